Source: an optimization exercise on an open RTL-to-GDS flow (aim: a short achievable clock period and few clock cycles). Production flows keep margins and buffers that such runs may drop. Where RTL was checked, it was by simulation tests only, not by an equivalence proof against the original. Order is by start time. A run may have started before the one above it ended, and the first run may already hold edits. Not every run is shown, and edits may drop behaviour that the tests do not exercise. Only the layout flow was run in runs 7 to 11 and 15; the RTL was not checked for function there. Power is estimated from default activity; no workload was simulated.

[flow/design.v]
module cu_codec (
    input  wire        clk,
    input  wire        rst_n,
    input  wire        req_valid,
    output wire        req_ready,
    input  wire [7:0]  req_op,
    input  wire [31:0] req_a,
    input  wire [31:0] req_v,
    input  wire [31:0] req_r,
    input  wire        close,
    output reg         rsp_valid,
    output reg  [2:0]  rsp_code,
    output reg  [2:0]  rsp_kind,
    output reg  [31:0] rsp_fuel,
    output reg  [3:0]  rsp_start,
    output reg  [3:0]  rsp_mode,
    output reg  [7:0]  rsp_pit,
    output reg  [3:0]  rsp_display,
    output reg  [4:0]  rsp_tm_addr,
    output reg  [31:0] rsp_tm_stamp,
    output reg  [3:0]  rsp_tm_sector,
    output reg  [31:0] rsp_version,
    output reg  [15:0] rsp_raw_len,
    output reg  [63:0] rsp_raw_head,
    output reg  [15:0] discards,
    output wire        tx_valid,
    input  wire        tx_ready,
    output wire [7:0]  tx_data,
    output wire        tx_last,
    input  wire [1:0]  tx_status,
    input  wire        rx_valid,
    output wire        rx_ready,
    input  wire [7:0]  rx_data,
    input  wire        rx_last,
    input  wire        rx_timeout,
    input  wire        rx_ioerr,
    output reg         diag_valid,
    output reg  [7:0]  diag_byte
);
    localparam [2:0] E_OK = 3'd0, E_VALID = 3'd1, E_FORMAT = 3'd2, E_CHKSUM = 3'd3,
                     E_TIMEOUT = 3'd4, E_IO = 3'd5, E_ILLEGAL = 3'd6;
    localparam [2:0] K_NONE = 3'd0, K_STATUS = 3'd1, K_TIMER = 3'd2, K_RAW = 3'd3,
                     K_VERSION = 3'd4;
    reg st_idle, st_send, st_await;
    reg closed;
    reg [7:0] txd;
    reg       txl;
    assign req_ready = st_idle;
    assign tx_valid  = st_send;
    assign tx_data   = txd;
    assign tx_last   = txl;
    assign rx_ready  = st_await;
    reg [7:0] key;
    reg [2:0] len;
    reg [3:0] n1, n2, n3, n4;
    reg [3:0] chk;               
    reg [3:0] vlo;               
    reg       is_ign, is_lap, is_poll, is_ver, second;
    reg [2:0] idx;               
    wire [7:0] o     = req_op;
    wire       grp0  = (o[7:4] == 4'h0);
    wire       op_w3  = grp0 && (o[3:0] == 4'h1 || o[3:0] == 4'h2 || o[3:0] == 4'h3);
    wire       op_pos = grp0 && (o[3:0] == 4'h4);
    wire       op_clr = grp0 && (o[3:0] == 4'h5);
    wire       op_lap = grp0 && (o[3:0] == 4'h6);
    wire       op_ign = grp0 && (o[3:0] == 4'h7);
    wire       op_rst = grp0 && (o[3:0] == 4'h8);
    wire       op_ver = grp0 && (o[3:0] == 4'h9);
    wire       op_pol = grp0 && (o[3:0] == 4'hA);
    wire       op_btn = (o[7:4] == 4'h1) && (o[3:0] <= 4'h5);
    wire       op_ww  = op_w3 | op_pos | op_clr | op_lap;
    wire       legal  = op_ww | op_ign | op_rst | op_ver | op_pol | op_btn;
    wire a_ok = (req_a[31:3] == 29'd0);
    wire n_ok = (req_v[31:4] == 28'd0);
    wire b_ok = (req_v[31:8] == 24'd0);
    wire r_ok = (req_r[31:4] == 28'd0);
    wire p_ok = n_ok && (req_v[3:0] != 4'd0) && (req_v[3:0] <= 4'd8);
    wire err1 = ((op_w3 | op_pos) & ~a_ok) | (op_w3 & ~n_ok) | (op_pos & ~p_ok) |
                (op_lap & ~b_ok);
    wire err2 = ((op_w3 | op_pos) & ~r_ok) | (op_ign & ~b_ok);
    wire v_err = ~legal | err1 | err2;
    wire [2:0] v_code = ~legal ? E_ILLEGAL : err1 ? E_VALID : err2 ? E_FORMAT :
                        E_IO;    
    reg [7:0] f_key;
    reg [2:0] f_len;
    reg [4:0] f_word;
    reg [2:0] f_addr;
    reg [3:0] f_val, f_rep;
    reg [3:0] f_n1, f_n2, f_n3, f_n4;
    always @(*) begin
        f_word = (o[3:0] == 4'h1) ? 5'd0 : (o[3:0] == 4'h2) ? 5'd1 :
                 (o[3:0] == 4'h3) ? 5'd2 : (o[3:0] == 4'h6) ? 5'd17 : 5'd6;
        f_addr = op_lap ? 3'd7 : op_clr ? 3'd0 : req_a[2:0];
        f_val  = op_lap ? req_v[7:4] : op_clr ? 4'd0 : req_v[3:0];
        f_rep  = op_lap ? 4'd1 : op_clr ? 4'd9 : req_r[3:0];
        f_key  = 8'h3F;
        f_len  = 3'd1;
        f_n1   = 4'd0;
        f_n2   = 4'd0;
        f_n3   = 4'd0;
        f_n4   = 4'd0;
        if (op_ww) begin
            f_key = 8'h4A; f_len = 3'd6;
            f_n1 = f_word[3:0]; f_n2 = {f_addr, f_word[4]}; f_n3 = f_val; f_n4 = f_rep;
        end else if (op_ign) begin
            f_key = 8'h3A; f_len = 3'd4;
            f_n1 = req_v[3:0]; f_n2 = req_v[7:4];
        end else if (op_rst) begin
            f_key = 8'h3D; f_len = 3'd3;
            f_n1 = 4'd1;
        end else if (op_ver) begin
            f_key = 8'h30;
        end else if (op_btn) begin
            f_key = 8'h54; f_len = 3'd2;
            case (o[2:0])
                3'd0:    f_n1 = 4'd1;
                3'd1:    f_n1 = 4'd2;
                3'd2:    f_n1 = 4'd5;
                3'd3:    f_n1 = 4'd6;
                3'd4:    f_n1 = 4'd7;
                default: f_n1 = 4'd8;
            endcase
        end
    end
    wire accept  = st_idle & req_valid;
    wire acc_go  = accept & ~v_err & ~closed & ~close;
    wire acc_rsp = accept & (v_err | closed | close);
    wire       tx_take = st_send & tx_ready;
    wire [2:0] nidx    = idx + 3'd1;
    reg  [3:0] nnib;
    always @(*) begin
        case (nidx)
            3'd1:    nnib = n1;
            3'd2:    nnib = n2;
            3'd3:    nnib = is_ign ? chk : n3;
            3'd4:    nnib = n4;
            default: nnib = chk;
        endcase
    end
    wire tx_end = tx_take & txl;
    wire tx_ok  = tx_end & (tx_status == 2'd0);
    wire tx_bad = tx_end & (tx_status != 2'd0);
    reg         first;           
    reg         drop;            
    reg  [3:0]  sacc;            
    reg         tkq;             
    reg  [7:0]  rxq;
    reg  [4:0]  posq;            
    reg         f1_3a;           
    reg         ok5, ok11, ok15, ok17;
    wire        rx_take = st_await & rx_valid;
    wire        rx_evt  = rx_timeout | rx_ioerr;
    wire        rx_dat  = rx_take & ~rx_evt;
    wire        eq_key  = (rx_data == key);
    wire [3:0]  sum_pre = sacc + (tkq ? rxq[3:0] : 4'd0);
    wire        eq_chk  = (rx_data == {4'h3, sum_pre});
    wire        matched = first ? eq_key : ~drop;
    wire        lap_first = is_lap & ~second;
    wire        big  = |rsp_raw_len[15:5];
    wire [4:0]  pos  = first ? 5'd0 : (big ? 5'd31 : rsp_raw_len[4:0]);
    wire        p_ge18 = big | (pos >= 5'd18);
    reg         use_b;
    reg  [2:0]  a_code, a_kind, b_kind;
    always @(*) begin
        use_b  = 1'b0;
        a_code = E_OK;
        a_kind = K_NONE;
        b_kind = K_NONE;
        if (is_poll) begin
            if (pos < 5'd2) begin
                a_code = E_FORMAT;
            end else if (f1_3a) begin
                b_kind = K_STATUS;
                if (pos < 5'd15) a_code = E_FORMAT;
                else if (pos == 5'd15) use_b = 1'b1;
                else if (pos == 5'd16) begin
                    a_code = ok15 ? E_OK : E_CHKSUM; a_kind = ok15 ? K_STATUS : K_NONE;
                end else if (pos == 5'd17) begin
                    use_b = ~ok15; a_kind = K_STATUS;
                end else begin
                    a_code = (ok15 | ok17) ? E_OK : E_CHKSUM;
                    a_kind = (ok15 | ok17) ? K_STATUS : K_NONE;
                end
            end else begin
                b_kind = K_TIMER;
                if (pos < 5'd11) a_code = E_FORMAT;
                else if (pos == 5'd11) use_b = 1'b1;
                else begin
                    a_code = ok11 ? E_OK : E_CHKSUM; a_kind = ok11 ? K_TIMER : K_NONE;
                end
            end
        end else if (is_ver) begin
            b_kind = K_VERSION;
            if (pos < 5'd5) a_code = E_FORMAT;
            else if (pos == 5'd5) use_b = 1'b1;
            else begin
                a_code = ok5 ? E_OK : E_CHKSUM; a_kind = ok5 ? K_VERSION : K_NONE;
            end
        end else begin
            a_kind = K_RAW;
        end
    end
    wire [2:0] d_code = use_b ? (eq_chk ? E_OK : E_CHKSUM) : a_code;
    wire [2:0] d_kind = use_b ? (eq_chk ? b_kind : K_NONE) : a_kind;
    wire rx_done = rx_dat & rx_last & matched;      
    wire rx_fin  = (rx_take & rx_evt) | (rx_done & ~lap_first);
    wire rx_next = rx_done & lap_first;             
    always @(posedge clk) begin
        if (st_idle) begin
            rsp_code <= v_code;
            rsp_kind <= K_NONE;
        end else if (st_send) begin
            rsp_code <= (tx_status == 2'd1) ? E_TIMEOUT : E_IO;
            rsp_kind <= K_NONE;
        end else begin
            rsp_code <= rx_evt ? (rx_timeout ? E_TIMEOUT : E_IO) : d_code;
            rsp_kind <= rx_evt ? K_NONE : d_kind;
        end
        diag_byte <= rx_data;
        if (!rst_n) begin
            st_idle    <= 1'b1;
            st_send    <= 1'b0;
            st_await   <= 1'b0;
            closed     <= 1'b0;
            rsp_valid  <= 1'b0;
            diag_valid <= 1'b0;
            discards   <= 16'd0;
            tkq        <= 1'b0;
        end else begin
            if (close)
                closed <= 1'b1;
            rsp_valid  <= acc_rsp | tx_bad | rx_fin;
            diag_valid <= rx_dat & first & ~eq_key;
            st_idle    <= (st_idle & ~acc_go) | tx_bad | rx_fin;
            st_send    <= acc_go | (st_send & ~tx_end) | rx_next;
            st_await   <= tx_ok | (st_await & ~rx_fin & ~rx_next);
            tkq        <= rx_dat;
            if (accept)
                discards <= 16'd0;
            else if (rx_dat & first & ~eq_key & ~&discards)
                discards <= discards + 16'd1;
        end
        if (accept) begin
            key     <= f_key;
            len     <= f_len;
            n1      <= f_n1;
            n2      <= f_n2;
            n3      <= f_n3;
            n4      <= f_n4;
            vlo     <= req_v[3:0];
            is_ign  <= op_ign;
            is_lap  <= op_lap;
            is_poll <= op_pol;
            is_ver  <= op_ver;
            second  <= 1'b0;
        end else if (rx_next) begin
            second  <= 1'b1;
            n1      <= 4'd2;         
            n3      <= vlo;
        end
        chk <= key[3:0] + n1 + n2 + n3 + n4;
        if (accept) begin
            txd <= f_key;
            txl <= (f_len == 3'd1);
            idx <= 3'd0;
        end else if (tx_take) begin
            if (txl) begin
                txd <= key;
                txl <= (len == 3'd1);
                idx <= 3'd0;
            end else begin
                txd <= {4'h3, nnib};
                txl <= (nidx == len - 3'd1);
                idx <= nidx;
            end
        end
        rxq  <= rx_data;
        posq <= pos;
        if (tx_ok)
            first <= 1'b1;
        if (rx_dat) begin
            first <= rx_last;
            if (first) begin
                drop         <= ~eq_key;
                rsp_raw_len  <= 16'd1;
                rsp_raw_head <= {56'd0, rx_data};
            end else begin
                if (~&rsp_raw_len)
                    rsp_raw_len <= rsp_raw_len + 16'd1;
                if (pos < 5'd8)
                    rsp_raw_head[pos[2:0]*8 +: 8] <= rx_data;
            end
            if (pos == 5'd1)  f1_3a <= (rx_data == 8'h3A);
            if (pos == 5'd5)  ok5   <= eq_chk;
            if (pos == 5'd11) ok11  <= eq_chk;
            if (pos == 5'd15) ok15  <= eq_chk;
            if (pos == 5'd17) ok17  <= eq_chk;
        end
        if (rx_dat & first)
            sacc <= 4'd0;
        else
            sacc <= sum_pre;
        if (tkq) begin
            case (posq)
                5'd1: begin
                    rsp_tm_addr       <= {1'b0, rxq[3:0]} - 5'd1;
                    rsp_version[7:0]  <= rxq;
                end
                5'd2: begin
                    rsp_fuel[3:0]       <= rxq[3:0];
                    rsp_tm_stamp[27:24] <= rxq[3:0];
                    rsp_version[15:8]   <= rxq;
                end
                5'd3: begin
                    rsp_fuel[7:4]       <= rxq[3:0];
                    rsp_tm_stamp[31:28] <= rxq[3:0];
                    rsp_version[23:16]  <= rxq;
                end
                5'd4: begin
                    rsp_fuel[11:8]      <= rxq[3:0];
                    rsp_tm_stamp[19:16] <= rxq[3:0];
                    rsp_version[31:24]  <= rxq;
                end
                5'd5: begin
                    rsp_fuel[15:12]     <= rxq[3:0];
                    rsp_tm_stamp[23:20] <= rxq[3:0];
                end
                5'd6: begin
                    rsp_fuel[19:16]     <= rxq[3:0];
                    rsp_tm_stamp[11:8]  <= rxq[3:0];
                end
                5'd7: begin
                    rsp_fuel[23:20]     <= rxq[3:0];
                    rsp_tm_stamp[15:12] <= rxq[3:0];
                end
                5'd8: begin
                    rsp_fuel[27:24]     <= rxq[3:0];
                    rsp_tm_stamp[3:0]   <= rxq[3:0];
                end
                5'd9: begin
                    rsp_fuel[31:28]     <= rxq[3:0];
                    rsp_tm_stamp[7:4]   <= rxq[3:0];
                end
                5'd10: begin
                    rsp_start     <= rxq[3:0];
                    rsp_tm_sector <= rxq[3:0];
                end
                5'd11: rsp_mode         <= rxq[3:0];
                5'd12: rsp_pit[3:0]     <= rxq[3:0];
                5'd13: rsp_pit[7:4]     <= rxq[3:0];
                5'd14: rsp_display      <= rxq[3:0];
                default: ;
            endcase
        end
    end
endmodule
[flow/run.sh]
#!/bin/bash
# synth_recipe.tcl (not shown) runs the flow's synth.tcl, then flattens the netlist and writes it again
# the make line also repeats each setting of config.mk as NAME=value (left out here)
make -C /OpenROAD-flow-scripts/flow DESIGN_CONFIG=/design/flow/config.mk WORK_HOME=/design/flow/orfs CLKGATE_MAP_FILE= SYNTH_SCRIPT=/design/flow/synth_recipe.tcl finish
[flow/config.mk]
export PLATFORM = sky130hd
export DESIGN_NAME = cu_codec
export DESIGN_NICKNAME = cu_codec
export VERILOG_FILES = /design/flow/design.v
export SDC_FILE = /design/flow/constraint.sdc
export NUM_CORES = 4
export LEC_CHECK = 0
export CAP_MARGIN = 20
export CORE_MARGIN = 2
export CORE_UTILIZATION = 40
export PLACE_DENSITY = 0.6
export SLEW_MARGIN = 20
[flow/constraint.sdc]
create_clock -name core_clock -period 12.0 [get_ports {clk}]
set_input_delay 2.4000 -clock core_clock [delete_from_list [all_inputs] [get_ports {clk}]]
set_output_delay 2.4000 -clock core_clock [all_outputs]
set_load 0.01 [all_outputs]
==> results of run 1 <==
==> logic make-up after synthesis <==
group           after synthesis
simple gates                403
fa+ha+maj                    32
xor+xnor                     53
buf+inv                     128
other cells                   1
mux                           3
flops                       260
compound gates              203
==> path summary, 6_finish.rpt <==
kind / startpoint / end / slack, ps / cells after the start
setup reg to reg: rsp_raw_len[10] / rsp_raw_head[54] / 7760 / 12
hold reg to reg: closed / closed / 470 / 1
setup / recovery: req_op[1] / st_idle / 7170 / 7
hold / removal: closed / closed / 470 / 1
==> cells in the mapped netlist, drive strengths merged, types with 4 or more instances <==
master | number | area share (%)
nor2b | 5 | 0.25
edfxtp | 206 | 50
a21oi | 41 | 1.7
nor4 | 35 | 2.1
nand2 | 66 | 2.0
xnor2 | 22 | 1.6
a221o | 7 | 0.56
and3 | 8 | 0.40
o22ai | 4 | 0.20
clkbuf | 26 | 0.79
fa | 9 | 1.4
nand3 | 30 | 1.2
buf | 64 | 3.5
xor2 | 30 | 2.1
a211oi | 5 | 0.30
o21a | 4 | 0.24
dfxtp | 54 | 8.7
o21ai | 26 | 1.0
nor3b | 7 | 0.42
nand4 | 19 | 0.96
or4 | 5 | 0.30
inv | 38 | 1.1
o31ai | 6 | 0.36
a31oi | 5 | 0.30
a22oi | 50 | 3.0
nor3 | 29 | 1.4
a21o | 4 | 0.24
ha | 23 | 2.3
a22o | 20 | 1.5
and2 | 15 | 0.75
nand2b | 10 | 0.50
nor2 | 143 | 4.3
and4 | 4 | 0.28
or2 | 4 | 0.20
or3 | 9 | 0.45
==> metrics by stage <==
stage | total power [uW] | utilization (%) | setup WS (ps) | instance area (um^2)
after floorplan | 1060 | - | 7340 | 12400
after detailed placement | 1140 | 52.9 | 6590 | 16200
after CTS | 2020 | 56.0 | 7190 | 17100
final | 2000 | 56.0 | 7170 | 17100
after global routing | 2070 | 56.0 | 6960 | 17100
after global placement | 1130 | 52.9 | 6640 | 16200
==> per-layer routing <==
layer	vias to the layer above	share of wire [%]	wire length (um)	track usage, %
met2	353	52	18700	39.8
met4	2	2.6	933	5.65
met1	4691	40	14300	25.8
met3	62	5.4	1920	3.33
met5	-	0.045	16	0
li1	4643	-	-	-
==> state kept, by name (all words and copies together), names as in the netlist, 4 cells and up <==
name           flops
rsp_version       23
chk                4
discards          16
diag_byte          8
posq               5
n1                 4
txd                7
rsp_mode           4
rsp_fuel          26
n4                 4
rsp_raw_len       16
rsp_raw_head      64
rsp_pit            8
n3                 4
sacc               4
n2                 4
rsp_display        4
vlo                4
key                7
rsp_tm_sector      4
rsp_tm_addr        5
==> power breakdown <==
| part | internal [uW] | switching [uW] | total, uW | leakage, uW |
|---|---|---|---|---|
| Sequential | 981 | 10.0 | 991 | 0.00226 |
| Combinational | 67.1 | 58.1 | 125 | 0.00328 |
| Clock | 528 | 357 | 885 | 0.000455 |
==> layout make-up <==
class	instances	share of cell area, %
inverter	38	0.832
sequential	260	42.4
tap	396	2.89
clock inverter	17	1.18
multi-input combinational	695	26.2
clock buffer	35	4.36
timing repair buffer	381	22.1
==> run notes, run 1 <==
- **Top-Level Pins** 372
- **fraction of the mapped netlist area in simple logic gates** 16.6%
- **Reg clk slew, reported paths** 60 ps
- **number of global-route vias before repair** 9578
- **vertical extent of the die** 180 um
- **Port Buffer Count** 370
- **share of async-settable or async-resettable flops after synthesis** 0%
- **maximum buffer depth of the clock tree** 3
- **CTS H-tree depth** 1
- **number of synthesized register bits** 260
- **Die ar.** 32500 um^2
- **Layout area overhead** 37.9%
- **xor/xnor share of the synthesized area** 3.86%
- **worst hold margin** 474 ps
- **multi-input logic area** 4500 um^2
- **Fmax achieved** 0.207 GHz
- **wire per inst** 19.6 um
- **TritonCTS clock tree** built
- **fin nets** 1559
- **sum of negative setup slack** 0 ps
- **Min Clock Period, post-route** 4830 ps
- **non-filler instance count after layout** 1822
- **post-cts gate resize count** 0
- **first-pass GRT wire length** 55600 um
- **antenna diode count** 0
- **pin count of the biggest net entering global routing** 86
- **buffer and inverter count on the worst path** 1
- **family of cells with the greatest summed delay on the critical path** simple AND/OR/NAND/NOR gates
- **antenna violations before repair** 1
- **post-detailed-route via-to-cell ratio** 5.35
- **Overflow after GRT** 0
- **dominant register cell in the synthesized netlist** sky130_fd_sc_hd__edfxtp_1
- **VDD IR-drop max** 0.0996 mV
- **compound-gate portion of the synthesized area** 11.6%
- **final routed DRC violation total** 0
- **max-slew headroom at the worst pin** 29.6%
- **placed cell count** 1770
- **flip-flop and latch area** 7270 um^2
- **status** complete, no violations
- **largest family of logic cells by synthesized area** simple AND/OR/NAND/NOR gates
- **final weighted congestion in routability-driven placement** 0.854
- **largest driver fanout on the critical path** 24
- **number of hold-repair buffers added at the cts stage** 0
- **most common cell after layout, fill and taps aside** sky130_fd_sc_hd__clkdlybuf4s50_1
- **largest stage delay on the critical path** 1010 ps
- **fraction of layout cells with a size suffix above 1** 5.47%
- **total wirelength of the detailed-routed design** 35800 um
- **mux cell area share after synthesis** 0.242%
- **Synth cell types** 79
- **required time reported for the critical path endpoint** 12410 ps
- **maximum capacitance violations** 0
- **Starting Density** 40.6%
- **post-synth design cell area** 12400 um^2
- **cells traversed along the worst timing path** clkdlybuf4s50_1, or2_2, o41ai_1, nor3_1, or4b_2, nor4_2, o211ai_1
- **library cell used as clock root buffer** sky130_fd_sc_hd__clkbuf_16
- **first-iteration detailed-routing DRC count** 763
- **Critical Setup Path Class** input pin to register
- **drt pass-1 iters** 5
- **num rows** 64
- **cts bufs inserted** 28
- **area of the core region** 30600 um^2
- **number of fillers in the final layout** 2627
- **number of max-slew violations in the final report** 0
- **leakage power** 0.00599 uW
- **die width** 180 um
- **vias after detailed routing** 9751
- **commonest non-fill, non-tap cells in the layout** sky130_fd_sc_hd__clkdlybuf4s50_1 (370), sky130_fd_sc_hd__edfxtp_1 (206), sky130_fd_sc_hd__nor2_1 (143)
- **share of the yosys chip area belonging to registers** 58.5%
- **share of the clock period used by the worst path after layout** 40.3%
- **HPWL Detailed** 26700 um
- **power density over the cells** 117 nW/um^2
- **Final Hold Vio Count** 0
- **largest clock skew in the final design** 18.2 ps
- **unrepaired setup endpoints after global routing** no
- **total routing usage reported by global routing** 21.5%
- **class of the tightest hold or removal check** register to register
- **setup violators final** 0
- **Arrival @ worst endpoint** 5240 ps
- **Detail Route Antenna Nets** 0
- **startpoint types** input pin
- **number of warnings issued by yosys** 1
- **Tightest Pin Transition** 1050 ps
- **clock latency on the worst-skew pair** 550 ps
- **Setup Buffers After CTS** 0
- **Adder-Cell Fraction of Synth Area** 3.76%
- **CP max-delay cell** sky130_fd_sc_hd__clkdlybuf4s50_1
- **number of enable-type register cells in the synthesized netlist** 206
- **mean instance size in the synthesized netlist** 11.5 um^2
- **number of clock sinks** 260
- **element type at the critical path end** register
- **gate count of the mapped netlist** 1083
Testbench counts, summed over its fixed seeds: cycles 116,133.
==> run 2, diff against run 1 <==
--- a/flow/config.mk
+++ b/flow/config.mk
@@ -6,4 +6,5 @@
 export NUM_CORES = 4
 export LEC_CHECK = 0
+export ABC_CLOCK_PERIOD_IN_PS = 1000
 export CAP_MARGIN = 20
 export CORE_MARGIN = 2
==> run notes, run 2 <==
- **status** complete, no violations, unchanged
- **maximum buffer depth of the clock tree** 3, unchanged
- **required time reported for the critical path endpoint** 12410 ps, about the same
- **Crit Reg-Reg Startpoint** rsp_raw_len[10], unchanged
- **most area-hungry cell type in the Yosys netlist** sky130_fd_sc_hd__edfxtp_1, unchanged
- **num rows** 64, unchanged
- **first-iteration detailed-routing DRC count** 763, unchanged
- **number of clock sinks** 260, unchanged
- **number of global-route vias before repair** 9578, unchanged
- **setup violators final** 0, unchanged
- **cts bufs inserted** 28, unchanged
- **largest family of logic cells by synthesized area** simple AND/OR/NAND/NOR gates, unchanged
- **number of synthesized register bits** 260, unchanged
- **Detail Route Antenna Nets** 0, unchanged
- **total wirelength of the detailed-routed design** 35800 um, unchanged
- **share of Yosys cell area claimed by the top area cell type** 49.8%, unchanged
- **TritonCTS clock tree** built, unchanged
- **fin nets** 1559, unchanged
- **Fmax achieved** 0.207 GHz, unchanged
- **area of the core region** 30600 um^2, unchanged
- **unrepaired setup endpoints after global routing** no, unchanged
- **antenna diode count** 0, unchanged
- **Reg clk slew, reported paths** 60 ps, about the same
- **Port Buffer Count** 370, unchanged
- **wire per inst** 19.6 um, unchanged
- **xor/xnor share of the synthesized area** 3.86%, unchanged
- **Final Hold Vio Count** 0, unchanged
- **number of warnings issued by yosys** 1, unchanged
- **post-cts gate resize count** 0, unchanged
- **post-detailed-route via-to-cell ratio** 5.35, unchanged
- **share of the yosys chip area belonging to registers** 58.5%, unchanged
- **fraction of layout cells with a size suffix above 1** 5.47%, unchanged
- **element type at the critical path end** register, unchanged
- **mux cell area share after synthesis** 0.242%, unchanged
- **Adder-Cell Fraction of Synth Area** 3.76%, unchanged
- **Hold Path Origin** closed, unchanged
- **biggest area contributors in the synthesized netlist** sky130_fd_sc_hd__edfxtp_1 (50%), sky130_fd_sc_hd__dfxtp_1 (8.7%), sky130_fd_sc_hd__nor2_1 (4.3%), unchanged
- **antenna violations before repair** 1, unchanged
- **fraction of the mapped netlist area in simple logic gates** 16.6%, unchanged
- **dominant register cell in the synthesized netlist** sky130_fd_sc_hd__edfxtp_1, unchanged
- **Tightest Pin Transition** 1050 ps, unchanged
- **first-pass GRT wire length** 55600 um, unchanged
- **die width** 180 um, unchanged
- **total routing usage reported by global routing** 21.5%, unchanged
- **Setup Buffers After CTS** 0, unchanged
- **share of async-settable or async-resettable flops after synthesis** 0%, unchanged
- **number of enable-type register cells in the synthesized netlist** 206, unchanged
- **post-synth design cell area** 12400 um^2, unchanged
- **number of max-slew violations in the final report** 0, unchanged
- **Top-Level Pins** 372, unchanged
- **largest driver fanout on the critical path** 24, unchanged
- **pin count of the biggest net entering global routing** 86, unchanged
- **class of the tightest hold or removal check** register to register, unchanged
- **source of the critical timing path** req_op[1], unchanged
- **largest reg by FF count** rsp_raw_head, unchanged
- **Critical Setup Path Class** input pin to register, unchanged
- **gate count of the mapped netlist** 1083, unchanged
- **mean instance size in the synthesized netlist** 11.5 um^2, unchanged
- **share of the clock period used by the worst path after layout** 40.3%, unchanged
- **top cell types by occurrence after synthesis** sky130_fd_sc_hd__edfxtp_1 (206), sky130_fd_sc_hd__nor2_1 (143), sky130_fd_sc_hd__nand2_1 (66), unchanged
- **Die ar.** 32500 um^2, unchanged
- **max reg flops** 64, unchanged
- **Min Clock Period, post-route** 4830 ps, unchanged
- **number of fillers in the final layout** 2627, unchanged
- **clock latency on the worst-skew pair** 550 ps, about the same
- **leakage power** 0.00599 uW, unchanged
- **Overflow after GRT** 0, unchanged
- **CTS H-tree depth** 1, unchanged
- **VDD IR-drop max** 0.0996 mV, unchanged
- **largest clock skew in the final design** 18.2 ps, unchanged
- **HPWL Detailed** 26700 um, unchanged
- **final routed DRC violation total** 0, unchanged
- **final weighted congestion in routability-driven placement** 0.854, unchanged
- **maximum capacitance violations** 0, unchanged
- **commonest non-fill, non-tap cells in the layout** sky130_fd_sc_hd__clkdlybuf4s50_1 (370), sky130_fd_sc_hd__edfxtp_1 (206), sky130_fd_sc_hd__nor2_1 (143), unchanged
- **max-slew headroom at the worst pin** 29.6%, unchanged
- **startpoint types** input pin, unchanged
- **Arrival @ worst endpoint** 5240 ps, about the same
- **Synth cell types** 79, unchanged
- **Power, Total** 2000 uW, unchanged
- **most common cell after layout, fill and taps aside** sky130_fd_sc_hd__clkdlybuf4s50_1, unchanged
- **Layout area overhead** 37.9%, unchanged
- **Regs by FF count** rsp_raw_head x64, rsp_fuel x26, rsp_version x23, unchanged
- **power density over the cells** 117 nW/um^2, unchanged
- **sum of negative setup slack** 0 ps, unchanged
- **library cell used as clock root buffer** sky130_fd_sc_hd__clkbuf_16, unchanged
- **cell with the most instances after synthesis** sky130_fd_sc_hd__edfxtp_1, unchanged
- **vias after detailed routing** 9751, unchanged
- **number of hold-repair buffers added at the cts stage** 0, unchanged
- **drt pass-1 iters** 5, unchanged
- **compound-gate portion of the synthesized area** 11.6%, unchanged
- **Starting Density** 40.6%, unchanged
- **vertical extent of the die** 180 um, unchanged
-- run 2: cell counts in the layout (fill, tap and decap cells not counted) --
No cell type changed its count.
-- run 2: cell type report --
class	instances	area, um^2	share of cell area, %
Multi-Input combinational cell	695	4500	26.2
Inverter	38	143	0.832
Sequential cell	260	7270	42.4
Clock buffer	35	747	4.36
Clock inverter	17	203	1.18
Tap cell	396	495	2.89
Timing Repair Buffer	381	3790	22.1
-- run 2: stage by stage --
| stage | hold WS [ps] | instances | instance area (um^2) | util, % | setup WS, ps |
|---|---|---|---|---|---|
| after detailed placement | 459 | 1770 | 16200 | 52.9 | 6590 |
| after CTS | 473 | 1822 | 17100 | 56.0 | 7190 |
| final | 474 | 1822 | 17100 | 56.0 | 7170 |
| after global routing | 483 | 1822 | 17100 | 56.0 | 6960 |
| after global placement | 444 | 1770 | 16200 | 52.9 | 6640 |
| after floorplan | 431 | 1083 | 12400 | - | 7340 |
-- run 2: per-layer routing --
| layer | global-route usage, % | wire length [um] |
|---|---|---|
| met2 | 39.8 | 18700 |
| met1 | 25.8 | 14300 |
| met5 | 0 | 16 |
| met3 | 3.33 | 1920 |
| met4 | 5.65 | 933 |
-- run 2: kinds of logic (layout without fill, tap and decap cells) --
family          count (synthesis)  after routing
compound gates                203            203
xor+xnor                       53             53
fa+ha+maj                      32             32
buf+inv                       128            471
flops                         260            260
mux                             3              3
other cells                     1              1
simple gates                  403            403
-- run 2: path summary, 6_finish.rpt --
kind | endpoint | slack, ps | cells past startpoint
worst max register to register | rsp_raw_head[54] | 7760 | 12
worst min-delay path | closed | 470 | 1
worst max-delay path | st_idle | 7170 | 7
worst min register to register | closed | 470 | 1
-- run 2: worst max-delay path: stages --
cell and delay (ps):
sky130_fd_sc_hd__clkdlybuf4s50_1 1010, sky130_fd_sc_hd__or2_2 390, sky130_fd_sc_hd__o41ai_1 150, sky130_fd_sc_hd__nor3_1 280
sky130_fd_sc_hd__or4b_2 640, sky130_fd_sc_hd__nor4_2 260, sky130_fd_sc_hd__o211ai_1 120
-- run 2: power breakdown --
part	switching (uW)	internal, uW
logic	58.1	67.1
registers	10.0	981
clock network	357	528
==> run 3, diff against run 2 <==
==> flow/flow/run.sh (new file) <==
#!/bin/bash
# The standard layout (standard.sh: standard synthesis, floorplan,
# placement, CTS, routing, finish) with the same SDC and settings, but with
# the resizer's setup repair aiming for a larger slack margin, so that the
# layout is optimised beyond the constraint's 12 ns.
set -euo pipefail
export SETUP_SLACK_MARGIN=8.8
bash standard.sh finish > standard_flow.log 2>&1
==> flow/standard.sh (new file) <==
#!/bin/bash
# synth_recipe.tcl (not shown) runs the flow's synth.tcl, then flattens the netlist and writes it again
# the make line also repeats each setting of config.mk as NAME=value (left out here)
make -C /OpenROAD-flow-scripts/flow DESIGN_CONFIG=/design/flow/config.mk WORK_HOME=/design/flow/orfs CLKGATE_MAP_FILE= SYNTH_SCRIPT=/design/flow/synth_recipe.tcl "${@:-finish}"
removed: flow/run.sh
==> run notes, run 3 <==
- **number of max-slew violations in the final report** 0, unchanged
- **Critical Setup Path Class** input pin to register, unchanged
- **number of hold-repair buffers added at the cts stage** 0, unchanged
- **final worst setup slack** 8330 ps, was 7170 ps
- **leakage power** 0.00759 uW, was 0.00599 uW
- **mean instance size in the synthesized netlist** 11.5 um^2, unchanged
- **area of the core region** 30600 um^2, unchanged
- **cell with the most instances after synthesis** sky130_fd_sc_hd__edfxtp_1, unchanged
- **Reg clk slew, reported paths** 60 ps, about the same
- **first-iteration detailed-routing DRC count** 717, was 763
- **Top-Level Pins** 372, unchanged
- **element type at the critical path end** register, unchanged
- **total wirelength of the detailed-routed design** 42800 um, was 35800 um
- **top cell types by occurrence after synthesis** sky130_fd_sc_hd__edfxtp_1 (206), sky130_fd_sc_hd__nor2_1 (143), sky130_fd_sc_hd__nand2_1 (66), unchanged
- **num rows** 64, unchanged
- **share of async-settable or async-resettable flops after synthesis** 0%, unchanged
- **largest reg by FF count** rsp_raw_head, unchanged
- **fin nets** 1755, was 1559
- **share of Yosys cell area claimed by the top area cell type** 49.8%, unchanged
- **HPWL Detailed** 28000 um, was 26700 um
- **most common cell after layout, fill and taps aside** sky130_fd_sc_hd__edfxtp_1, was sky130_fd_sc_hd__clkdlybuf4s50_1
- **power density over the cells** 105 nW/um^2, was 117 nW/um^2
- **Hold Path Origin** closed, unchanged
- **Overflow after GRT** 0, unchanged
- **required time reported for the critical path endpoint** 12390 ps, was 12410 ps
- **vertical extent of the die** 180 um, unchanged
- **Final Hold Vio Count** 0, unchanged
- **pin count of the biggest net entering global routing** 71, was 86
- **Die ar.** 32500 um^2, unchanged
- **number of enable-type register cells in the synthesized netlist** 206, unchanged
- **fraction of layout cells with a size suffix above 1** 45.0%, was 5.47%
- **Tightest Pin Transition** 1110 ps, was 1050 ps
- **Crit Reg-Reg Startpoint** rsp_raw_len[5], was rsp_raw_len[10]
- **Min Clock Period, post-route** 3670 ps, was 4830 ps
- **worst r2r dst** rsp_code[1], was rsp_raw_head[54]
- **xor/xnor share of the synthesized area** 3.86%, unchanged
- **instance area at placement** 16400 um^2, was 16200 um^2
- **CTS H-tree depth** 1, unchanged
- **Endpoint, Worst Hold** closed, unchanged
- **cells on worst reg2reg path** 13, was 12
- **Fmax achieved** 0.272 GHz, was 0.207 GHz
- **die width** 180 um, unchanged
- **Synth cell types** 79, unchanged
- **wire per inst** 21.2 um, was 19.6 um
- **post-synth design cell area** 12400 um^2, unchanged
- **gate count of the mapped netlist** 1083, unchanged
- **sum of negative setup slack** 0 ps, unchanged
- **largest clock skew in the final design** 19.4 ps, was 18.2 ps
- **Detail Route Antenna Nets** 0, unchanged
- **status** complete, no violations, unchanged
- **clock latency on the worst-skew pair** 560 ps, was 550 ps
- **maximum buffer depth of the clock tree** 3, unchanged
- **share of the clock period used by the worst path after layout** 30.6%, was 40.3%
- **final routed DRC violation total** 0, unchanged
- **compound-gate portion of the synthesized area** 11.6%, unchanged
- **post-detailed-route via-to-cell ratio** 5.42, was 5.35
- **Arrival @ worst endpoint** 4060 ps, was 5240 ps
- **number of synthesized register bits** 260, unchanged
- **most area-hungry cell type in the Yosys netlist** sky130_fd_sc_hd__edfxtp_1, unchanged
- **vias after detailed routing** 10.9k, was 9751
- **worst hold margin** 472 ps, was 474 ps
- **commonest non-fill, non-tap cells in the layout** sky130_fd_sc_hd__edfxtp_1 (206), sky130_fd_sc_hd__buf_2 (185), sky130_fd_sc_hd__buf_4 (159), was sky130_fd_sc_hd__clkdlybuf4s50_1 (370), sky130_fd_sc_hd__edfxtp_1 (206), sky130_fd_sc_hd__nor2_1 (143)
- **startpoint types** input pin, unchanged
- **total routing usage reported by global routing** 24.7%, was 21.5%
- **Port Buffer Count** 370, unchanged
- **number of global-route vias before repair** 10.8k, was 9578
- **share of the yosys chip area belonging to registers** 58.5%, unchanged
- **cts bufs inserted** 28, unchanged
- **Regs by FF count** rsp_raw_head x64, rsp_fuel x26, rsp_version x23, unchanged
- **Final Instance Area** 19200 um^2, was 17100 um^2
- **worst setup slack after placement** 6570 ps, was 6590 ps
- **reg2reg setup slack** 8670 ps, was 7760 ps
- **antenna violations before repair** 1, unchanged
- **Adder-Cell Fraction of Synth Area** 3.76%, unchanged
- **dominant register cell in the synthesized netlist** sky130_fd_sc_hd__edfxtp_1, unchanged
- **Hold Crit Depth** 1, unchanged
- **fraction of the mapped netlist area in simple logic gates** 16.6%, unchanged
- **max reg flops** 64, unchanged
- **drt pass-1 iters** 5, unchanged
- **number of clock sinks** 260, unchanged
- **maximum capacitance violations** 0, unchanged
- **setup violators final** 0, unchanged
- **Starting Density** 40.6%, unchanged
- **library cell used as clock root buffer** sky130_fd_sc_hd__clkbuf_16, unchanged
- **mux cell area share after synthesis** 0.242%, unchanged
- **unrepaired setup endpoints after global routing** yes, was no
- **largest driver fanout on the critical path** 3, was 24
- **largest family of logic cells by synthesized area** simple AND/OR/NAND/NOR gates, unchanged
- **number of warnings issued by yosys** 1, unchanged
- **antenna diode count** 0, unchanged
- **TritonCTS clock tree** built, unchanged
- **max-slew headroom at the worst pin** 25.6%, was 29.6%
- **final weighted congestion in routability-driven placement** 0.873, was 0.854
- **VDD IR-drop max** 0.0986 mV, was 0.0996 mV
- **class of the tightest hold or removal check** register to register, unchanged
- **biggest area contributors in the synthesized netlist** sky130_fd_sc_hd__edfxtp_1 (50%), sky130_fd_sc_hd__dfxtp_1 (8.7%), sky130_fd_sc_hd__nor2_1 (4.3%), unchanged
- **first-pass GRT wire length** 62600 um, was 55600 um
- **Layout area overhead** 54.8%, was 37.9%
==> run 3: cell count changes in the layout (fill, tap and decap cells not counted), sizes merged, moves of 2 or more <==
cell           delta
bufbuf            +2
clkdlybuf4s15    +15
clkbuf           +12
dlygate4sd2      +22
dlymetal6s2s     +14
o21a              +3
clkdlybuf4s50   -336
clkinv            +2
buf             +461
==> run 3: per-layer routing <==
metal | vias to the layer above | wire length [um] | global-route usage [%]
met4 | 0 | 2470 | 13.8
met5 | - | 0 | 0
met2 | 486 | 21800 | 44.5
met1 | 5295 | 15800 | 27.3
li1 | 5029 | - | -
met3 | 128 | 2660 | 4.49
==> run 3: worst max-delay path, cell delays in order <==
cell                       delay, ps
sky130_fd_sc_hd__buf_6           100
sky130_fd_sc_hd__nor3_4          210
sky130_fd_sc_hd__buf_12          140
sky130_fd_sc_hd__o41ai_4          70
sky130_fd_sc_hd__nor3_2          210
sky130_fd_sc_hd__or4b_4          520
sky130_fd_sc_hd__nor4_4          300
sky130_fd_sc_hd__o211ai_1        110
==> run 3: power breakdown <==
group | leakage [uW] | internal (uW) | total [uW] | switching [uW]
Combinational | 0.00487 | 86.1 | 170 | 83.8
Sequential | 0.00227 | 979 | 987 | 8.58
Clock | 0.000451 | 504 | 860 | 355
==> run 3: final cells by class <==
class / count / area [um^2]
flip-flops and latches: 260 / 7350
repair buffers: 573 / 4760
clock buffers: 33 / 739
clock inverters: 18 / 180
well taps: 396 / 495
fillers: 2430 / 11300
inverters: 38 / 146
multi-input cells: 699 / 5580
==> run 3: cell families (layout without fill, tap and decap cells) <==
logic type | Yosys count | count (layout)
simple gates | 403 | 404
other cells | 1 | 1
fa+ha+maj | 32 | 32
flops | 260 | 260
mux | 3 | 3
compound gates | 203 | 206
buf+inv | 128 | 662
xor+xnor | 53 | 53
==> run 3: per-stage QoR <==
step	utilization [%]	instances	power, uW
global placement	53.7	1768	1140
finish	62.9	2017	2020
detailed placement	53.7	1768	1140
global route	62.9	2017	2080
floorplan	-	1083	1070
CTS	59.8	1967	2020
==> run 3: worst max path at each step <==
| stage | from | endpoint | slack [ps] | cells after the start |
|---|---|---|---|---|
| after detailed placement | rx_data[1] | discards[15] | 6570 | 7 |
| final | req_op[7] | st_idle | 8330 | 8 |
| after global routing | req_op[7] | st_idle | 8220 | 8 |
| after global placement | rx_data[1] | discards[15] | 6640 | 7 |
| after floorplan | rx_data[4] | n1[0] | 8050 | 6 |
| after CTS | rsp_fuel[6] | rsp_tm_stamp[30] | 8330 | 2 |
==> run 3: timing repair <==
| item | CTS | global route |
|---|---|---|
| gates cloned | 4 | 3 |
| setup buffers | 144 | 47 |
| resized for setup | 1425 | 166 |
| endpoints found under the setup margin | 519 | 432 |
| pin swaps | 75 | 84 |
==> run 4, diff against run 3 <==
==> flow/design.v (replaced) <==
module cu_codec (
    input  wire        clk,
    input  wire        rst_n,
    input  wire        req_valid,
    output wire        req_ready,
    input  wire [7:0]  req_op,
    input  wire [31:0] req_a,
    input  wire [31:0] req_v,
    input  wire [31:0] req_r,
    input  wire        close,
    output reg         rsp_valid,
    output reg  [2:0]  rsp_code,
    output reg  [2:0]  rsp_kind,
    output reg  [31:0] rsp_fuel,
    output reg  [3:0]  rsp_start,
    output reg  [3:0]  rsp_mode,
    output reg  [7:0]  rsp_pit,
    output reg  [3:0]  rsp_display,
    output reg  [4:0]  rsp_tm_addr,
    output reg  [31:0] rsp_tm_stamp,
    output reg  [3:0]  rsp_tm_sector,
    output reg  [31:0] rsp_version,
    output reg  [15:0] rsp_raw_len,
    output reg  [63:0] rsp_raw_head,
    output reg  [15:0] discards,
    output wire        tx_valid,
    input  wire        tx_ready,
    output wire [7:0]  tx_data,
    output wire        tx_last,
    input  wire [1:0]  tx_status,
    input  wire        rx_valid,
    output wire        rx_ready,
    input  wire [7:0]  rx_data,
    input  wire        rx_last,
    input  wire        rx_timeout,
    input  wire        rx_ioerr,
    output reg         diag_valid,
    output reg  [7:0]  diag_byte
);
    localparam [2:0] E_OK = 3'd0, E_VALID = 3'd1, E_FORMAT = 3'd2, E_CHKSUM = 3'd3,
                     E_TIMEOUT = 3'd4, E_IO = 3'd5, E_ILLEGAL = 3'd6;
    localparam [2:0] K_NONE = 3'd0, K_STATUS = 3'd1, K_TIMER = 3'd2, K_RAW = 3'd3,
                     K_VERSION = 3'd4;
    integer i;
    reg st_idle, st_send, st_await;
    reg closed;
    reg [7:0] txd;
    reg       txl;
    assign req_ready = st_idle;
    assign tx_valid  = st_send;
    assign tx_data   = txd;
    assign tx_last   = txl;
    assign rx_ready  = st_await;
    reg [7:0] key;
    reg [2:0] len;
    reg [3:0] n1, n2, n3, n4;
    reg [3:0] chk;               
    reg [3:0] vlo;               
    reg       is_ign, is_lap, is_poll, is_ver;
    reg       sent1, sent2;      
    reg [2:0] idx;               
    wire [7:0] o      = req_op;
    wire       grp0   = (o[7:4] == 4'h0);
    wire       op_w3  = grp0 && (o[3:0] == 4'h1 || o[3:0] == 4'h2 || o[3:0] == 4'h3);
    wire       op_pos = grp0 && (o[3:0] == 4'h4);
    wire       op_clr = grp0 && (o[3:0] == 4'h5);
    wire       op_lap = grp0 && (o[3:0] == 4'h6);
    wire       op_ign = grp0 && (o[3:0] == 4'h7);
    wire       op_rst = grp0 && (o[3:0] == 4'h8);
    wire       op_ver = grp0 && (o[3:0] == 4'h9);
    wire       op_pol = grp0 && (o[3:0] == 4'hA);
    wire       op_btn = (o[7:4] == 4'h1) && (o[3:0] <= 4'h5);
    wire       op_ww  = op_w3 | op_pos | op_clr | op_lap;
    wire       legal  = op_ww | op_ign | op_rst | op_ver | op_pol | op_btn;
    wire a_ok = (req_a[31:3] == 29'd0);
    wire n_ok = (req_v[31:4] == 28'd0);
    wire b_ok = (req_v[31:8] == 24'd0);
    wire r_ok = (req_r[31:4] == 28'd0);
    wire p_ok = n_ok && (req_v[3:0] != 4'd0) && (req_v[3:0] <= 4'd8);
    wire err1 = ((op_w3 | op_pos) & ~a_ok) | (op_w3 & ~n_ok) | (op_pos & ~p_ok) |
                (op_lap & ~b_ok);
    wire err2 = ((op_w3 | op_pos) & ~r_ok) | (op_ign & ~b_ok);
    wire v_go = (op_w3 & a_ok & n_ok & r_ok) | (op_pos & a_ok & p_ok & r_ok) |
                ((op_lap | op_ign) & b_ok) | op_clr | op_rst | op_ver | op_pol | op_btn;
    wire [2:0] v_code = ~legal ? E_ILLEGAL : err1 ? E_VALID : err2 ? E_FORMAT :
                        E_IO;    
    reg [7:0] f_key;
    reg [2:0] f_len;
    reg [4:0] f_word;
    reg [2:0] f_addr;
    reg [3:0] f_val, f_rep;
    reg [3:0] f_n1, f_n2, f_n3, f_n4;
    always @(*) begin
        f_word = (o[3:0] == 4'h1) ? 5'd0 : (o[3:0] == 4'h2) ? 5'd1 :
                 (o[3:0] == 4'h3) ? 5'd2 : (o[3:0] == 4'h6) ? 5'd17 : 5'd6;
        f_addr = op_lap ? 3'd7 : op_clr ? 3'd0 : req_a[2:0];
        f_val  = op_lap ? req_v[7:4] : op_clr ? 4'd0 : req_v[3:0];
        f_rep  = op_lap ? 4'd1 : op_clr ? 4'd9 : req_r[3:0];
        f_key  = 8'h3F;
        f_len  = 3'd1;
        f_n1   = 4'd0;
        f_n2   = 4'd0;
        f_n3   = 4'd0;
        f_n4   = 4'd0;
        if (op_ww) begin
            f_key = 8'h4A; f_len = 3'd6;
            f_n1 = f_word[3:0]; f_n2 = {f_addr, f_word[4]}; f_n3 = f_val; f_n4 = f_rep;
        end else if (op_ign) begin
            f_key = 8'h3A; f_len = 3'd4;
            f_n1 = req_v[3:0]; f_n2 = req_v[7:4];
        end else if (op_rst) begin
            f_key = 8'h3D; f_len = 3'd3;
            f_n1 = 4'd1;
        end else if (op_ver) begin
            f_key = 8'h30;
        end else if (op_btn) begin
            f_key = 8'h54; f_len = 3'd2;
            case (o[2:0])
                3'd0:    f_n1 = 4'd1;
                3'd1:    f_n1 = 4'd2;
                3'd2:    f_n1 = 4'd5;
                3'd3:    f_n1 = 4'd6;
                3'd4:    f_n1 = 4'd7;
                default: f_n1 = 4'd8;
            endcase
        end
    end
    wire accept  = st_idle & req_valid;
    wire acc_go  = accept & v_go & ~closed & ~close;
    wire acc_rsp = accept & ~(v_go & ~closed & ~close);
    wire       lap2 = is_lap & sent1;       
    wire [3:0] e_n1 = lap2 ? 4'd2 : n1;
    wire [3:0] e_n3 = lap2 ? vlo  : n3;
    reg  [3:0] cur_nib, nxt_nib;
    wire [2:0] nidx = idx + 3'd1;
    always @(*) begin
        case (idx)
            3'd1:    cur_nib = e_n1;
            3'd2:    cur_nib = n2;
            3'd3:    cur_nib = is_ign ? chk : e_n3;
            3'd4:    cur_nib = n4;
            default: cur_nib = chk;
        endcase
        case (nidx)
            3'd1:    nxt_nib = e_n1;
            3'd2:    nxt_nib = n2;
            3'd3:    nxt_nib = is_ign ? chk : e_n3;
            3'd4:    nxt_nib = n4;
            default: nxt_nib = chk;
        endcase
    end
    wire [7:0] cur_byte = (idx == 3'd0) ? key : {4'h3, cur_nib};
    wire [7:0] nxt_byte = txl ? key : {4'h3, nxt_nib};
    wire       nxt_last = txl ? (len == 3'd1) : (nidx == len - 3'd1);
    wire tx_take = st_send & tx_ready;
    wire tx_end  = tx_take & txl;
    wire tx_ok   = tx_end & (tx_status == 2'd0);
    wire tx_bad  = tx_end & (tx_status != 2'd0);
    reg         first;           
    reg  [15:0] rlen;            
    reg         drop;            
    reg  [3:0]  sacc;            
    reg         tkq;             
    reg  [7:0]  rxq;
    reg  [4:0]  posq;            
    reg         f1_3a;           
    reg         ok5, ok11, ok15, ok17;
    reg  [63:0] head_n;          
    reg  [15:0] disc_n;          
    wire        lap_first = is_lap & ~sent2;
    wire        big  = |rlen[15:5];
    wire [4:0]  pos  = first ? 5'd0 : (big ? 5'd31 : rlen[4:0]);
    wire        q0     = tkq & (posq == 5'd0);
    wire [3:0]  s_base = (posq == 5'd0) ? 4'd0 : sacc;
    wire [3:0]  s_next = tkq ? s_base + rxq[3:0] : sacc;    
    wire        q_chk  = (rxq == {4'h3, s_base});
    wire        q_key  = (rxq == key);
    wire        e_drop = q0 ? ~q_key : drop;
    wire        e_f1   = (tkq & (posq == 5'd1)) ? (rxq == 8'h3A) : f1_3a;
    wire        e_ok5  = (tkq & (posq == 5'd5))  ? q_chk : ok5;
    wire        e_ok11 = (tkq & (posq == 5'd11)) ? q_chk : ok11;
    wire        e_ok15 = (tkq & (posq == 5'd15)) ? q_chk : ok15;
    wire        e_ok17 = (tkq & (posq == 5'd17)) ? q_chk : ok17;
    reg  [63:0] e_head;          
    always @(*) begin
        e_head = ~head_n;
        if (tkq) begin
            if (posq == 5'd0)
                e_head = {56'd0, rxq};
            else
                for (i = 1; i < 8; i = i + 1)
                    if (posq == i) e_head[i*8 +: 8] = rxq;
        end
    end
    wire        inc_disc = q0 & ~q_key & ~&(~disc_n);
    reg         use_b;
    reg  [2:0]  a_code, a_kind, b_kind;
    always @(*) begin
        use_b  = 1'b0;
        a_code = E_OK;
        a_kind = K_NONE;
        b_kind = K_NONE;
        if (is_poll) begin
            if (pos < 5'd2) begin
                a_code = E_FORMAT;
            end else if (e_f1) begin
                b_kind = K_STATUS;
                if (pos < 5'd15) a_code = E_FORMAT;
                else if (pos == 5'd15) use_b = 1'b1;
                else if (pos == 5'd16) begin
                    a_code = e_ok15 ? E_OK : E_CHKSUM; a_kind = e_ok15 ? K_STATUS : K_NONE;
                end else if (pos == 5'd17) begin
                    use_b = ~e_ok15; a_kind = K_STATUS;
                end else begin
                    a_code = (e_ok15 | e_ok17) ? E_OK : E_CHKSUM;
                    a_kind = (e_ok15 | e_ok17) ? K_STATUS : K_NONE;
                end
            end else begin
                b_kind = K_TIMER;
                if (pos < 5'd11) a_code = E_FORMAT;
                else if (pos == 5'd11) use_b = 1'b1;
                else begin
                    a_code = e_ok11 ? E_OK : E_CHKSUM; a_kind = e_ok11 ? K_TIMER : K_NONE;
                end
            end
        end else if (is_ver) begin
            b_kind = K_VERSION;
            if (pos < 5'd5) a_code = E_FORMAT;
            else if (pos == 5'd5) use_b = 1'b1;
            else begin
                a_code = e_ok5 ? E_OK : E_CHKSUM; a_kind = e_ok5 ? K_VERSION : K_NONE;
            end
        end else begin
            a_kind = K_RAW;
        end
    end
    wire        rx_take = st_await & rx_valid;
    wire        rx_evt  = rx_timeout | rx_ioerr;
    wire        rx_dat  = rx_take & ~rx_evt;
    wire        eq_key  = (rx_data == key);
    wire        eq_chk  = (rx_data == {4'h3, s_next});
    wire        matched = first ? eq_key : ~e_drop;
    wire [2:0]  d_code  = use_b ? (eq_chk ? E_OK : E_CHKSUM) : a_code;
    wire [2:0]  d_kind  = use_b ? (eq_chk ? b_kind : K_NONE) : a_kind;
    wire rx_done = rx_dat & rx_last & matched;      
    wire rx_fin  = (rx_take & rx_evt) | (rx_done & ~lap_first);
    wire rx_next = rx_done & lap_first;             
    always @(posedge clk) begin
        if (!rst_n) begin
            st_idle    <= 1'b1;
            st_send    <= 1'b0;
            st_await   <= 1'b0;
            closed     <= 1'b0;
            rsp_valid  <= 1'b0;
            diag_valid <= 1'b0;
            tkq        <= 1'b0;
            disc_n     <= 16'hFFFF;
            discards   <= 16'd0;
        end else begin
            if (close)
                closed <= 1'b1;
            rsp_valid  <= acc_rsp | tx_bad | rx_fin;
            st_idle    <= (st_idle & ~acc_go) | tx_bad | rx_fin;
            st_send    <= acc_go | (st_send & ~tx_end) | rx_next;
            st_await   <= tx_ok | (st_await & ~rx_fin & ~rx_next);
            tkq        <= rx_dat;
            diag_valid <= q0 & ~q_key;
            if (accept) begin
                disc_n   <= 16'hFFFF;
                discards <= 16'd0;
            end else begin
                disc_n   <= ~(~disc_n + {15'd0, inc_disc});
                discards <= ~disc_n + {15'd0, inc_disc};
            end
        end
    end
    always @(posedge clk) begin
        if (st_idle) begin
            rsp_code <= v_code;
            rsp_kind <= K_NONE;
        end else if (st_send) begin
            rsp_code <= (tx_status == 2'd1) ? E_TIMEOUT : E_IO;
            rsp_kind <= K_NONE;
        end else begin
            rsp_code <= rx_evt ? (rx_timeout ? E_TIMEOUT : E_IO) : d_code;
            rsp_kind <= rx_evt ? K_NONE : d_kind;
        end
        if (st_idle) begin
            key     <= f_key;
            len     <= f_len;
            n1      <= f_n1;
            n2      <= f_n2;
            n3      <= f_n3;
            n4      <= f_n4;
            vlo     <= req_v[3:0];
            is_ign  <= op_ign;
            is_lap  <= op_lap;
            is_poll <= op_pol;
            is_ver  <= op_ver;
            sent1   <= 1'b0;
            sent2   <= 1'b0;
        end else if (tx_ok) begin
            sent1   <= 1'b1;
            sent2   <= sent1;
        end
        chk <= key[3:0] + e_n1 + n2 + e_n3 + n4;
        if (st_idle) begin
            txd <= f_key;
            txl <= (f_len == 3'd1);
            idx <= 3'd0;
        end else if (tx_take) begin
            txd <= nxt_byte;
            txl <= nxt_last;
            idx <= txl ? 3'd0 : nidx;
        end else begin
            txd <= cur_byte;
            txl <= (idx == len - 3'd1);
        end
        if (tx_ok)
            first <= 1'b1;
        else if (rx_take)
            first <= rx_last;
        if (rx_take)
            rlen <= first ? 16'd1 : (&rlen ? rlen : rlen + 16'd1);
        rsp_raw_len <= first ? 16'd1 : (&rlen ? rlen : rlen + 16'd1);
        for (i = 0; i < 8; i = i + 1)
            rsp_raw_head[i*8 +: 8] <= (pos == i) ? rx_data :
                                      (first ? 8'd0 : e_head[i*8 +: 8]);
        rxq       <= rx_data;
        posq      <= pos;
        diag_byte <= rxq;
        sacc      <= s_next;
        drop      <= e_drop;
        f1_3a     <= e_f1;
        ok5       <= e_ok5;
        ok11      <= e_ok11;
        ok15      <= e_ok15;
        ok17      <= e_ok17;
        head_n    <= ~e_head;
    end
    reg [31:0] fuel_n, stamp_n, ver_n;
    reg [3:0]  start_n, mode_n, disp_n, sect_n;
    reg [7:0]  pit_n;
    reg [4:0]  addr_n;
    reg [31:0] e_fuel, e_stamp, e_ver;
    reg [3:0]  e_start, e_mode, e_disp, e_sect;
    reg [7:0]  e_pit;
    reg [4:0]  e_addr;
    always @(*) begin
        e_fuel  = ~fuel_n;
        e_stamp = ~stamp_n;
        e_ver   = ~ver_n;
        e_start = ~start_n;
        e_mode  = ~mode_n;
        e_disp  = ~disp_n;
        e_sect  = ~sect_n;
        e_pit   = ~pit_n;
        e_addr  = ~addr_n;
        if (tkq) begin
            case (posq)
                5'd1: begin
                    e_addr        = {1'b0, rxq[3:0]} - 5'd1;
                    e_ver[7:0]    = rxq;
                end
                5'd2: begin
                    e_fuel[3:0]    = rxq[3:0];
                    e_stamp[27:24] = rxq[3:0];
                    e_ver[15:8]    = rxq;
                end
                5'd3: begin
                    e_fuel[7:4]    = rxq[3:0];
                    e_stamp[31:28] = rxq[3:0];
                    e_ver[23:16]   = rxq;
                end
                5'd4: begin
                    e_fuel[11:8]   = rxq[3:0];
                    e_stamp[19:16] = rxq[3:0];
                    e_ver[31:24]   = rxq;
                end
                5'd5: begin
                    e_fuel[15:12]  = rxq[3:0];
                    e_stamp[23:20] = rxq[3:0];
                end
                5'd6: begin
                    e_fuel[19:16]  = rxq[3:0];
                    e_stamp[11:8]  = rxq[3:0];
                end
                5'd7: begin
                    e_fuel[23:20]  = rxq[3:0];
                    e_stamp[15:12] = rxq[3:0];
                end
                5'd8: begin
                    e_fuel[27:24]  = rxq[3:0];
                    e_stamp[3:0]   = rxq[3:0];
                end
                5'd9: begin
                    e_fuel[31:28]  = rxq[3:0];
                    e_stamp[7:4]   = rxq[3:0];
                end
                5'd10: begin
                    e_start = rxq[3:0];
                    e_sect  = rxq[3:0];
                end
                5'd11: e_mode      = rxq[3:0];
                5'd12: e_pit[3:0]  = rxq[3:0];
                5'd13: e_pit[7:4]  = rxq[3:0];
                5'd14: e_disp      = rxq[3:0];
                default: ;
            endcase
        end
    end
    always @(posedge clk) begin
        fuel_n  <= ~e_fuel;
        stamp_n <= ~e_stamp;
        ver_n   <= ~e_ver;
        start_n <= ~e_start;
        mode_n  <= ~e_mode;
        disp_n  <= ~e_disp;
        sect_n  <= ~e_sect;
        pit_n   <= ~e_pit;
        addr_n  <= ~e_addr;
        rsp_fuel      <= e_fuel;
        rsp_tm_stamp  <= e_stamp;
        rsp_version   <= e_ver;
        rsp_start     <= e_start;
        rsp_mode      <= e_mode;
        rsp_display   <= e_disp;
        rsp_tm_sector <= e_sect;
        rsp_pit       <= e_pit;
        rsp_tm_addr   <= e_addr;
    end
endmodule
==> run notes, run 4 <==
- **share of the clock period used by the worst path after layout** 30.4%, was 30.6%
- **first-iteration detailed-routing DRC count** 814, was 717
- **Starting Density** 40.3%, was 40.6%
- **Arrival @ worst endpoint** 4060 ps, about the same
- **first-pass GRT wire length** 84100 um, was 62600 um
- **power density over the cells** 142 nW/um^2, was 105 nW/um^2
- **Reg clk slew, reported paths** 60 ps, about the same
- **most common cell after layout, fill and taps aside** sky130_fd_sc_hd__dfxtp_1, was sky130_fd_sc_hd__edfxtp_1
- **post-detailed-route via-to-cell ratio** 5.09, was 5.42
- **final weighted congestion in routability-driven placement** 0.888, was 0.873
- **class of the tightest hold or removal check** register to register, unchanged
- **antenna diode count** 0, unchanged
- **drt pass-1 iters** 7, was 5
- **Final Hold Vio Count** 0, unchanged
- **total wirelength of the detailed-routed design** 56300 um, was 42800 um
- **CP max-delay cell** sky130_fd_sc_hd__a21oi_2, was sky130_fd_sc_hd__or4b_4
- **setup violators final** 0, unchanged
- **largest stage delay on the critical path** 690 ps, was 520 ps
- **num rows** 79, was 64
- **Min Clock Period, post-route** 3650 ps, was 3670 ps
- **cts bufs inserted** 51, was 28
- **share of async-settable or async-resettable flops after synthesis** 0%, unchanged
- **Tightest Pin Transition** 1010 ps, was 1110 ps
- **library cell used as clock root buffer** sky130_fd_sc_hd__clkbuf_16, unchanged
- **Detail Route Antenna Nets** 0, unchanged
- **Regs by FF count** head_n x64, rsp_raw_head x64, was rsp_raw_head x64, rsp_fuel x26, rsp_version x23
- **cells traversed along the worst timing path** clkdlybuf4s50_1, inv_1, a21oi_2, nand2_1, was buf_6, nor3_4, buf_12, o41ai_4, nor3_2, or4b_4, nor4_4, o211ai_1
- **largest clock skew in the final design** 16.3 ps, was 19.4 ps
- **number of warnings issued by yosys** 1, unchanged
- **share of Yosys cell area claimed by the top area cell type** 52.2%, was 49.8%
- **Top-Level Pins** 372, unchanged
- **gate count of the mapped netlist** 1908, was 1083
- **pin count of the biggest net entering global routing** 74, was 71
- **Overflow after GRT** 0, unchanged
- **total routing usage reported by global routing** 22.8%, was 24.7%
- **maximum capacitance violations** 0, unchanged
- **largest driver fanout on the critical path** 16, was 3
- **Critical Setup Path Class** input pin to register, unchanged
- **required time reported for the critical path endpoint** 12410 ps, was 12390 ps
- **number of synthesized register bits** 538, was 260
- **max-slew headroom at the worst pin** 32.5%, was 25.6%
- **Layout area overhead** 38.3%, was 54.8%
- **die width** 220 um, was 180 um
- **unrepaired setup endpoints after global routing** yes, unchanged
- **top cell types by occurrence after synthesis** sky130_fd_sc_hd__dfxtp_1 (488), sky130_fd_sc_hd__nand2_1 (246), sky130_fd_sc_hd__inv_1 (171), was sky130_fd_sc_hd__edfxtp_1 (206), sky130_fd_sc_hd__nor2_1 (143), sky130_fd_sc_hd__nand2_1 (66)
- **placed cell count** 2811, was 1768
- **sum of negative setup slack** 0 ps, unchanged
- **fin nets** 2460, was 1755
- **post-synth design cell area** 18700 um^2, was 12400 um^2
- **final routed DRC violation total** 0, unchanged
- **biggest area contributors in the synthesized netlist** sky130_fd_sc_hd__dfxtp_1 (52%), sky130_fd_sc_hd__edfxtp_1 (8.0%), sky130_fd_sc_hd__nand2_1 (4.9%), was sky130_fd_sc_hd__edfxtp_1 (50%), sky130_fd_sc_hd__dfxtp_1 (8.7%), sky130_fd_sc_hd__nor2_1 (4.3%)
- **maximum buffer depth of the clock tree** 3, unchanged
- **area of the core region** 46400 um^2, was 30600 um^2
- **clock latency on the worst-skew pair** 600 ps, was 560 ps
- **HPWL Detailed** 40000 um, was 28000 um
- **dominant register cell in the synthesized netlist** sky130_fd_sc_hd__dfxtp_1, was sky130_fd_sc_hd__edfxtp_1
- **number of clock sinks** 538, was 260
- **element type at the critical path end** register, unchanged
- **number of global-route vias before repair** 14.6k, was 10.8k
- **commonest non-fill, non-tap cells in the layout** sky130_fd_sc_hd__dfxtp_1 (301), sky130_fd_sc_hd__nand2_1 (241), sky130_fd_sc_hd__buf_6 (200), was sky130_fd_sc_hd__edfxtp_1 (206), sky130_fd_sc_hd__buf_2 (185), sky130_fd_sc_hd__buf_4 (159)
- **number of max-slew violations in the final report** 0, unchanged
- **cell with the most instances after synthesis** sky130_fd_sc_hd__dfxtp_1, was sky130_fd_sc_hd__edfxtp_1
- **non-filler instance count after layout** 2956, was 2017
- **startpoint types** input pin, unchanged
- **Fmax achieved** 0.274 GHz, was 0.272 GHz
- **VDD IR-drop max** 0.115 mV, was 0.0986 mV
- **Die ar.** 48500 um^2, was 32500 um^2
- **antenna violations before repair** 0, was 1
- **wire per inst** 19.0 um, was 21.2 um
- **mean instance size in the synthesized netlist** 9.80 um^2, was 11.5 um^2
- **fraction of layout cells with a size suffix above 1** 31.8%, was 45.0%
- **most area-hungry cell type in the Yosys netlist** sky130_fd_sc_hd__dfxtp_1, was sky130_fd_sc_hd__edfxtp_1
- **vertical extent of the die** 220 um, was 180 um
- **share of the yosys chip area belonging to registers** 60.3%, was 58.5%
- **number of enable-type register cells in the synthesized netlist** 50, was 206
- **number of fillers in the final layout** 4169, was 2430
- **Synth cell types** 74, was 79
- **leakage power** 0.0113 uW, was 0.00759 uW
- **CTS H-tree depth** 2, was 1
- **Port Buffer Count** 370, unchanged
- **TritonCTS clock tree** built, unchanged
- **vias after detailed routing** 15.0k, was 10.9k
- **status** complete, no violations, unchanged
[run 4: cell types whose count changed in the layout (fill, tap and decap cells not counted), moves of 105 or more]
cell,previous run,this run
sky130_fd_sc_hd__inv_1,33,169
sky130_fd_sc_hd__nand2_1,46,241
sky130_fd_sc_hd__edfxtp_1,206,50
sky130_fd_sc_hd__a21oi_1,29,134
sky130_fd_sc_hd__dfxtp_2,18,176
sky130_fd_sc_hd__dfxtp_1,21,301
[run 4: stage by stage]
stage          util, %  instance area (um^2)  total power, uW  worst slack, ps  hold WS (ps)
2_1_floorplan        -                 19000             1950             7990           326
3_3_place_gp      49.9                 23100             2050             6880           412
3_5_place_dp      49.9                 23100             2050             6850           414
4_1_cts           54.5                 25300             3720             8360           420
5_1_grt           55.8                 25900             3810             8260           427
6_report          55.8                 25900             3680             8350           414
[run 4: power breakdown]
| group | leakage [uW] | switching, uW | internal, uW | total (uW) |
|---|---|---|---|---|
| Sequential | 0.00442 | 23.1 | 1830 | 1850 |
| Combinational | 0.00603 | 87.3 | 85.2 | 173 |
| Clock | 0.000871 | 674 | 982 | 1660 |
[run 4: repair_timing]
action,in CTS,in global routing
setup buffers,33,17
hold buffers,0,0
gates resized for setup,1681,123
cloned,1,0
pin swaps,66,30
setup endpoints to repair,363,319
[run 4: final cells by class]
class	instances	area, um^2	area share, %
repair buffers	439	4110	15.9
flip-flops and latches	538	11500	44.6
clock buffers	74	1510	5.85
inverters	172	658	2.54
clock inverters	20	238	0.919
multi-input cells	1106	7050	27.3
well taps	607	759	2.94
[run 4: per-layer routing]
layer / up-vias / share of wire (%) / routed length, um / global-route usage, %
li1: 7290 / - / - / -
met1: 7148 / 42 / 23900 / 28.9
met2: 510 / 48 / 26900 / 38.3
met3: 97 / 6.7 / 3790 / 4.95
met4: 0 / 3.1 / 1730 / 7.70
met5: - / 0 / 0 / 0
[run 4: final timing paths]
check                           slack (ps)     endpoint  depth (start not counted)  startpoint
worst max register to register        8630   disc_n[14]                         11     posq[1]
worst min-delay path                   410  rsp_fuel[3]                          1   fuel_n[3]
worst min register to register         410  rsp_fuel[3]                          1   fuel_n[3]
worst max-delay path                  8350    disc_n[6]                          4       rst_n
[run 4: cell families (layout without fill, tap and decap cells)]
logic type / Yosys count / after routing / share of synthesized area, %
compound gates: 412 / 412 / 13.8
fa+ha+maj: 29 / 29 / 2.30
mux: 12 / 12 / 0.669
other cells: 1 / 1 / 0.0200
simple gates: 594 / 594 / 14.8
xor+xnor: 58 / 58 / 2.72
flops: 538 / 538 / 60.3
buf+inv: 264 / 705 / 5.44
[run 4: critical path: cells and delay by family]
family	cells	cell delay (ps)
buffers and inverters	2	760
AO/OA/AOI/OAI	1	690
AND/OR/NAND/NOR	1	190
Testbench counts for the RTL of run 4, summed over its fixed seeds: cycles 116,133.
==> run 5, diff against run 4 <==
==> flow/flow/run.sh (replaced) <==
#!/bin/bash
# The standard layout (standard.sh: standard synthesis, floorplan,
# placement, CTS, routing, finish) with the same SDC and settings, except:
#  * port buffers are sky130_fd_sc_hd__buf_4 (ORFS otherwise picks
#    clkdlybuf4s50_1, a slow delay buffer, for every port);
#  * the resizer's setup repair aims for a larger slack margin, so that the
#    layout is optimised beyond the constraint's 12 ns.
set -euo pipefail
export BUFFER_PORTS_ARGS="-buffer_cell sky130_fd_sc_hd__buf_4"
export SETUP_SLACK_MARGIN=8.8
bash standard.sh finish > standard_flow.log 2>&1
==> run notes, run 5 <==
- **reg2reg setup slack** 8700 ps, was 8630 ps
- **wire per inst** 19.1 um, was 19.0 um
- **required time reported for the critical path endpoint** 12520 ps, was 12410 ps
- **instance area at placement** 22200 um^2, was 23100 um^2
- **number of hold-repair buffers added at the cts stage** 0, unchanged
- **number of enable-type register cells in the synthesized netlist** 50, unchanged
- **worst r2r dst** chk[3], was disc_n[14]
- **vias after detailed routing** 15.2k, was 15.0k
- **CTS H-tree depth** 2, unchanged
- **Endpoint, Worst Hold** rsp_version[21], was rsp_fuel[3]
- **Comb pwr share** 4.9%, was 4.7%
- **number of clock sinks** 538, unchanged
- **final weighted congestion in routability-driven placement** 0.888, about the same
- **number of global-route vias before repair** 15.0k, was 14.6k
- **biggest area contributors in the synthesized netlist** sky130_fd_sc_hd__dfxtp_1 (52%), sky130_fd_sc_hd__edfxtp_1 (8.0%), sky130_fd_sc_hd__nand2_1 (4.9%), unchanged
- **post-detailed-route via-to-cell ratio** 5.08, was 5.09
- **class of the tightest hold or removal check** register to register, unchanged
- **Final Hold Vio Count** 0, unchanged
- **num rows** 79, unchanged
- **Synth cell types** 74, unchanged
- **leakage power** 0.0117 uW, was 0.0113 uW
- **cts bufs inserted** 53, was 51
- **number of fillers in the final layout** 3906, was 4169
- **placed cell count** 2809, was 2811
- **sum of negative setup slack** 0 ps, unchanged
- **drt pass-1 iters** 5, was 7
- **maximum buffer depth of the clock tree** 3, unchanged
- **GR met2 Demand/Resource** 40.2%, was 38.3%
- **routing layer with the top usage in global route** met2, unchanged
- **Hold Path Origin** ver_n[21], was fuel_n[3]
- **Die ar.** 48500 um^2, unchanged
- **Tightest Pin Transition** 1040 ps, was 1010 ps
- **first-iteration detailed-routing DRC count** 929, was 814
- **largest clock skew in the final design** 16.2 ps, was 16.3 ps
- **unrepaired setup endpoints after global routing** yes, unchanged
- **first-pass GRT wire length** 85500 um, was 84100 um
- **Final Instance Area** 26700 um^2, was 25900 um^2
- **total wirelength of the detailed-routed design** 57100 um, was 56300 um
- **post-layout util** 57.6%, was 55.8%
- **Sw Ratio** 21.6%, was 21.3%
- **dominant register cell in the synthesized netlist** sky130_fd_sc_hd__dfxtp_1, unchanged
- **clock share of power** 45.4%, was 45.0%
- **multi-input logic area** 7190 um^2, was 7050 um^2
- **library cell used as clock root buffer** sky130_fd_sc_hd__clkbuf_16, unchanged
- **Starting Density** 40.3%, unchanged
- **share of Yosys cell area claimed by the top area cell type** 52.2%, unchanged
- **switching power summed over all nets** 803 uW, was 785 uW
- **final routed DRC violation total** 0, unchanged
- **vertical extent of the die** 220 um, unchanged
- **fin nets** 2488, was 2460
- **antenna violations before repair** 0, unchanged
- **die width** 220 um, unchanged
- **VDD IR-drop max** 0.0972 mV, was 0.115 mV
- **mean instance size in the synthesized netlist** 9.80 um^2, unchanged
- **final worst setup slack** 8350 ps, about the same
- **antenna diode count** 0, unchanged
- **total routing usage reported by global routing** 23.1%, was 22.8%
- **post-synth design cell area** 18700 um^2, unchanged
- **power density over the cells** 139 nW/um^2, was 142 nW/um^2
- **met1 Track Usage GR** 28.9%, about the same
- **internal power summed over all cells** 2920 uW, was 2900 uW
- **flip-flop and latch area** 11600 um^2, was 11500 um^2
- **TritonCTS clock tree** built, unchanged
- **Min Clock Period, post-route** 3650 ps, about the same
- **clock latency on the worst-skew pair** 600 ps, about the same
- **most area-hungry cell type in the Yosys netlist** sky130_fd_sc_hd__dfxtp_1, unchanged
- **Crit Reg-Reg Startpoint** n2[1], was posq[1]
- **number of max-slew violations in the final report** 0, unchanged
- **Hold Crit Depth** 1, unchanged
- **Port Buffer Count** 370, unchanged
- **setup violators final** 0, unchanged
- **pin count of the biggest net entering global routing** 83, was 74
- **worst setup slack after placement** 7340 ps, was 6850 ps
- **share of the yosys chip area belonging to registers** 60.3%, unchanged
- **share of the clock period used by the worst path after layout** 30.4%, about the same
- **Detail Route Antenna Nets** 0, unchanged
- **number of warnings issued by yosys** 1, unchanged
- **Top-Level Pins** 372, unchanged
- **sequential share of power** 49.7%, was 50.4%
- **non-filler instance count after layout** 2987, was 2956
- **Arrival @ worst endpoint** 4160 ps, was 4060 ps
- **share of async-settable or async-resettable flops after synthesis** 0%, unchanged
- **met3 usage** 4.16%, was 4.95%
- **startpoint types** input pin, unchanged
- **element type at the critical path end** register, unchanged
- **cells on worst reg2reg path** 12, was 11
- **area of the core region** 46400 um^2, unchanged
- **status** complete, no violations, unchanged
- **HPWL Detailed** 39200 um, was 40000 um
- **maximum capacitance violations** 0, unchanged
- **commonest non-fill, non-tap cells in the layout** sky130_fd_sc_hd__buf_6 (269), sky130_fd_sc_hd__dfxtp_2 (243), sky130_fd_sc_hd__nand2_1 (240), was sky130_fd_sc_hd__dfxtp_1 (301), sky130_fd_sc_hd__nand2_1 (241), sky130_fd_sc_hd__buf_6 (200)
- **cell with the most instances after synthesis** sky130_fd_sc_hd__dfxtp_1, unchanged
- **max-slew headroom at the worst pin** 30.4%, was 32.5%
- **Layout area overhead** 42.9%, was 38.3%
- **number of synthesized register bits** 538, unchanged
- **Regs by FF count** head_n x64, rsp_raw_head x64, unchanged
- **fraction of layout cells with a size suffix above 1** 38.6%, was 31.8%
- **Critical Setup Path Class** input pin to register, unchanged
- **Reg clk slew, reported paths** 60 ps, about the same
- **largest driver fanout on the critical path** 3, was 16
- **Overflow after GRT** 0, unchanged
- **gate count of the mapped netlist** 1908, unchanged
- **top cell types by occurrence after synthesis** sky130_fd_sc_hd__dfxtp_1 (488), sky130_fd_sc_hd__nand2_1 (246), sky130_fd_sc_hd__inv_1 (171), unchanged
- **Fmax achieved** 0.274 GHz, about the same
- **most common cell after layout, fill and taps aside** sky130_fd_sc_hd__buf_6, was sky130_fd_sc_hd__dfxtp_1
-- run 5: cell counts after synthesis --
No cell type changed its count.
-- run 5: repair_timing --
action,in CTS,in global routing
endpoints found under the setup margin,326,304
setup buffers,39,37
resized for setup,562,110
cloned,3,0
pin swaps,41,51
-- run 5: cell type report --
type | count | area share [%]
inverter | 172 | 2.45
tap | 607 | 2.84
clock inverter | 15 | 0.782
multi-input combinational | 1107 | 26.9
sequential | 538 | 43.5
timing repair buffer | 464 | 17.6
clock buffer | 84 | 5.97
-- run 5: per-layer routing --
layer / part of all wire (%) / vias up
li1: - / 7358
met1: 42 / 7183
met2: 49 / 538
met3: 6.0 / 90
met4: 2.7 / 0
met5: 0 / -
-- run 5: worst max path at each step --
stage / start / endpoint / slack, ps
6_report: req_a[30] / st_send / 8350
5_1_grt: req_a[30] / st_send / 8240
4_1_cts: req_v[7] / st_idle / 8450
3_5_place_dp: req_v[13] / st_send / 7340
3_3_place_gp: req_v[13] / st_send / 7450
2_1_floorplan: req_op[5] / st_idle / 7990
-- run 5: metrics by stage --
stage          power (uW)  hold slack, ps
2_1_floorplan        1950             326
3_3_place_gp         2040             412
3_5_place_dp         2040             411
4_1_cts              3750             412
5_1_grt              3850             430
6_report             3720             415
-- run 5: cells by family after synthesis --
family / share of synthesized area, %
other: 0.0200
adder cells (fa/ha/maj): 2.30
buffers and inverters: 5.44
AND/OR/NAND/NOR: 14.8
multiplexers: 0.669
XOR/XNOR: 2.72
AO/OA/AOI/OAI: 13.8
flip-flops: 60.3
-- run 5: power by group through the flow --
stage	logic [uW]	registers (uW)	clock network (uW)
2_1_floorplan	66.3	1890	0
3_3_place_gp	145	1890	0
3_5_place_dp	147	1890	0
4_1_cts	169	1850	1730
5_1_grt	193	1850	1800
6_report	181	1850	1690
-- run 5: worst max-delay path, stage by stage --
cell and delay (ps):
sky130_fd_sc_hd__buf_6 100, sky130_fd_sc_hd__nor4_4 280, sky130_fd_sc_hd__nand4_1 260, sky130_fd_sc_hd__nor4_4 330, sky130_fd_sc_hd__nand4b_1 150, sky130_fd_sc_hd__a311oi_2 330, sky130_fd_sc_hd__nand3_1 110, sky130_fd_sc_hd__a31oi_1 200
==> run 6, diff against run 5 <==
--- a/flow/design.v
+++ b/flow/design.v
@@ -43,5 +43,5 @@
                      K_VERSION = 3'd4;
     integer i;
-    reg st_idle, st_send, st_await;
+    reg st_idle, st_check, st_send, st_await;
     reg closed;
     reg [7:0] txd;
@@ -78,11 +78,12 @@
     wire r_ok = (req_r[31:4] == 28'd0);
     wire p_ok = n_ok && (req_v[3:0] != 4'd0) && (req_v[3:0] <= 4'd8);
-    wire err1 = ((op_w3 | op_pos) & ~a_ok) | (op_w3 & ~n_ok) | (op_pos & ~p_ok) |
-                (op_lap & ~b_ok);
-    wire err2 = ((op_w3 | op_pos) & ~r_ok) | (op_ign & ~b_ok);
-    wire v_go = (op_w3 & a_ok & n_ok & r_ok) | (op_pos & a_ok & p_ok & r_ok) |
-                ((op_lap | op_ign) & b_ok) | op_clr | op_rst | op_ver | op_pol | op_btn;
-    wire [2:0] v_code = ~legal ? E_ILLEGAL : err1 ? E_VALID : err2 ? E_FORMAT :
-                        E_IO;    
+    wire op_chk  = op_w3 | op_pos | op_lap | op_ign;
+    wire op_free = op_clr | op_rst | op_ver | op_pol | op_btn;
+    reg  c_a_ok, c_n_ok, c_b_ok, c_r_ok, c_p_ok;
+    reg  c_w3, c_pos, c_lap, c_ign;
+    wire c_err1 = ((c_w3 | c_pos) & ~c_a_ok) | (c_w3 & ~c_n_ok) | (c_pos & ~c_p_ok) |
+                  (c_lap & ~c_b_ok);
+    wire c_err2 = ((c_w3 | c_pos) & ~c_r_ok) | (c_ign & ~c_b_ok);
+    wire c_go   = ~c_err1 & ~c_err2 & ~closed & ~close;
     reg [7:0] f_key;
     reg [2:0] f_len;
@@ -127,6 +128,9 @@
     end
     wire accept  = st_idle & req_valid;
-    wire acc_go  = accept & v_go & ~closed & ~close;
-    wire acc_rsp = accept & ~(v_go & ~closed & ~close);
+    wire acc_go  = accept & op_free & ~closed & ~close;
+    wire acc_chk = accept & op_chk;
+    wire acc_rsp = accept & ~op_chk & ~(op_free & ~closed & ~close);
+    wire chk_go  = st_check & c_go;
+    wire chk_rsp = st_check & ~c_go;
     wire       lap2 = is_lap & sent1;       
     wire [3:0] e_n1 = lap2 ? 4'd2 : n1;
@@ -249,4 +253,5 @@
         if (!rst_n) begin
             st_idle    <= 1'b1;
+            st_check   <= 1'b0;
             st_send    <= 1'b0;
             st_await   <= 1'b0;
@@ -260,7 +265,8 @@
             if (close)
                 closed <= 1'b1;
-            rsp_valid  <= acc_rsp | tx_bad | rx_fin;
-            st_idle    <= (st_idle & ~acc_go) | tx_bad | rx_fin;
-            st_send    <= acc_go | (st_send & ~tx_end) | rx_next;
+            rsp_valid  <= acc_rsp | chk_rsp | tx_bad | rx_fin;
+            st_idle    <= (st_idle & ~acc_go & ~acc_chk) | chk_rsp | tx_bad | rx_fin;
+            st_check   <= acc_chk;
+            st_send    <= acc_go | chk_go | (st_send & ~tx_end) | rx_next;
             st_await   <= tx_ok | (st_await & ~rx_fin & ~rx_next);
             tkq        <= rx_dat;
@@ -277,5 +283,8 @@
     always @(posedge clk) begin
         if (st_idle) begin
-            rsp_code <= v_code;
+            rsp_code <= legal ? E_IO : E_ILLEGAL;
+            rsp_kind <= K_NONE;
+        end else if (st_check) begin
+            rsp_code <= c_err1 ? E_VALID : c_err2 ? E_FORMAT : E_IO;
             rsp_kind <= K_NONE;
         end else if (st_send) begin
@@ -300,4 +309,13 @@
             sent1   <= 1'b0;
             sent2   <= 1'b0;
+            c_a_ok  <= a_ok;
+            c_n_ok  <= n_ok;
+            c_b_ok  <= b_ok;
+            c_r_ok  <= r_ok;
+            c_p_ok  <= p_ok;
+            c_w3    <= op_w3;
+            c_pos   <= op_pos;
+            c_lap   <= op_lap;
+            c_ign   <= op_ign;
         end else if (tx_ok) begin
             sent1   <= 1'b1;
--- a/flow/config.mk
+++ b/flow/config.mk
@@ -9,5 +9,5 @@
 export CAP_MARGIN = 20
 export CORE_MARGIN = 2
-export CORE_UTILIZATION = 40
+export CORE_UTILIZATION = 50
 export PLACE_DENSITY = 0.6
 export SLEW_MARGIN = 20
==> run notes, run 6 <==
- **maximum capacitance violations** 0, unchanged
- **Reg clk slew, reported paths** 60 ps, about the same
- **area of the core region** 37500 um^2, was 46400 um^2
- **cells traversed along the worst timing path** buf_6, was buf_6, nor4_4, nand4_1, nor4_4, nand4b_1, a311oi_2, nand3_1, a31oi_1
- **required time reported for the critical path endpoint** 9600 ps, was 12520 ps
- **Sw Ratio** 21.7%, was 21.6%
- **fin nets** 2452, was 2488
- **share of async-settable or async-resettable flops after synthesis** 0%, unchanged
- **Overflow after GRT** 0, unchanged
- **Die ar.** 39400 um^2, was 48500 um^2
- **first-iteration detailed-routing DRC count** 1025, was 929
- **sum of negative setup slack** 0 ps, unchanged
- **antenna diode count** 0, unchanged
- **num rows** 71, was 79
- **Endpoint, Worst Hold** rsp_fuel[26], was rsp_version[21]
- **final weighted congestion in routability-driven placement** 0.875, was 0.888
- **fraction of the mapped netlist area in simple logic gates** 14.1%, was 14.8%
- **number of synthesized register bits** 546, was 538
- **startpoint types** register, was input pin
- **fraction of layout cells with a size suffix above 1** 36.9%, was 38.6%
- **cells on worst reg2reg path** 12, unchanged
- **vertical extent of the die** 199 um, was 220 um
- **cts bufs inserted** 52, was 53
- **clock share of power** 43.6%, was 45.4%
- **final routed DRC violation total** 0, unchanged
- **Final Hold Vio Count** 0, unchanged
- **share of the clock period used by the worst path after layout** 28.9%, was 30.4%
- **TritonCTS clock tree** built, unchanged
- **Hold Crit Depth** 1, unchanged
- **pin count of the biggest net entering global routing** 75, was 83
- **Adder-Cell Fraction of Synth Area** 2.21%, was 2.30%
- **reg2reg setup slack** 8710 ps, was 8700 ps
- **share of the yosys chip area belonging to registers** 60.7%, was 60.3%
- **number of warnings issued by yosys** 1, unchanged
- **sequential share of power** 50.5%, was 49.7%
- **setup violators final** 0, unchanged
- **class of the tightest hold or removal check** register to register, unchanged
- **HPWL Detailed** 37200 um, was 39200 um
- **mean instance size in the synthesized netlist** 9.91 um^2, was 9.80 um^2
- **dominant register cell in the synthesized netlist** sky130_fd_sc_hd__dfxtp_1, unchanged
- **status** complete, no violations, unchanged
- **buffer and inverter count on the worst path** 1, unchanged
- **leakage power** 0.0115 uW, was 0.0117 uW
- **post-detailed-route via-to-cell ratio** 5.22, was 5.08
- **family of cells with the greatest summed delay on the critical path** flip-flops, was simple AND/OR/NAND/NOR gates
- **Arrival @ worst endpoint** 1070 ps, was 4160 ps
- **Comb pwr share** 5.9%, was 4.9%
- **largest clock skew in the final design** 14.4 ps, was 16.2 ps
- **Crit Reg-Reg Startpoint** n2[1], unchanged
- **biggest area contributors in the synthesized netlist** sky130_fd_sc_hd__dfxtp_1 (52%), sky130_fd_sc_hd__edfxtp_1 (9.0%), sky130_fd_sc_hd__nand2_1 (5.0%), was sky130_fd_sc_hd__dfxtp_1 (52%), sky130_fd_sc_hd__edfxtp_1 (8.0%), sky130_fd_sc_hd__nand2_1 (4.9%)
- **die width** 199 um, was 220 um
- **most area-hungry cell type in the Yosys netlist** sky130_fd_sc_hd__dfxtp_1, unchanged
- **drt pass-1 iters** 8, was 5
- **unrepaired setup endpoints after global routing** yes, unchanged
- **Regs by FF count** head_n x64, rsp_raw_head x64, unchanged
- **vias after detailed routing** 14.9k, was 15.2k
- **cell with the most instances after synthesis** sky130_fd_sc_hd__dfxtp_1, unchanged
- **Layout area overhead** 37.9%, was 42.9%
- **final worst setup slack** 8530 ps, was 8350 ps
- **Hold Path Origin** fuel_n[26], was ver_n[21]
- **element type at the critical path end** primary output, was register
- **max-slew headroom at the worst pin** 37.1%, was 30.4%
- **worst setup slack after placement** 7750 ps, was 7340 ps
- **number of global-route vias before repair** 14.5k, was 15.0k
- **power density over the cells** 145 nW/um^2, was 139 nW/um^2
- **Port Buffer Count** 370, unchanged
- **CTS H-tree depth** 2, unchanged
- **Critical Setup Path Class** register to primary output, was input pin to register
- **gate count of the mapped netlist** 1911, was 1908
- **total wirelength of the detailed-routed design** 53300 um, was 57100 um
- **clock latency on the worst-skew pair** 590 ps, was 600 ps
- **share of Yosys cell area claimed by the top area cell type** 51.7%, was 52.2%
- **largest stage delay on the critical path** 360 ps, was 330 ps
- **Top-Level Pins** 372, unchanged
- **most common cell after layout, fill and taps aside** sky130_fd_sc_hd__buf_6, unchanged
- **post-synth design cell area** 18900 um^2, was 18700 um^2
- **maximum buffer depth of the clock tree** 3, unchanged
- **antenna violations before repair** 0, unchanged
- **Power, Total** 3790 uW, was 3720 uW
- **first-pass GRT wire length** 80400 um, was 85500 um
- **xor/xnor share of the synthesized area** 2.77%, was 2.72%
- **top cell types by occurrence after synthesis** sky130_fd_sc_hd__dfxtp_1 (489), sky130_fd_sc_hd__nand2_1 (253), sky130_fd_sc_hd__inv_1 (176), was sky130_fd_sc_hd__dfxtp_1 (488), sky130_fd_sc_hd__nand2_1 (246), sky130_fd_sc_hd__inv_1 (171)
- **Synth cell types** 75, was 74
- **commonest non-fill, non-tap cells in the layout** sky130_fd_sc_hd__buf_6 (263), sky130_fd_sc_hd__nand2_1 (245), sky130_fd_sc_hd__dfxtp_1 (241), sky130_fd_sc_hd__dfxtp_2 (241), sky130_fd_sc_hd__inv_1 (170), was sky130_fd_sc_hd__buf_6 (269), sky130_fd_sc_hd__dfxtp_2 (243), sky130_fd_sc_hd__nand2_1 (240)
- **Starting Density** 50.5%, was 40.3%
- **number of max-slew violations in the final report** 0, unchanged
- **CP max-delay cell** sky130_fd_sc_hd__dfxtp_4, was sky130_fd_sc_hd__nor4_4
- **worst r2r dst** chk[3], unchanged
- **number of enable-type register cells in the synthesized netlist** 57, was 50
- **largest family of logic cells by synthesized area** simple AND/OR/NAND/NOR gates, unchanged
- **largest driver fanout on the critical path** 4, was 3
- **total routing usage reported by global routing** 26.5%, was 23.1%
- **Detail Route Antenna Nets** 0, unchanged
- **Min Clock Period, post-route** 3470 ps, was 3650 ps
- **number of clock sinks** 546, was 538
- **Fmax achieved** 0.288 GHz, was 0.274 GHz
- **internal power summed over all cells** 2970 uW, was 2920 uW
- **compound-gate portion of the synthesized area** 13.6%, was 13.8%
- **VDD IR-drop max** 0.104 mV, was 0.0972 mV
- **wire per inst** 18.7 um, was 19.1 um
- **mux cell area share after synthesis** 1.19%, was 0.669%
- **number of hold-repair buffers added at the cts stage** 0, unchanged
- **library cell used as clock root buffer** sky130_fd_sc_hd__clkbuf_16, unchanged
- **Tightest Pin Transition** 943 ps, was 1040 ps
- **switching power summed over all nets** 823 uW, was 803 uW
## run 6: changes by cell type after synthesis, sizes merged, moves of 6 or more
cell	delta
o31ai	+14
nor3	-11
nor4	-11
o21a	-10
nand3	-9
a221oi	+8
a21boi	+7
edfxtp	+7
nand2	+7
nor2	+7
mux2	+6
## run 6: area by class of cell
type / instances / area (um^2)
sequential: 546 / 11800
timing repair buffer: 425 / 4270
clock inverter: 22 / 250
fill: 2843 / 11400
inverter: 176 / 668
tap: 511 / 639
clock buffer: 72 / 1490
multi-input combinational: 1100 / 6970
## run 6: layer usage
| layer | routed length, um | track usage [%] | share of wire, % | up-vias |
|---|---|---|---|---|
| met5 | 0 | 0 | 0 | - |
| met2 | 25600 | 44.9 | 48 | 517 |
| met4 | 1300 | 7.93 | 2.4 | 0 |
| met1 | 22400 | 33.4 | 42 | 7054 |
| met3 | 3900 | 6.75 | 7.3 | 83 |
| li1 | - | - | - | 7237 |
## run 6: cell families after synthesis
group	Yosys count
flops	546
xor+xnor	60
simple gates	579
mux	20
buf+inv	265
other cells	1
compound gates	412
fa+ha+maj	28
## run 6: what timing repair did
item | 4_1_cts | 5_1_grt
setup buffers | 31 | 13
setup endpoints to repair | 314 | 308
gates resized for setup | 526 | 78
pin swaps | 39 | 31
gates cloned | 0 | 0
## run 6: worst max-delay path by stage
stage	startpoint	endpoint	slack (ps)	depth (start not counted)
after CTS	st_idle	req_ready	8500	1
after global routing	st_await	rx_ready	8490	1
after floorplan	req_op[2]	rsp_code[1]	8130	8
after detailed placement	req_op[3]	st_idle	7750	8
after global placement	req_op[3]	st_idle	7800	8
final	st_await	rx_ready	8530	1
## run 6: power by group through the flow
| stage | Sequential (uW) | Clock (uW) | Combinational [uW] |
|---|---|---|---|
| 4_1_cts | 1910 | 1680 | 220 |
| 3_3_place_gp | 1950 | 0 | 192 |
| 6_report | 1910 | 1650 | 225 |
| 2_1_floorplan | 1940 | 0 | 86.7 |
| 3_5_place_dp | 1950 | 0 | 193 |
| 5_1_grt | 1920 | 1760 | 242 |
## run 6: metrics by stage
step | instances | area [um^2] | hold WS [ps] | util (%)
global route | 2852 | 26100 | 432 | 69.7
global placement | 2714 | 22300 | 412 | 59.4
detailed placement | 2714 | 22300 | 412 | 59.4
finish | 2852 | 26100 | 413 | 69.7
CTS | 2839 | 25800 | 416 | 68.8
floorplan | 1911 | 19200 | 326 | -
Testbench counts for the RTL of run 6, summed over its fixed seeds: cycles 117,208.
==> run 7, diff against run 6 <==
--- a/flow/design.v
+++ b/flow/design.v
@@ -52,10 +52,9 @@
     assign tx_last   = txl;
     assign rx_ready  = st_await;
-    reg [7:0] key;
-    reg [2:0] len;
-    reg [3:0] n1, n2, n3, n4;
+    reg [7:0] q_op;
+    reg [2:0] q_a;
+    reg [7:0] q_v;
+    reg [3:0] q_r;
     reg [3:0] chk;               
-    reg [3:0] vlo;               
-    reg       is_ign, is_lap, is_poll, is_ver;
     reg       sent1, sent2;      
     reg [2:0] idx;               
@@ -86,42 +85,56 @@
     wire c_err2 = ((c_w3 | c_pos) & ~c_r_ok) | (c_ign & ~c_b_ok);
     wire c_go   = ~c_err1 & ~c_err2 & ~closed & ~close;
-    reg [7:0] f_key;
-    reg [2:0] f_len;
-    reg [4:0] f_word;
-    reg [2:0] f_addr;
-    reg [3:0] f_val, f_rep;
-    reg [3:0] f_n1, f_n2, f_n3, f_n4;
+    wire [7:0] f_key = op_ww  ? 8'h4A : op_ign ? 8'h3A : op_rst ? 8'h3D :
+                       op_ver ? 8'h30 : op_btn ? 8'h54 : 8'h3F;
+    wire [7:0] lo     = q_op;
+    wire       l_grp0 = (lo[7:4] == 4'h0);
+    wire       l_w3   = l_grp0 && (lo[3:0] == 4'h1 || lo[3:0] == 4'h2 || lo[3:0] == 4'h3);
+    wire       l_pos  = l_grp0 && (lo[3:0] == 4'h4);
+    wire       l_clr  = l_grp0 && (lo[3:0] == 4'h5);
+    wire       is_lap = l_grp0 && (lo[3:0] == 4'h6);
+    wire       is_ign = l_grp0 && (lo[3:0] == 4'h7);
+    wire       l_rst  = l_grp0 && (lo[3:0] == 4'h8);
+    wire       is_ver = l_grp0 && (lo[3:0] == 4'h9);
+    wire       is_poll = l_grp0 && (lo[3:0] == 4'hA);
+    wire       l_btn  = (lo[7:4] == 4'h1) && (lo[3:0] <= 4'h5);
+    wire       l_ww   = l_w3 | l_pos | l_clr | is_lap;
+    reg [7:0] key;
+    reg [2:0] len;
+    reg [4:0] l_word;
+    reg [2:0] l_addr;
+    reg [3:0] l_val, l_rep;
+    reg [3:0] n1, n2, n3, n4;
     always @(*) begin
-        f_word = (o[3:0] == 4'h1) ? 5'd0 : (o[3:0] == 4'h2) ? 5'd1 :
-                 (o[3:0] == 4'h3) ? 5'd2 : (o[3:0] == 4'h6) ? 5'd17 : 5'd6;
-        f_addr = op_lap ? 3'd7 : op_clr ? 3'd0 : req_a[2:0];
-        f_val  = op_lap ? req_v[7:4] : op_clr ? 4'd0 : req_v[3:0];
-        f_rep  = op_lap ? 4'd1 : op_clr ? 4'd9 : req_r[3:0];
-        f_key  = 8'h3F;
-        f_len  = 3'd1;
-        f_n1   = 4'd0;
-        f_n2   = 4'd0;
-        f_n3   = 4'd0;
-        f_n4   = 4'd0;
-        if (op_ww) begin
-            f_key = 8'h4A; f_len = 3'd6;
-            f_n1 = f_word[3:0]; f_n2 = {f_addr, f_word[4]}; f_n3 = f_val; f_n4 = f_rep;
-        end else if (op_ign) begin
-            f_key = 8'h3A; f_len = 3'd4;
-            f_n1 = req_v[3:0]; f_n2 = req_v[7:4];
-        end else if (op_rst) begin
-            f_key = 8'h3D; f_len = 3'd3;
-            f_n1 = 4'd1;
-        end else if (op_ver) begin
-            f_key = 8'h30;
-        end else if (op_btn) begin
-            f_key = 8'h54; f_len = 3'd2;
-            case (o[2:0])
-                3'd0:    f_n1 = 4'd1;
-                3'd1:    f_n1 = 4'd2;
-                3'd2:    f_n1 = 4'd5;
-                3'd3:    f_n1 = 4'd6;
-                3'd4:    f_n1 = 4'd7;
-                default: f_n1 = 4'd8;
+        l_word = (lo[3:0] == 4'h1) ? 5'd0 : (lo[3:0] == 4'h2) ? 5'd1 :
+                 (lo[3:0] == 4'h3) ? 5'd2 : (lo[3:0] == 4'h6) ? 5'd17 : 5'd6;
+        l_addr = is_lap ? 3'd7 : l_clr ? 3'd0 : q_a;
+        l_val  = is_lap ? q_v[7:4] : l_clr ? 4'd0 : q_v[3:0];
+        l_rep  = is_lap ? 4'd1 : l_clr ? 4'd9 : q_r;
+        key = 8'h3F;
+        len = 3'd1;
+        n1  = 4'd0;
+        n2  = 4'd0;
+        n3  = 4'd0;
+        n4  = 4'd0;
+        if (l_ww) begin
+            key = 8'h4A; len = 3'd6;
+            n1 = l_word[3:0]; n2 = {l_addr, l_word[4]}; n3 = l_val; n4 = l_rep;
+        end else if (is_ign) begin
+            key = 8'h3A; len = 3'd4;
+            n1 = q_v[3:0]; n2 = q_v[7:4];
+        end else if (l_rst) begin
+            key = 8'h3D; len = 3'd3;
+            n1 = 4'd1;
+        end else if (is_ver) begin
+            key = 8'h30;
+        end else if (l_btn) begin
+            key = 8'h54; len = 3'd2;
+            case (lo[2:0])
+                3'd0:    n1 = 4'd1;
+                3'd1:    n1 = 4'd2;
+                3'd2:    n1 = 4'd5;
+                3'd3:    n1 = 4'd6;
+                3'd4:    n1 = 4'd7;
+                default: n1 = 4'd8;
             endcase
         end
@@ -135,5 +148,5 @@
     wire       lap2 = is_lap & sent1;       
     wire [3:0] e_n1 = lap2 ? 4'd2 : n1;
-    wire [3:0] e_n3 = lap2 ? vlo  : n3;
+    wire [3:0] e_n3 = lap2 ? q_v[3:0] : n3;
     reg  [3:0] cur_nib, nxt_nib;
     wire [2:0] nidx = idx + 3'd1;
@@ -242,12 +255,17 @@
     wire        rx_evt  = rx_timeout | rx_ioerr;
     wire        rx_dat  = rx_take & ~rx_evt;
-    wire        eq_key  = (rx_data == key);
-    wire        eq_chk  = (rx_data == {4'h3, s_next});
-    wire        matched = first ? eq_key : ~e_drop;
+    reg  [3:0]  tgt;             
+    wire        eq_chk  = (rx_data[7:4] == 4'h3) & (rx_data[3:0] == tgt);
     wire [2:0]  d_code  = use_b ? (eq_chk ? E_OK : E_CHKSUM) : a_code;
     wire [2:0]  d_kind  = use_b ? (eq_chk ? b_kind : K_NONE) : a_kind;
-    wire rx_done = rx_dat & rx_last & matched;      
-    wire rx_fin  = (rx_take & rx_evt) | (rx_done & ~lap_first);
-    wire rx_next = rx_done & lap_first;             
+    wire rx_done = rx_dat & rx_last & ~first & ~e_drop;   
+    wire rx_one  = rx_dat & rx_last & first;              
+    reg  lastq;
+    wire d1      = tkq & (posq == 5'd0) & lastq;          
+    wire d1_fin  = d1 & q_key & ~lap_first;
+    wire d1_next = d1 & q_key & lap_first;
+    wire d1_more = d1 & ~q_key;
+    wire rx_fin  = (rx_take & rx_evt) | (rx_done & ~lap_first) | d1_fin;
+    wire rx_next = (rx_done & lap_first) | d1_next;       
     always @(posedge clk) begin
         if (!rst_n) begin
@@ -269,5 +287,5 @@
             st_check   <= acc_chk;
             st_send    <= acc_go | chk_go | (st_send & ~tx_end) | rx_next;
-            st_await   <= tx_ok | (st_await & ~rx_fin & ~rx_next);
+            st_await   <= tx_ok | d1_more | (st_await & ~(rx_take & rx_evt) & ~rx_done & ~rx_one);
             tkq        <= rx_dat;
             diag_valid <= q0 & ~q_key;
@@ -291,4 +309,7 @@
             rsp_code <= (tx_status == 2'd1) ? E_TIMEOUT : E_IO;
             rsp_kind <= K_NONE;
+        end else if (d1) begin
+            rsp_code <= (is_poll | is_ver) ? E_FORMAT : E_OK;
+            rsp_kind <= (is_poll | is_ver) ? K_NONE : K_RAW;
         end else begin
             rsp_code <= rx_evt ? (rx_timeout ? E_TIMEOUT : E_IO) : d_code;
@@ -296,15 +317,8 @@
         end
         if (st_idle) begin
-            key     <= f_key;
-            len     <= f_len;
-            n1      <= f_n1;
-            n2      <= f_n2;
-            n3      <= f_n3;
-            n4      <= f_n4;
-            vlo     <= req_v[3:0];
-            is_ign  <= op_ign;
-            is_lap  <= op_lap;
-            is_poll <= op_pol;
-            is_ver  <= op_ver;
+            q_op    <= req_op;
+            q_a     <= req_a[2:0];
+            q_v     <= req_v[7:0];
+            q_r     <= req_r[3:0];
             sent1   <= 1'b0;
             sent2   <= 1'b0;
@@ -325,5 +339,5 @@
         if (st_idle) begin
             txd <= f_key;
-            txl <= (f_len == 3'd1);
+            txl <= op_ver | op_pol;
             idx <= 3'd0;
         end else if (tx_take) begin
@@ -339,11 +353,14 @@
         else if (rx_take)
             first <= rx_last;
-        if (rx_take)
+        if (rx_take) begin
             rlen <= first ? 16'd1 : (&rlen ? rlen : rlen + 16'd1);
+            tgt  <= first ? rx_data[3:0] : tgt + rx_data[3:0];
+        end
         rsp_raw_len <= first ? 16'd1 : (&rlen ? rlen : rlen + 16'd1);
         for (i = 0; i < 8; i = i + 1)
-            rsp_raw_head[i*8 +: 8] <= (pos == i) ? rx_data :
-                                      (first ? 8'd0 : e_head[i*8 +: 8]);
+            rsp_raw_head[i*8 +: 8] <= (pos == i && !d1) ? rx_data :
+                                      ((first && !d1) ? 8'd0 : e_head[i*8 +: 8]);
         rxq       <= rx_data;
+        lastq     <= rx_last;
         posq      <= pos;
         diag_byte <= rxq;
==> run notes, run 7 <==
- **fraction of layout cells with a size suffix above 1** 37.7%, was 36.9%
- **sum of negative setup slack** 0 ps, unchanged
- **dominant register cell in the synthesized netlist** sky130_fd_sc_hd__dfxtp_1, unchanged
- **Arrival @ worst endpoint** 4840 ps, was 1070 ps
- **status** complete, no violations, unchanged
- **cell with the most instances after synthesis** sky130_fd_sc_hd__dfxtp_1, unchanged
- **maximum capacitance violations** 0, unchanged
- **Synth cell types** 103, was 75
- **Die ar.** 41100 um^2, was 39400 um^2
- **gate count of the mapped netlist** 2021, was 1911
- **class of the tightest hold or removal check** register to register, unchanged
- **largest family of logic cells by synthesized area** simple AND/OR/NAND/NOR gates, unchanged
- **Reg clk slew, reported paths** 60 ps, about the same
- **Overflow after GRT** 0, unchanged
- **clock latency on the worst-skew pair** 600 ps, was 590 ps
- **worst r2r dst** chk[3], unchanged
- **number of enable-type register cells in the synthesized netlist** 56, was 57
- **unrepaired setup endpoints after global routing** yes, unchanged
- **fraction of the mapped netlist area in simple logic gates** 16.7%, was 14.1%
- **antenna violations before repair** 2, was 0
- **maximum buffer depth of the clock tree** 3, unchanged
- **required time reported for the critical path endpoint** 12530 ps, was 9600 ps
- **non-filler instance count after layout** 2984, was 2852
- **element type at the critical path end** register, was primary output
- **pin count of the biggest net entering global routing** 77, was 75
- **share of the clock period used by the worst path after layout** 35.9%, was 28.9%
- **total routing usage reported by global routing** 28.3%, was 26.5%
- **Top-Level Pins** 372, unchanged
- **Layout area overhead** 38.1%, was 37.9%
- **number of max-slew violations in the final report** 0, unchanged
- **number of fillers in the final layout** 2947, was 2843
- **number of clock sinks** 542, was 546
- **CTS H-tree depth** 2, unchanged
- **share of async-settable or async-resettable flops after synthesis** 0%, unchanged
- **VDD IR-drop max** 0.118 mV, was 0.104 mV
- **wire per inst** 20.0 um, was 18.7 um
- **Power, Total** 3680 uW, was 3790 uW
- **Detail Route Antenna Nets** 0, unchanged
- **mean instance size in the synthesized netlist** 9.78 um^2, was 9.91 um^2
- **num rows** 72, was 71
- **first-pass GRT wire length** 90400 um, was 80400 um
- **fin nets** 2579, was 2452
- **CP max-delay cell** sky130_fd_sc_hd__fa_1, was sky130_fd_sc_hd__dfxtp_4
- **TritonCTS clock tree** built, unchanged
- **Port Buffer Count** 370, unchanged
- **top cell types by occurrence after synthesis** sky130_fd_sc_hd__dfxtp_1 (486), sky130_fd_sc_hd__nand2_1 (233), sky130_fd_sc_hd__inv_1 (192), was sky130_fd_sc_hd__dfxtp_1 (489), sky130_fd_sc_hd__nand2_1 (253), sky130_fd_sc_hd__inv_1 (176)
- **library cell used as clock root buffer** sky130_fd_sc_hd__clkbuf_16, unchanged
- **Tightest Pin Transition** 1050 ps, was 943 ps
- **post-detailed-route via-to-cell ratio** 5.44, was 5.22
- **biggest area contributors in the synthesized netlist** sky130_fd_sc_hd__dfxtp_1 (49%), sky130_fd_sc_hd__edfxtp_1 (8.5%), sky130_fd_sc_hd__nand2_1 (4.4%), was sky130_fd_sc_hd__dfxtp_1 (52%), sky130_fd_sc_hd__edfxtp_1 (9.0%), sky130_fd_sc_hd__nand2_1 (5.0%)
- **vertical extent of the die** 203 um, was 199 um
- **area of the core region** 38800 um^2, was 37500 um^2
- **Adder-Cell Fraction of Synth Area** 2.53%, was 2.21%
- **leakage power** 0.0119 uW, was 0.0115 uW
- **first-iteration detailed-routing DRC count** 1003, was 1025
- **worst setup path endpoint** chk[3], was rx_ready
- **cts bufs inserted** 52, unchanged
- **number of warnings issued by yosys** 1, unchanged
- **cells on worst reg2reg path** 14, was 12
- **Regs by FF count** head_n x64, rsp_raw_head x64, unchanged
- **most area-hungry cell type in the Yosys netlist** sky130_fd_sc_hd__dfxtp_1, unchanged
- **total wirelength of the detailed-routed design** 59800 um, was 53300 um
- **Min Clock Period, post-route** 4310 ps, was 3470 ps
- **Critical Setup Path Class** register to register, was register to primary output
- **Final Hold Vio Count** 0, unchanged
- **largest clock skew in the final design** 22.2 ps, was 14.4 ps
- **final weighted congestion in routability-driven placement** 0.930, was 0.875
- **max-slew headroom at the worst pin** 29.7%, was 37.1%
- **largest stage delay on the critical path** 520 ps, was 360 ps
- **vias after detailed routing** 16.2k, was 14.9k
- **share of the yosys chip area belonging to registers** 57.7%, was 60.7%
- **most common cell after layout, fill and taps aside** sky130_fd_sc_hd__buf_6, unchanged
- **cells traversed along the worst timing path** buf_4, or3b_1, a2111oi_4, fa_1, fa_1, inv_1, fa_1, inv_1, fa_2, xnor2_2, xnor2_2, xnor2_1, xnor2_1, xnor2_1, was buf_6
- **largest driver fanout on the critical path** 4, unchanged
- **reg2reg setup slack** 7690 ps, was 8710 ps
- **share of Yosys cell area claimed by the top area cell type** 49.2%, was 51.7%
- **source of the critical timing path** q_op[0], was st_await
- **setup violators final** 0, unchanged
- **compound-gate portion of the synthesized area** 14.2%, was 13.6%
- **xor/xnor share of the synthesized area** 2.08%, was 2.77%
- **Starting Density** 50.9%, was 50.5%
- **power density over the cells** 135 nW/um^2, was 145 nW/um^2
- **startpoint types** register, unchanged
- **final routed DRC violation total** 0, unchanged
- **die width** 203 um, was 199 um
- **number of synthesized register bits** 542, was 546
- **multi-input logic area** 7940 um^2, was 6970 um^2
- **drt pass-1 iters** 5, was 8
- **flip-flop and latch area** 11700 um^2, was 11800 um^2
- **Crit Reg-Reg Startpoint** q_op[0], was n2[1]
- **post-synth design cell area** 19800 um^2, was 18900 um^2
- **placed cell count** 2813, was 2714
- **number of global-route vias before repair** 15.9k, was 14.5k
- **commonest non-fill, non-tap cells in the layout** sky130_fd_sc_hd__buf_6 (265), sky130_fd_sc_hd__dfxtp_1 (245), sky130_fd_sc_hd__dfxtp_2 (234), was sky130_fd_sc_hd__buf_6 (263), sky130_fd_sc_hd__nand2_1 (245), sky130_fd_sc_hd__dfxtp_1 (241), sky130_fd_sc_hd__dfxtp_2 (241), sky130_fd_sc_hd__inv_1 (170)
- **HPWL Detailed** 40200 um, was 37200 um
- **Fmax achieved** 0.232 GHz, was 0.288 GHz
- **mux cell area share after synthesis** 0.741%, was 1.19%
[run 7: stage by stage]
stage | setup WS, ps | area (um^2) | utilization (%) | hold slack (ps)
floorplan | 7900 | 20200 | - | 326
global placement | 7130 | 23200 | 59.7 | 410
detailed placement | 7150 | 23200 | 59.7 | 414
CTS | 7730 | 26900 | 69.3 | 416
global route | 7560 | 27300 | 70.3 | 431
finish | 7690 | 27300 | 70.3 | 416
[run 7: cells by family after synthesis]
family	after synthesis
mux	13
other cells	1
compound gates	432
xor+xnor	47
simple gates	651
flops	542
fa+ha+maj	34
buf+inv	301
[run 7: final cells by class]
type                       count  area share (%)
antenna                        2          0.0183
sequential                   542            43.0
tap                          518            2.38
clock buffer                  74            5.49
clock inverter                22           0.972
inverter                     192            2.66
multi-input combinational   1178            29.1
timing repair buffer         456            16.4
[run 7: power by group]
part | internal [uW] | switching [uW] | leakage (uW)
combinational | 74.5 | 86.1 | 0.00663
clock | 982 | 692 | 0.000871
sequential | 1840 | 10.6 | 0.00442
[run 7: timing repair]
item | CTS | global route
setup buffers | 54 | 19
setup endpoints to repair | 300 | 300
resized for setup | 529 | 75
pin swaps | 29 | 30
hold buffers | 0 | 0
[run 7: worst min path at each step]
stage | from | end | cells past startpoint
floorplan | rxq[4] | diag_byte[4] | 0
detailed placement | ver_n[5] | rsp_version[5] | 1
CTS | fuel_n[27] | rsp_fuel[27] | 1
global route | ver_n[30] | rsp_version[30] | 1
finish | ver_n[7] | rsp_version[7] | 1
global placement | stamp_n[0] | rsp_tm_stamp[0] | 1
[run 7: routing by layer]
metal  vias up  share of wire (%)  global-route usage (%)
li1       7718                  -                       -
met1      7774                 43                    37.7
met2       591                 46                    45.5
met3       148                6.7                    5.71
met4         0                3.8                    11.3
met5         -                  0                       0
[run 7: worst max-delay path: cells and delay by family, from the launching register on]
| kind | cells | cell delay [ps] |
|---|---|---|
| compound gates | 1 | 440 |
| buf+inv | 3 | 280 |
| xor+xnor | 5 | 800 |
| fa+ha+maj | 4 | 1900 |
| simple gates | 1 | 390 |
| flops | 1 | 440 |
==> run 8, diff against run 7 <==
--- a/flow/config.mk
+++ b/flow/config.mk
@@ -10,4 +10,6 @@
 export CORE_MARGIN = 2
 export CORE_UTILIZATION = 50
+export CTS_CLUSTER_DIAMETER = 80
+export CTS_CLUSTER_SIZE = 24
 export PLACE_DENSITY = 0.6
 export SLEW_MARGIN = 20
==> run notes, run 8 <==
- **status** complete, no violations, unchanged
- **vias after detailed routing** 15.9k, was 16.2k
- **max-slew headroom at the worst pin** 30.2%, was 29.7%
- **clock share of power** 34.9%, was 45.4%
- **number of fillers in the final layout** 3068, was 2947
- **final weighted congestion in routability-driven placement** 0.930, unchanged
- **switching power summed over all nets** 700 uW, was 789 uW
- **Die ar.** 41100 um^2, unchanged
- **maximum capacitance violations** 0, unchanged
- **TritonCTS clock tree** built, unchanged
- **cts bufs inserted** 29, was 52
- **Detail Route Antenna Nets** 0, unchanged
- **number of warnings issued by yosys** 1, unchanged
- **element type at the critical path end** register, unchanged
- **Comb pwr share** 5.2%, was 4.4%
- **sum of negative setup slack** 0 ps, unchanged
- **largest clock skew in the final design** 23.9 ps, was 22.2 ps
- **total wirelength of the detailed-routed design** 58100 um, was 59800 um
- **Fmax achieved** 0.233 GHz, was 0.232 GHz
- **metal2 WL** 26800 um, was 27700 um
- **mean instance size in the synthesized netlist** 9.78 um^2, unchanged
- **startpoint types** register, unchanged
- **Top-Level Pins** 372, unchanged
- **share of async-settable or async-resettable flops after synthesis** 0%, unchanged
- **maximum buffer depth of the clock tree** 3, unchanged
- **drt pass-1 iters** 5, unchanged
- **number of max-slew violations in the final report** 0, unchanged
- **HPWL Detailed** 40200 um, unchanged
- **Overflow after GRT** 0, unchanged
- **number of global-route vias before repair** 15.5k, was 15.9k
- **setup violators final** 0, unchanged
- **top cell types by occurrence after synthesis** sky130_fd_sc_hd__dfxtp_1 (486), sky130_fd_sc_hd__nand2_1 (233), sky130_fd_sc_hd__inv_1 (192), unchanged
- **most area-hungry cell type in the Yosys netlist** sky130_fd_sc_hd__dfxtp_1, unchanged
- **power density over the cells** 117 nW/um^2, was 135 nW/um^2
- **required time reported for the critical path endpoint** 12530 ps, about the same
- **pin count of the biggest net entering global routing** 77, unchanged
- **clock latency on the worst-skew pair** 610 ps, was 600 ps
- **CTS H-tree depth** 1, was 2
- **share of the clock period used by the worst path after layout** 35.8%, was 35.9%
- **total routing usage reported by global routing** 27.6%, was 28.3%
- **number of hold-repair buffers added at the cts stage** 0, unchanged
- **Starting Density** 50.9%, unchanged
- **share of Yosys cell area claimed by the top area cell type** 49.2%, unchanged
- **cell with the most instances after synthesis** sky130_fd_sc_hd__dfxtp_1, unchanged
- **number of clock sinks** 542, unchanged
- **Port Buffer Count** 370, unchanged
- **Regs by FF count** head_n x64, rsp_raw_head x64, unchanged
- **post-synth design cell area** 19800 um^2, unchanged
- **sequential share of power** 59.9%, was 50.2%
- **share of the yosys chip area belonging to registers** 57.7%, unchanged
- **unrepaired setup endpoints after global routing** yes, unchanged
- **Power, Total** 3080 uW, was 3680 uW
- **gate count of the mapped netlist** 2021, unchanged
- **Arrival @ worst endpoint** 4830 ps, was 4840 ps
- **total length of routed met3 wires** 3110 um, was 4020 um
- **library cell used as clock root buffer** sky130_fd_sc_hd__clkbuf_16, unchanged
- **first-iteration detailed-routing DRC count** 1003, unchanged
- **leakage power** 0.0114 uW, was 0.0119 uW
- **post-detailed-route via-to-cell ratio** 5.42, was 5.44
- **post-layout util** 67.9%, was 70.3%
- **most common cell after layout, fill and taps aside** sky130_fd_sc_hd__buf_6, unchanged
- **Reg clk slew, reported paths** 100 ps, was 60 ps
- **fin nets** 2552, was 2579
- **Sw Ratio** 22.7%, was 21.4%
- **internal power summed over all cells** 2380 uW, was 2900 uW
- **largest driver fanout on the critical path** 7, was 4
- **commonest non-fill, non-tap cells in the layout** sky130_fd_sc_hd__buf_6 (262), sky130_fd_sc_hd__dfxtp_1 (247), sky130_fd_sc_hd__dfxtp_2 (230), was sky130_fd_sc_hd__buf_6 (265), sky130_fd_sc_hd__dfxtp_1 (245), sky130_fd_sc_hd__dfxtp_2 (234)
- **multi-input logic area** 7930 um^2, was 7940 um^2
- **Final Hold Vio Count** 0, unchanged
- **final routed DRC violation total** 0, unchanged
- **vertical extent of the die** 203 um, unchanged
- **DRT met1 WL** 26100 um, was 25800 um
- **number of enable-type register cells in the synthesized netlist** 56, unchanged
- **Layout area overhead** 33.4%, was 38.1%
- **biggest area contributors in the synthesized netlist** sky130_fd_sc_hd__dfxtp_1 (49%), sky130_fd_sc_hd__edfxtp_1 (8.5%), sky130_fd_sc_hd__nand2_1 (4.4%), unchanged
- **highest layer used for signal routing** met5, was met4
- **area of the core region** 38800 um^2, unchanged
- **VDD IR-drop max** 0.146 mV, was 0.118 mV
- **Tightest Pin Transition** 1040 ps, was 1050 ps
- **Synth cell types** 103, unchanged
- **die width** 203 um, unchanged
- **flip-flop and latch area** 11700 um^2, about the same
- **class of the tightest hold or removal check** register to register, unchanged
- **antenna violations before repair** 2, unchanged
- **wire per inst** 19.9 um, was 20.0 um
- **number of synthesized register bits** 542, unchanged
- **dominant register cell in the synthesized netlist** sky130_fd_sc_hd__dfxtp_1, unchanged
- **Min Clock Period, post-route** 4300 ps, was 4310 ps
- **first-pass GRT wire length** 88700 um, was 90400 um
- **Critical Setup Path Class** register to register, unchanged
- **fraction of layout cells with a size suffix above 1** 36.4%, was 37.7%
- **num rows** 72, unchanged
-- run 8: cell counts after synthesis --
No cell type changed its count.
-- run 8: critical path, cell delays in order (launching register included) --
cell and delay [ps]:
sky130_fd_sc_hd__edfxtp_1 440, sky130_fd_sc_hd__or3_4 490, sky130_fd_sc_hd__buf_12 160, sky130_fd_sc_hd__nor2_4 260, sky130_fd_sc_hd__nor2_2 100, sky130_fd_sc_hd__fa_1 470
sky130_fd_sc_hd__fa_1 490, sky130_fd_sc_hd__inv_1 50, sky130_fd_sc_hd__fa_1 480, sky130_fd_sc_hd__inv_1 60, sky130_fd_sc_hd__fa_2 400, sky130_fd_sc_hd__xnor2_2 160
sky130_fd_sc_hd__xnor2_2 140, sky130_fd_sc_hd__xnor2_1 140, sky130_fd_sc_hd__xnor2_1 230, sky130_fd_sc_hd__xnor2_1 140
-- run 8: cells by family (layout without fill, tap and decap cells) --
kind of cell | after synthesis | count (layout) | share of synthesized area (%)
xor+xnor | 47 | 47 | 2.08
mux | 13 | 13 | 0.741
flops | 542 | 542 | 57.7
other cells | 1 | 3 | 0.0190
compound gates | 432 | 432 | 14.2
simple gates | 651 | 651 | 16.7
fa+ha+maj | 34 | 34 | 2.53
buf+inv | 301 | 687 | 6.00
-- run 8: per-layer routing --
| layer | up-vias | GRT usage [%] |
|---|---|---|
| li1 | 7633 | - |
| met1 | 7594 | 37.9 |
| met2 | 510 | 44.4 |
| met3 | 117 | 3.79 |
| met4 | 2 | 10.4 |
| met5 | - | 1.07 |
-- run 8: cell type report --
type	count	area share [%]
clock inverters	7	0.417
repair buffers	452	16.9
clock buffers	36	2.93
multi-input cells	1178	30.1
diodes	2	0.0190
inverters	192	2.75
well taps	518	2.46
flip-flops and latches	542	44.5
-- run 8: metrics by stage --
step / instances / area (um^2) / setup slack [ps] / hold slack (ps)
floorplan: 2021 / 20200 / 7900 / 326
global placement: 2813 / 23200 / 7130 / 410
detailed placement: 2813 / 23200 / 7150 / 414
CTS: 2910 / 26000 / 7730 / 415
global route: 2927 / 26400 / 7540 / 435
finish: 2927 / 26400 / 7700 / 412
-- run 8: final timing paths --
path	start	endpoint	slack [ps]	cells after the start
setup / recovery	q_op[7]	chk[3]	7700	15
hold / removal	fuel_n[11]	rsp_fuel[11]	410	1
setup reg to reg	q_op[7]	chk[3]	7700	15
hold reg to reg	fuel_n[11]	rsp_fuel[11]	410	1
-- run 8: repair_timing --
| item | 4_1_cts | 5_1_grt |
|---|---|---|
| setup endpoints to repair | 300 | 300 |
| setup buffers | 54 | 15 |
| pin swaps | 31 | 36 |
| resized for setup | 518 | 80 |
-- run 8: power by group through the flow --
| stage | Clock (uW) | Combinational, uW | Sequential (uW) |
|---|---|---|---|
| global route | 1170 | 170 | 1850 |
| CTS | 1100 | 153 | 1850 |
| global placement | 0 | 124 | 1900 |
| floorplan | 0 | 64.6 | 1890 |
| finish | 1080 | 161 | 1850 |
| detailed placement | 0 | 125 | 1900 |
==> run 9, diff against run 8 <==
--- a/flow/design.v
+++ b/flow/design.v
@@ -57,4 +57,5 @@
     reg [3:0] q_r;
     reg [3:0] chk;               
+    reg [3:0] nr1, nr2, nr3, nr4, ps1, ps2;
     reg       sent1, sent2;      
     reg [2:0] idx;               
@@ -92,12 +93,12 @@
     wire       l_pos  = l_grp0 && (lo[3:0] == 4'h4);
     wire       l_clr  = l_grp0 && (lo[3:0] == 4'h5);
-    wire       is_lap = l_grp0 && (lo[3:0] == 4'h6);
-    wire       is_ign = l_grp0 && (lo[3:0] == 4'h7);
+    wire       l_lap  = l_grp0 && (lo[3:0] == 4'h6);
+    wire       l_ign  = l_grp0 && (lo[3:0] == 4'h7);
     wire       l_rst  = l_grp0 && (lo[3:0] == 4'h8);
-    wire       is_ver = l_grp0 && (lo[3:0] == 4'h9);
-    wire       is_poll = l_grp0 && (lo[3:0] == 4'hA);
+    wire       l_ver  = l_grp0 && (lo[3:0] == 4'h9);
     wire       l_btn  = (lo[7:4] == 4'h1) && (lo[3:0] <= 4'h5);
-    wire       l_ww   = l_w3 | l_pos | l_clr | is_lap;
-    reg [7:0] key;
+    wire       l_ww   = l_w3 | l_pos | l_clr | l_lap;
+    reg [7:0] key;               
+    reg       is_lap, is_ign, is_poll, is_ver;
     reg [2:0] len;
     reg [4:0] l_word;
@@ -108,8 +109,7 @@
         l_word = (lo[3:0] == 4'h1) ? 5'd0 : (lo[3:0] == 4'h2) ? 5'd1 :
                  (lo[3:0] == 4'h3) ? 5'd2 : (lo[3:0] == 4'h6) ? 5'd17 : 5'd6;
-        l_addr = is_lap ? 3'd7 : l_clr ? 3'd0 : q_a;
-        l_val  = is_lap ? q_v[7:4] : l_clr ? 4'd0 : q_v[3:0];
-        l_rep  = is_lap ? 4'd1 : l_clr ? 4'd9 : q_r;
-        key = 8'h3F;
+        l_addr = l_lap ? 3'd7 : l_clr ? 3'd0 : q_a;
+        l_val  = l_lap ? q_v[7:4] : l_clr ? 4'd0 : q_v[3:0];
+        l_rep  = l_lap ? 4'd1 : l_clr ? 4'd9 : q_r;
         len = 3'd1;
         n1  = 4'd0;
@@ -118,16 +118,14 @@
         n4  = 4'd0;
         if (l_ww) begin
-            key = 8'h4A; len = 3'd6;
+            len = 3'd6;
             n1 = l_word[3:0]; n2 = {l_addr, l_word[4]}; n3 = l_val; n4 = l_rep;
-        end else if (is_ign) begin
-            key = 8'h3A; len = 3'd4;
+        end else if (l_ign) begin
+            len = 3'd4;
             n1 = q_v[3:0]; n2 = q_v[7:4];
         end else if (l_rst) begin
-            key = 8'h3D; len = 3'd3;
+            len = 3'd3;
             n1 = 4'd1;
-        end else if (is_ver) begin
-            key = 8'h30;
         end else if (l_btn) begin
-            key = 8'h54; len = 3'd2;
+            len = 3'd2;
             case (lo[2:0])
                 3'd0:    n1 = 4'd1;
@@ -318,4 +316,9 @@
         if (st_idle) begin
             q_op    <= req_op;
+            key     <= f_key;
+            is_lap  <= op_lap;
+            is_ign  <= op_ign;
+            is_poll <= op_pol;
+            is_ver  <= op_ver;
             q_a     <= req_a[2:0];
             q_v     <= req_v[7:0];
@@ -336,5 +339,11 @@
             sent2   <= sent1;
         end
-        chk <= key[3:0] + e_n1 + n2 + e_n3 + n4;
+        nr1 <= e_n1;
+        nr2 <= n2;
+        nr3 <= e_n3;
+        nr4 <= n4;
+        ps1 <= key[3:0] + nr1 + nr2;
+        ps2 <= nr3 + nr4;
+        chk <= ps1 + ps2;
         if (st_idle) begin
             txd <= f_key;
--- a/flow/config.mk
+++ b/flow/config.mk
@@ -10,6 +10,4 @@
 export CORE_MARGIN = 2
 export CORE_UTILIZATION = 50
-export CTS_CLUSTER_DIAMETER = 80
-export CTS_CLUSTER_SIZE = 24
 export PLACE_DENSITY = 0.6
 export SLEW_MARGIN = 20
==> run notes, run 9 <==
- **Starting Density** 50.6%, was 50.9%
- **placed cell count** 2811, was 2813
- **largest driver fanout on the critical path** 4, was 7
- **Fmax achieved** 0.274 GHz, was 0.233 GHz
- **clock latency on the worst-skew pair** 610 ps, about the same
- **most common cell after layout, fill and taps aside** sky130_fd_sc_hd__dfxtp_1, was sky130_fd_sc_hd__buf_6
- **cell with the most instances after synthesis** sky130_fd_sc_hd__dfxtp_1, unchanged
- **final weighted congestion in routability-driven placement** 0.878, was 0.930
- **wire per inst** 18.8 um, was 19.9 um
- **maximum capacitance violations** 0, unchanged
- **HPWL Detailed** 38200 um, was 40200 um
- **non-filler instance count after layout** 2946, was 2927
- **Synth cell types** 77, was 103
- **fraction of layout cells with a size suffix above 1** 35.2%, was 36.4%
- **family of cells with the greatest summed delay on the critical path** simple AND/OR/NAND/NOR gates, was adder cells
- **share of async-settable or async-resettable flops after synthesis** 0%, unchanged
- **element type at the critical path end** register, unchanged
- **cells traversed along the worst timing path** buf_12, ha_4, nor2_2, nand4_1, or4_4, or2_4, o221a_4, nor3_2, a211oi_2, was or3_4, buf_12, nor2_4, nor2_2, fa_1, fa_1, inv_1, fa_1, inv_1, fa_2, xnor2_2, xnor2_2, xnor2_1, xnor2_1, xnor2_1
- **number of synthesized register bits** 575, was 542
- **dominant register cell in the synthesized netlist** sky130_fd_sc_hd__dfxtp_1, unchanged
- **number of warnings issued by yosys** 1, unchanged
- **cells on worst reg2reg path** 11, was 15
- **Die ar.** 41800 um^2, was 41100 um^2
- **Overflow after GRT** 0, unchanged
- **setup violators final** 0, unchanged
- **gate count of the mapped netlist** 2008, was 2021
- **library cell used as clock root buffer** sky130_fd_sc_hd__clkbuf_16, unchanged
- **CP max-delay cell** sky130_fd_sc_hd__or4_4, was sky130_fd_sc_hd__or3_4
- **largest clock skew in the final design** 13.3 ps, was 23.9 ps
- **fin nets** 2533, was 2552
- **startpoint types** input pin, was register
- **TritonCTS clock tree** built, unchanged
- **first-pass GRT wire length** 84500 um, was 88700 um
- **die width** 204 um, was 203 um
- **most area-hungry cell type in the Yosys netlist** sky130_fd_sc_hd__dfxtp_1, unchanged
- **cts bufs inserted** 56, was 29
- **required time reported for the critical path endpoint** 12500 ps, was 12530 ps
- **Tightest Pin Transition** 938 ps, was 1040 ps
- **max-slew headroom at the worst pin** 37.3%, was 30.2%
- **share of Yosys cell area claimed by the top area cell type** 50.9%, was 49.2%
- **vertical extent of the die** 204 um, was 203 um
- **Critical Setup Path Class** input pin to register, was register to register
- **Regs by FF count** head_n x64, rsp_raw_head x64, unchanged
- **sum of negative setup slack** 0 ps, unchanged
- **unrepaired setup endpoints after global routing** yes, unchanged
- **mean instance size in the synthesized netlist** 10.0 um^2, was 9.78 um^2
- **class of the tightest hold or removal check** register to register, unchanged
- **antenna violations before repair** 0, was 2
- **top cell types by occurrence after synthesis** sky130_fd_sc_hd__dfxtp_1 (510), sky130_fd_sc_hd__nand2_1 (211), sky130_fd_sc_hd__a21oi_1 (189), was sky130_fd_sc_hd__dfxtp_1 (486), sky130_fd_sc_hd__nand2_1 (233), sky130_fd_sc_hd__inv_1 (192)
- **cell depth of the worst setup path** 9, was 15
- **Min Clock Period, post-route** 3640 ps, was 4300 ps
- **total wirelength of the detailed-routed design** 55300 um, was 58100 um
- **Hold Crit Depth** 1, unchanged
- **maximum buffer depth of the clock tree** 3, unchanged
- **biggest area contributors in the synthesized netlist** sky130_fd_sc_hd__dfxtp_1 (51%), sky130_fd_sc_hd__edfxtp_1 (9.7%), sky130_fd_sc_hd__a21oi_1 (4.7%), was sky130_fd_sc_hd__dfxtp_1 (49%), sky130_fd_sc_hd__edfxtp_1 (8.5%), sky130_fd_sc_hd__nand2_1 (4.4%)
- **largest stage delay on the critical path** 480 ps, was 490 ps
- **number of clock sinks** 575, was 542
- **num rows** 73, was 72
- **buffer and inverter count on the worst path** 1, was 3
- **area of the core region** 39600 um^2, was 38800 um^2
- **antenna diode count** 0, was 2
- **VDD IR-drop max** 0.111 mV, was 0.146 mV
- **drt pass-1 iters** 5, unchanged
- **status** complete, no violations, unchanged
- **Top-Level Pins** 372, unchanged
- **total routing usage reported by global routing** 26.0%, was 27.6%
- **number of fillers in the final layout** 3004, was 3068
- **Reg clk slew, reported paths** 60 ps, was 100 ps
- **Detail Route Antenna Nets** 0, unchanged
- **final routed DRC violation total** 0, unchanged
- **share of the clock period used by the worst path after layout** 30.4%, was 35.8%
- **Final Hold Vio Count** 0, unchanged
- **share of the yosys chip area belonging to registers** 60.6%, was 57.7%
- **post-synth design cell area** 20100 um^2, was 19800 um^2
- **number of enable-type register cells in the synthesized netlist** 65, was 56
- **power density over the cells** 154 nW/um^2, was 117 nW/um^2
- **CTS H-tree depth** 2, was 1
- **vias after detailed routing** 15.6k, was 15.9k
- **leakage power** 0.0121 uW, was 0.0114 uW
- **number of max-slew violations in the final report** 0, unchanged
- **pin count of the biggest net entering global routing** 76, was 77
- **number of global-route vias before repair** 15.3k, was 15.5k
- **Port Buffer Count** 370, unchanged
- **post-detailed-route via-to-cell ratio** 5.30, was 5.42
- **commonest non-fill, non-tap cells in the layout** sky130_fd_sc_hd__dfxtp_1 (264), sky130_fd_sc_hd__buf_6 (256), sky130_fd_sc_hd__dfxtp_2 (239), was sky130_fd_sc_hd__buf_6 (262), sky130_fd_sc_hd__dfxtp_1 (247), sky130_fd_sc_hd__dfxtp_2 (230)
- **Arrival @ worst endpoint** 4140 ps, was 4830 ps
- **first-iteration detailed-routing DRC count** 944, was 1003
- **Layout area overhead** 35.9%, was 33.4%
-- run 9: cell count changes after synthesis, moves of 11 or more --
cell	previous run	this run
sky130_fd_sc_hd__clkbuf_1	75	95
sky130_fd_sc_hd__dfxtp_1	486	510
sky130_fd_sc_hd__nand2_1	233	211
sky130_fd_sc_hd__nor4_1	41	30
sky130_fd_sc_hd__and2_1	18	29
sky130_fd_sc_hd__o21ai_0	60	40
sky130_fd_sc_hd__nand3_1	40	29
sky130_fd_sc_hd__nor3_1	26	42
sky130_fd_sc_hd__buf_2	22	5
sky130_fd_sc_hd__a21oi_1	166	189
-- run 9: metrics by stage --
| stage | hold slack (ps) | area (um^2) | power [uW] | setup slack, ps | utilization (%) |
|---|---|---|---|---|---|
| after global routing | 424 | 27300 | 4340 | 8320 | 68.8 |
| after floorplan | 329 | 20300 | 2160 | 7920 | - |
| after CTS | 415 | 26800 | 4220 | 8370 | 67.7 |
| final | 411 | 27300 | 4190 | 8360 | 68.8 |
| after detailed placement | 412 | 23400 | 2290 | 7590 | 58.9 |
| after global placement | 409 | 23300 | 2280 | 7620 | 58.9 |
-- run 9: repair_timing --
action / CTS / global route
setup buffers: 9 / 22
setup endpoints to repair: 328 / 275
pin swaps: 11 / 7
resized for setup: 486 / 81
hold buffers: 0 / 0
-- run 9: area by class of cell --
cell class / count / area (um^2) / area share, %
clock inverters: 27 / 372 / 1.36
flip-flops and latches: 575 / 12500 / 45.8
repair buffers: 414 / 4170 / 15.3
clock buffers: 77 / 1700 / 6.21
inverters: 186 / 706 / 2.59
well taps: 525 / 657 / 2.41
multi-input cells: 1142 / 7190 / 26.4
-- run 9: logic make-up (layout without fill, tap and decap cells) --
family / after synthesis / in the layout / synth area share [%]
AND/OR/NAND/NOR: 608 / 608 / 14.7
XOR/XNOR: 53 / 53 / 2.31
multiplexers: 21 / 21 / 1.12
adder cells (fa/ha/maj): 35 / 35 / 2.48
buffers and inverters: 291 / 704 / 5.49
flip-flops: 575 / 575 / 60.6
AO/OA/AOI/OAI: 424 / 424 / 13.3
other: 1 / 1 / 0.0187
-- run 9: routing by layer --
layer | share of wire (%) | vias to the layer above | global-route usage, % | wire (um)
met5 | 0 | - | 0 | 0
met4 | 2.4 | 0 | 7.12 | 1350
met3 | 6.6 | 88 | 5.61 | 3630
met2 | 49 | 551 | 44.7 | 26900
met1 | 42 | 7393 | 33.0 | 23400
li1 | - | 7569 | - | -
-- run 9: final timing paths --
kind / end / slack (ps) / from
min: rsp_version[20] / 410 / ver_n[20]
max reg2reg: rsp_code[0] / 8760 / posq[0]
min reg2reg: rsp_version[20] / 410 / ver_n[20]
max: rsp_code[0] / 8360 / rx_data[2]
-- run 9: power breakdown --
group	internal, uW	switching [uW]
registers	2000	43.5
clock network	1160	744
logic	126	117
==> run 10, diff against run 9 <==
--- a/flow/design.v
+++ b/flow/design.v
@@ -43,5 +43,5 @@
                      K_VERSION = 3'd4;
     integer i;
-    reg st_idle, st_check, st_send, st_await;
+    reg st_idle, st_send, st_await;
     reg closed;
     reg [7:0] txd;
@@ -57,35 +57,15 @@
     reg [3:0] q_r;
     reg [3:0] chk;               
-    reg [3:0] nr1, nr2, nr3, nr4, ps1, ps2;
+    reg [3:0] ps1, ps2;
     reg       sent1, sent2;      
     reg [2:0] idx;               
-    wire [7:0] o      = req_op;
-    wire       grp0   = (o[7:4] == 4'h0);
-    wire       op_w3  = grp0 && (o[3:0] == 4'h1 || o[3:0] == 4'h2 || o[3:0] == 4'h3);
-    wire       op_pos = grp0 && (o[3:0] == 4'h4);
-    wire       op_clr = grp0 && (o[3:0] == 4'h5);
-    wire       op_lap = grp0 && (o[3:0] == 4'h6);
-    wire       op_ign = grp0 && (o[3:0] == 4'h7);
-    wire       op_rst = grp0 && (o[3:0] == 4'h8);
-    wire       op_ver = grp0 && (o[3:0] == 4'h9);
-    wire       op_pol = grp0 && (o[3:0] == 4'hA);
-    wire       op_btn = (o[7:4] == 4'h1) && (o[3:0] <= 4'h5);
-    wire       op_ww  = op_w3 | op_pos | op_clr | op_lap;
-    wire       legal  = op_ww | op_ign | op_rst | op_ver | op_pol | op_btn;
-    wire a_ok = (req_a[31:3] == 29'd0);
-    wire n_ok = (req_v[31:4] == 28'd0);
-    wire b_ok = (req_v[31:8] == 24'd0);
-    wire r_ok = (req_r[31:4] == 28'd0);
-    wire p_ok = n_ok && (req_v[3:0] != 4'd0) && (req_v[3:0] <= 4'd8);
-    wire op_chk  = op_w3 | op_pos | op_lap | op_ign;
-    wire op_free = op_clr | op_rst | op_ver | op_pol | op_btn;
-    reg  c_a_ok, c_n_ok, c_b_ok, c_r_ok, c_p_ok;
-    reg  c_w3, c_pos, c_lap, c_ign;
-    wire c_err1 = ((c_w3 | c_pos) & ~c_a_ok) | (c_w3 & ~c_n_ok) | (c_pos & ~c_p_ok) |
-                  (c_lap & ~c_b_ok);
-    wire c_err2 = ((c_w3 | c_pos) & ~c_r_ok) | (c_ign & ~c_b_ok);
-    wire c_go   = ~c_err1 & ~c_err2 & ~closed & ~close;
-    wire [7:0] f_key = op_ww  ? 8'h4A : op_ign ? 8'h3A : op_rst ? 8'h3D :
-                       op_ver ? 8'h30 : op_btn ? 8'h54 : 8'h3F;
+    wire       req_go;           
+    wire [2:0] req_code;         
+    wire [7:0] f_key;            
+    wire       f_one, op_lap, op_ign, op_pol, op_ver;
+    cu_codec_req u_req (
+        .op(req_op), .a(req_a), .v(req_v), .r(req_r),
+        .go(req_go), .code(req_code), .key(f_key), .one(f_one),
+        .lap(op_lap), .ign(op_ign), .pol(op_pol), .ver(op_ver));
     wire [7:0] lo     = q_op;
     wire       l_grp0 = (lo[7:4] == 4'h0);
@@ -139,9 +119,4 @@
     end
     wire accept  = st_idle & req_valid;
-    wire acc_go  = accept & op_free & ~closed & ~close;
-    wire acc_chk = accept & op_chk;
-    wire acc_rsp = accept & ~op_chk & ~(op_free & ~closed & ~close);
-    wire chk_go  = st_check & c_go;
-    wire chk_rsp = st_check & ~c_go;
     wire       lap2 = is_lap & sent1;       
     wire [3:0] e_n1 = lap2 ? 4'd2 : n1;
@@ -168,8 +143,5 @@
     wire [7:0] nxt_byte = txl ? key : {4'h3, nxt_nib};
     wire       nxt_last = txl ? (len == 3'd1) : (nidx == len - 3'd1);
-    wire tx_take = st_send & tx_ready;
-    wire tx_end  = tx_take & txl;
-    wire tx_ok   = tx_end & (tx_status == 2'd0);
-    wire tx_bad  = tx_end & (tx_status != 2'd0);
+    wire tx_take, tx_ok;
     reg         first;           
     reg  [15:0] rlen;            
@@ -250,24 +222,46 @@
         end
     end
-    wire        rx_take = st_await & rx_valid;
-    wire        rx_evt  = rx_timeout | rx_ioerr;
-    wire        rx_dat  = rx_take & ~rx_evt;
     reg  [3:0]  tgt;             
-    wire        eq_chk  = (rx_data[7:4] == 4'h3) & (rx_data[3:0] == tgt);
-    wire [2:0]  d_code  = use_b ? (eq_chk ? E_OK : E_CHKSUM) : a_code;
-    wire [2:0]  d_kind  = use_b ? (eq_chk ? b_kind : K_NONE) : a_kind;
-    wire rx_done = rx_dat & rx_last & ~first & ~e_drop;   
-    wire rx_one  = rx_dat & rx_last & first;              
+    wire        eq_chk;
+    cu_codec_eq u_eq (.d(rx_data), .t(tgt), .eq(eq_chk));
     reg  lastq;
-    wire d1      = tkq & (posq == 5'd0) & lastq;          
-    wire d1_fin  = d1 & q_key & ~lap_first;
-    wire d1_next = d1 & q_key & lap_first;
-    wire d1_more = d1 & ~q_key;
-    wire rx_fin  = (rx_take & rx_evt) | (rx_done & ~lap_first) | d1_fin;
-    wire rx_next = (rx_done & lap_first) | d1_next;       
+    wire d1 = tkq & (posq == 5'd0) & lastq;              
+    wire rx_take, rx_dat;
+    wire n_idle, n_send, n_await, n_rsp, n_first;
+    cu_codec_ctl u_ctl (
+        .st_idle(st_idle), .st_send(st_send), .st_await(st_await),
+        .closed(closed), .close(close), .req_valid(req_valid), .go(req_go),
+        .tx_ready(tx_ready), .txl(txl), .tx_status(tx_status),
+        .rx_valid(rx_valid), .rx_last(rx_last), .rx_timeout(rx_timeout), .rx_ioerr(rx_ioerr),
+        .first(first), .drop(e_drop), .lap_first(lap_first), .d1(d1), .d1_key(q_key),
+        .n_idle(n_idle), .n_send(n_send), .n_await(n_await), .n_rsp(n_rsp), .n_first(n_first),
+        .tx_take(tx_take), .tx_ok(tx_ok), .rx_take(rx_take), .rx_dat(rx_dat));
+    wire [2:0] n_code, n_kind;
+    cu_codec_code u_code (
+        .st_idle(st_idle), .st_send(st_send), .d1(d1), .req_code(req_code),
+        .tx_status(tx_status), .rx_timeout(rx_timeout), .rx_ioerr(rx_ioerr), .eq(eq_chk),
+        .use_b(use_b), .a_code(a_code), .a_kind(a_kind), .b_kind(b_kind),
+        .d1_code((is_poll | is_ver) ? E_FORMAT : E_OK),
+        .d1_kind((is_poll | is_ver) ? K_NONE : K_RAW),
+        .code(n_code), .kind(n_kind));
+    wire [7:0] n_txd;
+    wire       n_txl;
+    cu_codec_txn u_txn (
+        .st_idle(st_idle), .take(tx_take), .key0(f_key), .one0(f_one),
+        .nxt(nxt_byte), .nxt_last(nxt_last), .cur(cur_byte), .cur_last(idx == len - 3'd1),
+        .txd(n_txd), .txl(n_txl));
+    wire [3:0] n_tgt;
+    cu_codec_tgt u_tgt (.first(first), .t(tgt), .d(rx_data[3:0]), .n(n_tgt));
+    reg  [7:0] hsel;
+    always @(*)
+        for (i = 0; i < 8; i = i + 1)
+            hsel[i] = (pos == i) && !d1;
+    wire [63:0] n_head;
+    cu_codec_head u_head (.d(rx_data), .sel(hsel), .clr(first & ~d1), .h(e_head), .n(n_head));
+    wire [15:0] n_disc;
+    cu_codec_disc u_disc (.clr(accept), .v(~disc_n + {15'd0, inc_disc}), .n(n_disc));
     always @(posedge clk) begin
         if (!rst_n) begin
             st_idle    <= 1'b1;
-            st_check   <= 1'b0;
             st_send    <= 1'b0;
             st_await   <= 1'b0;
@@ -281,37 +275,17 @@
             if (close)
                 closed <= 1'b1;
-            rsp_valid  <= acc_rsp | chk_rsp | tx_bad | rx_fin;
-            st_idle    <= (st_idle & ~acc_go & ~acc_chk) | chk_rsp | tx_bad | rx_fin;
-            st_check   <= acc_chk;
-            st_send    <= acc_go | chk_go | (st_send & ~tx_end) | rx_next;
-            st_await   <= tx_ok | d1_more | (st_await & ~(rx_take & rx_evt) & ~rx_done & ~rx_one);
+            rsp_valid  <= n_rsp;
+            st_idle    <= n_idle;
+            st_send    <= n_send;
+            st_await   <= n_await;
             tkq        <= rx_dat;
             diag_valid <= q0 & ~q_key;
-            if (accept) begin
-                disc_n   <= 16'hFFFF;
-                discards <= 16'd0;
-            end else begin
-                disc_n   <= ~(~disc_n + {15'd0, inc_disc});
-                discards <= ~disc_n + {15'd0, inc_disc};
-            end
+            disc_n     <= ~n_disc;
+            discards   <= n_disc;
         end
     end
     always @(posedge clk) begin
-        if (st_idle) begin
-            rsp_code <= legal ? E_IO : E_ILLEGAL;
-            rsp_kind <= K_NONE;
-        end else if (st_check) begin
-            rsp_code <= c_err1 ? E_VALID : c_err2 ? E_FORMAT : E_IO;
-            rsp_kind <= K_NONE;
-        end else if (st_send) begin
-            rsp_code <= (tx_status == 2'd1) ? E_TIMEOUT : E_IO;
-            rsp_kind <= K_NONE;
-        end else if (d1) begin
-            rsp_code <= (is_poll | is_ver) ? E_FORMAT : E_OK;
-            rsp_kind <= (is_poll | is_ver) ? K_NONE : K_RAW;
-        end else begin
-            rsp_code <= rx_evt ? (rx_timeout ? E_TIMEOUT : E_IO) : d_code;
-            rsp_kind <= rx_evt ? K_NONE : d_kind;
-        end
+        rsp_code <= n_code;
+        rsp_kind <= n_kind;
         if (st_idle) begin
             q_op    <= req_op;
@@ -326,48 +300,24 @@
             sent1   <= 1'b0;
             sent2   <= 1'b0;
-            c_a_ok  <= a_ok;
-            c_n_ok  <= n_ok;
-            c_b_ok  <= b_ok;
-            c_r_ok  <= r_ok;
-            c_p_ok  <= p_ok;
-            c_w3    <= op_w3;
-            c_pos   <= op_pos;
-            c_lap   <= op_lap;
-            c_ign   <= op_ign;
         end else if (tx_ok) begin
             sent1   <= 1'b1;
             sent2   <= sent1;
         end
-        nr1 <= e_n1;
-        nr2 <= n2;
-        nr3 <= e_n3;
-        nr4 <= n4;
-        ps1 <= key[3:0] + nr1 + nr2;
-        ps2 <= nr3 + nr4;
+        ps1 <= key[3:0] + e_n1 + n2;
+        ps2 <= e_n3 + n4;
         chk <= ps1 + ps2;
-        if (st_idle) begin
-            txd <= f_key;
-            txl <= op_ver | op_pol;
+        txd <= n_txd;
+        txl <= n_txl;
+        if (st_idle)
             idx <= 3'd0;
-        end else if (tx_take) begin
-            txd <= nxt_byte;
-            txl <= nxt_last;
+        else if (tx_take)
             idx <= txl ? 3'd0 : nidx;
-        end else begin
-            txd <= cur_byte;
-            txl <= (idx == len - 3'd1);
-        end
-        if (tx_ok)
-            first <= 1'b1;
-        else if (rx_take)
-            first <= rx_last;
+        first <= n_first;
         if (rx_take) begin
             rlen <= first ? 16'd1 : (&rlen ? rlen : rlen + 16'd1);
-            tgt  <= first ? rx_data[3:0] : tgt + rx_data[3:0];
+            tgt  <= n_tgt;
         end
         rsp_raw_len <= first ? 16'd1 : (&rlen ? rlen : rlen + 16'd1);
-        for (i = 0; i < 8; i = i + 1)
-            rsp_raw_head[i*8 +: 8] <= (pos == i && !d1) ? rx_data :
-                                      ((first && !d1) ? 8'd0 : e_head[i*8 +: 8]);
+        rsp_raw_head <= n_head;
         rxq       <= rx_data;
         lastq     <= rx_last;
@@ -475,2 +425,184 @@
     end
 endmodule
+module cu_codec_req (
+    input  wire [7:0]  op,
+    input  wire [31:0] a,
+    input  wire [31:0] v,
+    input  wire [31:0] r,
+    output wire        go,       
+    output wire [2:0]  code,     
+    output wire [7:0]  key,      
+    output wire        one,      
+    output wire        lap,
+    output wire        ign,
+    output wire        pol,
+    output wire        ver
+);
+    wire grp0   = (op[7:4] == 4'h0);
+    wire op_w3  = grp0 && (op[3:0] == 4'h1 || op[3:0] == 4'h2 || op[3:0] == 4'h3);
+    wire op_pos = grp0 && (op[3:0] == 4'h4);
+    wire op_clr = grp0 && (op[3:0] == 4'h5);
+    wire op_rst = grp0 && (op[3:0] == 4'h8);
+    wire op_btn = (op[7:4] == 4'h1) && (op[3:0] <= 4'h5);
+    assign lap  = grp0 && (op[3:0] == 4'h6);
+    assign ign  = grp0 && (op[3:0] == 4'h7);
+    assign ver  = grp0 && (op[3:0] == 4'h9);
+    assign pol  = grp0 && (op[3:0] == 4'hA);
+    wire op_ww  = op_w3 | op_pos | op_clr | lap;
+    wire legal  = op_ww | ign | op_rst | ver | pol | op_btn;
+    wire a_ok = (a[31:3] == 29'd0);
+    wire n_ok = (v[31:4] == 28'd0);
+    wire b_ok = (v[31:8] == 24'd0);
+    wire r_ok = (r[31:4] == 28'd0);
+    wire p_ok = n_ok && (v[3:0] != 4'd0) && (v[3:0] <= 4'd8);
+    wire err1 = ((op_w3 | op_pos) & ~a_ok) | (op_w3 & ~n_ok) | (op_pos & ~p_ok) | (lap & ~b_ok);
+    wire err2 = ((op_w3 | op_pos) & ~r_ok) | (ign & ~b_ok);
+    assign go   = legal & ~err1 & ~err2;
+    assign code = ~legal ? 3'd6 : err1 ? 3'd1 : err2 ? 3'd2 : 3'd5;
+    assign key  = op_ww ? 8'h4A : ign ? 8'h3A : op_rst ? 8'h3D :
+                  ver   ? 8'h30 : op_btn ? 8'h54 : 8'h3F;
+    assign one  = ver | pol;
+endmodule
+module cu_codec_ctl (
+    input  wire       st_idle,
+    input  wire       st_send,
+    input  wire       st_await,
+    input  wire       closed,
+    input  wire       close,
+    input  wire       req_valid,
+    input  wire       go,
+    input  wire       tx_ready,
+    input  wire       txl,
+    input  wire [1:0] tx_status,
+    input  wire       rx_valid,
+    input  wire       rx_last,
+    input  wire       rx_timeout,
+    input  wire       rx_ioerr,
+    input  wire       first,
+    input  wire       drop,
+    input  wire       lap_first,
+    input  wire       d1,
+    input  wire       d1_key,
+    output wire       n_idle,
+    output wire       n_send,
+    output wire       n_await,
+    output wire       n_rsp,
+    output wire       n_first,
+    output wire       tx_take,
+    output wire       tx_ok,
+    output wire       rx_take,
+    output wire       rx_dat
+);
+    wire accept  = st_idle & req_valid;
+    wire ok      = go & ~closed & ~close;
+    wire acc_go  = accept & ok;
+    wire acc_rsp = accept & ~ok;
+    assign tx_take = st_send & tx_ready;
+    wire   tx_end  = tx_take & txl;
+    assign tx_ok   = tx_end & (tx_status == 2'd0);
+    wire   tx_bad  = tx_end & (tx_status != 2'd0);
+    assign rx_take = st_await & rx_valid;
+    wire   rx_evt  = rx_timeout | rx_ioerr;
+    assign rx_dat  = rx_take & ~rx_evt;
+    wire rx_done = rx_dat & rx_last & ~first & ~drop;
+    wire rx_one  = rx_dat & rx_last & first;
+    wire d1_fin  = d1 & d1_key & ~lap_first;
+    wire d1_next = d1 & d1_key & lap_first;
+    wire d1_more = d1 & ~d1_key;
+    wire rx_fin  = (rx_take & rx_evt) | (rx_done & ~lap_first) | d1_fin;
+    wire rx_next = (rx_done & lap_first) | d1_next;
+    assign n_rsp   = acc_rsp | tx_bad | rx_fin;
+    assign n_idle  = (st_idle & ~acc_go) | tx_bad | rx_fin;
+    assign n_send  = acc_go | (st_send & ~tx_end) | rx_next;
+    assign n_await = tx_ok | d1_more | (st_await & ~(rx_take & rx_evt) & ~rx_done & ~rx_one);
+    assign n_first = tx_ok | (rx_take ? rx_last : first);
+endmodule
+module cu_codec_code (
+    input  wire       st_idle,
+    input  wire       st_send,
+    input  wire       d1,
+    input  wire [2:0] req_code,
+    input  wire [1:0] tx_status,
+    input  wire       rx_timeout,
+    input  wire       rx_ioerr,
+    input  wire       eq,
+    input  wire       use_b,
+    input  wire [2:0] a_code,
+    input  wire [2:0] a_kind,
+    input  wire [2:0] b_kind,
+    input  wire [2:0] d1_code,
+    input  wire [2:0] d1_kind,
+    output reg  [2:0] code,
+    output reg  [2:0] kind
+);
+    always @(*) begin
+        if (st_idle) begin
+            code = req_code;
+            kind = 3'd0;
+        end else if (st_send) begin
+            code = (tx_status == 2'd1) ? 3'd4 : 3'd5;
+            kind = 3'd0;
+        end else if (d1) begin
+            code = d1_code;
+            kind = d1_kind;
+        end else if (rx_timeout | rx_ioerr) begin
+            code = rx_timeout ? 3'd4 : 3'd5;
+            kind = 3'd0;
+        end else if (use_b) begin
+            code = eq ? 3'd0 : 3'd3;
+            kind = eq ? b_kind : 3'd0;
+        end else begin
+            code = a_code;
+            kind = a_kind;
+        end
+    end
+endmodule
+module cu_codec_eq (
+    input  wire [7:0] d,
+    input  wire [3:0] t,
+    output wire       eq
+);
+    assign eq = (d == {4'h3, t});
+endmodule
+module cu_codec_txn (
+    input  wire       st_idle,
+    input  wire       take,
+    input  wire [7:0] key0,
+    input  wire       one0,
+    input  wire [7:0] nxt,
+    input  wire       nxt_last,
+    input  wire [7:0] cur,
+    input  wire       cur_last,
+    output wire [7:0] txd,
+    output wire       txl
+);
+    assign txd = st_idle ? key0 : take ? nxt : cur;
+    assign txl = st_idle ? one0 : take ? nxt_last : cur_last;
+endmodule
+module cu_codec_tgt (
+    input  wire       first,
+    input  wire [3:0] t,
+    input  wire [3:0] d,
+    output wire [3:0] n
+);
+    assign n = first ? d : t + d;
+endmodule
+module cu_codec_head (
+    input  wire [7:0]  d,
+    input  wire [7:0]  sel,
+    input  wire        clr,
+    input  wire [63:0] h,
+    output reg  [63:0] n
+);
+    integer i;
+    always @(*)
+        for (i = 0; i < 8; i = i + 1)
+            n[i*8 +: 8] = sel[i] ? d : (clr ? 8'd0 : h[i*8 +: 8]);
+endmodule
+module cu_codec_disc (
+    input  wire        clr,
+    input  wire [15:0] v,
+    output wire [15:0] n
+);
+    assign n = clr ? 16'd0 : v;
+endmodule
--- a/flow/config.mk
+++ b/flow/config.mk
@@ -12,2 +12,3 @@
 export PLACE_DENSITY = 0.6
 export SLEW_MARGIN = 20
+export SYNTH_HIERARCHICAL = 1
==> run notes, run 10 <==
- **status** complete, no violations, unchanged
- **cell with the most instances after synthesis** sky130_fd_sc_hd__dfxtp_1, unchanged
- **number of synthesized register bits** 553, was 575
- **element type at the critical path end** register, unchanged
- **power density over the cells** 143 nW/um^2, was 154 nW/um^2
- **sum of negative setup slack** 0 ps, unchanged
- **most area-hungry cell type in the Yosys netlist** sky130_fd_sc_hd__dfxtp_1, unchanged
- **area of the core region** 39700 um^2, was 39600 um^2
- **Final Hold Vio Count** 0, unchanged
- **fin nets** 2572, was 2533
- **gate count of the mapped netlist** 2024, was 2008
- **number of clock sinks** 553, was 575
- **TritonCTS clock tree** built, unchanged
- **Layout area overhead** 35.5%, was 35.9%
- **number of warnings issued by yosys** 9, was 1
- **Top-Level Pins** 372, unchanged
- **pin count of the biggest net entering global routing** 69, was 76
- **HPWL Detailed** 39200 um, was 38200 um
- **number of max-slew violations in the final report** 0, unchanged
- **startpoint types** input pin, unchanged
- **dominant register cell in the synthesized netlist** sky130_fd_sc_hd__dfxtp_1, unchanged
- **top cell types by occurrence after synthesis** sky130_fd_sc_hd__dfxtp_1 (494), sky130_fd_sc_hd__inv_1 (257), sky130_fd_sc_hd__nand2_1 (161), was sky130_fd_sc_hd__dfxtp_1 (510), sky130_fd_sc_hd__nand2_1 (211), sky130_fd_sc_hd__a21oi_1 (189)
- **die width** 205 um, was 204 um
- **Port Buffer Count** 371, was 370
- **Fmax achieved** 0.254 GHz, was 0.274 GHz
- **clock latency on the worst-skew pair** 610 ps, about the same
- **number of fillers in the final layout** 3066, was 3004
- **number of global-route vias before repair** 15.5k, was 15.3k
- **Reg clk slew, reported paths** 60 ps, about the same
- **final routed DRC violation total** 0, unchanged
- **cts bufs inserted** 54, was 56
- **Synth cell types** 93, was 77
- **vias after detailed routing** 15.8k, was 15.6k
- **max-slew headroom at the worst pin** 34.8%, was 37.3%
- **wire per inst** 18.8 um, about the same
- **DRT met1 WL** 24000 um, was 23400 um
- **library cell used as clock root buffer** sky130_fd_sc_hd__clkbuf_16, unchanged
- **CTS H-tree depth** 2, unchanged
- **mean instance size in the synthesized netlist** 9.95 um^2, was 10.0 um^2
- **Power, Total** 3910 uW, was 4190 uW
- **share of the yosys chip area belonging to registers** 57.9%, was 60.6%
- **drt pass-1 iters** 6, was 5
- **Critical Setup Path Class** input pin to register, unchanged
- **total wirelength of the detailed-routed design** 56100 um, was 55300 um
- **leakage power** 0.0128 uW, was 0.0121 uW
- **instance area at placement** 23300 um^2, was 23400 um^2
- **post-detailed-route via-to-cell ratio** 5.29, was 5.30
- **commonest non-fill, non-tap cells in the layout** sky130_fd_sc_hd__buf_6 (263), sky130_fd_sc_hd__inv_1 (253), sky130_fd_sc_hd__dfxtp_1 (247), was sky130_fd_sc_hd__dfxtp_1 (264), sky130_fd_sc_hd__buf_6 (256), sky130_fd_sc_hd__dfxtp_2 (239)
- **Die ar.** 41900 um^2, was 41800 um^2
- **first-iteration detailed-routing DRC count** 1075, was 944
- **maximum capacitance violations** 0, unchanged
- **Regs by FF count** head_n x64, rsp_raw_head x64, unchanged
- **Arrival @ worst endpoint** 4490 ps, was 4140 ps
- **Tightest Pin Transition** 977 ps, was 938 ps
- **biggest area contributors in the synthesized netlist** sky130_fd_sc_hd__dfxtp_1 (49%), sky130_fd_sc_hd__edfxtp_1 (8.8%), sky130_fd_sc_hd__inv_1 (4.8%), was sky130_fd_sc_hd__dfxtp_1 (51%), sky130_fd_sc_hd__edfxtp_1 (9.7%), sky130_fd_sc_hd__a21oi_1 (4.7%)
- **Overflow after GRT** 0, unchanged
- **fraction of layout cells with a size suffix above 1** 36.1%, was 35.2%
- **share of async-settable or async-resettable flops after synthesis** 0%, unchanged
- **required time reported for the critical path endpoint** 12560 ps, was 12500 ps
- **class of the tightest hold or removal check** register to register, unchanged
- **vertical extent of the die** 205 um, was 204 um
- **first-pass GRT wire length** 85800 um, was 84500 um
- **metal2 WL** 26900 um, about the same
- **num rows** 73, unchanged
- **highest layer used for signal routing** met4, unchanged
- **Final Instance Area** 27300 um^2, about the same
- **total length of routed met3 wires** 3870 um, was 3630 um
- **final weighted congestion in routability-driven placement** 0.842, was 0.878
- **total routing usage reported by global routing** 26.4%, was 26.0%
- **share of the clock period used by the worst path after layout** 32.8%, was 30.4%
- **VDD IR-drop max** 0.0953 mV, was 0.111 mV
- **multi-input logic area** 7540 um^2, was 7190 um^2
- **flip-flop and latch area** 12000 um^2, was 12500 um^2
- **number of enable-type register cells in the synthesized netlist** 59, was 65
- **share of Yosys cell area claimed by the top area cell type** 49.1%, was 50.9%
- **setup violators final** 0, unchanged
- **largest driver fanout on the critical path** 3, was 4
- **Min Clock Period, post-route** 3940 ps, was 3640 ps
- **post-synth design cell area** 20100 um^2, about the same
- **Starting Density** 50.7%, was 50.6%
- **Detail Route Antenna Nets** 0, unchanged
- **largest clock skew in the final design** 25.7 ps, was 13.3 ps
- **antenna violations before repair** 1, was 0
- **unrepaired setup endpoints after global routing** yes, unchanged
- **maximum buffer depth of the clock tree** 3, unchanged
- **most common cell after layout, fill and taps aside** sky130_fd_sc_hd__buf_6, was sky130_fd_sc_hd__dfxtp_1
[run 10: kinds of logic after synthesis]
kind of cell | count (synthesis) | share of synthesized area [%]
flip-flops | 553 | 57.9
buffers and inverters | 351 | 7.13
AO/OA/AOI/OAI | 429 | 14.3
multiplexers | 26 | 1.32
XOR/XNOR | 58 | 2.52
AND/OR/NAND/NOR | 571 | 14.4
adder cells (fa/ha/maj) | 34 | 2.40
other | 2 | 0.0373
[run 10: timing repair]
item / in CTS / in global routing
setup buffers: 26 / 14
pin swaps: 15 / 28
gates cloned: 1 / 1
hold buffers: 0 / 0
gates resized for setup: 503 / 96
endpoints found under the setup margin: 332 / 328
[run 10: layout make-up]
cell class	count	area share, %
repair buffers	426	15.5
clock inverters	22	0.789
well taps	525	2.41
inverters	258	3.56
diodes	1	0.00917
clock buffers	80	6.14
multi-input cells	1123	27.6
flip-flops and latches	553	43.9
[run 10: per-module statistics from Yosys (local to each module, per instance)]
module | cells inside | cell area, um^2
cu_codec_disc | 17 | 144
cu_codec_eq | 7 | 57.6
cu_codec | 1675 | 17800
cu_codec_ctl | 33 | 201
cu_codec_tgt | 26 | 219
cu_codec_txn | 30 | 206
cu_codec_req | 91 | 566
cu_codec_head | 108 | 752
cu_codec_code | 37 | 233
[run 10: path summary, 6_finish.rpt]
kind,from,endpoint,slack [ps],cells past startpoint
hold / removal,stamp_n[3],rsp_tm_stamp[3],410,1
setup reg to reg,posq[4],rsp_code[1],8610,15
setup / recovery,req_a[20],st_send,8060,10
hold reg to reg,stamp_n[3],rsp_tm_stamp[3],410,1
[run 10: per-stage QoR]
step	cells	hold slack, ps	setup WS, ps	utilization (%)
2_1_floorplan	2027	329	7740	-
3_3_place_gp	2843	411	7290	58.8
3_5_place_dp	2843	412	7300	58.8
4_1_cts	2972	417	8080	67.6
5_1_grt	2987	430	8000	68.6
6_report	2988	412	8060	68.7
[run 10: critical path, cell delays in order]
cell and delay, ps:
sky130_fd_sc_hd__buf_4 110, sky130_fd_sc_hd__nor4_2 260, sky130_fd_sc_hd__nand4_1 110, sky130_fd_sc_hd__o31a_1 340, sky130_fd_sc_hd__o31a_1 280, sky130_fd_sc_hd__nor4_2 150
sky130_fd_sc_hd__inv_1 110, sky130_fd_sc_hd__or4_1 520, sky130_fd_sc_hd__nand3_1 80, sky130_fd_sc_hd__and2_1 120
[run 10: routing by layer]
| metal | track usage, % | vias to the layer above |
|---|---|---|
| met5 | 0 | - |
| met4 | 7.17 | 0 |
| met3 | 5.77 | 98 |
| met2 | 44.3 | 541 |
| met1 | 34.3 | 7549 |
| li1 | - | 7629 |
[run 10: power breakdown]
part | switching, uW | leakage, uW | internal, uW | total [uW]
clock network | 716 | 0.000942 | 1040 | 1750
registers | 34.6 | 0.00452 | 1900 | 1940
logic | 104 | 0.00729 | 114 | 218
total | 854 | 0.0128 | 3050 | 3910
==> run 11, diff against run 10 <==
--- a/flow/config.mk
+++ b/flow/config.mk
@@ -12,3 +12,2 @@
 export PLACE_DENSITY = 0.6
 export SLEW_MARGIN = 20
-export SYNTH_HIERARCHICAL = 1
==> run notes, run 11 <==
- **status** complete, no violations, unchanged
- **most common cell after layout, fill and taps aside** sky130_fd_sc_hd__buf_6, unchanged
- **Sw Ratio** 21.4%, was 21.9%
- **number of synthesized register bits** 551, was 553
- **largest driver fanout on the critical path** 5, was 3
- **max-slew headroom at the worst pin** 25.9%, was 34.8%
- **Fmax achieved** 0.270 GHz, was 0.254 GHz
- **VDD IR-drop max** 0.129 mV, was 0.0953 mV
- **internal power summed over all cells** 2870 uW, was 3050 uW
- **dominant register cell in the synthesized netlist** sky130_fd_sc_hd__dfxtp_1, unchanged
- **Port Buffer Count** 370, was 371
- **Layout area overhead** 37.4%, was 35.5%
- **TritonCTS clock tree** built, unchanged
- **cts bufs inserted** 53, was 54
- **drt pass-1 iters** 5, was 6
- **cells on worst reg2reg path** 11, was 15
- **Hold Path Origin** ver_n[2], was stamp_n[3]
- **number of global-route vias before repair** 15.0k, was 15.5k
- **post-synth design cell area** 19300 um^2, was 20100 um^2
- **Min Clock Period, post-route** 3700 ps, was 3940 ps
- **Overflow after GRT** 0, unchanged
- **share of Yosys cell area claimed by the top area cell type** 51.1%, was 49.1%
- **post-layout util** 70.1%, was 68.7%
- **Hold Crit Depth** 1, unchanged
- **share of the clock period used by the worst path after layout** 30.8%, was 32.8%
- **top cell types by occurrence after synthesis** sky130_fd_sc_hd__dfxtp_1 (493), sky130_fd_sc_hd__nand2_1 (250), sky130_fd_sc_hd__inv_1 (180), was sky130_fd_sc_hd__dfxtp_1 (494), sky130_fd_sc_hd__inv_1 (257), sky130_fd_sc_hd__nand2_1 (161)
- **antenna violations before repair** 1, unchanged
- **wire per inst** 18.4 um, was 18.8 um
- **final weighted congestion in routability-driven placement** 0.900, was 0.842
- **clock share of power** 44.9%, was 44.8%
- **Reg clk slew, reported paths** 60 ps, about the same
- **maximum buffer depth of the clock tree** 3, unchanged
- **first-iteration detailed-routing DRC count** 1094, was 1075
- **gate count of the mapped netlist** 1946, was 2024
- **fraction of layout cells with a size suffix above 1** 37.9%, was 36.1%
- **Arrival @ worst endpoint** 4200 ps, was 4490 ps
- **commonest non-fill, non-tap cells in the layout** sky130_fd_sc_hd__buf_6 (266), sky130_fd_sc_hd__dfxtp_2 (246), sky130_fd_sc_hd__nand2_1 (238), sky130_fd_sc_hd__dfxtp_1 (238), sky130_fd_sc_hd__inv_1 (177), was sky130_fd_sc_hd__buf_6 (263), sky130_fd_sc_hd__inv_1 (253), sky130_fd_sc_hd__dfxtp_1 (247)
- **element type at the critical path end** register, unchanged
- **area of the core region** 37800 um^2, was 39700 um^2
- **Regs by FF count** head_n x64, rsp_raw_head x64, unchanged
- **startpoint types** input pin, unchanged
- **flip-flop and latch area** 12000 um^2, about the same
- **worst r2r dst** rsp_kind[0], was rsp_code[1]
- **sequential share of power** 51.8%, was 49.6%
- **vertical extent of the die** 201 um, was 205 um
- **pin count of the biggest net entering global routing** 70, was 69
- **required time reported for the critical path endpoint** 12500 ps, was 12560 ps
- **most area-hungry cell type in the Yosys netlist** sky130_fd_sc_hd__dfxtp_1, unchanged
- **mean instance size in the synthesized netlist** 9.92 um^2, was 9.95 um^2
- **worst hold margin** 409 ps, was 412 ps
- **multi-input logic area** 7220 um^2, was 7540 um^2
- **Detail Route Antenna Nets** 0, unchanged
- **setup violators final** 0, unchanged
- **reg2reg setup slack** 8560 ps, was 8610 ps
- **HPWL Detailed** 36300 um, was 39200 um
- **Starting Density** 51.0%, was 50.7%
- **die width** 201 um, was 205 um
- **Tightest Pin Transition** 1100 ps, was 977 ps
- **Top-Level Pins** 372, unchanged
- **switching power summed over all nets** 782 uW, was 854 uW
- **first-pass GRT wire length** 83700 um, was 85800 um
- **number of clock sinks** 551, was 553
- **biggest area contributors in the synthesized netlist** sky130_fd_sc_hd__dfxtp_1 (51%), sky130_fd_sc_hd__edfxtp_1 (9.0%), sky130_fd_sc_hd__nand2_1 (4.9%), was sky130_fd_sc_hd__dfxtp_1 (49%), sky130_fd_sc_hd__edfxtp_1 (8.8%), sky130_fd_sc_hd__inv_1 (4.8%)
- **leakage power** 0.0117 uW, was 0.0128 uW
- **largest clock skew in the final design** 24.5 ps, was 25.7 ps
- **CTS H-tree depth** 2, unchanged
- **maximum capacitance violations** 0, unchanged
- **class of the tightest hold or removal check** register to register, unchanged
- **total wirelength of the detailed-routed design** 53400 um, was 56100 um
- **cell with the most instances after synthesis** sky130_fd_sc_hd__dfxtp_1, unchanged
- **Die ar.** 40200 um^2, was 41900 um^2
- **unrepaired setup endpoints after global routing** yes, unchanged
- **share of async-settable or async-resettable flops after synthesis** 0%, unchanged
- **Final Hold Vio Count** 0, unchanged
- **Endpoint, Worst Hold** rsp_version[2], was rsp_tm_stamp[3]
- **vias after detailed routing** 15.3k, was 15.8k
- **share of the yosys chip area belonging to registers** 60.1%, was 57.9%
- **clock latency on the worst-skew pair** 600 ps, was 610 ps
- **number of enable-type register cells in the synthesized netlist** 58, was 59
- **Comb pwr share** 3.3%, was 5.6%
- **number of warnings issued by yosys** 3, was 9
- **fin nets** 2501, was 2572
- **number of fillers in the final layout** 2912, was 3066
- **total routing usage reported by global routing** 26.1%, was 26.4%
- **Synth cell types** 84, was 93
- **post-detailed-route via-to-cell ratio** 5.27, was 5.29
- **number of max-slew violations in the final report** 0, unchanged
- **library cell used as clock root buffer** sky130_fd_sc_hd__clkbuf_16, unchanged
- **Critical Setup Path Class** input pin to register, unchanged
- **final routed DRC violation total** 0, unchanged
- **Crit Reg-Reg Startpoint** posq[3], was posq[4]
- **power density over the cells** 138 nW/um^2, was 143 nW/um^2
- **num rows** 71, was 73
- **sum of negative setup slack** 0 ps, unchanged
## run 11: cell count changes in the layout (fill, tap and decap cells not counted), moves of 30 or more
cell and delta:
sky130_fd_sc_hd__nand2_1 +82, sky130_fd_sc_hd__o31ai_1 +47, sky130_fd_sc_hd__inv_1 -76, sky130_fd_sc_hd__a22o_1 -57, sky130_fd_sc_hd__a211oi_1 -30
## run 11: stage by stage
| step | total power, uW | setup slack [ps] | cell area [um^2] | std cells |
|---|---|---|---|---|
| detailed placement | 2030 | 7600 | 22600 | 2747 |
| floorplan | 1970 | 7950 | 19600 | 1946 |
| CTS | 3660 | 8430 | 26100 | 2878 |
| global route | 3760 | 8210 | 26500 | 2895 |
| finish | 3650 | 8300 | 26500 | 2895 |
| global placement | 2030 | 7610 | 22600 | 2747 |
## run 11: worst max-delay path by stage
stage | from | end | slack, ps | cells past startpoint
global route | req_op[7] | rsp_code[0] | 8210 | 8
CTS | req_op[5] | rsp_code[1] | 8430 | 9
detailed placement | req_v[5] | st_send | 7600 | 9
finish | req_op[7] | rsp_code[0] | 8300 | 8
global placement | req_v[5] | st_send | 7610 | 9
floorplan | req_op[6] | rsp_valid | 7950 | 8
## run 11: kinds of logic (layout without fill, tap and decap cells)
kind of cell               count (synthesis)  in the layout  synth area share, %
buffers and inverters                    271            708                 5.67
xor gates and xnor gates                  55             55                 2.49
AOI/OAI and AO/OA                        409            409                 13.2
muxes                                     15             15                0.810
other                                      1              2               0.0194
DFF                                      551            551                 60.1
adders and majority gates                 36             36                 2.64
and+or+nand+nor                          608            608                 15.0
## run 11: final cells by class
type | count | area share [%]
flip-flops and latches | 551 | 45.1
multi-input cells | 1124 | 27.2
repair buffers | 431 | 16.2
clock buffers | 75 | 5.88
inverters | 180 | 2.56
well taps | 511 | 2.41
clock inverters | 21 | 0.656
repair inverters | 1 | 0.0283
diodes | 1 | 0.00943
## run 11: repair_timing
| item | in CTS | in global routing |
|---|---|---|
| setup endpoints to repair | 289 | 294 |
| endpoints found under the hold margin | 0 | 0 |
| setup buffers | 34 | 16 |
| gates resized for setup | 524 | 93 |
| hold buffers | 0 | 0 |
| gates cloned | 1 | 0 |
| pin swaps | 28 | 27 |
## run 11: critical path, stage by stage
cell and delay [ps]:
sky130_fd_sc_hd__buf_8 100, sky130_fd_sc_hd__or3_4 400, sky130_fd_sc_hd__nor3_4 330, sky130_fd_sc_hd__nand2_2 130
sky130_fd_sc_hd__o31ai_4 240, sky130_fd_sc_hd__a211oi_2 110, sky130_fd_sc_hd__o21a_2 240, sky130_fd_sc_hd__a311oi_2 240
## run 11: layer usage
| metal | global-route usage [%] | routed length (um) | vias to the layer above |
|---|---|---|---|
| li1 | - | - | 7421 |
| met1 | 33.9 | 23000 | 7277 |
| met2 | 43.3 | 25300 | 462 |
| met3 | 5.05 | 3330 | 104 |
| met4 | 9.92 | 1720 | 0 |
| met5 | 0 | 0 | - |
## run 11: power groups by stage
stage	sequential, uW	clock [uW]	combinational [uW]
after floorplan	1920	0	51.0
after global placement	1930	0	98.9
after detailed placement	1930	0	101
after CTS	1890	1660	113
after global routing	1890	1740	129
final	1890	1640	120
==> run 12, diff against run 11 <==
==> flow/design.v: back to that of run 6 <==
--- a/flow/config.mk
+++ b/flow/config.mk
@@ -9,5 +9,5 @@
 export CAP_MARGIN = 20
 export CORE_MARGIN = 2
-export CORE_UTILIZATION = 50
-export PLACE_DENSITY = 0.6
+export CORE_UTILIZATION = 75
+export PLACE_DENSITY = 0.85
 export SLEW_MARGIN = 20
==> run notes, run 12 <==
- **Port Buffer Count** 370, unchanged
- **library cell used as clock root buffer** sky130_fd_sc_hd__clkbuf_16, unchanged
- **share of the yosys chip area belonging to registers** 60.7%, was 60.1%
- **first error** [ERROR DPL-0038] Utilization greater than 100%, impossible to legalize
- **post-cts gate resize count** 578, was 524
- **gate count of the mapped netlist** 1911, was 1946
- **cell with the most instances after synthesis** sky130_fd_sc_hd__dfxtp_1, unchanged
- **CTS H-tree depth** 2, unchanged
- **Setup Buffers After CTS** 45, was 34
- **Top-Level Pins** 372, unchanged
- **number of enable-type register cells in the synthesized netlist** 57, was 58
- **Starting Density** 75.9%, was 51.0%
- **mean instance size in the synthesized netlist** 9.91 um^2, was 9.92 um^2
- **Synth cell types** 75, was 84
- **number of synthesized register bits** 546, was 551
- **number of clock sinks** 546, was 551
- **worst setup slack after placement** 7740 ps, was 7600 ps
- **share of async-settable or async-resettable flops after synthesis** 0%, unchanged
- **final weighted congestion in routability-driven placement** 0.937, was 0.900
- **top cell types by occurrence after synthesis** sky130_fd_sc_hd__dfxtp_1 (489), sky130_fd_sc_hd__nand2_1 (253), sky130_fd_sc_hd__inv_1 (176), was sky130_fd_sc_hd__dfxtp_1 (493), sky130_fd_sc_hd__nand2_1 (250), sky130_fd_sc_hd__inv_1 (180)
- **cts bufs inserted** 49, was 53
- **number of warnings issued by yosys** 1, was 3
- **num rows** 58, was 71
- **instance area at placement** 22000 um^2, was 22600 um^2
- **HPWL Detailed** 40100 um, was 36300 um
- **status** stopped before the end, was complete, no violations
- **share of Yosys cell area claimed by the top area cell type** 51.7%, was 51.1%
- **maximum buffer depth of the clock tree** 3, unchanged
- **dominant register cell in the synthesized netlist** sky130_fd_sc_hd__dfxtp_1, unchanged
- **most area-hungry cell type in the Yosys netlist** sky130_fd_sc_hd__dfxtp_1, unchanged
- **die width** 163 um, was 201 um
- **number of hold-repair buffers added at the cts stage** 0, unchanged
- **post-synth design cell area** 18900 um^2, was 19300 um^2
- **biggest area contributors in the synthesized netlist** sky130_fd_sc_hd__dfxtp_1 (52%), sky130_fd_sc_hd__edfxtp_1 (9.0%), sky130_fd_sc_hd__nand2_1 (5.0%), was sky130_fd_sc_hd__dfxtp_1 (51%), sky130_fd_sc_hd__edfxtp_1 (9.0%), sky130_fd_sc_hd__nand2_1 (4.9%)
- **halt point of the flow** clock tree synthesis
- **vertical extent of the die** 163 um, was 201 um
==> run 12: kinds of logic after synthesis <==
family	Yosys count	share of synthesized area (%)
mux	20	1.19
simple gates	579	14.1
other cells	1	0.0198
buf+inv	265	5.35
compound gates	412	13.6
xor+xnor	60	2.77
fa+ha+maj	28	2.21
flops	546	60.7
==> run 12: worst max-delay path by stage <==
| stage | startpoint | end | slack [ps] | depth (start not counted) |
|---|---|---|---|---|
| after floorplan | req_op[2] | rsp_code[1] | 8130 | 8 |
| after global placement | req_op[3] | st_idle | 7780 | 8 |
| after detailed placement | req_op[3] | st_idle | 7740 | 8 |
==> run 12: metrics by stage <==
step | hold WS (ps) | cells
detailed placement | 413 | 2530
global placement | 410 | 2530
floorplan | 326 | 1911
==> run 12: power by group through the flow <==
stage / Sequential (uW) / Clock, uW / Combinational, uW
after floorplan: 1940 / 0 / 86.7
after global placement: 1950 / 0 / 179
after detailed placement: 1950 / 0 / 185
Testbench counts for the RTL of run 12, summed over its fixed seeds: cycles 117,208.
==> run 13, diff against run 12 <==
--- a/flow/config.mk
+++ b/flow/config.mk
@@ -9,5 +9,5 @@
 export CAP_MARGIN = 20
 export CORE_MARGIN = 2
-export CORE_UTILIZATION = 75
-export PLACE_DENSITY = 0.85
+export CORE_UTILIZATION = 65
+export PLACE_DENSITY = 0.75
 export SLEW_MARGIN = 20
==> run notes, run 13 <==
- **Fmax achieved** 0.286 GHz
- **Sw Ratio** 22.8%
- **VDD IR-drop max** 0.118 mV
- **share of the yosys chip area belonging to registers** 60.7%, unchanged
- **source of the critical timing path** rx_data[4]
- **non-filler instance count after layout** 2725
- **sum of negative setup slack** 0 ps
- **CTS H-tree depth** 2, unchanged
- **xor/xnor share of the synthesized area** 2.77%, unchanged
- **antenna violations before repair** 1
- **dominant register cell in the synthesized netlist** sky130_fd_sc_hd__dfxtp_1, unchanged
- **clock latency on the worst-skew pair** 570 ps
- **Starting Density** 66.0%, was 75.9%
- **gate count of the mapped netlist** 1911, unchanged
- **post-synth design cell area** 18900 um^2, unchanged
- **share of Yosys cell area claimed by the top area cell type** 51.7%, unchanged
- **total wirelength of the detailed-routed design** 70200 um
- **cell with the most instances after synthesis** sky130_fd_sc_hd__dfxtp_1, unchanged
- **placed cell count** 2585, was 2530
- **share of async-settable or async-resettable flops after synthesis** 0%, unchanged
- **maximum buffer depth of the clock tree** 3, unchanged
- **status** complete, no violations, was stopped before the end
- **cells on worst reg2reg path** 11
- **number of global-route vias before repair** 17.0k
- **library cell used as clock root buffer** sky130_fd_sc_hd__clkbuf_16, unchanged
- **setup violators final** 0
- **top cell types by occurrence after synthesis** sky130_fd_sc_hd__dfxtp_1 (489), sky130_fd_sc_hd__nand2_1 (253), sky130_fd_sc_hd__inv_1 (176), unchanged
- **Final Instance Area** 26000 um^2
- **Top-Level Pins** 372, unchanged
- **post-detailed-route via-to-cell ratio** 6.45
- **worst setup slack after placement** 7760 ps, was 7740 ps
- **final routed DRC violation total** 0
- **wire per inst** 25.8 um
- **largest clock skew in the final design** 22.7 ps
- **unrepaired setup endpoints after global routing** yes
- **Regs by FF count** head_n x64, rsp_raw_head x64
- **largest family of logic cells by synthesized area** simple AND/OR/NAND/NOR gates, unchanged
- **number of clock sinks** 546, unchanged
- **Synth cell types** 75, unchanged
- **TritonCTS clock tree** built
- **Die ar.** 30500 um^2
- **final weighted congestion in routability-driven placement** 0.896, was 0.937
- **leakage power** 0.0116 uW
- **Reg clk slew, reported paths** 70 ps
- **Overflow after GRT** 0
- **cts bufs inserted** 49, unchanged
- **share of the clock period used by the worst path after layout** 29.1%
- **clock share of power** 43.6%
- **Comb pwr share** 6.3%
- **Crit Reg-Reg Startpoint** posq[1]
- **sequential share of power** 50.1%
- **first-iteration detailed-routing DRC count** 2505
- **final worst setup slack** 8500 ps
- **worst hold margin** 414 ps
- **die width** 175 um, was 163 um
- **fraction of layout cells with a size suffix above 1** 37.4%
- **HPWL Detailed** 35200 um, was 40100 um
- **number of enable-type register cells in the synthesized netlist** 57, unchanged
- **Detail Route Antenna Nets** 0
- **element type at the critical path end** register
- **largest stage delay on the critical path** 530 ps
- **Hold Path Origin** ver_n[22]
- **Port Buffer Count** 370, unchanged
- **mean instance size in the synthesized netlist** 9.91 um^2, unchanged
- **mux cell area share after synthesis** 1.19%, unchanged
- **number of warnings issued by yosys** 1, unchanged
- **Hold Crit Depth** 1
- **instance area at placement** 22100 um^2, was 22000 um^2
- **Final Hold Vio Count** 0
- **reg2reg setup slack** 8560 ps
- **number of synthesized register bits** 546, unchanged
- **vias after detailed routing** 17.6k
- **Min Clock Period, post-route** 3500 ps
- **area of the core region** 28700 um^2
- **number of hold-repair buffers added at the cts stage** 0, unchanged
- **Critical Setup Path Class** input pin to register
- **compound-gate portion of the synthesized area** 13.6%, unchanged
- **num rows** 62, was 58
- **Tightest Pin Transition** 1100 ps
- **first-pass GRT wire length** 96000 um
- **most area-hungry cell type in the Yosys netlist** sky130_fd_sc_hd__dfxtp_1, unchanged
- **power density over the cells** 147 nW/um^2
- **Endpoint, Worst Hold** rsp_version[22]
- **required time reported for the critical path endpoint** 12470 ps
- **switching power summed over all nets** 871 uW
- **maximum capacitance violations** 0
- **cells traversed along the worst timing path** buf_12, xor2_1, or4_4, nor3_4, o211ai_1, o21a_1, a21boi_1
- **most common cell after layout, fill and taps aside** sky130_fd_sc_hd__buf_6
- **class of the tightest hold or removal check** register to register
- **Adder-Cell Fraction of Synth Area** 2.21%, unchanged
- **internal power summed over all cells** 2960 uW
- **fraction of the mapped netlist area in simple logic gates** 14.1%, unchanged
- **largest driver fanout on the critical path** 3
- **max-slew headroom at the worst pin** 26.4%
- **Layout area overhead** 37.4%
- **drt pass-1 iters** 9
- **total routing usage reported by global routing** 40.3%
- **biggest area contributors in the synthesized netlist** sky130_fd_sc_hd__dfxtp_1 (52%), sky130_fd_sc_hd__edfxtp_1 (9.0%), sky130_fd_sc_hd__nand2_1 (5.0%), unchanged
- **worst r2r dst** rsp_code[1]
- **CP max-delay cell** sky130_fd_sc_hd__or4_4
- **commonest non-fill, non-tap cells in the layout** sky130_fd_sc_hd__buf_6 (263), sky130_fd_sc_hd__nand2_1 (244), sky130_fd_sc_hd__dfxtp_2 (241)
- **fin nets** 2452
- **vertical extent of the die** 175 um, was 163 um
- **pin count of the biggest net entering global routing** 80
- **number of max-slew violations in the final report** 0
- **Arrival @ worst endpoint** 3970 ps
- **startpoint types** input pin
[run 13: stage by stage]
| stage | power, uW | utilization, % |
|---|---|---|
| 3_3_place_gp | 2130 | 77.0 |
| 2_1_floorplan | 2030 | - |
| 5_1_grt | 3890 | 90.6 |
| 3_5_place_dp | 2130 | 77.0 |
| 4_1_cts | 3760 | 89.4 |
| 6_report | 3830 | 90.6 |
[run 13: per-layer routing]
metal	part of all wire (%)	GRT usage, %	vias to the layer above
li1	-	-	7238
met1	33	46.5	8133
met2	47	69.5	1685
met3	12	9.64	510
met4	7.9	21.5	2
met5	0.014	0	-
[run 13: power groups by stage]
stage          Sequential, uW  Clock, uW  Combinational (uW)
6_report                 1920       1670                 241
5_1_grt                  1920       1720                 252
4_1_cts                  1910       1630                 218
3_5_place_dp             1950          0                 188
3_3_place_gp             1950          0                 184
2_1_floorplan            1940          0                86.7
[run 13: area by class of cell]
type	count	area, um^2
inverters	176	664
repair buffers	428	4300
clock buffers	78	1520
diodes	1	2.50
clock inverters	12	175
flip-flops and latches	546	11800
multi-input cells	1100	7040
fillers	1051	2680
well taps	384	480
[run 13: how the worst max path moves through the flow]
stage                     depth (start not counted)  slack (ps)           to
after floorplan                                   8        8130  rsp_code[1]
after global placement                            8        7780      st_idle
after detailed placement                          8        7760      st_idle
after CTS                                         1        8550     rx_ready
after global routing                              8        8480    rsp_valid
final                                             7        8500    rsp_valid
[run 13: kinds of logic after synthesis]
logic type                 Yosys count
and+or+nand+nor                    579
DFF                                546
AOI/OAI and AO/OA                  412
buffers and inverters              265
xor gates and xnor gates            60
adders and majority gates           28
muxes                               20
other                                1
[run 13: repair_timing]
item / in CTS / in global routing
endpoints found under the hold margin: 0 / 0
resized for setup: 533 / 88
setup buffers: 40 / 9
pin swaps: 40 / 29
endpoints found under the setup margin: 308 / 311
[run 13: critical path, delay by kind of cell]
| kind | cells | cell delay [ps] |
|---|---|---|
| AND/OR/NAND/NOR | 2 | 740 |
| AO/OA/AOI/OAI | 3 | 590 |
| XOR/XNOR | 1 | 140 |
| buffers and inverters | 1 | 110 |
==> run 14, diff against run 13 <==
--- a/flow/design.v
+++ b/flow/design.v
@@ -242,12 +242,16 @@
     wire        rx_evt  = rx_timeout | rx_ioerr;
     wire        rx_dat  = rx_take & ~rx_evt;
-    wire        eq_key  = (rx_data == key);
     wire        eq_chk  = (rx_data == {4'h3, s_next});
-    wire        matched = first ? eq_key : ~e_drop;
     wire [2:0]  d_code  = use_b ? (eq_chk ? E_OK : E_CHKSUM) : a_code;
     wire [2:0]  d_kind  = use_b ? (eq_chk ? b_kind : K_NONE) : a_kind;
-    wire rx_done = rx_dat & rx_last & matched;      
-    wire rx_fin  = (rx_take & rx_evt) | (rx_done & ~lap_first);
-    wire rx_next = rx_done & lap_first;             
+    wire rx_done = rx_dat & rx_last & ~first & ~e_drop;   
+    wire rx_one  = rx_dat & rx_last & first;              
+    reg  lastq;
+    wire d1      = tkq & (posq == 5'd0) & lastq;          
+    wire d1_fin  = d1 & q_key & ~lap_first;
+    wire d1_next = d1 & q_key & lap_first;
+    wire d1_more = d1 & ~q_key;
+    wire rx_fin  = (rx_take & rx_evt) | (rx_done & ~lap_first) | d1_fin;
+    wire rx_next = (rx_done & lap_first) | d1_next;       
     always @(posedge clk) begin
         if (!rst_n) begin
@@ -269,5 +273,5 @@
             st_check   <= acc_chk;
             st_send    <= acc_go | chk_go | (st_send & ~tx_end) | rx_next;
-            st_await   <= tx_ok | (st_await & ~rx_fin & ~rx_next);
+            st_await   <= tx_ok | d1_more | (st_await & ~(rx_take & rx_evt) & ~rx_done & ~rx_one);
             tkq        <= rx_dat;
             diag_valid <= q0 & ~q_key;
@@ -291,4 +295,7 @@
             rsp_code <= (tx_status == 2'd1) ? E_TIMEOUT : E_IO;
             rsp_kind <= K_NONE;
+        end else if (d1) begin
+            rsp_code <= (is_poll | is_ver) ? E_FORMAT : E_OK;
+            rsp_kind <= (is_poll | is_ver) ? K_NONE : K_RAW;
         end else begin
             rsp_code <= rx_evt ? (rx_timeout ? E_TIMEOUT : E_IO) : d_code;
@@ -343,7 +350,8 @@
         rsp_raw_len <= first ? 16'd1 : (&rlen ? rlen : rlen + 16'd1);
         for (i = 0; i < 8; i = i + 1)
-            rsp_raw_head[i*8 +: 8] <= (pos == i) ? rx_data :
-                                      (first ? 8'd0 : e_head[i*8 +: 8]);
+            rsp_raw_head[i*8 +: 8] <= (pos == i && !d1) ? rx_data :
+                                      ((first && !d1) ? 8'd0 : e_head[i*8 +: 8]);
         rxq       <= rx_data;
+        lastq     <= rx_last;
         posq      <= pos;
         diag_byte <= rxq;
--- a/flow/config.mk
+++ b/flow/config.mk
@@ -9,5 +9,5 @@
 export CAP_MARGIN = 20
 export CORE_MARGIN = 2
-export CORE_UTILIZATION = 65
-export PLACE_DENSITY = 0.75
+export CORE_UTILIZATION = 50
+export PLACE_DENSITY = 0.6
 export SLEW_MARGIN = 20
==> run notes, run 14 <==
- **status** complete, no violations, unchanged
- **first-iteration detailed-routing DRC count** 780, was 2505
- **CP max-delay cell** sky130_fd_sc_hd__dfxtp_4, was sky130_fd_sc_hd__or4_4
- **clock latency on the worst-skew pair** 600 ps, was 570 ps
- **total routing usage reported by global routing** 26.9%, was 40.3%
- **wire per inst** 19.0 um, was 25.8 um
- **biggest area contributors in the synthesized netlist** sky130_fd_sc_hd__dfxtp_1 (51%), sky130_fd_sc_hd__edfxtp_1 (9.0%), sky130_fd_sc_hd__a21oi_1 (5.4%), was sky130_fd_sc_hd__dfxtp_1 (52%), sky130_fd_sc_hd__edfxtp_1 (9.0%), sky130_fd_sc_hd__nand2_1 (5.0%)
- **die width** 199 um, was 175 um
- **Regs by FF count** head_n x64, rsp_raw_head x64, unchanged
- **number of enable-type register cells in the synthesized netlist** 57, unchanged
- **area of the core region** 37600 um^2, was 28700 um^2
- **element type at the critical path end** primary output, was register
- **commonest non-fill, non-tap cells in the layout** sky130_fd_sc_hd__buf_6 (257), sky130_fd_sc_hd__dfxtp_1 (240), sky130_fd_sc_hd__dfxtp_2 (240), was sky130_fd_sc_hd__buf_6 (263), sky130_fd_sc_hd__nand2_1 (244), sky130_fd_sc_hd__dfxtp_2 (241)
- **Port Buffer Count** 370, unchanged
- **maximum capacitance violations** 0, unchanged
- **vertical extent of the die** 199 um, was 175 um
- **Min Clock Period, post-route** 3500 ps, about the same
- **share of async-settable or async-resettable flops after synthesis** 0%, unchanged
- **first-pass GRT wire length** 81200 um, was 96000 um
- **class of the tightest hold or removal check** register to register, unchanged
- **number of max-slew violations in the final report** 0, unchanged
- **top cell types by occurrence after synthesis** sky130_fd_sc_hd__dfxtp_1 (490), sky130_fd_sc_hd__nand2_1 (228), sky130_fd_sc_hd__a21oi_1 (207), was sky130_fd_sc_hd__dfxtp_1 (489), sky130_fd_sc_hd__nand2_1 (253), sky130_fd_sc_hd__inv_1 (176)
- **most area-hungry cell type in the Yosys netlist** sky130_fd_sc_hd__dfxtp_1, unchanged
- **sum of negative setup slack** 0 ps, unchanged
- **dominant register cell in the synthesized netlist** sky130_fd_sc_hd__dfxtp_1, unchanged
- **post-detailed-route via-to-cell ratio** 5.24, was 6.45
- **Hold Crit Depth** 1, unchanged
- **final routed DRC violation total** 0, unchanged
- **unrepaired setup endpoints after global routing** yes, unchanged
- **max-slew headroom at the worst pin** 27.6%, was 26.4%
- **drt pass-1 iters** 6, was 9
- **Reg clk slew, reported paths** 60 ps, was 70 ps
- **number of global-route vias before repair** 14.6k, was 17.0k
- **vias after detailed routing** 15.0k, was 17.6k
- **number of clock sinks** 547, was 546
- **cell depth of the worst setup path** 1, was 7
- **startpoint types** register, was input pin
- **family of cells with the greatest summed delay on the critical path** flip-flops, was simple AND/OR/NAND/NOR gates
- **required time reported for the critical path endpoint** 9600 ps, was 12470 ps
- **final weighted congestion in routability-driven placement** 0.876, was 0.896
- **Fmax achieved** 0.285 GHz, was 0.286 GHz
- **number of warnings issued by yosys** 1, unchanged
- **Critical Setup Path Class** register to primary output, was input pin to register
- **gate count of the mapped netlist** 1939, was 1911
- **buffer and inverter count on the worst path** 1, unchanged
- **Detail Route Antenna Nets** 0, unchanged
- **power density over the cells** 145 nW/um^2, was 147 nW/um^2
- **VDD IR-drop max** 0.130 mV, was 0.118 mV
- **number of fillers in the final layout** 2885, was 1051
- **fraction of layout cells with a size suffix above 1** 36.4%, was 37.4%
- **largest driver fanout on the critical path** 2, was 3
- **cts bufs inserted** 53, was 49
- **Die ar.** 39700 um^2, was 30500 um^2
- **Synth cell types** 77, was 75
- **Power, Total** 3790 uW, was 3830 uW
- **setup violators final** 0, unchanged
- **share of the clock period used by the worst path after layout** 29.2%, was 29.1%
- **reg2reg setup slack** 8680 ps, was 8560 ps
- **instance area at placement** 22200 um^2, was 22100 um^2
- **library cell used as clock root buffer** sky130_fd_sc_hd__clkbuf_16, unchanged
- **fin nets** 2455, was 2452
- **share of Yosys cell area claimed by the top area cell type** 51.4%, was 51.7%
- **leakage power** 0.0115 uW, was 0.0116 uW
- **TritonCTS clock tree** built, unchanged
- **antenna violations before repair** 4, was 1
- **mean instance size in the synthesized netlist** 9.83 um^2, was 9.91 um^2
- **post-synth design cell area** 19100 um^2, was 18900 um^2
- **Arrival @ worst endpoint** 1100 ps, was 3970 ps
- **share of the yosys chip area belonging to registers** 60.4%, was 60.7%
- **pin count of the biggest net entering global routing** 76, was 80
- **Final Instance Area** 26200 um^2, was 26000 um^2
- **cells traversed along the worst timing path** buf_6, was buf_12, xor2_1, or4_4, nor3_4, o211ai_1, o21a_1, a21boi_1
- **number of hold-repair buffers added at the cts stage** 0, unchanged
- **Top-Level Pins** 372, unchanged
- **Overflow after GRT** 0, unchanged
- **CTS H-tree depth** 2, unchanged
- **num rows** 71, was 62
- **number of synthesized register bits** 547, was 546
- **Starting Density** 50.7%, was 66.0%
- **largest stage delay on the critical path** 390 ps, was 530 ps
- **HPWL Detailed** 36500 um, was 35200 um
- **maximum buffer depth of the clock tree** 3, unchanged
- **most common cell after layout, fill and taps aside** sky130_fd_sc_hd__buf_6, unchanged
- **Tightest Pin Transition** 1080 ps, was 1100 ps
- **Layout area overhead** 37.3%, was 37.4%
- **total wirelength of the detailed-routed design** 54200 um, was 70200 um
- **largest clock skew in the final design** 15.3 ps, was 22.7 ps
- **Final Hold Vio Count** 0, unchanged
- **cells on worst reg2reg path** 12, was 11
- **cell with the most instances after synthesis** sky130_fd_sc_hd__dfxtp_1, unchanged
run 14: cell types whose count changed in the layout (fill, tap and decap cells not counted), sizes merged, moves of 9 or more:
cell and change:
xor2 -9, nor2 +12, nand2 -25, a21oi +73
buf -12, o21a +12, a21o -12, o21ai -70
run 14: path summary, 6_finish.rpt:
check	start	to
worst max-delay path	st_idle	req_ready
worst min-delay path	addr_n[0]	rsp_tm_addr[0]
worst max register to register	posq[1]	rsp_code[1]
worst min register to register	addr_n[0]	rsp_tm_addr[0]
run 14: where the power goes:
group,switching (uW),internal (uW)
Combinational,92.5,95.3
Clock,712,988
Sequential,27.8,1870
Total,833,2960
run 14: repair_timing:
item                       in CTS  in global routing
gates resized for setup       499                107
pin swaps                      33                 25
setup buffers                  26                 14
hold endpoints to repair        0                  0
cloned                          0                  2
setup endpoints to repair     308                302
run 14: per-stage QoR:
step	utilization (%)	hold WS, ps	setup WS (ps)	instances
global route	69.7	418	8470	2857
CTS	68.4	408	8470	2839
floorplan	-	326	8140	1939
global placement	59.2	408	7790	2716
finish	69.7	410	8500	2858
detailed placement	59.2	406	7780	2716
run 14: cells by family (layout without fill, tap and decap cells):
family / Yosys count / in the layout / synth area share (%)
buffers and inverters: 288 / 694 / 5.77
other: 1 / 3 / 0.0197
xor gates and xnor gates: 51 / 51 / 2.34
and+or+nand+nor: 586 / 586 / 14.5
DFF: 547 / 547 / 60.4
AOI/OAI and AO/OA: 421 / 421 / 13.8
muxes: 15 / 15 / 0.827
adders and majority gates: 30 / 30 / 2.31
run 14: metal layers:
layer / vias up / track usage (%) / part of all wire (%)
li1: 7316 / - / -
met1: 7056 / 32.6 / 40
met2: 519 / 46.7 / 50
met3: 87 / 6.89 / 7.2
met4: 4 / 8.82 / 2.9
met5: - / 0 / 0.037
run 14: layout make-up:
| type | instances | area, um^2 | area share [%] |
|---|---|---|---|
| sequential | 547 | 11900 | 45.3 |
| multi-input combinational | 1104 | 6990 | 26.7 |
| timing repair buffer | 418 | 4210 | 16.1 |
| clock buffer | 75 | 1540 | 5.89 |
| inverter | 179 | 676 | 2.58 |
| tap | 511 | 639 | 2.44 |
| clock inverter | 22 | 262 | 0.999 |
| antenna | 2 | 5.00 | 0.0191 |
Testbench counts for the RTL of run 14, summed over its fixed seeds: cycles 117,456.
==> run 15, diff against run 14 <==
--- a/flow/design.v
+++ b/flow/design.v
@@ -44,7 +44,12 @@
     integer i;
     reg st_idle, st_check, st_send, st_await;
+    reg idle_n, send_n, await_n;
+    wire s_idle  = ~idle_n;
+    wire s_send  = ~send_n;
+    wire s_await = ~await_n;
     reg closed;
     reg [7:0] txd;
-    reg       txl;
+    reg       txl, txl_n;
+    wire      s_txl = ~txl_n;
     assign req_ready = st_idle;
     assign tx_valid  = st_send;
@@ -127,5 +132,5 @@
         end
     end
-    wire accept  = st_idle & req_valid;
+    wire accept  = s_idle & req_valid;
     wire acc_go  = accept & op_free & ~closed & ~close;
     wire acc_chk = accept & op_chk;
@@ -155,8 +160,9 @@
     end
     wire [7:0] cur_byte = (idx == 3'd0) ? key : {4'h3, cur_nib};
-    wire [7:0] nxt_byte = txl ? key : {4'h3, nxt_nib};
-    wire       nxt_last = txl ? (len == 3'd1) : (nidx == len - 3'd1);
-    wire tx_take = st_send & tx_ready;
-    wire tx_end  = tx_take & txl;
+    wire [7:0] nxt_byte = s_txl ? key : {4'h3, nxt_nib};
+    wire       nxt_last = s_txl ? (len == 3'd1) : (nidx == len - 3'd1);
+    wire tx_take = s_send & tx_ready;
+    wire nx_txl  = s_idle ? (f_len == 3'd1) : tx_take ? nxt_last : (idx == len - 3'd1);
+    wire tx_end  = tx_take & s_txl;
     wire tx_ok   = tx_end & (tx_status == 2'd0);
     wire tx_bad  = tx_end & (tx_status != 2'd0);
@@ -239,5 +245,5 @@
         end
     end
-    wire        rx_take = st_await & rx_valid;
+    wire        rx_take = s_await & rx_valid;
     wire        rx_evt  = rx_timeout | rx_ioerr;
     wire        rx_dat  = rx_take & ~rx_evt;
@@ -254,10 +260,16 @@
     wire rx_fin  = (rx_take & rx_evt) | (rx_done & ~lap_first) | d1_fin;
     wire rx_next = (rx_done & lap_first) | d1_next;       
+    wire nx_idle  = (s_idle & ~acc_go & ~acc_chk) | chk_rsp | tx_bad | rx_fin;
+    wire nx_send  = acc_go | chk_go | (s_send & ~tx_end) | rx_next;
+    wire nx_await = tx_ok | d1_more | (s_await & ~(rx_take & rx_evt) & ~rx_done & ~rx_one);
     always @(posedge clk) begin
         if (!rst_n) begin
             st_idle    <= 1'b1;
+            idle_n     <= 1'b0;
             st_check   <= 1'b0;
             st_send    <= 1'b0;
+            send_n     <= 1'b1;
             st_await   <= 1'b0;
+            await_n    <= 1'b1;
             closed     <= 1'b0;
             rsp_valid  <= 1'b0;
@@ -270,8 +282,11 @@
                 closed <= 1'b1;
             rsp_valid  <= acc_rsp | chk_rsp | tx_bad | rx_fin;
-            st_idle    <= (st_idle & ~acc_go & ~acc_chk) | chk_rsp | tx_bad | rx_fin;
+            st_idle    <= nx_idle;
+            idle_n     <= ~nx_idle;
             st_check   <= acc_chk;
-            st_send    <= acc_go | chk_go | (st_send & ~tx_end) | rx_next;
-            st_await   <= tx_ok | d1_more | (st_await & ~(rx_take & rx_evt) & ~rx_done & ~rx_one);
+            st_send    <= nx_send;
+            send_n     <= ~nx_send;
+            st_await   <= nx_await;
+            await_n    <= ~nx_await;
             tkq        <= rx_dat;
             diag_valid <= q0 & ~q_key;
@@ -286,5 +301,5 @@
     end
     always @(posedge clk) begin
-        if (st_idle) begin
+        if (s_idle) begin
             rsp_code <= legal ? E_IO : E_ILLEGAL;
             rsp_kind <= K_NONE;
@@ -292,5 +307,5 @@
             rsp_code <= c_err1 ? E_VALID : c_err2 ? E_FORMAT : E_IO;
             rsp_kind <= K_NONE;
-        end else if (st_send) begin
+        end else if (s_send) begin
             rsp_code <= (tx_status == 2'd1) ? E_TIMEOUT : E_IO;
             rsp_kind <= K_NONE;
@@ -302,5 +317,5 @@
             rsp_kind <= rx_evt ? K_NONE : d_kind;
         end
-        if (st_idle) begin
+        if (s_idle) begin
             key     <= f_key;
             len     <= f_len;
@@ -330,16 +345,15 @@
         end
         chk <= key[3:0] + e_n1 + n2 + e_n3 + n4;
-        if (st_idle) begin
+        if (s_idle) begin
             txd <= f_key;
-            txl <= (f_len == 3'd1);
             idx <= 3'd0;
         end else if (tx_take) begin
             txd <= nxt_byte;
-            txl <= nxt_last;
-            idx <= txl ? 3'd0 : nidx;
+            idx <= s_txl ? 3'd0 : nidx;
         end else begin
             txd <= cur_byte;
-            txl <= (idx == len - 3'd1);
         end
+        txl   <= nx_txl;
+        txl_n <= ~nx_txl;
         if (tx_ok)
             first <= 1'b1;
==> run notes, run 15 <==
- **Starting Density** 50.4%, was 50.7%
- **share of the yosys chip area belonging to registers** 60.0%, was 60.4%
- **number of clock sinks** 551, was 547
- **maximum capacitance violations** 0, unchanged
- **Final Instance Area** 26200 um^2, about the same
- **CTS H-tree depth** 2, unchanged
- **post-synth design cell area** 19300 um^2, was 19100 um^2
- **share of the clock period used by the worst path after layout** 29.8%, was 29.2%
- **startpoint types** input pin, was register
- **biggest area contributors in the synthesized netlist** sky130_fd_sc_hd__dfxtp_1 (51%), sky130_fd_sc_hd__edfxtp_1 (8.9%), sky130_fd_sc_hd__a21oi_1 (5.2%), was sky130_fd_sc_hd__dfxtp_1 (51%), sky130_fd_sc_hd__edfxtp_1 (9.0%), sky130_fd_sc_hd__a21oi_1 (5.4%)
- **number of hold-repair buffers added at the cts stage** 0, unchanged
- **commonest non-fill, non-tap cells in the layout** sky130_fd_sc_hd__buf_6 (258), sky130_fd_sc_hd__dfxtp_1 (249), sky130_fd_sc_hd__dfxtp_2 (243), was sky130_fd_sc_hd__buf_6 (257), sky130_fd_sc_hd__dfxtp_1 (240), sky130_fd_sc_hd__dfxtp_2 (240)
- **die width** 201 um, was 199 um
- **number of max-slew violations in the final report** 0, unchanged
- **power density over the cells** 148 nW/um^2, was 145 nW/um^2
- **gate count of the mapped netlist** 1939, unchanged
- **wire per inst** 18.8 um, was 19.0 um
- **element type at the critical path end** register, was primary output
- **max-slew headroom at the worst pin** 40.9%, was 27.6%
- **area of the core region** 38400 um^2, was 37600 um^2
- **first-iteration detailed-routing DRC count** 903, was 780
- **vias after detailed routing** 14.9k, was 15.0k
- **Regs by FF count** head_n x64, rsp_raw_head x64, unchanged
- **number of enable-type register cells in the synthesized netlist** 57, unchanged
- **Port Buffer Count** 370, unchanged
- **clock latency on the worst-skew pair** 600 ps, about the same
- **pin count of the biggest net entering global routing** 64, was 76
- **cells on worst reg2reg path** 12, unchanged
- **largest driver fanout on the critical path** 2, unchanged
- **required time reported for the critical path endpoint** 12510 ps, was 9600 ps
- **Arrival @ worst endpoint** 4080 ps, was 1100 ps
- **total wirelength of the detailed-routed design** 53900 um, was 54200 um
- **Sw Ratio** 22.9%, was 22.0%
- **reg2reg setup slack** 8620 ps, was 8680 ps
- **Reg clk slew, reported paths** 60 ps, about the same
- **antenna violations before repair** 2, was 4
- **TritonCTS clock tree** built, unchanged
- **Top-Level Pins** 372, unchanged
- **switching power summed over all nets** 889 uW, was 833 uW
- **Min Clock Period, post-route** 3580 ps, was 3500 ps
- **source of the critical timing path** req_op[1], was st_idle
- **total routing usage reported by global routing** 26.3%, was 26.9%
- **number of warnings issued by yosys** 1, unchanged
- **final routed DRC violation total** 0, unchanged
- **share of async-settable or async-resettable flops after synthesis** 0%, unchanged
- **library cell used as clock root buffer** sky130_fd_sc_hd__clkbuf_16, unchanged
- **Overflow after GRT** 0, unchanged
- **largest clock skew in the final design** 18.7 ps, was 15.3 ps
- **setup violators final** 0, unchanged
- **instance area at placement** 22600 um^2, was 22200 um^2
- **cell with the most instances after synthesis** sky130_fd_sc_hd__dfxtp_1, unchanged
- **most area-hungry cell type in the Yosys netlist** sky130_fd_sc_hd__dfxtp_1, unchanged
- **Tightest Pin Transition** 878 ps, was 1080 ps
- **worst r2r dst** chk[3], was rsp_code[1]
- **internal power summed over all cells** 2990 uW, was 2960 uW
- **fraction of layout cells with a size suffix above 1** 36.4%, about the same
- **leakage power** 0.0118 uW, was 0.0115 uW
- **sum of negative setup slack** 0 ps, unchanged
- **first-pass GRT wire length** 83100 um, was 81200 um
- **mean instance size in the synthesized netlist** 9.97 um^2, was 9.83 um^2
- **share of Yosys cell area claimed by the top area cell type** 51.2%, was 51.4%
- **most common cell after layout, fill and taps aside** sky130_fd_sc_hd__buf_6, unchanged
- **class of the tightest hold or removal check** register to register, unchanged
- **Final Hold Vio Count** 0, unchanged
- **drt pass-1 iters** 5, was 6
- **HPWL Detailed** 36700 um, was 36500 um
- **top cell types by occurrence after synthesis** sky130_fd_sc_hd__dfxtp_1 (494), sky130_fd_sc_hd__nand2_1 (218), sky130_fd_sc_hd__a21oi_1 (199), was sky130_fd_sc_hd__dfxtp_1 (490), sky130_fd_sc_hd__nand2_1 (228), sky130_fd_sc_hd__a21oi_1 (207)
- **Die ar.** 40200 um^2, was 39700 um^2
- **Layout area overhead** 35.4%, was 37.3%
- **VDD IR-drop max** 0.135 mV, was 0.130 mV
- **Crit Reg-Reg Startpoint** key[1], was posq[1]
- **maximum buffer depth of the clock tree** 3, unchanged
- **cts bufs inserted** 54, was 53
- **unrepaired setup endpoints after global routing** yes, unchanged
- **number of synthesized register bits** 551, was 547
- **number of global-route vias before repair** 14.8k, was 14.6k
- **vertical extent of the die** 201 um, was 199 um
- **num rows** 72, was 71
- **worst setup path endpoint** rsp_code[1], was req_ready
- **status** complete, no violations, unchanged
- **final weighted congestion in routability-driven placement** 0.887, was 0.876
- **Critical Setup Path Class** input pin to register, was register to primary output
- **sequential share of power** 50.7%, was 50.2%
- **Synth cell types** 87, was 77
- **Comb pwr share** 7.5%, was 5.0%
- **clock share of power** 41.7%, was 44.9%
- **Fmax achieved** 0.280 GHz, was 0.285 GHz
- **fin nets** 2459, was 2455
- **dominant register cell in the synthesized netlist** sky130_fd_sc_hd__dfxtp_1, unchanged
- **post-detailed-route via-to-cell ratio** 5.21, was 5.24
- **Detail Route Antenna Nets** 0, unchanged
[run 15: repair_timing]
item / CTS / global route
resized for setup: 487 / 80
gates cloned: 3 / 0
pin swaps: 9 / 15
endpoints found under the setup margin: 294 / 290
setup buffers: 14 / 14
[run 15: logic make-up (layout without fill, tap and decap cells)]
| family | Yosys count | in the layout | share of synthesized area, % |
|---|---|---|---|
| adders and majority gates | 30 | 30 | 2.28 |
| other | 1 | 2 | 0.0194 |
| and+or+nand+nor | 583 | 584 | 14.5 |
| buffers and inverters | 279 | 687 | 5.58 |
| muxes | 32 | 32 | 1.80 |
| xor gates and xnor gates | 56 | 56 | 2.54 |
| DFF | 551 | 551 | 60.0 |
| AOI/OAI and AO/OA | 407 | 407 | 13.2 |
[run 15: power groups by stage]
stage	Clock (uW)	Combinational [uW]	Sequential [uW]
2_1_floorplan	0	108	1990
3_3_place_gp	0	249	1990
3_5_place_dp	0	251	1990
4_1_cts	1640	285	1960
5_1_grt	1730	313	1970
6_report	1620	292	1970
[run 15: how the worst min path moves through the flow]
stage / from / to / slack [ps] / cells after the start
floorplan: rxq[4] / diag_byte[4] / 330 / 0
global placement: addr_n[0] / rsp_tm_addr[0] / 410 / 1
detailed placement: stamp_n[20] / rsp_tm_stamp[20] / 410 / 1
CTS: ver_n[8] / rsp_version[8] / 410 / 1
global route: stamp_n[20] / rsp_tm_stamp[20] / 430 / 1
finish: ver_n[8] / rsp_version[8] / 410 / 1
[run 15: stage by stage]
| step | std cells | hold WS [ps] | worst slack, ps | utilization, % | power [uW] |
|---|---|---|---|---|---|
| 2_1_floorplan | 1939 | 326 | 8010 | - | 2100 |
| 4_1_cts | 2852 | 413 | 8460 | 67.3 | 3890 |
| 5_1_grt | 2867 | 427 | 8390 | 68.2 | 4010 |
| 3_3_place_gp | 2738 | 409 | 7670 | 58.9 | 2240 |
| 6_report | 2867 | 411 | 8420 | 68.2 | 3880 |
| 3_5_place_dp | 2738 | 412 | 7610 | 58.9 | 2240 |
[run 15: cell type report]
cell class              count  area (um^2)
well taps                 518          648
inverters                 179          672
flip-flops and latches    551        11900
diodes                      1         2.50
fillers                  2966        12200
multi-input cells        1110         7070
clock buffers              75         1530
repair buffers            411         4160
clock inverters            22          168
[run 15: worst max-delay path, cell delays in order]
cell and delay, ps:
sky130_fd_sc_hd__buf_16 110, sky130_fd_sc_hd__or3_4 370, sky130_fd_sc_hd__or3_4 350, sky130_fd_sc_hd__nand2_4 70, sky130_fd_sc_hd__nor3_4 40, sky130_fd_sc_hd__a32o_2 290, sky130_fd_sc_hd__a211o_1 250, sky130_fd_sc_hd__o31ai_2 190
[run 15: per-layer routing]
layer	global-route usage [%]	wire (um)	share of wire [%]	vias to the layer above
li1	-	-	-	7303
met1	33.1	22700	42	7094
met2	45.4	26500	49	471
met3	6.54	3610	6.7	78
met4	6.48	1140	2.1	0
met5	0	0	0	-
==> run 16, diff against run 15 <==
--- a/flow/design.v
+++ b/flow/design.v
@@ -90,5 +90,6 @@
                   (c_lap & ~c_b_ok);
     wire c_err2 = ((c_w3 | c_pos) & ~c_r_ok) | (c_ign & ~c_b_ok);
-    wire c_go   = ~c_err1 & ~c_err2 & ~closed & ~close;
+    reg  c_ill;
+    wire c_go   = ~c_ill & ~c_err1 & ~c_err2 & ~closed & ~close;
     reg [7:0] f_key;
     reg [2:0] f_len;
@@ -134,6 +135,6 @@
     wire accept  = s_idle & req_valid;
     wire acc_go  = accept & op_free & ~closed & ~close;
-    wire acc_chk = accept & op_chk;
-    wire acc_rsp = accept & ~op_chk & ~(op_free & ~closed & ~close);
+    wire acc_chk = accept & ~op_free;
+    wire acc_rsp = accept & op_free & (closed | close);
     wire chk_go  = st_check & c_go;
     wire chk_rsp = st_check & ~c_go;
@@ -302,8 +303,8 @@
     always @(posedge clk) begin
         if (s_idle) begin
-            rsp_code <= legal ? E_IO : E_ILLEGAL;
+            rsp_code <= E_IO;        
             rsp_kind <= K_NONE;
         end else if (st_check) begin
-            rsp_code <= c_err1 ? E_VALID : c_err2 ? E_FORMAT : E_IO;
+            rsp_code <= c_ill ? E_ILLEGAL : c_err1 ? E_VALID : c_err2 ? E_FORMAT : E_IO;
             rsp_kind <= K_NONE;
         end else if (s_send) begin
@@ -340,4 +341,5 @@
             c_lap   <= op_lap;
             c_ign   <= op_ign;
+            c_ill   <= ~legal;
         end else if (tx_ok) begin
             sent1   <= 1'b1;
==> run notes, run 16 <==
- **Die ar.** 39700 um^2, was 40200 um^2
- **number of global-route vias before repair** 14.5k, was 14.8k
- **unrepaired setup endpoints after global routing** yes, unchanged
- **multi-input logic area** 6910 um^2, was 7070 um^2
- **number of warnings issued by yosys** 1, unchanged
- **drt pass-1 iters** 7, was 5
- **wire per inst** 19.4 um, was 18.8 um
- **cells traversed along the worst timing path** buf_6, was buf_16, or3_4, or3_4, nand2_4, nor3_4, a32o_2, a211o_1, o31ai_2
- **total wirelength of the detailed-routed design** 54700 um, was 53900 um
- **top cell types by occurrence after synthesis** sky130_fd_sc_hd__dfxtp_1 (494), sky130_fd_sc_hd__a21oi_1 (198), sky130_fd_sc_hd__nand2_1 (191), was sky130_fd_sc_hd__dfxtp_1 (494), sky130_fd_sc_hd__nand2_1 (218), sky130_fd_sc_hd__a21oi_1 (199)
- **Starting Density** 50.7%, was 50.4%
- **final weighted congestion in routability-driven placement** 0.856, was 0.887
- **vias after detailed routing** 15.0k, was 14.9k
- **vertical extent of the die** 199 um, was 201 um
- **area of the core region** 37700 um^2, was 38400 um^2
- **Final Instance Area** 26200 um^2, about the same
- **maximum buffer depth of the clock tree** 3, unchanged
- **number of enable-type register cells in the synthesized netlist** 58, was 57
- **number of clock sinks** 552, was 551
- **post-detailed-route via-to-cell ratio** 5.31, was 5.21
- **antenna violations before repair** 1, was 2
- **HPWL Detailed** 37600 um, was 36700 um
- **largest stage delay on the critical path** 360 ps, was 370 ps
- **Top-Level Pins** 372, unchanged
- **flip-flop and latch area** 12000 um^2, was 11900 um^2
- **Overflow after GRT** 0, unchanged
- **Layout area overhead** 37.5%, was 35.4%
- **share of Yosys cell area claimed by the top area cell type** 51.8%, was 51.2%
- **Tightest Pin Transition** 1060 ps, was 878 ps
- **Regs by FF count** head_n x64, rsp_raw_head x64, unchanged
- **met1 Track Usage GR** 34.7%, was 33.1%
- **most common cell after layout, fill and taps aside** sky130_fd_sc_hd__buf_6, unchanged
- **Final Hold Vio Count** 0, unchanged
- **final routed DRC violation total** 0, unchanged
- **die width** 199 um, was 201 um
- **library cell used as clock root buffer** sky130_fd_sc_hd__clkbuf_16, unchanged
- **commonest non-fill, non-tap cells in the layout** sky130_fd_sc_hd__buf_6 (265), sky130_fd_sc_hd__dfxtp_2 (246), sky130_fd_sc_hd__dfxtp_1 (244), was sky130_fd_sc_hd__buf_6 (258), sky130_fd_sc_hd__dfxtp_1 (249), sky130_fd_sc_hd__dfxtp_2 (243)
- **startpoint types** register, was input pin
- **num rows** 71, was 72
- **most area-hungry cell type in the Yosys netlist** sky130_fd_sc_hd__dfxtp_1, unchanged
- **first-iteration detailed-routing DRC count** 899, was 903
- **sum of negative setup slack** 0 ps, unchanged
- **total routing usage reported by global routing** 27.0%, was 26.3%
- **setup violators final** 0, unchanged
- **cts bufs inserted** 53, was 54
- **biggest area contributors in the synthesized netlist** sky130_fd_sc_hd__dfxtp_1 (52%), sky130_fd_sc_hd__edfxtp_1 (9.1%), sky130_fd_sc_hd__a21oi_1 (5.2%), was sky130_fd_sc_hd__dfxtp_1 (51%), sky130_fd_sc_hd__edfxtp_1 (8.9%), sky130_fd_sc_hd__a21oi_1 (5.2%)
- **fin nets** 2424, was 2459
- **maximum capacitance violations** 0, unchanged
- **Hold Crit Depth** 1, unchanged
- **Fmax achieved** 0.287 GHz, was 0.280 GHz
- **max-slew headroom at the worst pin** 29.5%, was 40.9%
- **Arrival @ worst endpoint** 1080 ps, was 4080 ps
- **instance area at placement** 22300 um^2, was 22600 um^2
- **share of the clock period used by the worst path after layout** 29.0%, was 29.8%
- **routing layer with the top usage in global route** met2, unchanged
- **cells on worst reg2reg path** 12, unchanged
- **dominant register cell in the synthesized netlist** sky130_fd_sc_hd__dfxtp_1, unchanged
- **met3 usage** 4.83%, was 6.54%
- **worst setup slack after placement** 7790 ps, was 7610 ps
- **GR met2 Demand/Resource** 45.6%, was 45.4%
- **share of async-settable or async-resettable flops after synthesis** 0%, unchanged
- **Reg clk slew, reported paths** 70 ps, was 60 ps
- **first-pass GRT wire length** 81900 um, was 83100 um
- **cell depth of the worst setup path** 1, was 8
- **gate count of the mapped netlist** 1902, was 1939
- **Synth cell types** 72, was 87
- **number of max-slew violations in the final report** 0, unchanged
- **buffer and inverter count on the worst path** 1, unchanged
- **fraction of layout cells with a size suffix above 1** 38.2%, was 36.4%
- **largest driver fanout on the critical path** 1, was 2
- **clock latency on the worst-skew pair** 610 ps, was 600 ps
- **leakage power** 0.0118 uW, about the same
- **largest clock skew in the final design** 19.2 ps, was 18.7 ps
- **status** complete, no violations, unchanged
- **class of the tightest hold or removal check** register to register, unchanged
- **family of cells with the greatest summed delay on the critical path** flip-flops, was simple AND/OR/NAND/NOR gates
- **Detail Route Antenna Nets** 0, unchanged
- **cell with the most instances after synthesis** sky130_fd_sc_hd__dfxtp_1, unchanged
- **VDD IR-drop max** 0.103 mV, was 0.135 mV
- **final worst setup slack** 8520 ps, was 8420 ps
- **number of fillers in the final layout** 2929, was 2966
- **TritonCTS clock tree** built, unchanged
- **share of the yosys chip area belonging to registers** 61.0%, was 60.0%
- **Critical Setup Path Class** register to primary output, was input pin to register
- **required time reported for the critical path endpoint** 9600 ps, was 12510 ps
- **CP max-delay cell** sky130_fd_sc_hd__dfxtp_2, was sky130_fd_sc_hd__or3_4
- **Port Buffer Count** 370, unchanged
- **pin count of the biggest net entering global routing** 73, was 64
- **CTS H-tree depth** 2, unchanged
- **power density over the cells** 163 nW/um^2, was 148 nW/um^2
- **number of synthesized register bits** 552, was 551
- **post-synth design cell area** 19100 um^2, was 19300 um^2
- **mean instance size in the synthesized netlist** 10.0 um^2, was 9.97 um^2
- **Min Clock Period, post-route** 3480 ps, was 3580 ps
- **element type at the critical path end** primary output, was register
## run 16: cells by family after synthesis
group | count (synthesis) | synth area share [%]
other cells | 1 | 0.0197
mux | 48 | 2.79
fa+ha+maj | 29 | 2.26
compound gates | 378 | 12.0
xor+xnor | 54 | 2.48
simple gates | 573 | 14.1
buf+inv | 267 | 5.36
flops | 552 | 61.0
## run 16: metal layers
layer  vias to the layer above  share of wire, %
met4                         0               3.6
met2                       525                49
met5                         -                 0
li1                       7153                 -
met3                       102               6.1
met1                      7243                41
## run 16: path summary, 6_finish.rpt
check / startpoint / to / slack [ps]
hold reg to reg: fuel_n[22] / rsp_fuel[22] / 410
setup reg to reg: n4[1] / chk[3] / 8610
hold / removal: fuel_n[22] / rsp_fuel[22] / 410
setup / recovery: rsp_raw_head[55] / rsp_raw_head[55] / 8520
## run 16: stage by stage
stage | cells | power (uW) | hold WS, ps | util [%]
2_1_floorplan | 1902 | 2210 | 326 | -
3_3_place_gp | 2698 | 2400 | 409 | 59.3
3_5_place_dp | 2698 | 2400 | 413 | 59.3
4_1_cts | 2817 | 4290 | 412 | 68.6
5_1_grt | 2826 | 4420 | 422 | 69.6
6_report | 2827 | 4270 | 413 | 69.7
## run 16: report_power, final
| group | internal [uW] | switching [uW] |
|---|---|---|
| registers | 1950 | 72.5 |
| clock network | 1130 | 714 |
| logic | 207 | 198 |
## run 16: what timing repair did
item	4_1_cts	5_1_grt
pin swaps	19	28
gates cloned	1	0
endpoints found under the setup margin	292	302
gates resized for setup	497	112
setup buffers	20	8
hold buffers	0	0
## run 16: cell type report
type / instances / area share [%]
Sequential cell: 552 / 45.6
Multi-Input combinational cell: 1084 / 26.3
Timing Repair Buffer: 409 / 15.8
Clock buffer: 68 / 5.46
Inverter: 172 / 2.46
Tap cell: 511 / 2.44
Clock inverter: 30 / 1.96
Antenna cell: 1 / 0.00954
Testbench counts for the RTL of run 16, summed over its fixed seeds: cycles 117,636.

## re-timing with driven ports
In the flow no input, the clock included, has a driving cell. The finished layouts below were timed again as built, in two steps. Step 1, drivers: a clkbuf_16 drives clk and a buf_2 each remaining input, both assumed. Step 2 times the ports against the registers' clock, not the clock port: input delays grow and output delays shrink by t, the midpoint of the rising clock arrivals with the driver on. a / b / c = no drivers / after step 1 / after step 2; a / b = the first two.
run	t (ns)	slack for setup (ns)	worst setup path at the end	pins driven straight from the clock port
run 1	0.597	7.166 / 7.193 / 6.595	input to register	1
run 2	0.597	7.166 / 7.193 / 6.595	input to register	1
run 3	0.600	8.327 / 8.294 / 7.713	input to register	1
run 4	0.641	8.351 / 8.372 / 7.731	input to register	1
run 5	0.647	8.351 / 8.371 / 7.724	input to register	1
run 6	0.641	8.531 / 8.477 / 7.952	input to register	1
run 7	0.640	7.687 / 7.687 / 7.687	register to register	1
run 8	0.651	7.701 / 7.701 / 7.701	register to register	1
run 9	0.658	8.357 / 8.347 / 7.689	input to register	1
run 10	0.655	8.065 / 8.086 / 7.430	input to register	1
run 11	0.641	8.300 / 8.312 / 7.671	input to register	1
run 13	0.617	8.503 / 8.470 / 7.874	input to register	1
run 14	0.649	8.495 / 8.441 / 8.095	input to register	1
run 15	0.647	8.424 / 8.359 / 7.712	input to register	1
run 16	0.657	8.519 / 8.459 / 7.892	input to register	1
After both steps every run listed still meets setup and hold. For run 15, which loses most, drivers alone change the setup slack by -0.065 ns; drivers and shift together by -0.712 ns.
